Context: an optimization exercise on an open-source flow, tuned for small area, a short achievable clock period and few clock cycles. The choices shown serve that exercise and are no tape-out recipe. RTL that was checked went through simulation tests only; none was proved equivalent to the original. The runs stand in the order in which they began. Some may have run side by side, so a run need not build on the results above it, and the first need not be the original design. The series may have gaps, and a smaller design here may also do less where the tests do not look. For runs 5 to 11 and 14 to 16, only the layout was checked, not whether the RTL still works.

## design/flow/constraint.sdc

```tcl
create_clock -name core_clock -period 8.0 [get_ports {clk}]
set_input_delay 1.6000 -clock core_clock [delete_from_list [all_inputs] [get_ports {clk}]]
set_output_delay 1.6000 -clock core_clock [all_outputs]
set_load 0.01 [all_outputs]
```

## design/flow/design.v

```verilog
module p1load_sync (
    input  wire        clk,
    input  wire        rst,
    input  wire        cmd_valid,
    output wire        cmd_ready,
    input  wire [71:0] cmd_data,
    output reg         rsp_valid,
    output reg  [2:0]  rsp_status,
    output reg  [31:0] rsp_data,
    output wire        trst_req,
    input  wire        trst_ack,
    output wire        tx_valid,
    input  wire        tx_ready,
    output wire [7:0]  tx_data,
    output wire        tx_last,
    output wire        rx_req,
    output wire [3:0]  rx_max,
    output wire [31:0] rx_timeout,
    input  wire        rx_valid,
    input  wire [7:0]  rx_data,
    input  wire        rx_last,
    input  wire        rx_empty,
    output reg         prog_valid,
    output reg  [2:0]  prog_phase,
    output reg  [31:0] prog_offset,
    output reg  [31:0] prog_total,
    output wire [12:0] img_addr,
    input  wire [31:0] img_data,
    input  wire [31:0] img_len
);
    localparam TXCAP     = 16;
    localparam RXCAP     = 8;
    localparam MAX_IMAGE = 32768;
    localparam [2:0] S_OK = 3'd0, S_TIMEOUT = 3'd1, S_ERROR = 3'd2,
                     S_PRECOND = 3'd3, S_ILLEGAL = 3'd4;
    localparam [1:0] SESS_READY = 2'd0, SESS_LINKED = 2'd1,
                     SESS_DONE = 2'd2, SESS_FAILED = 2'd3;
    localparam [7:0] OP_INIT = 8'h01, OP_READ_REG = 8'h02, OP_LFSR_SEED = 8'h03,
                     OP_LFSR_STEP = 8'h04, OP_APPEND_BYTE = 8'h05,
                     OP_APPEND_WORD = 8'h06, OP_FLUSH = 8'h07,
                     OP_RECEIVE_BIT = 8'h08, OP_HANDSHAKE = 8'h09,
                     OP_WAIT_FOR_ACK = 8'h0A, OP_LOAD_IMAGE = 8'h0B,
                     OP_SHUTDOWN = 8'h0C;
    localparam [5:0]
        ST_IDLE     = 6'd0,
        ST_DEC      = 6'd1,
        ST_RESP     = 6'd2,
        ST_APP      = 6'd3,    
        ST_FLUSH    = 6'd4,    
        ST_AW       = 6'd5,    
        ST_RB       = 6'd6,    
        ST_RXREQ    = 6'd7,    
        ST_WA       = 6'd8,    
        ST_WA_FL    = 6'd9,
        ST_WA_RX    = 6'd10,
        ST_OKDONE   = 6'd11,
        ST_RB_DONE  = 6'd12,
        ST_WA_DONE  = 6'd13,
        ST_HS_TRST  = 6'd14,
        ST_HS_CAL1  = 6'd15,
        ST_HS_PAT   = 6'd16,
        ST_HS_CAL2  = 6'd17,
        ST_HS_FL    = 6'd18,
        ST_HS_RESP  = 6'd19,
        ST_HS_RCHK  = 6'd20,
        ST_HS_VER   = 6'd21,
        ST_HS_VCHK  = 6'd22,
        ST_LI_CNT   = 6'd23,
        ST_LI_WORD  = 6'd24,
        ST_LI_RD    = 6'd25,
        ST_LI_NEXT  = 6'd26,
        ST_LI_ACK1  = 6'd27,
        ST_LI_A1D   = 6'd28,
        ST_LI_A2D   = 6'd29,
        ST_LI_A3D   = 6'd30,
        ST_SD       = 6'd31,
        ST_SD_DONE  = 6'd32;
    reg [7:0]  lfsr;
    reg [7:0]  version;
    reg [7:0]  txbuf [0:TXCAP-1];
    reg [4:0]  txcur;
    reg [7:0]  rxbuf [0:RXCAP-1];
    reg [3:0]  rxcur;
    reg [3:0]  rxlen;
    reg [3:0]  hs_state;
    reg [1:0]  sess;
    reg [2:0]  last_status;
    reg [5:0]  state;
    reg [7:0]  op;
    reg [31:0] arg0;
    reg [31:0] arg1;
    reg [5:0]  app_ret, fl_ret, aw_ret, rb_ret, wa_ret;
    reg [7:0]  app_byte;
    reg [4:0]  fl_idx;
    reg [31:0] aw_w;
    reg [3:0]  aw_i;
    reg [31:0] rx_to;
    reg [3:0]  rx_fill;
    reg        rb_tmo;
    reg        rb_bit;
    reg [31:0] wa_k;
    reg [2:0]  wa_st;
    reg [8:0]  cnt;
    reg [7:0]  acc;
    reg [15:0] li_off;
    wire [7:0] lfsr_next = {lfsr[6:0], lfsr[7] ^ lfsr[5] ^ lfsr[4] ^ lfsr[1]};
    wire [7:0] aw_byte = {1'b1, (aw_i == 4'd10) ? 1'b1 : aw_w[2],
                          (aw_i == 4'd10), 1'b1, aw_w[1], 1'b0, 1'b1, aw_w[0]};
    reg        must_be_zero_bad;
    reg        allowed;
    always @(*) begin
        case (op)
            OP_INIT, OP_LFSR_STEP, OP_FLUSH, OP_HANDSHAKE, OP_SHUTDOWN:
                must_be_zero_bad = (arg0 != 32'd0) || (arg1 != 32'd0);
            OP_READ_REG, OP_LFSR_SEED, OP_APPEND_BYTE:
                must_be_zero_bad = (arg0[31:8] != 24'd0) || (arg1 != 32'd0);
            OP_APPEND_WORD, OP_RECEIVE_BIT, OP_WAIT_FOR_ACK:
                must_be_zero_bad = (arg1 != 32'd0);
            OP_LOAD_IMAGE:
                must_be_zero_bad = (arg0[31:2] != 30'd0);
            default:
                must_be_zero_bad = 1'b0;
        endcase
        case (op)
            OP_INIT, OP_READ_REG: allowed = 1'b1;
            OP_HANDSHAKE:         allowed = (sess == SESS_READY);
            OP_LOAD_IMAGE, OP_SHUTDOWN: allowed = (sess == SESS_LINKED);
            default:              allowed = (sess != SESS_FAILED);
        endcase
    end
    reg [31:0] reg_value;
    always @(*) begin
        case (arg0[3:0])
            4'd0: reg_value = {23'd0, hs_state, last_status, sess};
            4'd1: reg_value = {24'd0, lfsr};
            4'd2: reg_value = {24'd0, version};
            4'd3: reg_value = {27'd0, txcur};
            4'd4: reg_value = {28'd0, rxcur};
            4'd5: reg_value = {28'd0, rxlen};
            4'd6: reg_value = TXCAP;
            4'd7: reg_value = RXCAP;
            default: reg_value = MAX_IMAGE;
        endcase
    end
    wire [7:0] rx_byte = rxbuf[rxcur[2:0]];
    assign cmd_ready  = (state == ST_IDLE);
    assign trst_req   = (state == ST_HS_TRST);
    assign tx_valid   = (state == ST_FLUSH) && (txcur != 5'd0);
    assign tx_data    = txbuf[fl_idx[3:0]];
    assign tx_last    = (fl_idx == txcur - 5'd1);
    assign rx_req     = (state == ST_RXREQ) || (state == ST_WA_RX);
    assign rx_max     = (state == ST_WA_RX) ? 4'd1 : RXCAP;
    assign rx_timeout = (state == ST_WA_RX) ? 32'd25 : rx_to;
    assign img_addr   = li_off[14:2];
    always @(posedge clk) begin
        if (rst) begin
            state       <= ST_IDLE;
            lfsr        <= 8'h00;
            version     <= 8'h00;
            txcur       <= 5'd0;
            rxcur       <= 4'd0;
            rxlen       <= 4'd0;
            hs_state    <= 4'd0;
            sess        <= SESS_READY;
            last_status <= S_OK;
            rsp_valid   <= 1'b0;
            prog_valid  <= 1'b0;
            fl_idx      <= 5'd0;
            li_off      <= 16'd0;
        end else begin
            rsp_valid  <= 1'b0;
            prog_valid <= 1'b0;
            case (state)
                ST_IDLE: begin
                    if (cmd_valid) begin
                        op    <= cmd_data[7:0];
                        arg0  <= cmd_data[39:8];
                        arg1  <= cmd_data[71:40];
                        state <= ST_DEC;
                    end
                end
                ST_DEC: begin
                    rsp_status <= S_OK;
                    rsp_data   <= 32'd0;
                    state      <= ST_RESP;
                    if (op == 8'h00 || op > OP_SHUTDOWN || must_be_zero_bad ||
                        (op == OP_READ_REG && arg0[7:0] > 8'h08)) begin
                        rsp_status <= S_ILLEGAL;
                    end else if (!allowed) begin
                        rsp_status <= S_PRECOND;
                    end else begin
                        case (op)
                            OP_INIT: begin
                                txcur    <= 5'd0;
                                rxcur    <= 4'd0;
                                rxlen    <= 4'd0;
                                lfsr     <= 8'h00;
                                version  <= 8'h00;
                                hs_state <= 4'd0;
                                sess     <= SESS_READY;
                            end
                            OP_READ_REG: rsp_data <= reg_value;
                            OP_LFSR_SEED: lfsr <= arg0[7:0];
                            OP_LFSR_STEP: begin
                                lfsr     <= lfsr_next;
                                rsp_data <= {31'd0, lfsr[0]};
                            end
                            OP_APPEND_BYTE: begin
                                app_byte <= arg0[7:0];
                                app_ret  <= ST_OKDONE;
                                state    <= ST_APP;
                            end
                            OP_APPEND_WORD: begin
                                aw_w   <= arg0;
                                aw_i   <= 4'd0;
                                aw_ret <= ST_OKDONE;
                                state  <= ST_AW;
                            end
                            OP_FLUSH: begin
                                fl_ret <= ST_OKDONE;
                                state  <= ST_FLUSH;
                            end
                            OP_RECEIVE_BIT: begin
                                rx_to  <= arg0;
                                rb_ret <= ST_RB_DONE;
                                state  <= ST_RB;
                            end
                            OP_HANDSHAKE: begin
                                hs_state    <= 4'd1;
                                prog_valid  <= 1'b1;
                                prog_phase  <= 3'd0;
                                prog_offset <= 32'd0;
                                prog_total  <= 32'd0;
                                state       <= ST_HS_TRST;
                            end
                            OP_WAIT_FOR_ACK: begin
                                wa_k   <= arg0;
                                wa_ret <= ST_WA_DONE;
                                state  <= ST_WA;
                            end
                            OP_LOAD_IMAGE: begin
                                if (arg1[1:0] != 2'd0 || arg1 > MAX_IMAGE || arg1 > img_len) begin
                                    rsp_status <= S_PRECOND;
                                end else begin
                                    aw_w   <= {30'd0, arg0[1:0]};
                                    aw_i   <= 4'd0;
                                    aw_ret <= ST_LI_CNT;
                                    state  <= ST_AW;
                                end
                            end
                            default: begin  
                                aw_w   <= 32'd0;
                                aw_i   <= 4'd0;
                                aw_ret <= ST_SD;
                                state  <= ST_AW;
                            end
                        endcase
                    end
                end
                ST_RESP: begin
                    rsp_valid   <= 1'b1;
                    last_status <= rsp_status;
                    if (rsp_status == S_TIMEOUT || rsp_status == S_ERROR)
                        sess <= SESS_FAILED;
                    if (rsp_status != S_OK)
                        rsp_data <= 32'd0;
                    state <= ST_IDLE;
                end
                ST_APP: begin
                    if (txcur == TXCAP) begin
                        fl_ret <= ST_APP;
                        state  <= ST_FLUSH;
                    end else begin
                        txbuf[txcur[3:0]] <= app_byte;
                        txcur <= txcur + 5'd1;
                        state <= app_ret;
                    end
                end
                ST_FLUSH: begin
                    if (txcur == 5'd0) begin
                        state <= fl_ret;
                    end else if (tx_ready) begin
                        if (tx_last) begin
                            fl_idx <= 5'd0;
                            txcur  <= 5'd0;
                            state  <= fl_ret;
                        end else begin
                            fl_idx <= fl_idx + 5'd1;
                        end
                    end
                end
                ST_AW: begin
                    if (aw_i == 4'd11) begin
                        state <= aw_ret;
                    end else begin
                        app_byte <= aw_byte;
                        aw_w     <= aw_w >> 3;
                        aw_i     <= aw_i + 4'd1;
                        app_ret  <= ST_AW;
                        state    <= ST_APP;
                    end
                end
                ST_RB: begin
                    if (rxcur == rxlen) begin
                        rx_fill <= 4'd0;
                        state   <= ST_RXREQ;
                    end else begin
                        rxcur <= rxcur + 4'd1;
                        if (rx_byte[7:1] == 7'h7F) begin
                            rb_bit <= rx_byte[0];
                            rb_tmo <= 1'b0;
                            state  <= rb_ret;
                        end
                    end
                end
                ST_RXREQ: begin
                    if (rx_valid) begin
                        if (rx_empty) begin
                            rxcur  <= 4'd0;
                            rxlen  <= 4'd0;
                            rb_tmo <= 1'b1;
                            rb_bit <= 1'b0;
                            state  <= rb_ret;
                        end else begin
                            rxbuf[rx_fill[2:0]] <= rx_data;
                            rx_fill <= rx_fill + 4'd1;
                            if (rx_last) begin
                                rxlen <= rx_fill + 4'd1;
                                rxcur <= 4'd0;
                                state <= ST_RB;
                            end
                        end
                    end
                end
                ST_WA: begin
                    if (wa_k == 32'd0) begin
                        wa_st <= S_TIMEOUT;
                        state <= wa_ret;
                    end else begin
                        app_byte <= 8'hF9;
                        app_ret  <= ST_WA_FL;
                        state    <= ST_APP;
                    end
                end
                ST_WA_FL: begin
                    fl_ret <= ST_WA_RX;
                    state  <= ST_FLUSH;
                end
                ST_WA_RX: begin
                    if (rx_valid) begin
                        if (rx_empty) begin
                            wa_k  <= wa_k - 32'd1;
                            state <= ST_WA;
                        end else begin
                            wa_st <= (rx_data == 8'hFE) ? S_OK : S_ERROR;
                            state <= wa_ret;
                        end
                    end
                end
                ST_OKDONE: state <= ST_RESP;
                ST_RB_DONE: begin
                    rsp_status <= rb_tmo ? S_TIMEOUT : S_OK;
                    rsp_data   <= {31'd0, rb_bit};
                    state      <= ST_RESP;
                end
                ST_WA_DONE: begin
                    rsp_status <= wa_st;
                    state      <= ST_RESP;
                end
                ST_HS_TRST: begin
                    if (trst_ack) begin
                        lfsr     <= 8'h50;
                        app_byte <= 8'hF9;
                        app_ret  <= ST_HS_CAL1;
                        state    <= ST_APP;
                    end
                end
                ST_HS_CAL1: begin
                    hs_state <= 4'd2;
                    cnt      <= 9'd0;
                    state    <= ST_HS_PAT;
                end
                ST_HS_PAT: begin
                    if (cnt == 9'd250) begin
                        hs_state <= 4'd3;
                        cnt      <= 9'd0;
                        state    <= ST_HS_CAL2;
                    end else begin
                        app_byte <= {7'h7F, lfsr[0]};
                        lfsr     <= lfsr_next;
                        cnt      <= cnt + 9'd1;
                        app_ret  <= ST_HS_PAT;
                        state    <= ST_APP;
                    end
                end
                ST_HS_CAL2: begin
                    if (cnt == 9'd258) begin
                        fl_ret <= ST_HS_FL;
                        state  <= ST_FLUSH;
                    end else begin
                        app_byte <= 8'hF9;
                        cnt      <= cnt + 9'd1;
                        app_ret  <= ST_HS_CAL2;
                        state    <= ST_APP;
                    end
                end
                ST_HS_FL: begin
                    prog_valid  <= 1'b1;
                    prog_phase  <= 3'd1;
                    prog_offset <= 32'd0;
                    prog_total  <= 32'd0;
                    hs_state    <= 4'd5;
                    cnt         <= 9'd0;
                    state       <= ST_HS_RESP;
                end
                ST_HS_RESP: begin
                    if (cnt == 9'd250) begin
                        prog_valid  <= 1'b1;
                        prog_phase  <= 3'd2;
                        prog_offset <= 32'd0;
                        prog_total  <= 32'd0;
                        hs_state    <= 4'd6;
                        cnt         <= 9'd0;
                        acc         <= 8'd0;
                        state       <= ST_HS_VER;
                    end else begin
                        rx_to  <= 32'd100;
                        rb_ret <= ST_HS_RCHK;
                        state  <= ST_RB;
                    end
                end
                ST_HS_RCHK: begin
                    if (rb_tmo) begin
                        hs_state   <= 4'd9;
                        rsp_status <= S_TIMEOUT;
                        state      <= ST_RESP;
                    end else begin
                        lfsr <= lfsr_next;
                        if (rb_bit != lfsr[0]) begin
                            hs_state   <= 4'd8;
                            rsp_status <= S_ERROR;
                            state      <= ST_RESP;
                        end else begin
                            cnt   <= cnt + 9'd1;
                            state <= ST_HS_RESP;
                        end
                    end
                end
                ST_HS_VER: begin
                    if (cnt == 9'd8) begin
                        prog_valid  <= 1'b1;
                        prog_phase  <= 3'd3;
                        prog_offset <= 32'd0;
                        prog_total  <= 32'd0;
                        hs_state    <= 4'd7;
                        version     <= acc;
                        sess        <= SESS_LINKED;
                        rsp_data    <= {24'd0, acc};
                        state       <= ST_RESP;
                    end else begin
                        rx_to  <= 32'd50;
                        rb_ret <= ST_HS_VCHK;
                        state  <= ST_RB;
                    end
                end
                ST_HS_VCHK: begin
                    if (rb_tmo) begin
                        hs_state   <= 4'd9;
                        rsp_status <= S_TIMEOUT;
                        state      <= ST_RESP;
                    end else begin
                        acc   <= {rb_bit, acc[7:1]};
                        cnt   <= cnt + 9'd1;
                        state <= ST_HS_VER;
                    end
                end
                ST_LI_CNT: begin
                    aw_w   <= {2'd0, arg1[31:2]};
                    aw_i   <= 4'd0;
                    aw_ret <= ST_LI_WORD;
                    li_off <= 16'd0;
                    state  <= ST_AW;
                end
                ST_LI_WORD: begin
                    if (li_off == arg1[15:0]) begin
                        fl_ret <= ST_LI_ACK1;
                        state  <= ST_FLUSH;
                    end else begin
                        if (li_off[9:0] == 10'd0) begin
                            prog_valid  <= 1'b1;
                            prog_phase  <= 3'd4;
                            prog_offset <= {16'd0, li_off};
                            prog_total  <= arg1;
                        end
                        state <= ST_LI_RD;
                    end
                end
                ST_LI_RD: begin
                    aw_w   <= img_data;
                    aw_i   <= 4'd0;
                    aw_ret <= ST_LI_NEXT;
                    state  <= ST_AW;
                end
                ST_LI_NEXT: begin
                    li_off <= li_off + 16'd4;
                    state  <= ST_LI_WORD;
                end
                ST_LI_ACK1: begin
                    wa_k   <= 32'd400;
                    wa_ret <= ST_LI_A1D;
                    state  <= ST_WA;
                end
                ST_LI_A1D: begin
                    if (wa_st != S_OK) begin
                        rsp_status <= wa_st;
                        state      <= ST_RESP;
                    end else if (arg0[1]) begin
                        prog_valid  <= 1'b1;
                        prog_phase  <= 3'd5;
                        prog_offset <= 32'd0;
                        prog_total  <= arg1;
                        wa_k        <= 32'd200;
                        wa_ret      <= ST_LI_A2D;
                        state       <= ST_WA;
                    end else begin
                        prog_valid  <= 1'b1;
                        prog_phase  <= 3'd7;
                        prog_offset <= 32'd0;
                        prog_total  <= arg1;
                        sess        <= SESS_DONE;
                        state       <= ST_RESP;
                    end
                end
                ST_LI_A2D: begin
                    if (wa_st != S_OK) begin
                        rsp_status <= wa_st;
                        state      <= ST_RESP;
                    end else begin
                        prog_valid  <= 1'b1;
                        prog_phase  <= 3'd6;
                        prog_offset <= 32'd0;
                        prog_total  <= arg1;
                        wa_k        <= 32'd80;
                        wa_ret      <= ST_LI_A3D;
                        state       <= ST_WA;
                    end
                end
                ST_LI_A3D: begin
                    if (wa_st != S_OK) begin
                        rsp_status <= wa_st;
                        state      <= ST_RESP;
                    end else begin
                        prog_valid  <= 1'b1;
                        prog_phase  <= 3'd7;
                        prog_offset <= 32'd0;
                        prog_total  <= arg1;
                        sess        <= SESS_DONE;
                        state       <= ST_RESP;
                    end
                end
                ST_SD: begin
                    fl_ret <= ST_SD_DONE;
                    state  <= ST_FLUSH;
                end
                ST_SD_DONE: begin
                    sess  <= SESS_DONE;
                    state <= ST_RESP;
                end
                default: state <= ST_IDLE;
            endcase
        end
    end
endmodule
```

## design/flow/config.mk

```make
export PLATFORM = sky130hd
export DESIGN_NAME = p1load_sync
export DESIGN_NICKNAME = p1load_sync
export VERILOG_FILES = /design/flow/design.v
export SDC_FILE = /design/flow/constraint.sdc
export NUM_CORES = 4
export LEC_CHECK = 0
export CAP_MARGIN = 20
export CORE_MARGIN = 2
export CORE_UTILIZATION = 40
export SLEW_MARGIN = 20
```

## design/flow/run.sh

```bash
#!/bin/bash
# synth_recipe.tcl (not shown) runs the flow's synth.tcl, then flattens the netlist and writes it again
# the make line also repeats each setting of config.mk as NAME=value (left out here)
make -C /OpenROAD-flow-scripts/flow DESIGN_CONFIG=/design/flow/config.mk WORK_HOME=/design/flow/orfs CLKGATE_MAP_FILE= SYNTH_SCRIPT=/design/flow/synth_recipe.tcl finish
```

==> impl_metrics.toml, run 1 <==
[outcome]
result_of_the_run = "timing/DRC/antenna clean"

[yosys]
synth.cell_area_sq_um = 26000
synth.ff_latch_count = 552
postSynthAreaPerCell_sq_um = 12.1
postSynth.topFlopCell = "edfxtp_1"
synth_cell_type_count = 88
synth_sequential_area_ratio_pct = 61.0
netlist_instances = 2150
synthesis.yosys.warnings = 1
asyncSetResetFlopFracSynth_pct = 0
synth_enable_flop_cells = 480

[global_route]
grt_antenna_before_repair = 6
grt_overflow = 0
grt_pass1_vias = 18700
grt_max_degree = 73
track_usage_pct = 23.5
grt_first_pass_wirelength_mm = 119

[floorplanning]
die_area_sq_um = 67000
core_area_sq_um = 64300
boundaryPins = 318
die_h_um = 259
std_cell_rows = 93
die_w_um = 259
initial_core_util_pct = 40.4

[routing]
routed_via_count_divided_by_cell_count = 5.66
drc_errors = 0
detail_route.wirelength_mm = 79.7
firstDrtPassIters = 8
avgRoutedWirePerCell_um = 24.1
drt.antenna.violating_nets = 0
drt_first_iter_violations = 2060
via_count = 18700

[clock_network]
cts_tree = "done"
htree_num_levels = 2
ctsResizeCount = 0
setup_buffers_after_cts = 0
cts-hold-fix-buffers = 0
clk_pin_slew_ns = 0.06
cts_inserted_buffers = 58
cts-root-buf = "clkbuf_16"
max-clock-path-buffers = 3
clkSinkCount = 552
clk_latency_ns = 0.65

[finish]
synthToLayoutAreaGrowth_pct = 21.5
drive_gt1_share_pct = 9.34
num-nets-final = 2603
final.fill_count = 5654

[placed_design]
post-dp-hpwl_mm = 57.2
io_buffers = 275
routabilityCongestion = 0.980

[worst_hold_path]
timing.hold.worst.class = "reg2reg"

[worst_setup_path]
worst_setup_path_end_kind = "output pin"
crit_required_ns = 6.40
timing.setup.critical_path_class = "reg2out"
worstPathMaxFanout = 72
setup.worst_path.start_class = "flop"
arrival_time_of_the_worst_setup_path_ns = 3.89

[sta]
clock-skew-final_ns = 0.0462
final.period_utilization_pct = 68.6
timing.max_slew.rel_slack_pct = 17.1
slew_violations = 0
max_slew.worst_pin.slew_ns = 1.23
fin_crit_ns = 5.49
fmax_ghz = 0.182
fin_setup_tns_ns = 0
report.final.hold_viol_count = 0
setup_violations = 0
setup_repair_after_global_routing_missed_its_margin = "no"

[run]
number_of_max_cap_violations = 0
## metrics by stage
| step | area (sq um) | util [%] | hold slack (ns) | cells | worst slack (ns) |
|---|---|---|---|---|---|
| floorplan | 26200 | - | 0.431 | 2191 | 0.678 |
| global placement | 29500 | 45.8 | 0.444 | 3197 | 2.81 |
| detailed placement | 29500 | 45.9 | 0.452 | 3197 | 2.64 |
| CTS | 31500 | 49.0 | 0.461 | 3306 | 2.52 |
| global route | 31600 | 49.1 | 0.475 | 3306 | 2.29 |
| finish | 31600 | 49.1 | 0.460 | 3307 | 2.51 |
## path summary, 6_finish.rpt
kind	to	cells past startpoint	start	slack [ns]
min	last_status[0]$_SDFFE_PP0P_	2	last_status[0]$_SDFFE_PP0P_	0.46
max	rx_max[0]	6	state[3]$_SDFFE_PP0P_	2.51
min reg2reg	last_status[0]$_SDFFE_PP0P_	2	last_status[0]$_SDFFE_PP0P_	0.46
max reg2reg	rx_to[13]$_DFFE_PP_	8	arg0[3]$_DFFE_PP_	3.34
## cell families after synthesis
family          Yosys count  synth area share, %
compound gates          332                 8.89
fa+ha+maj                49                 2.36
buf+inv                 230                 4.24
xor+xnor                 80                 2.70
other cells               1               0.0144
mux                      62                 4.54
flops                   552                 61.0
simple gates            844                 16.3
## worst max-delay path: stages, from the launching register on
cell	delay (ns)
dfxtp_1	0.31
buf_4	0.31
nor4b_1	0.79
nand2_4	0.44
buf_4	0.47
inv_1	0.25
clkdlybuf4s50_1	0.66
## synthesized netlist by cell type (all sizes together) (11+ instances only)
library cell / instances / share of area, %
a21oi: 69 / 1.3
a222oi: 30 / 1.2
a22oi: 18 / 0.52
and2: 40 / 0.97
and3: 61 / 1.5
buf: 72 / 1.9
clkbuf: 94 / 1.4
dfxtp: 72 / 5.5
edfxtp: 480 / 55
ha: 49 / 2.4
inv: 62 / 0.90
mux2i: 11 / 0.42
mux4: 44 / 3.8
nand2: 252 / 3.6
nand2b: 26 / 0.63
nand3: 45 / 0.87
nand4: 36 / 0.87
nor2: 176 / 2.5
nor2b: 52 / 1.3
nor3: 51 / 0.98
nor4: 45 / 1.2
o21ai: 66 / 1.3
o22ai: 28 / 0.67
xnor2: 53 / 1.8
xor2: 27 / 0.91
## area by class of cell
cell class | instances | area (sq um) | area share, %
sequential | 552 | 15900 | 50.2
multi-input combinational | 1409 | 9300 | 29.5
inverter | 63 | 236 | 0.749
antenna | 1 | 2.50 | 0.00793
clock inverter | 41 | 499 | 1.58
timing repair buffer | 318 | 3070 | 9.73
tap | 855 | 1070 | 3.39
clock buffer | 68 | 1530 | 4.84
## sequential cells by signal, summed over array words and instances, names as in the netlist, 6 cells and up, named ones only
name / count
aw_w: 32
acc: 8
state: 6
rx_to: 32
cnt: 9
wa_k: 32
app_byte: 8
rsp_data: 10
arg0: 32
prog_offset: 14
rxbuf: 64
op: 8
li_off: 14
arg1: 32
prog_total: 32
version: 8
lfsr: 8
txbuf: 128
## metal layers
layer	routed length (um)	track usage [%]	vias to the layer above	part of all wire [%]
met2	38000	38.7	797	48
met3	6100	4.59	135	7.7
met4	1950	6.15	8	2.4
li1	-	-	8509	-
met5	50	0	-	0.063
met1	33600	32.0	9255	42
## layout by cell type, fill, tap and decap left out, drive strengths merged, types with 8 or more instances in the layout
| cell | instances |
|---|---|
| a211oi | 8 |
| a21oi | 69 |
| a221oi | 10 |
| a222oi | 30 |
| a22o | 9 |
| a22oi | 18 |
| a311oi | 8 |
| and2 | 40 |
| and3 | 61 |
| buf | 44 |
| bufinv | 9 |
| clkbuf | 68 |
| clkdlybuf4s50 | 274 |
| clkinv | 26 |
| conb | 42 |
| dfxtp | 72 |
| edfxtp | 480 |
| ha | 49 |
| inv | 64 |
| mux2i | 11 |
| mux4 | 44 |
| nand2 | 252 |
| nand2b | 26 |
| nand3 | 45 |
| nand4 | 36 |
| nor2 | 176 |
| nor2b | 52 |
| nor3 | 51 |
| nor3b | 9 |
| nor4 | 45 |
| o21ai | 66 |
| o22ai | 28 |
| or4 | 10 |
| xnor2 | 53 |
| xor2 | 27 |
Testbench counts, summed over its fixed seeds: cycles 169,984.
Power of run 1 is not shown: the default activity estimate is doubtful for this run.
==> run 2: changes to the inputs <==
==> design/flow/design.v (replaced) <==
module p1load_sync (
    input  wire        clk,
    input  wire        rst,
    input  wire        cmd_valid,
    output wire        cmd_ready,
    input  wire [71:0] cmd_data,
    output reg         rsp_valid,
    output wire [2:0]  rsp_status,
    output wire [31:0] rsp_data,
    output wire        trst_req,
    input  wire        trst_ack,
    output wire        tx_valid,
    input  wire        tx_ready,
    output wire [7:0]  tx_data,
    output wire        tx_last,
    output wire        rx_req,
    output wire [3:0]  rx_max,
    output wire [31:0] rx_timeout,
    input  wire        rx_valid,
    input  wire [7:0]  rx_data,
    input  wire        rx_last,
    input  wire        rx_empty,
    output reg         prog_valid,
    output reg  [2:0]  prog_phase,
    output wire [31:0] prog_offset,
    output wire [31:0] prog_total,
    output wire [12:0] img_addr,
    input  wire [31:0] img_data,
    input  wire [31:0] img_len
);
    localparam [2:0] S_OK = 3'd0, S_TIMEOUT = 3'd1, S_ERROR = 3'd2,
                     S_PRECOND = 3'd3, S_ILLEGAL = 3'd4;
    localparam [1:0] SESS_READY = 2'd0, SESS_LINKED = 2'd1,
                     SESS_DONE = 2'd2, SESS_FAILED = 2'd3;
    localparam [3:0] OP_INIT = 4'h1, OP_READ_REG = 4'h2, OP_LFSR_SEED = 4'h3,
                     OP_LFSR_STEP = 4'h4, OP_APPEND_BYTE = 4'h5,
                     OP_APPEND_WORD = 4'h6, OP_FLUSH = 4'h7,
                     OP_RECEIVE_BIT = 4'h8, OP_HANDSHAKE = 4'h9,
                     OP_WAIT_FOR_ACK = 4'hA, OP_LOAD_IMAGE = 4'hB,
                     OP_SHUTDOWN = 4'hC;
    localparam [3:0] ST_IDLE  = 4'd0,
                     ST_DEC   = 4'd1,
                     ST_TRST  = 4'd2,    
                     ST_TXP   = 4'd3,    
                     ST_TXS   = 4'd4,    
                     ST_STORE = 4'd5,    
                     ST_TXW   = 4'd6,    
                     ST_RX    = 4'd7,    
                     ST_WARX  = 4'd8;    
    localparam [1:0] GM_HS = 2'd0, GM_WORD = 2'd1, GM_F9 = 2'd2, GM_AB = 2'd3;
    localparam [1:0] WP_ONE = 2'd0, WP_KIND = 2'd1, WP_CNT = 2'd2, WP_IMG = 2'd3;
    reg [7:0]  lfsr;
    reg [7:0]  version;
    reg [7:0]  txbuf [0:15];
    reg [4:0]  txcur;
    reg [7:0]  rxbit;           
    reg [7:0]  rxval;           
    reg [3:0]  rxcur;
    reg [3:0]  rxlen;
    reg [1:0]  hs;              
    reg [1:0]  sess;
    reg [2:0]  last_status;
    reg [3:0]  state;
    reg [3:0]  cm;              
    reg        opbad;
    reg        k1;              
    reg        a1hz;            
    reg [31:0] a;               
    reg [13:0] szw;             
    reg [13:0] cnt;             
    reg [1:0]  gm;
    reg [1:0]  wp;
    reg [3:0]  wi;
    reg [1:0]  b10;
    reg [3:0]  ix;              
    reg [1:0]  ackn;
    reg        cact;            
    reg        rq;
    reg        tsel;
    reg [2:0]  rst_s;
    reg [15:0] rdat;
    reg        tv;
    reg [7:0]  tdat;
    reg        tl;
    wire [7:0] lfsr_next = {lfsr[6:0], lfsr[7] ^ lfsr[5] ^ lfsr[4] ^ lfsr[1]};
    assign cmd_ready   = (state == ST_IDLE);
    assign trst_req    = (state == ST_TRST);
    assign tx_valid    = tv;
    assign tx_data     = tdat;
    assign tx_last     = tl;
    assign rx_req      = rq || (state == ST_WARX);
    assign rx_max      = (state == ST_WARX) ? 4'd1 : 4'd8;
    assign rx_timeout  = (state == ST_WARX) ? 32'd25 :
                         (cm == OP_HANDSHAKE) ? (tsel ? 32'd50 : 32'd100) : a;
    assign img_addr    = cnt[12:0];
    assign rsp_status  = rst_s;
    assign rsp_data    = {16'd0, rdat};
    assign prog_offset = (prog_phase == 3'd4) ? {17'd0, cnt[12:0], 2'b00} : 32'd0;
    assign prog_total  = {16'd0, szw, 2'b00};
    wire ofree = !tv || tx_ready;
    wire [31:0] src = (wp == WP_IMG) ? img_data :
                      (wp == WP_CNT) ? {18'd0, szw} : a;
    reg  [2:0] fld;
    always @(*) begin
        case (wi)
            4'd0: fld = src[2:0];
            4'd1: fld = src[5:3];
            4'd2: fld = src[8:6];
            4'd3: fld = src[11:9];
            4'd4: fld = src[14:12];
            4'd5: fld = src[17:15];
            4'd6: fld = src[20:18];
            4'd7: fld = src[23:21];
            4'd8: fld = src[26:24];
            default: fld = src[29:27];
        endcase
    end
    wire [7:0] wbyte = (wi == 4'd10) ? {4'b1111, b10[1], 2'b01, b10[0]}
                                     : {1'b1, fld[2], 2'b01, fld[1], 2'b01, fld[0]};
    wire       hs_pat = (cnt[8:0] != 9'd0) && (cnt[8:0] <= 9'd250);
    reg [7:0] gbyte;
    reg       gfinal;
    always @(*) begin
        case (gm)
            GM_HS: begin
                gbyte  = hs_pat ? {7'h7F, lfsr[0]} : 8'hF9;
                gfinal = (cnt[8:0] == 9'd508);
            end
            GM_WORD: begin
                gbyte  = wbyte;
                gfinal = (wi == 4'd10) && ((wp == WP_ONE) ||
                         (wp == WP_CNT && szw == 14'd0) ||
                         (wp == WP_IMG && cnt == szw));
            end
            GM_F9: begin
                gbyte  = 8'hF9;
                gfinal = 1'b1;
            end
            default: begin
                gbyte  = a[7:0];
                gfinal = 1'b1;
            end
        endcase
    end
    wire a0z   = (a == 32'd0);
    wire a0hz  = (a[31:8] == 24'd0);
    wire a1z   = a1hz && (szw == 14'd0);
    reg  mbz_bad;
    reg  allowed;
    always @(*) begin
        case (cm)
            OP_INIT, OP_LFSR_STEP, OP_FLUSH, OP_HANDSHAKE, OP_SHUTDOWN:
                mbz_bad = !a0z || !a1z;
            OP_READ_REG, OP_LFSR_SEED, OP_APPEND_BYTE:
                mbz_bad = !a0hz || !a1z;
            OP_APPEND_WORD, OP_RECEIVE_BIT, OP_WAIT_FOR_ACK:
                mbz_bad = !a1z;
            default:  
                mbz_bad = (a[31:2] != 30'd0);
        endcase
        case (cm)
            OP_INIT, OP_READ_REG: allowed = 1'b1;
            OP_HANDSHAKE:         allowed = (sess == SESS_READY);
            OP_LOAD_IMAGE, OP_SHUTDOWN: allowed = (sess == SESS_LINKED);
            default:              allowed = (sess != SESS_FAILED);
        endcase
    end
    wire illegal = opbad || mbz_bad || (cm == OP_READ_REG && a[7:0] > 8'd8);
    wire ld_bad  = !a1hz || (szw[13] && szw[12:0] != 13'd0) ||
                   (img_len[31:16] == 16'd0 && szw > img_len[15:2]);
    wire [3:0] hs_val = {hs[1], hs == 2'd1, hs == 2'd1, hs[0] | (hs == 2'd1)};
    reg [15:0] reg_value;
    always @(*) begin
        case (a[3:0])
            4'd0: reg_value = {7'd0, hs_val, last_status, sess};
            4'd1: reg_value = {8'd0, lfsr};
            4'd2: reg_value = {8'd0, version};
            4'd3: reg_value = {11'd0, txcur};
            4'd4: reg_value = {12'd0, rxcur};
            4'd5: reg_value = {12'd0, rxlen};
            4'd6: reg_value = 16'd16;
            4'd7: reg_value = 16'd8;
            default: reg_value = 16'h8000;
        endcase
    end
    wire rx_isb = (rx_data[7:1] == 7'h7F);
    wire [7:0] wsel = 8'd1 << rxcur[2:0];
    wire win_isb = |(rxbit & wsel);
    wire win_val = |(rxval & wsel);
    wire nxt_free = (txcur == 5'd0);
    always @(posedge clk) begin
        if (rst) begin
            state       <= ST_IDLE;
            lfsr        <= 8'h00;
            version     <= 8'h00;
            txcur       <= 5'd0;
            rxcur       <= 4'd0;
            rxlen       <= 4'd0;
            hs          <= 2'd0;
            sess        <= SESS_READY;
            last_status <= S_OK;
            rsp_valid   <= 1'b0;
            prog_valid  <= 1'b0;
            tv          <= 1'b0;
            rq          <= 1'b0;
        end else begin
            prog_valid <= 1'b0;
            rsp_valid  <= 1'b0;
            if (tx_ready) tv <= 1'b0;
            if (rsp_valid) begin
                last_status <= rst_s;
                if (rst_s == S_TIMEOUT || rst_s == S_ERROR)
                    sess <= SESS_FAILED;
            end
            case (state)
                ST_IDLE: begin
                    if (cmd_valid) begin
                        cm    <= cmd_data[3:0];
                        opbad <= (cmd_data[7:0] == 8'd0) || (cmd_data[7:0] > 8'd12);
                        a     <= cmd_data[39:8];
                        szw   <= cmd_data[55:42];
                        a1hz  <= (cmd_data[71:56] == 16'd0) && (cmd_data[41:40] == 2'd0);
                        state <= ST_DEC;
                    end
                end
                ST_DEC: begin
                    rst_s <= S_OK;
                    rdat  <= 16'd0;
                    wi    <= 4'd0;
                    ix    <= 4'd0;
                    cact  <= 1'b1;
                    state <= ST_IDLE;
                    if (illegal) begin
                        rst_s     <= S_ILLEGAL;
                        rsp_valid <= 1'b1;
                    end else if (!allowed) begin
                        rst_s     <= S_PRECOND;
                        rsp_valid <= 1'b1;
                    end else begin
                        case (cm)
                            OP_INIT: begin
                                txcur     <= 5'd0;
                                rxcur     <= 4'd0;
                                rxlen     <= 4'd0;
                                lfsr      <= 8'h00;
                                version   <= 8'h00;
                                hs        <= 2'd0;
                                sess      <= SESS_READY;
                                rsp_valid <= 1'b1;
                            end
                            OP_READ_REG: begin
                                rdat      <= reg_value;
                                rsp_valid <= 1'b1;
                            end
                            OP_LFSR_SEED: begin
                                lfsr      <= a[7:0];
                                rsp_valid <= 1'b1;
                            end
                            OP_LFSR_STEP: begin
                                lfsr      <= lfsr_next;
                                rdat      <= {15'd0, lfsr[0]};
                                rsp_valid <= 1'b1;
                            end
                            OP_APPEND_BYTE: begin
                                gm    <= GM_AB;
                                state <= ST_STORE;
                            end
                            OP_APPEND_WORD: begin
                                gm    <= GM_WORD;
                                wp    <= WP_ONE;
                                state <= ST_STORE;
                            end
                            OP_FLUSH: begin
                                if (nxt_free) rsp_valid <= 1'b1;
                                else state <= ST_TXP;
                            end
                            OP_RECEIVE_BIT: begin
                                rq    <= 1'b0;
                                state <= ST_RX;
                            end
                            OP_HANDSHAKE: begin
                                prog_valid <= 1'b1;
                                prog_phase <= 3'd0;
                                state      <= ST_TRST;
                            end
                            OP_WAIT_FOR_ACK: begin
                                gm   <= GM_F9;
                                ackn <= 2'd0;
                                if (a0z) begin
                                    rst_s     <= S_TIMEOUT;
                                    rsp_valid <= 1'b1;
                                end else begin
                                    state <= nxt_free ? ST_TXS : ST_TXP;
                                end
                            end
                            OP_LOAD_IMAGE: begin
                                if (ld_bad) begin
                                    rst_s     <= S_PRECOND;
                                    rsp_valid <= 1'b1;
                                end else begin
                                    gm   <= GM_WORD;
                                    wp   <= WP_KIND;
                                    k1   <= a[1];
                                    cnt  <= 14'd0;
                                    ackn <= 2'd1;
                                    if (szw != 14'd0) begin
                                        prog_valid <= 1'b1;
                                        prog_phase <= 3'd4;
                                    end
                                    state <= nxt_free ? ST_TXS : ST_TXP;
                                end
                            end
                            default: begin  
                                gm    <= GM_WORD;
                                wp    <= WP_ONE;
                                state <= nxt_free ? ST_TXS : ST_TXP;
                            end
                        endcase
                    end
                end
                ST_TRST: begin
                    if (trst_ack) begin
                        lfsr  <= 8'h50;
                        cnt   <= 14'd0;
                        gm    <= GM_HS;
                        state <= nxt_free ? ST_TXS : ST_TXP;
                    end
                end
                ST_TXP: begin
                    if (ofree) begin
                        tv   <= 1'b1;
                        tdat <= txbuf[ix];
                        tl   <= (ix == 4'd15) ||
                                ({1'b0, ix} == txcur - 5'd1 && cm == OP_FLUSH);
                        ix   <= ix + 4'd1;
                        if ({1'b0, ix} == txcur - 5'd1) begin
                            ix <= 4'd0;
                            if (cm == OP_FLUSH || txcur[4])
                                txcur <= 5'd0;
                            if (cm == OP_FLUSH)
                                state <= ST_TXW;
                            else if (cm == OP_APPEND_BYTE || cm == OP_APPEND_WORD)
                                state <= ST_STORE;
                            else
                                state <= ST_TXS;
                        end
                    end
                end
                ST_STORE: begin
                    if (txcur[4]) begin
                        state <= ST_TXP;
                    end else begin
                        txbuf[txcur[3:0]] <= gbyte;
                        txcur <= txcur + 5'd1;
                        if (gfinal) state <= ST_TXW;
                    end
                end
                ST_TXS: begin
                    if (ofree) begin
                        tv    <= 1'b1;
                        tdat  <= gbyte;
                        tl    <= (txcur[3:0] == 4'd15) || gfinal;
                        txcur <= gfinal ? 5'd0 : {1'b0, txcur[3:0] + 4'd1};
                        if (gfinal) begin
                            if (gm == GM_WORD && cm == OP_LOAD_IMAGE) begin
                                gm <= GM_F9;
                                a  <= 32'd400;
                            end else begin
                                state <= ST_TXW;
                            end
                        end
                    end
                end
                ST_TXW: begin
                    if (ofree) begin
                        case (cm)
                            OP_HANDSHAKE: begin
                                prog_valid <= 1'b1;
                                prog_phase <= 3'd1;
                                cnt        <= 14'd0;
                                rq         <= 1'b0;
                                state      <= ST_RX;
                            end
                            OP_LOAD_IMAGE, OP_WAIT_FOR_ACK: begin
                                state <= ST_WARX;
                            end
                            OP_SHUTDOWN: begin
                                sess      <= SESS_DONE;
                                rsp_valid <= 1'b1;
                                state     <= ST_IDLE;
                            end
                            default: begin
                                rsp_valid <= 1'b1;
                                state     <= ST_IDLE;
                            end
                        endcase
                    end
                end
                ST_WARX: begin
                    if (rx_valid) begin
                        if (rx_empty && a != 32'd1) begin
                            a     <= a - 32'd1;
                            state <= ST_TXS;
                        end else if (rx_empty || rx_data != 8'hFE || ackn == 2'd0) begin
                            rst_s     <= rx_empty ? S_TIMEOUT :
                                         (rx_data == 8'hFE) ? S_OK : S_ERROR;
                            rsp_valid <= 1'b1;
                            state     <= ST_IDLE;
                        end else if (ackn == 2'd1 && k1) begin
                            prog_valid <= 1'b1;
                            prog_phase <= 3'd5;
                            a          <= 32'd200;
                            ackn       <= 2'd2;
                            state      <= ST_TXS;
                        end else if (ackn == 2'd2) begin
                            prog_valid <= 1'b1;
                            prog_phase <= 3'd6;
                            a          <= 32'd80;
                            ackn       <= 2'd3;
                            state      <= ST_TXS;
                        end else begin
                            prog_valid <= 1'b1;
                            prog_phase <= 3'd7;
                            sess       <= SESS_DONE;
                            rsp_valid  <= 1'b1;
                            state      <= ST_IDLE;
                        end
                    end
                end
                ST_RX: begin
                    if (!rq) begin
                        if (!cact) begin
                            rsp_valid <= 1'b1;
                            state     <= ST_IDLE;
                        end else if (rxcur != rxlen) begin
                            rxcur <= rxcur + 4'd1;
                            if (win_isb) deliver(win_val);
                        end else begin
                            rq    <= 1'b1;
                            ix    <= 4'd0;
                            rxcur <= 4'd0;
                            tsel  <= cnt[8:0] >= 9'd250;
                        end
                    end else if (rx_valid) begin
                        if (rx_empty) begin
                            rq    <= 1'b0;
                            rxcur <= 4'd0;
                            rxlen <= 4'd0;
                            cact  <= 1'b0;
                            rst_s <= S_TIMEOUT;
                            if (cm == OP_HANDSHAKE) begin
                                hs      <= 2'd3;
                                version <= 8'h00;
                            end
                        end else begin
                            rxbit[ix[2:0]] <= rx_isb;
                            rxval[ix[2:0]] <= rx_data[0];
                            ix <= ix + 4'd1;
                            if (cact) begin
                                rxcur <= ix + 4'd1;
                                if (rx_isb) deliver(rx_data[0]);
                            end
                            if (rx_last) begin
                                rq    <= 1'b0;
                                rxlen <= ix + 4'd1;
                            end
                        end
                    end
                end
                default: state <= ST_IDLE;
            endcase
            if ((state == ST_TXS && ofree) || (state == ST_STORE && !txcur[4])) begin
                case (gm)
                    GM_HS: begin
                        cnt <= cnt + 14'd1;
                        if (hs_pat) lfsr <= lfsr_next;
                    end
                    GM_WORD: begin
                        if (wi == 4'd10) begin
                            wi <= 4'd0;
                            if (wp == WP_KIND) wp <= WP_CNT;
                            else if (wp == WP_CNT) wp <= WP_IMG;
                        end else begin
                            wi <= wi + 4'd1;
                            if (wi == 4'd9) begin
                                b10 <= src[31:30];
                                if (wp == WP_IMG) begin
                                    cnt <= cnt + 14'd1;
                                    if (cnt[7:0] == 8'hFF && cnt + 14'd1 != szw) begin
                                        prog_valid <= 1'b1;
                                        prog_phase <= 3'd4;
                                    end
                                end
                            end
                        end
                    end
                    default: ;
                endcase
            end
        end
    end
    task deliver(input b);
        begin
            if (cm != OP_HANDSHAKE) begin
                cact  <= 1'b0;
                rst_s <= S_OK;
                rdat  <= {15'd0, b};
            end else if (cnt[8:0] < 9'd250) begin
                lfsr <= lfsr_next;
                if (b != lfsr[0]) begin
                    cact    <= 1'b0;
                    hs      <= 2'd2;
                    rst_s   <= S_ERROR;
                end else begin
                    cnt <= cnt + 14'd1;
                    if (cnt[8:0] == 9'd249) begin
                        prog_valid <= 1'b1;
                        prog_phase <= 3'd2;
                    end
                end
            end else begin
                version <= {b, version[7:1]};
                cnt     <= cnt + 14'd1;
                if (cnt[8:0] == 9'd257) begin
                    cact       <= 1'b0;
                    hs         <= 2'd1;
                    sess       <= SESS_LINKED;
                    prog_valid <= 1'b1;
                    prog_phase <= 3'd3;
                    rst_s      <= S_OK;
                    rdat       <= {8'd0, b, version[7:1]};
                end
            end
        end
    endtask
endmodule
==> run 2 against run 1 <==
- largest cell class is now multi-input combinational cells
- sequential share of layout area is 13 points lower
- count of clock-buffer cells in the layout is 25 lower
- flip-flop and latch count is 250 lower
- critical path type unchanged
==> impl_metrics.toml, run 2 <==
[outcome]
result_of_the_run = "timing/DRC/antenna clean"

[yosys]
synth.most_common_cell = "edfxtp_1"
synth_largest_type_area_fraction_pct = 40.1
synthesis.yosys.warnings = 1
postSynthAreaPerCell_sq_um = 10.2
ys_top_cells_by_count = "edfxtp_1, nand2_1, nor2_1"
asyncSetResetFlopFracSynth_pct = 0
synth_sequential_area_ratio_pct = 45.1
yosys-top-cells-area = "edfxtp_1, mux4_2, dfxtp_1"
synth_area_leader_cell = "edfxtp_1"
synth_cell_type_count = 98
synth.cell_area_sq_um = 19000
netlist_instances = 1876
postSynth.topFlopCell = "edfxtp_1"
synth.ff_latch_count = 302
synth_enable_flop_cells = 254

[routing]
avgRoutedWirePerCell_um = 23.9
detail_route.wirelength_mm = 64.3
drt.antenna.violating_nets = 0
drc_errors = 0
via_count = 16300
drt_first_iter_violations = 1599
met2WireLength_mm = 29.6
m1WireLength_mm = 26.6
top_layer_used = "met5"
routed_via_count_divided_by_cell_count = 6.03
met3_length_mm = 5.52
firstDrtPassIters = 6

[finish]
synthToLayoutAreaGrowth_pct = 20.7
layout_common_cells = "edfxtp_1, clkdlybuf4s50_1, nand2_1"
layout_commonest_cell = "edfxtp_1"
drive_gt1_share_pct = 10.5
final.fill_count = 4285
antenna_cells_inserted = 0
multi_input_comb_area_sq_um = 9400
register_area_sq_um = 8590
num-nets-final = 2248
largest_register_ffs = 128

[clock_network]
clk_latency_ns = 0.57
cts_tree = "done"
htree_num_levels = 2
clk_pin_slew_ns = 0.06
max-clock-path-buffers = 3
cts-hold-fix-buffers = 0
setup_buffers_after_cts = 0
ctsResizeCount = 0
cts-root-buf = "clkbuf_16"
cts_inserted_buffers = 37
clkSinkCount = 302

[global_route]
grt_max_degree = 45
track_usage_pct = 25.5
grt_first_pass_wirelength_mm = 97.4
grt_antenna_before_repair = 4
grt_pass1_vias = 15800
grt_overflow = 0

[sta]
timing.max_slew.rel_slack_pct = 29.5
final.period_utilization_pct = 63.7
slew_violations = 0
max_slew.worst_pin.slew_ns = 1.05
setup_repair_after_global_routing_missed_its_margin = "no"
fin_setup_tns_ns = 0
fmax_ghz = 0.196
report.final.hold_viol_count = 0
fin_crit_ns = 5.10
setup_violations = 0
clock-skew-final_ns = 0.0279

[run]
number_of_max_cap_violations = 0

[worst_setup_path]
arrival_time_of_the_worst_setup_path_ns = 3.50
ff2ff_path_depth = 8
crit_required_ns = 6.40
timing.setup.critical_path_class = "reg2out"
setup.worst_path.start_class = "flop"
crit_chain = "nor2_1 > nand3b_1 > clkinv_1 > a21oi_1 > o21a_1 > clkdlybuf4s50_1"
worstPathMaxFanout = 19
worst_setup_path_end_kind = "output pin"
worst_path_max_delay_cell = "dfxtp_1"
critical-path-max-stage-delay_ns = 0.75

[placed_design]
io_buffers = 254
routabilityCongestion = 0.934
post-dp-hpwl_mm = 46.9

[worst_hold_path]
worst_hold_path.num_cells = 2
timing.hold.worst.class = "reg2reg"

[floorplanning]
die_w_um = 222
initial_core_util_pct = 40.7
die_h_um = 222
core_area_sq_um = 46800
std_cell_rows = 79
boundaryPins = 318
die_area_sq_um = 49400
==> run 2: cell count changes in the layout (fill, tap and decap cells not counted), sizes merged, moves of 31 or more <==
cell and delta:
nor2 -47, o21ai +39, nand2 -78, edfxtp -226, a21oi +31, nor2b -36
==> run 2: cells by family after synthesis <==
family | share of synthesized area (%)
AOI/OAI and AO/OA | 16.7
xor gates and xnor gates | 3.36
adders and majority gates | 2.43
buffers and inverters | 6.91
DFF | 45.1
muxes | 8.33
other | 0.0197
and+or+nand+nor | 17.1
==> run 2: final cells by class <==
| type | instances | area share (%) |
|---|---|---|
| Timing Repair Buffer | 287 | 12.1 |
| Clock buffer | 43 | 4.21 |
| Inverter | 61 | 0.996 |
| Sequential cell | 302 | 37.4 |
| Clock inverter | 23 | 1.08 |
| Multi-Input combinational cell | 1370 | 40.9 |
| Tap cell | 607 | 3.30 |
==> run 2: final timing paths <==
check,slack [ns],from,endpoint
hold / removal,0.46,version[0]$_SDFFE_PP0P_,version[0]$_SDFFE_PP0P_
setup reg to reg,3.33,wp[0]$_DFFE_PN_,a[9]$_DFFE_PP_
hold reg to reg,0.46,version[0]$_SDFFE_PP0P_,version[0]$_SDFFE_PP0P_
setup / recovery,2.90,state[2]$_SDFFE_PP0P_,rx_timeout[6]
==> run 2: per-stage QoR <==
step | instances | setup WS (ns) | util [%] | hold WS (ns) | area, sq um
after global placement | 2626 | 2.93 | 46.5 | 0.445 | 21700
after CTS | 2692 | 2.99 | 49.1 | 0.458 | 23000
after detailed placement | 2626 | 2.90 | 46.5 | 0.450 | 21800
after floorplan | 1936 | 1.27 | - | 0.434 | 19300
after global routing | 2693 | 2.77 | 49.2 | 0.482 | 23000
final | 2693 | 2.90 | 49.2 | 0.458 | 23000
==> run 2: worst max-delay path, delay by kind of cell, from the launching register on <==
family	cells	cell delay (ns)
buffers and inverters	2	1.07
AOI/OAI and AO/OA	2	0.67
DFF	1	0.75
and+or+nand+nor	2	0.43
==> run 2: per-layer routing <==
metal | track usage [%] | vias up
met3 | 4.84 | 147
met2 | 40.5 | 822
met4 | 9.72 | 8
met5 | 0 | -
li1 | - | 7362
met1 | 34.5 | 7913
Testbench counts for the RTL of run 2, summed over its fixed seeds: cycles 50,294.
Power of run 2 is not shown: the default activity estimate is doubtful for this run.
==> run 3: changes to the inputs <==
--- a/design/flow/config.mk
+++ b/design/flow/config.mk
@@ -8,4 +8,5 @@
 export CAP_MARGIN = 20
 export CORE_MARGIN = 2
 export CORE_UTILIZATION = 40
+export SETUP_SLACK_MARGIN = 4.0
 export SLEW_MARGIN = 20
==> run 3 against run 2 <==
- largest cell class unchanged
- highest routed layer unchanged
- cell count up 1.3%
- critical path depth down 2
- design area up 3.0%
==> impl_metrics.toml, run 3 <==
[yosys]
synthesis.yosys.warnings = 1
asyncSetResetFlopFracSynth_pct = 0
synth.ff_latch_count = 302
synth_largest_type_area_fraction_pct = 40.1
postSynthAreaPerCell_sq_um = 10.2
synth_enable_flop_cells = 254
synth.cell_area_sq_um = 19000
netlist_instances = 1876
synth.most_common_cell = "edfxtp_1"
yosys-top-cells-area = "edfxtp_1, mux4_2, dfxtp_1"
synth_sequential_area_ratio_pct = 45.1
synth_cell_type_count = 98
postSynth.topFlopCell = "edfxtp_1"
synth_area_leader_cell = "edfxtp_1"
ys_top_cells_by_count = "edfxtp_1, nand2_1, nor2_1"

[run]
number_of_max_cap_violations = 0

[worst_hold_path]
worst_hold_path.num_cells = 2
timing.hold.worst.class = "reg2reg"
min_from = "version[0]$_SDFFE_PP0P_"
end_of_the_worst_hold_path = "version[0]$_SDFFE_PP0P_"

[sta]
setup_violations = 0
fin_crit_ns = 3.94
clock-skew-final_ns = 0.0330
final.period_utilization_pct = 49.2
fmax_ghz = 0.254
slew_violations = 0
timing.max_slew.rel_slack_pct = 33.4
fin_setup_tns_ns = 0
report.final.hold_viol_count = 0
max_slew.worst_pin.slew_ns = 0.999
setup_repair_after_global_routing_missed_its_margin = "no"

[worst_setup_path]
worstPathMaxFanout = 31
r2r_end = "gm[0]$_DFFE_PP_"
rr_startpoint = "a[14]$_DFFE_PP_"
arrival_time_of_the_worst_setup_path_ns = 2.34
ff2ff_path_depth = 8
setup.worst_path.start_class = "flop"
worst_setup_path_end_kind = "output pin"
timing.setup.critical_path_class = "reg2out"
timing.reg2reg.setup_slack_ns = 4.12
crit_required_ns = 6.40

[finish]
largest_register_ffs = 128
final.fill_count = 4210
final_core_utilization_pct = 50.6
register_area_sq_um = 8600
antenna_cells_inserted = 0
layout_common_cells = "edfxtp_1, clkdlybuf4s50_1, nand2_1"
layout_commonest_cell = "edfxtp_1"
drive_gt1_share_pct = 13.5
finalNonFillerCells = 2728
synthToLayoutAreaGrowth_pct = 24.3
multi_input_comb_area_sq_um = 9650
num-nets-final = 2282

[clock_network]
cts-root-buf = "clkbuf_16"
cts_tree = "done"
clk_pin_slew_ns = 0.05
cts_inserted_buffers = 37
clk_latency_ns = 0.58
htree_num_levels = 2
clkSinkCount = 302
max-clock-path-buffers = 3

[routing]
drc_errors = 0
drt.antenna.violating_nets = 0
avgRoutedWirePerCell_um = 24.4
detail_route.wirelength_mm = 66.5
routed_via_count_divided_by_cell_count = 6.06
via_count = 16500
drt_first_iter_violations = 1650
firstDrtPassIters = 6

[global_route]
grt_antenna_before_repair = 4
grt_overflow = 0
grt_pass1_vias = 16200
grt_first_pass_wirelength_mm = 99.9
track_usage_pct = 26.3
grt_max_degree = 45

[placed_design]
io_buffers = 254
post-dp-hpwl_mm = 47.1
routabilityCongestion = 0.943
dpl.cell_count = 2629

[floorplanning]
die_h_um = 222
initial_core_util_pct = 40.7
core_area_sq_um = 46800
die_area_sq_um = 49400
die_w_um = 222
boundaryPins = 318
std_cell_rows = 79

[outcome]
result_of_the_run = "timing/DRC/antenna clean"
-- run 3: cell families (layout without fill, tap and decap cells) --
family,Yosys count,count (layout),synth area share [%]
flip-flops,302,302,45.1
buffers and inverters,264,447,6.91
multiplexers,99,99,8.33
adder cells (fa/ha/maj),37,37,2.43
AO/OA/AOI/OAI,465,465,16.7
XOR/XNOR,73,73,3.36
other,1,61,0.0197
AND/OR/NAND/NOR,635,637,17.1
-- run 3: worst max-delay path by stage --
| stage | startpoint | endpoint | slack [ns] | cells past startpoint |
|---|---|---|---|---|
| after global placement | img_len[3] | prog_phase[1]$_DFFE_PN_ | 2.82 | 11 |
| after floorplan | rx_data[7] | a[0]$_DFFE_PP_ | 4.03 | 8 |
| after global routing | img_len[11] | cnt[11]$_DFFE_PN_ | 4.00 | 10 |
| final | cm[1]$_DFFE_PP_ | rx_timeout[10] | 4.06 | 4 |
| after CTS | state[0]$_SDFFE_PP0P_ | rx_timeout[6] | 3.96 | 8 |
| after detailed placement | img_len[3] | prog_phase[1]$_DFFE_PN_ | 2.76 | 11 |
-- run 3: metal layers --
layer | track usage (%) | vias up | routed length [um]
li1 | - | 7428 | -
met1 | 35.0 | 8060 | 26900
met2 | 42.2 | 877 | 30900
met3 | 5.49 | 162 | 5990
met4 | 10.2 | 8 | 2660
met5 | 0 | - | 54
-- run 3: stage by stage --
stage	setup WS, ns	hold WS [ns]	instance area [sq um]
floorplan	4.03	0.434	19300
global placement	2.82	0.444	21800
detailed placement	2.76	0.456	21800
CTS	3.96	0.463	23500
global route	4.00	0.500	23700
finish	4.06	0.462	23700
-- run 3: what timing repair did --
action | 4_1_cts | 5_1_grt
hold buffers | 0 | 0
setup buffers | 14 | 12
pin swaps | 5 | 4
gates cloned | 6 | 0
gates resized for setup | 64 | 18
endpoints found under the setup margin | 97 | 76
-- run 3: final cells by class --
type / instances / area share [%]
Sequential cell: 302 / 36.3
Inverter: 61 / 1.02
Multi-Input combinational cell: 1372 / 40.8
Timing Repair Buffer: 319 / 13.5
Tap cell: 607 / 3.21
Clock buffer: 43 / 4.01
Clock inverter: 24 / 1.21
-- run 3: critical path: stages (launching register included) --
cell	delay, ns
edfxtp_1	0.35
buf_4	0.26
nand4bb_4	0.37
and3_1	0.30
clkdlybuf4s50_1	0.48
Power of run 3 is not shown: the default activity estimate is doubtful for this run.
==> run 4: changes to the inputs <==
--- a/design/flow/config.mk
+++ b/design/flow/config.mk
@@ -7,6 +7,6 @@
 export LEC_CHECK = 0
 export CAP_MARGIN = 20
 export CORE_MARGIN = 2
-export CORE_UTILIZATION = 40
-export SETUP_SLACK_MARGIN = 4.0
+export CORE_UTILIZATION = 60
+export SETUP_SLACK_MARGIN = 4.5
 export SLEW_MARGIN = 20
==> run 4 against run 3 <==
- critical endpoint is now gm[1]$_DFFE_PP_
- cell count decreased by 4.5%
- register-to-register slack improved by 0.42 ns
- via count increased by 8.2%
- flip-flop and latch count unchanged
==> impl_metrics.toml, run 4 <==
[finish]
layout_common_cells = "edfxtp_1, clkdlybuf4s50_1, nand2_1"
drive_gt1_share_pct = 23.5
largest_register_ffs = 128
final.fill_count = 1980
num-nets-final = 2367
synthToLayoutAreaGrowth_pct = 29.7
layout_commonest_cell = "edfxtp_1"
register_area_sq_um = 8610
multi_input_comb_area_sq_um = 10300

[routing]
routed_via_count_divided_by_cell_count = 6.86
firstDrtPassIters = 12
top_layer_used = "met4"
via_count = 17900
drc_errors = 0
m1WireLength_mm = 24.5
met2WireLength_mm = 32.1
avgRoutedWirePerCell_um = 26.3
drt.antenna.violating_nets = 0
drt_first_iter_violations = 2567
detail_route.wirelength_mm = 68.6
met3_length_mm = 7.97

[yosys]
synth_enable_flop_cells = 254
postSynthAreaPerCell_sq_um = 10.2
synthesis.yosys.warnings = 1
yosys-top-cells-area = "edfxtp_1, mux4_2, dfxtp_1"
synth.cell_area_sq_um = 19000
asyncSetResetFlopFracSynth_pct = 0
postSynth.topFlopCell = "edfxtp_1"
synth_area_leader_cell = "edfxtp_1"
synth_sequential_area_ratio_pct = 45.1
ys_top_cells_by_count = "edfxtp_1, nand2_1, nor2_1"
netlist_instances = 1876
synth.most_common_cell = "edfxtp_1"
synth_largest_type_area_fraction_pct = 40.1
synth.ff_latch_count = 302
synth_cell_type_count = 98

[placed_design]
io_buffers = 254
routabilityCongestion = 1.00
post-dp-hpwl_mm = 43.8
place_worst_setup_slack_ns = 3.17

[sta]
timing.max_slew.rel_slack_pct = 31.7
postLayoutSetupSlackWorst_ns = 4.35
report.final.hold_viol_count = 0
fmax_ghz = 0.274
setup_repair_after_global_routing_missed_its_margin = "yes"
fin_setup_tns_ns = 0
max_slew.worst_pin.slew_ns = 1.02
setup_violations = 0
fin_crit_ns = 3.65
clock-skew-final_ns = 0.0199
final.period_utilization_pct = 45.7
slew_violations = 0

[run]
number_of_max_cap_violations = 0

[clock_network]
cts_tree = "done"
clk_pin_slew_ns = 0.06
htree_num_levels = 2
clkSinkCount = 302
max-clock-path-buffers = 3
clk_latency_ns = 0.53
cts-root-buf = "clkbuf_16"
cts-hold-fix-buffers = 0
cts_inserted_buffers = 34

[worst_setup_path]
timing.setup.critical_path_class = "in2reg"
timing.reg2reg.setup_slack_ns = 4.54
crit_required_ns = 8.20
worstPathMaxFanout = 3
ff2ff_path_depth = 8
rr_startpoint = "a[8]$_DFFE_PP_"
setup.worst_path.start_class = "input port"
worst_setup_path_end_kind = "flop"
r2r_end = "gm[1]$_DFFE_PP_"
arrival_time_of_the_worst_setup_path_ns = 3.85

[floorplanning]
core_area_sq_um = 31400
die_h_um = 182
die_area_sq_um = 33200
std_cell_rows = 65
boundaryPins = 318
initial_core_util_pct = 60.7
die_w_um = 182

[global_route]
grt_max_degree = 45
grt_overflow = 0
grt_antenna_before_repair = 2
track_usage_pct = 38.4
grt_first_pass_wirelength_mm = 98.0
grt_pass1_vias = 16800

[worst_hold_path]
end_of_the_worst_hold_path = "version[0]$_SDFFE_PP0P_"
worst_hold_path.num_cells = 2
timing.hold.worst.class = "reg2reg"
min_from = "version[0]$_SDFFE_PP0P_"

[outcome]
result_of_the_run = "timing/DRC/antenna clean"
-- run 4: changes by cell type in the layout (fill, tap and decap cells not counted), moves of 11 or more --
cell	previous run	this run
and3_1	43	24
and3_4	0	18
buf_2	1	21
buf_4	54	106
buf_6	2	44
clkbuf_2	0	14
clkdlybuf4s50_1	230	178
ha_1	35	23
ha_4	1	12
inv_1	60	49
-- run 4: through the flow --
stage | utilization (%) | instance area, sq um | instances | hold slack, ns
6_report | 78.7 | 24700 | 2606 | 0.464
2_1_floorplan | - | 19400 | 1936 | 0.434
3_3_place_gp | 68.7 | 21600 | 2418 | 0.443
3_5_place_dp | 68.8 | 21600 | 2418 | 0.456
4_1_cts | 76.2 | 23900 | 2558 | 0.463
5_1_grt | 78.6 | 24700 | 2603 | 0.488
-- run 4: routing by layer --
layer,vias up,global-route usage (%)
met1,8532,49.8
met2,1422,62.8
li1,7606,-
met5,-,0
met3,327,7.48
met4,0,17.3
-- run 4: worst max path at each step --
stage	from	to	cells past startpoint
after CTS	cm[3]$_DFFE_PP_	rx_timeout[2]	6
after floorplan	rx_data[4]	a[0]$_DFFE_PP_	8
final	img_len[3]	gm[1]$_DFFE_PP_	12
after global placement	img_len[3]	prog_phase[1]$_DFFE_PN_	11
after detailed placement	img_len[3]	prog_phase[1]$_DFFE_PN_	11
after global routing	img_len[11]	cnt[10]$_DFFE_PN_	15
-- run 4: timing repair --
item,in CTS,in global routing
setup buffers,72,38
endpoints found under the setup margin,189,156
pin swaps,59,52
gates cloned,10,5
gates resized for setup,343,133
-- run 4: final cells by class --
type                            count  area share (%)
Antenna cell                        4          0.0405
Tap cell                          402            2.04
Timing Repair Buffer              405            16.0
Inverter                           61            1.02
Clock buffer                       47            3.85
Multi-Input combinational cell   1374            41.9
Sequential cell                   302            34.8
Clock inverter                     11           0.304
-- run 4: critical path, stage by stage --
cell       delay, ns
buf_8           0.11
inv_12          0.04
ha_4            0.18
nor2b_4         0.12
o211ai_1        0.23
a2111oi_2       0.11
o41a_4          0.52
buf_12          0.16
nor2_4          0.15
o21ai_2         0.09
a21o_1          0.22
a2111oi_4       0.32
-- run 4: logic make-up (layout without fill, tap and decap cells) --
logic type                 after synthesis  after routing  share of synthesized area, %
DFF                                    302            302                          45.1
AOI/OAI and AO/OA                      465            465                          16.7
and+or+nand+nor                        635            639                          17.1
adders and majority gates               37             37                          2.43
muxes                                   99             99                          8.33
buffers and inverters                  264            524                          6.91
xor gates and xnor gates                73             73                          3.36
other                                    1             65                        0.0197
Power of run 4 is not shown: the default activity estimate is doubtful for this run.
==> run 5: changes to the inputs <==
--- a/design/flow/design.v
+++ b/design/flow/design.v
@@ -51,7 +51,7 @@
     localparam [1:0] WP_ONE = 2'd0, WP_KIND = 2'd1, WP_CNT = 2'd2, WP_IMG = 2'd3;
     reg [7:0]  lfsr;
     reg [7:0]  version;
-    reg [7:0]  txbuf [0:15];
+    reg [127:0] txbuf;          
     reg [4:0]  txcur;
     reg [7:0]  rxbit;           
     reg [7:0]  rxval;           
@@ -76,7 +76,6 @@
     reg [1:0]  ackn;
     reg        cact;            
     reg        rq;
-    reg        tsel;
     reg [2:0]  rst_s;
     reg [15:0] rdat;
     reg        tv;
@@ -90,8 +89,7 @@
     assign tx_last     = tl;
     assign rx_req      = rq || (state == ST_WARX);
     assign rx_max      = (state == ST_WARX) ? 4'd1 : 4'd8;
-    assign rx_timeout  = (state == ST_WARX) ? 32'd25 :
-                         (cm == OP_HANDSHAKE) ? (tsel ? 32'd50 : 32'd100) : a;
+    assign rx_timeout  = (state == ST_WARX) ? 32'd25 : a;
     assign img_addr    = cnt[12:0];
     assign rsp_status  = rst_s;
     assign rsp_data    = {16'd0, rdat};
@@ -187,7 +185,18 @@
     wire [7:0] wsel = 8'd1 << rxcur[2:0];
     wire win_isb = |(rxbit & wsel);
     wire win_val = |(rxval & wsel);
+    wire dv = cact && (rq ? (rx_valid && !rx_empty && rx_isb)
+                          : (rxcur != rxlen && win_isb));
+    wire db = rq ? rx_data[0] : win_val;
     wire nxt_free = (txcur == 5'd0);
+    wire [4:0] txp_sum = {1'b0, ix} + txcur;
+    wire txp_pend = txp_sum[4] || txcur[4];
+    wire ring_app = (state == ST_STORE) && !txcur[4];
+    wire ring_rot = (state == ST_TXP) && (!txp_pend || ofree);
+    always @(posedge clk) begin
+        if (ring_app || ring_rot)
+            txbuf <= {ring_app ? gbyte : txbuf[7:0], txbuf[127:8]};
+    end
     always @(posedge clk) begin
         if (rst) begin
             state       <= ST_IDLE;
@@ -327,14 +336,14 @@
                     end
                 end
                 ST_TXP: begin
-                    if (ofree) begin
-                        tv   <= 1'b1;
-                        tdat <= txbuf[ix];
-                        tl   <= (ix == 4'd15) ||
-                                ({1'b0, ix} == txcur - 5'd1 && cm == OP_FLUSH);
-                        ix   <= ix + 4'd1;
-                        if ({1'b0, ix} == txcur - 5'd1) begin
-                            ix <= 4'd0;
+                    if (!txp_pend || ofree) begin
+                        if (txp_pend) begin
+                            tv   <= 1'b1;
+                            tdat <= txbuf[7:0];
+                            tl   <= (ix == 4'd15) && (txcur[4] || cm == OP_FLUSH);
+                        end
+                        ix <= ix + 4'd1;
+                        if (ix == 4'd15) begin
                             if (cm == OP_FLUSH || txcur[4])
                                 txcur <= 5'd0;
                             if (cm == OP_FLUSH)
@@ -350,7 +359,6 @@
                     if (txcur[4]) begin
                         state <= ST_TXP;
                     end else begin
-                        txbuf[txcur[3:0]] <= gbyte;
                         txcur <= txcur + 5'd1;
                         if (gfinal) state <= ST_TXW;
                     end
@@ -434,12 +442,12 @@
                             state     <= ST_IDLE;
                         end else if (rxcur != rxlen) begin
                             rxcur <= rxcur + 4'd1;
-                            if (win_isb) deliver(win_val);
                         end else begin
                             rq    <= 1'b1;
                             ix    <= 4'd0;
                             rxcur <= 4'd0;
-                            tsel  <= cnt[8:0] >= 9'd250;
+                            if (cm == OP_HANDSHAKE)
+                                a <= (cnt[8:0] >= 9'd250) ? 32'd50 : 32'd100;
                         end
                     end else if (rx_valid) begin
                         if (rx_empty) begin
@@ -456,16 +464,15 @@
                             rxbit[ix[2:0]] <= rx_isb;
                             rxval[ix[2:0]] <= rx_data[0];
                             ix <= ix + 4'd1;
-                            if (cact) begin
+                            if (cact)
                                 rxcur <= ix + 4'd1;
-                                if (rx_isb) deliver(rx_data[0]);
-                            end
                             if (rx_last) begin
                                 rq    <= 1'b0;
                                 rxlen <= ix + 4'd1;
                             end
                         end
                     end
+                    if (dv) deliver(db);
                 end
                 default: state <= ST_IDLE;
             endcase
--- a/design/flow/config.mk
+++ b/design/flow/config.mk
@@ -7,6 +7,6 @@
 export LEC_CHECK = 0
 export CAP_MARGIN = 20
 export CORE_MARGIN = 2
-export CORE_UTILIZATION = 60
-export SETUP_SLACK_MARGIN = 4.5
+export CORE_UTILIZATION = 50
+export SETUP_SLACK_MARGIN = 5.0
 export SLEW_MARGIN = 20
==> run 5 against run 4 <==
- worst hold slack lost 0.052 ns
- non-clock buffer count up 94
- flip-flop and latch count fell by 5
- synthesized cell count shrank 7.8%
- highest routed layer is now met5
- global-route usage down 4.2 points
- via count is 7.8% lower
- cell count increased by 1.2%
- largest cell class unchanged
- design area grew 1.4%
- critical path depth decreased by 5
- clock skew grew 0.0011 ns
- die area up 8.9%
==> impl_metrics.toml, run 5 <==
[outcome]
result_of_the_run = "timing/DRC/antenna clean"

[finish]
layout_common_cells = "edfxtp_1, buf_4, nand2_1"
antenna_cells_inserted = 0
layout_commonest_cell = "edfxtp_1"
drive_gt1_share_pct = 30.6
num-nets-final = 2345
largest_register_ffs = 128
synthToLayoutAreaGrowth_pct = 44.5
final.fill_count = 2424

[sta]
slew_violations = 0
setup_repair_after_global_routing_missed_its_margin = "yes"
final.period_utilization_pct = 45.1
setup_violations = 0
fin_setup_tns_ns = 0
fin_crit_ns = 3.61
max_slew.worst_pin.slew_ns = 0.948
clock-skew-final_ns = 0.0211
timing.max_slew.rel_slack_pct = 36.6
fmax_ghz = 0.277
report.final.hold_viol_count = 0

[floorplanning]
initial_core_util_pct = 50.5
die_h_um = 190
boundaryPins = 318
die_w_um = 190
die_area_sq_um = 36100
core_area_sq_um = 34300
std_cell_rows = 68

[yosys]
synthesis.yosys.warnings = 1
synth.most_common_cell = "edfxtp_1"
synth.ff_latch_count = 297
postSynth.topFlopCell = "edfxtp_1"
ys_top_cells_by_count = "edfxtp_1, nand2_1, nor2_1"
synth_sequential_area_ratio_pct = 49.0
synth_area_leader_cell = "edfxtp_1"
yosys-top-cells-area = "edfxtp_1, dfxtp_1, o21ai_0"
synth_largest_type_area_fraction_pct = 43.9
asyncSetResetFlopFracSynth_pct = 0
synth_enable_flop_cells = 253
netlist_instances = 1730
synth_cell_type_count = 92
synth.cell_area_sq_um = 17300
postSynthAreaPerCell_sq_um = 10.0

[placed_design]
routabilityCongestion = 0.984
post-dp-hpwl_mm = 40.1
io_buffers = 254

[global_route]
grt_overflow = 0
grt_antenna_before_repair = 2
grt_pass1_vias = 15800
grt_max_degree = 65
track_usage_pct = 34.2
grt_first_pass_wirelength_mm = 94.7

[routing]
firstDrtPassIters = 6
detail_route.wirelength_mm = 64.0
avgRoutedWirePerCell_um = 24.3
drt_first_iter_violations = 1890
routed_via_count_divided_by_cell_count = 6.25
drt.antenna.violating_nets = 0
drc_errors = 0
via_count = 16500

[clock_network]
cts_inserted_buffers = 34
cts-root-buf = "clkbuf_16"
max-clock-path-buffers = 3
htree_num_levels = 2
cts_tree = "done"
clk_latency_ns = 0.54
cts-hold-fix-buffers = 0
clk_pin_slew_ns = 0.07
clkSinkCount = 297

[worst_setup_path]
setup.worst_path.start_class = "flop"
worstPathMaxFanout = 7
crit_chain = "or2_4 > nor2_4 > nand2_8 > buf_12 > buf_16 > and2_4 > buf_6"
crit_required_ns = 6.40
arrival_time_of_the_worst_setup_path_ns = 2.01
cp_num_buf_inv = 3
path_delay_family = "simple AND/OR/NAND/NOR gates"
timing.setup.critical_path_class = "reg2out"
worst_setup_path_end_kind = "output pin"
worst_path_max_delay_cell = "dfxtp_4"
critical-path-max-stage-delay_ns = 0.34

[run]
number_of_max_cap_violations = 0

[worst_hold_path]
timing.hold.worst.class = "reg2reg"
-- run 5: changes by cell type in the layout (fill, tap and decap cells not counted), sizes merged, moves of 14 or more --
cell	previous run	this run
xnor2	55	41
o21ai	105	127
dlygate4sd2	15	56
clkbuf	65	43
nand2	174	159
mux4	45	2
and3	43	18
buf	185	321
mux2	25	10
clkdlybuf4s50	178	98
and2	25	46
-- run 5: worst paths after layout --
path	startpoint	cells after the start	slack, ns	endpoint
worst max register to register	state[3]$_SDFFE_PP0P_	8	4.61	txcur[1]$_SDFFE_PP0P_
worst max-delay path	state[0]$_SDFFE_PP0P_	7	4.39	rx_timeout[19]
worst min-delay path	txbuf[57]$_DFFE_PP_	0	0.41	txbuf[49]$_DFFE_PP_
worst min register to register	txbuf[57]$_DFFE_PP_	0	0.41	txbuf[49]$_DFFE_PP_
-- run 5: layer usage --
metal,share of wire [%],vias to the layer above,wire [um],global-route usage [%]
met2,47,987,30400,56.2
met4,5.4,4,3440,15.4
met1,38,7992,24400,43.9
met3,9.0,254,5770,6.83
met5,0.038,-,24,0
li1,-,7246,-,-
-- run 5: final cells by class --
type,instances,area (sq um),area share [%]
multi-input combinational,1268,9590,38.3
sequential,297,8500,33.9
timing repair buffer,499,4850,19.4
clock buffer,39,870,3.47
tap,455,569,2.27
clock inverter,23,383,1.53
inverter,53,260,1.04
timing repair inverter,2,16.3,0.0650
-- run 5: timing repair --
item,in CTS,in global routing
endpoints found under the hold margin,0,0
endpoints found under the setup margin,464,217
setup buffers,166,50
gates resized for setup,635,166
pin swaps,78,79
gates cloned,11,1
-- run 5: kinds of logic after synthesis --
family / synth area share (%)
simple gates: 18.0
compound gates: 17.8
flops: 49.0
buf+inv: 6.65
xor+xnor: 3.39
fa+ha+maj: 2.75
mux: 2.41
other cells: 0.0217
-- run 5: through the flow --
step | area [sq um] | cells | utilization [%] | setup WS [ns] | hold slack, ns
2_1_floorplan | 18100 | 1790 | - | 4.09 | 0.400
3_3_place_gp | 20300 | 2346 | 59.2 | 3.04 | 0.402
3_5_place_dp | 20300 | 2346 | 59.2 | 3.01 | 0.405
4_1_cts | 23900 | 2585 | 69.7 | 4.40 | 0.414
5_1_grt | 25000 | 2636 | 73.0 | 4.35 | 0.423
6_report | 25000 | 2636 | 73.0 | 4.39 | 0.412
Power of run 5 is not shown: the default activity estimate is doubtful for this run.
==> run 6: changes to the inputs <==
--- a/design/flow/design.v
+++ b/design/flow/design.v
@@ -62,9 +62,10 @@
     reg [2:0]  last_status;
     reg [3:0]  state;
     reg [3:0]  cm;              
-    reg        opbad;
+    reg        illegal;         
+    reg        ld_bad;
+    reg        a0z;
     reg        k1;              
-    reg        a1hz;            
     reg [31:0] a;               
     reg [13:0] szw;             
     reg [13:0] cnt;             
@@ -140,22 +141,32 @@
             end
         endcase
     end
-    wire a0z   = (a == 32'd0);
-    wire a0hz  = (a[31:8] == 24'd0);
-    wire a1z   = a1hz && (szw == 14'd0);
-    reg  mbz_bad;
-    reg  allowed;
+    wire [7:0]  c_op  = cmd_data[7:0];
+    wire [31:0] c_a0  = cmd_data[39:8];
+    wire [31:0] c_a1  = cmd_data[71:40];
+    wire c_a0z  = (c_a0 == 32'd0);
+    wire c_a0hz = (c_a0[31:8] == 24'd0);
+    wire c_a1z  = (c_a1 == 32'd0);
+    reg  c_mbz_bad;
     always @(*) begin
-        case (cm)
+        case (c_op[3:0])
             OP_INIT, OP_LFSR_STEP, OP_FLUSH, OP_HANDSHAKE, OP_SHUTDOWN:
-                mbz_bad = !a0z || !a1z;
+                c_mbz_bad = !c_a0z || !c_a1z;
             OP_READ_REG, OP_LFSR_SEED, OP_APPEND_BYTE:
-                mbz_bad = !a0hz || !a1z;
+                c_mbz_bad = !c_a0hz || !c_a1z;
             OP_APPEND_WORD, OP_RECEIVE_BIT, OP_WAIT_FOR_ACK:
-                mbz_bad = !a1z;
+                c_mbz_bad = !c_a1z;
             default:  
-                mbz_bad = (a[31:2] != 30'd0);
+                c_mbz_bad = (c_a0[31:2] != 30'd0);
         endcase
+    end
+    wire c_illegal = (c_op == 8'd0) || (c_op > 8'd12) || c_mbz_bad ||
+                     (c_op[3:0] == OP_READ_REG && c_a0[7:0] > 8'd8);
+    wire c_ld_bad  = (c_a1[1:0] != 2'd0) || (c_a1[31:16] != 16'd0) ||
+                     (c_a1[15] && c_a1[14:0] != 15'd0) ||
+                     (img_len[31:16] == 16'd0 && c_a1[15:2] > img_len[15:2]);
+    reg  allowed;
+    always @(*) begin
         case (cm)
             OP_INIT, OP_READ_REG: allowed = 1'b1;
             OP_HANDSHAKE:         allowed = (sess == SESS_READY);
@@ -163,9 +174,6 @@
             default:              allowed = (sess != SESS_FAILED);
         endcase
     end
-    wire illegal = opbad || mbz_bad || (cm == OP_READ_REG && a[7:0] > 8'd8);
-    wire ld_bad  = !a1hz || (szw[13] && szw[12:0] != 13'd0) ||
-                   (img_len[31:16] == 16'd0 && szw > img_len[15:2]);
     wire [3:0] hs_val = {hs[1], hs == 2'd1, hs == 2'd1, hs[0] | (hs == 2'd1)};
     reg [15:0] reg_value;
     always @(*) begin
@@ -224,11 +232,12 @@
             case (state)
                 ST_IDLE: begin
                     if (cmd_valid) begin
-                        cm    <= cmd_data[3:0];
-                        opbad <= (cmd_data[7:0] == 8'd0) || (cmd_data[7:0] > 8'd12);
-                        a     <= cmd_data[39:8];
-                        szw   <= cmd_data[55:42];
-                        a1hz  <= (cmd_data[71:56] == 16'd0) && (cmd_data[41:40] == 2'd0);
+                        cm      <= cmd_data[3:0];
+                        illegal <= c_illegal;
+                        ld_bad  <= c_ld_bad;
+                        a0z     <= c_a0z;
+                        a       <= c_a0;
+                        szw     <= cmd_data[55:42];
                         state <= ST_DEC;
                     end
                 end
--- a/design/flow/config.mk
+++ b/design/flow/config.mk
@@ -7,6 +7,6 @@
 export LEC_CHECK = 0
 export CAP_MARGIN = 20
 export CORE_MARGIN = 2
-export CORE_UTILIZATION = 50
+export CORE_UTILIZATION = 45
 export SETUP_SLACK_MARGIN = 5.0
 export SLEW_MARGIN = 20
==> run 6 against run 5 <==
- flip-flop and latch count rose by 1
- highest routed layer unchanged
- core utilization fell by 11 points
- worst hold slack got worse by 0.0029 ns
- critical endpoint is now rx_timeout[31]
- cell count fell by 0.83%
- count of clock-buffer cells in the layout rose by 1
- clock skew rose by 0.0019 ns
- synthesized cell count fell by 0.58%
- still clean
- critical path type unchanged
- non-clock buffer count fell by 70
==> impl_metrics.toml, run 6 <==
[yosys]
yosys.area_share.xor_xnor_pct = 3.21
synth.cell_area_sq_um = 17500
combinational_family_with_the_most_area_after_synthesis = "simple AND/OR/NAND/NOR gates"
postSynth.topFlopCell = "edfxtp_1"
ys_top_cells_by_count = "edfxtp_1, nand2_1, nor2_1"
synth.most_common_cell = "edfxtp_1"
synth_cell_type_count = 101
synthesis.yosys.warnings = 1
netlist_instances = 1720
synth_mux_area_share_pct = 3.23
synth_enable_flop_cells = 254
synth_compound_area_share_pct = 16.5
synthesized_area_fraction_occupied_by_adder_cells_pct = 2.78
postSynthAreaPerCell_sq_um = 10.2
synth_largest_type_area_fraction_pct = 43.6
synth_area_leader_cell = "edfxtp_1"
synth_simple_gate_area_share_pct = 18.7
synth_sequential_area_ratio_pct = 48.7
yosys-top-cells-area = "edfxtp_1, dfxtp_1, nand2_1"
asyncSetResetFlopFracSynth_pct = 0
synth.ff_latch_count = 298

[worst_hold_path]
timing.hold.worst.class = "reg2reg"
end_of_the_worst_hold_path = "txbuf[85]$_DFFE_PP_"
min_from = "txbuf[93]$_DFFE_PP_"
worst_hold_path.num_cells = 0

[global_route]
grt_first_pass_wirelength_mm = 92.5
grt_pass1_vias = 14900
track_usage_pct = 30.0
grt_overflow = 0
grt_max_degree = 65
grt_antenna_before_repair = 1

[clock_network]
clk_latency_ns = 0.56
cts_inserted_buffers = 36
clk_pin_slew_ns = 0.06
max-clock-path-buffers = 3
cts-root-buf = "clkbuf_16"
cts_tree = "done"
clkSinkCount = 298
htree_num_levels = 2

[routing]
drt_first_iter_violations = 1538
avgRoutedWirePerCell_um = 24.2
routed_via_count_divided_by_cell_count = 6.04
drc_errors = 0
via_count = 15800
firstDrtPassIters = 7
drt.antenna.violating_nets = 0
detail_route.wirelength_mm = 63.2

[sta]
final.period_utilization_pct = 44.4
setup_repair_after_global_routing_missed_its_margin = "yes"
timing.max_slew.rel_slack_pct = 46.6
setup_violations = 0
slew_violations = 0
max_slew.worst_pin.slew_ns = 0.798
fin_crit_ns = 3.55
whs_ns = 0.410
fin_setup_tns_ns = 0
fmax_ghz = 0.282
report.final.hold_viol_count = 0
clock-skew-final_ns = 0.0229

[finish]
multi_input_comb_area_sq_um = 9080
num-nets-final = 2258
largest_register_ffs = 128
layout_commonest_cell = "edfxtp_1"
layout_common_cells = "edfxtp_1, nand2_1, buf_4"
finalNonFillerCells = 2614
register_area_sq_um = 8530
synthToLayoutAreaGrowth_pct = 36.8
final_core_utilization_pct = 62.2
final.fill_count = 3253
antenna_cells_inserted = 0
drive_gt1_share_pct = 25.7

[floorplanning]
die_h_um = 201
std_cell_rows = 72
core_area_sq_um = 38500
initial_core_util_pct = 45.4
boundaryPins = 318
die_area_sq_um = 40400
die_w_um = 201

[worst_setup_path]
crit_required_ns = 6.40
critical-path-max-stage-delay_ns = 0.37
worst_setup_path_end_kind = "output pin"
r2r_end = "a[7]$_DFFE_PP_"
timing.reg2reg.setup_slack_ns = 4.90
critPathMostFrequentCell = "buf_6"
worstPathMaxFanout = 4
timing.setup.critical_path_class = "reg2out"
rr_startpoint = "a[1]$_DFFE_PP_"
setup.worst_path.start_class = "flop"
ff2ff_path_depth = 12
crit_chain = "nor2_4 > nand3b_1 > buf_6 > buf_12 > clkinvlp_4 > buf_12 > buf_6 > nor2_4 > buf_6"
arrival_time_of_the_worst_setup_path_ns = 1.95
worst_path_max_delay_cell = "dfxtp_4"

[placed_design]
io_buffers = 254
routabilityCongestion = 0.917
post-dp-hpwl_mm = 42.9
dpl.cell_count = 2387

[run]
number_of_max_cap_violations = 0

[outcome]
result_of_the_run = "timing/DRC/antenna clean"
-- run 6: worst max-delay path, delay by kind of cell, from the launching register on --
kind | cells | cell delay, ns
buf+inv | 6 | 0.74
flops | 1 | 0.37
simple gates | 3 | 0.27
-- run 6: timing repair --
item,4_1_cts,5_1_grt
hold buffers,0,0
gates resized for setup,589,129
gates cloned,11,0
setup endpoints to repair,429,276
pin swaps,68,70
setup buffers,110,40
-- run 6: logic make-up (layout without fill, tap and decap cells) --
family          Yosys count  after routing
other cells               1             61
buf+inv                 230            544
xor+xnor                 64             64
fa+ha+maj                39             39
mux                      49             49
flops                   298            298
compound gates          415            416
simple gates            624            625
-- run 6: area by class of cell --
class / count / area share [%]
multi-input cells: 1254 / 38.0
flip-flops and latches: 298 / 35.7
repair buffers: 429 / 17.6
clock buffers: 40 / 3.83
well taps: 518 / 2.71
clock inverters: 26 / 1.31
inverters: 49 / 0.905
-- run 6: worst max-delay path by stage --
stage | startpoint | endpoint | slack, ns | cells past startpoint
2_1_floorplan | rx_data[4] | a[0]$_DFFE_PP_ | 4.10 | 5
4_1_cts | state[2]$_SDFFE_PP0P_ | rx_timeout[1] | 4.47 | 9
5_1_grt | state[2]$_SDFFE_PP0P_ | rx_timeout[31] | 4.40 | 9
6_report | state[2]$_SDFFE_PP0P_ | rx_timeout[31] | 4.45 | 9
3_3_place_gp | rx_data[0] | cnt[13]$_DFFE_PN_ | 3.29 | 7
3_5_place_dp | rx_data[0] | cnt[13]$_DFFE_PN_ | 3.26 | 7
-- run 6: metrics by stage --
step / cell area (sq um) / worst slack, ns
after floorplan: 17900 / 4.10
after global placement: 20200 / 3.29
after detailed placement: 20200 / 3.26
after CTS: 23100 / 4.47
after global routing: 23900 / 4.40
final: 23900 / 4.45
-- run 6: routing by layer --
metal / track usage (%) / up-vias / share of wire (%)
li1: - / 7068 / -
met1: 39.9 / 7758 / 41
met2: 49.6 / 826 / 48
met3: 5.29 / 147 / 7.8
met4: 10.2 / 2 / 3.8
met5: 0 / - / 0.021
Power of run 6 is not shown: the default activity estimate is doubtful for this run.
==> run 7: changes to the inputs <==
--- a/design/flow/design.v
+++ b/design/flow/design.v
@@ -61,6 +61,8 @@
     reg [1:0]  sess;
     reg [2:0]  last_status;
     reg [3:0]  state;
+    reg        s_idle, s_trst, s_warx;    
+    reg        p4;              
     reg [3:0]  cm;              
     reg        illegal;         
     reg        ld_bad;
@@ -83,18 +85,18 @@
     reg [7:0]  tdat;
     reg        tl;
     wire [7:0] lfsr_next = {lfsr[6:0], lfsr[7] ^ lfsr[5] ^ lfsr[4] ^ lfsr[1]};
-    assign cmd_ready   = (state == ST_IDLE);
-    assign trst_req    = (state == ST_TRST);
+    assign cmd_ready   = s_idle;
+    assign trst_req    = s_trst;
     assign tx_valid    = tv;
     assign tx_data     = tdat;
     assign tx_last     = tl;
-    assign rx_req      = rq || (state == ST_WARX);
-    assign rx_max      = (state == ST_WARX) ? 4'd1 : 4'd8;
-    assign rx_timeout  = (state == ST_WARX) ? 32'd25 : a;
+    assign rx_req      = rq || s_warx;
+    assign rx_max      = s_warx ? 4'd1 : 4'd8;
+    assign rx_timeout  = s_warx ? 32'd25 : a;
     assign img_addr    = cnt[12:0];
     assign rsp_status  = rst_s;
     assign rsp_data    = {16'd0, rdat};
-    assign prog_offset = (prog_phase == 3'd4) ? {17'd0, cnt[12:0], 2'b00} : 32'd0;
+    assign prog_offset = p4 ? {17'd0, cnt[12:0], 2'b00} : 32'd0;
     assign prog_total  = {16'd0, szw, 2'b00};
     wire ofree = !tv || tx_ready;
     wire [31:0] src = (wp == WP_IMG) ? img_data :
@@ -208,6 +210,9 @@
     always @(posedge clk) begin
         if (rst) begin
             state       <= ST_IDLE;
+            s_idle      <= 1'b1;
+            s_trst      <= 1'b0;
+            s_warx      <= 1'b0;
             lfsr        <= 8'h00;
             version     <= 8'h00;
             txcur       <= 5'd0;
@@ -238,7 +243,7 @@
                         a0z     <= c_a0z;
                         a       <= c_a0;
                         szw     <= cmd_data[55:42];
-                        state <= ST_DEC;
+                        go(ST_DEC);
                     end
                 end
                 ST_DEC: begin
@@ -247,7 +252,7 @@
                     wi    <= 4'd0;
                     ix    <= 4'd0;
                     cact  <= 1'b1;
-                    state <= ST_IDLE;
+                    go(ST_IDLE);
                     if (illegal) begin
                         rst_s     <= S_ILLEGAL;
                         rsp_valid <= 1'b1;
@@ -281,25 +286,24 @@
                             end
                             OP_APPEND_BYTE: begin
                                 gm    <= GM_AB;
-                                state <= ST_STORE;
+                                go(ST_STORE);
                             end
                             OP_APPEND_WORD: begin
                                 gm    <= GM_WORD;
                                 wp    <= WP_ONE;
-                                state <= ST_STORE;
+                                go(ST_STORE);
                             end
                             OP_FLUSH: begin
                                 if (nxt_free) rsp_valid <= 1'b1;
-                                else state <= ST_TXP;
+                                else go(ST_TXP);
                             end
                             OP_RECEIVE_BIT: begin
                                 rq    <= 1'b0;
-                                state <= ST_RX;
+                                go(ST_RX);
                             end
                             OP_HANDSHAKE: begin
-                                prog_valid <= 1'b1;
-                                prog_phase <= 3'd0;
-                                state      <= ST_TRST;
+                                prog(3'd0);
+                                go(ST_TRST);
                             end
                             OP_WAIT_FOR_ACK: begin
                                 gm   <= GM_F9;
@@ -308,7 +312,7 @@
                                     rst_s     <= S_TIMEOUT;
                                     rsp_valid <= 1'b1;
                                 end else begin
-                                    state <= nxt_free ? ST_TXS : ST_TXP;
+                                    go(nxt_free ? ST_TXS : ST_TXP);
                                 end
                             end
                             OP_LOAD_IMAGE: begin
@@ -322,16 +326,15 @@
                                     cnt  <= 14'd0;
                                     ackn <= 2'd1;
                                     if (szw != 14'd0) begin
-                                        prog_valid <= 1'b1;
-                                        prog_phase <= 3'd4;
+                                        prog(3'd4);
                                     end
-                                    state <= nxt_free ? ST_TXS : ST_TXP;
+                                    go(nxt_free ? ST_TXS : ST_TXP);
                                 end
                             end
                             default: begin  
                                 gm    <= GM_WORD;
                                 wp    <= WP_ONE;
-                                state <= nxt_free ? ST_TXS : ST_TXP;
+                                go(nxt_free ? ST_TXS : ST_TXP);
                             end
                         endcase
                     end
@@ -341,7 +344,7 @@
                         lfsr  <= 8'h50;
                         cnt   <= 14'd0;
                         gm    <= GM_HS;
-                        state <= nxt_free ? ST_TXS : ST_TXP;
+                        go(nxt_free ? ST_TXS : ST_TXP);
                     end
                 end
                 ST_TXP: begin
@@ -356,20 +359,20 @@
                             if (cm == OP_FLUSH || txcur[4])
                                 txcur <= 5'd0;
                             if (cm == OP_FLUSH)
-                                state <= ST_TXW;
+                                go(ST_TXW);
                             else if (cm == OP_APPEND_BYTE || cm == OP_APPEND_WORD)
-                                state <= ST_STORE;
+                                go(ST_STORE);
                             else
-                                state <= ST_TXS;
+                                go(ST_TXS);
                         end
                     end
                 end
                 ST_STORE: begin
                     if (txcur[4]) begin
-                        state <= ST_TXP;
+                        go(ST_TXP);
                     end else begin
                         txcur <= txcur + 5'd1;
-                        if (gfinal) state <= ST_TXW;
+                        if (gfinal) go(ST_TXW);
                     end
                 end
                 ST_TXS: begin
@@ -383,7 +386,7 @@
                                 gm <= GM_F9;
                                 a  <= 32'd400;
                             end else begin
-                                state <= ST_TXW;
+                                go(ST_TXW);
                             end
                         end
                     end
@@ -392,23 +395,22 @@
                     if (ofree) begin
                         case (cm)
                             OP_HANDSHAKE: begin
-                                prog_valid <= 1'b1;
-                                prog_phase <= 3'd1;
+                                prog(3'd1);
                                 cnt        <= 14'd0;
                                 rq         <= 1'b0;
-                                state      <= ST_RX;
+                                go(ST_RX);
                             end
                             OP_LOAD_IMAGE, OP_WAIT_FOR_ACK: begin
-                                state <= ST_WARX;
+                                go(ST_WARX);
                             end
                             OP_SHUTDOWN: begin
                                 sess      <= SESS_DONE;
                                 rsp_valid <= 1'b1;
-                                state     <= ST_IDLE;
+                                go(ST_IDLE);
                             end
                             default: begin
                                 rsp_valid <= 1'b1;
-                                state     <= ST_IDLE;
+                                go(ST_IDLE);
                             end
                         endcase
                     end
@@ -417,30 +419,27 @@
                     if (rx_valid) begin
                         if (rx_empty && a != 32'd1) begin
                             a     <= a - 32'd1;
-                            state <= ST_TXS;
+                            go(ST_TXS);
                         end else if (rx_empty || rx_data != 8'hFE || ackn == 2'd0) begin
                             rst_s     <= rx_empty ? S_TIMEOUT :
                                          (rx_data == 8'hFE) ? S_OK : S_ERROR;
                             rsp_valid <= 1'b1;
-                            state     <= ST_IDLE;
+                            go(ST_IDLE);
                         end else if (ackn == 2'd1 && k1) begin
-                            prog_valid <= 1'b1;
-                            prog_phase <= 3'd5;
+                            prog(3'd5);
                             a          <= 32'd200;
                             ackn       <= 2'd2;
-                            state      <= ST_TXS;
+                            go(ST_TXS);
                         end else if (ackn == 2'd2) begin
-                            prog_valid <= 1'b1;
-                            prog_phase <= 3'd6;
+                            prog(3'd6);
                             a          <= 32'd80;
                             ackn       <= 2'd3;
-                            state      <= ST_TXS;
+                            go(ST_TXS);
                         end else begin
-                            prog_valid <= 1'b1;
-                            prog_phase <= 3'd7;
+                            prog(3'd7);
                             sess       <= SESS_DONE;
                             rsp_valid  <= 1'b1;
-                            state      <= ST_IDLE;
+                            go(ST_IDLE);
                         end
                     end
                 end
@@ -448,7 +447,7 @@
                     if (!rq) begin
                         if (!cact) begin
                             rsp_valid <= 1'b1;
-                            state     <= ST_IDLE;
+                            go(ST_IDLE);
                         end else if (rxcur != rxlen) begin
                             rxcur <= rxcur + 4'd1;
                         end else begin
@@ -483,7 +482,7 @@
                     end
                     if (dv) deliver(db);
                 end
-                default: state <= ST_IDLE;
+                default: go(ST_IDLE);
             endcase
             if ((state == ST_TXS && ofree) || (state == ST_STORE && !txcur[4])) begin
                 case (gm)
@@ -503,8 +502,7 @@
                                 if (wp == WP_IMG) begin
                                     cnt <= cnt + 14'd1;
                                     if (cnt[7:0] == 8'hFF && cnt + 14'd1 != szw) begin
-                                        prog_valid <= 1'b1;
-                                        prog_phase <= 3'd4;
+                                        prog(3'd4);
                                     end
                                 end
                             end
@@ -515,6 +513,21 @@
             end
         end
     end
+    task go(input [3:0] ns);
+        begin
+            state  <= ns;
+            s_idle <= (ns == ST_IDLE);
+            s_trst <= (ns == ST_TRST);
+            s_warx <= (ns == ST_WARX);
+        end
+    endtask
+    task prog(input [2:0] ph);
+        begin
+            prog_valid <= 1'b1;
+            prog_phase <= ph;
+            p4         <= (ph == 3'd4);
+        end
+    endtask
     task deliver(input b);
         begin
             if (cm != OP_HANDSHAKE) begin
@@ -530,8 +543,7 @@
                 end else begin
                     cnt <= cnt + 14'd1;
                     if (cnt[8:0] == 9'd249) begin
-                        prog_valid <= 1'b1;
-                        prog_phase <= 3'd2;
+                        prog(3'd2);
                     end
                 end
             end else begin
@@ -541,8 +553,7 @@
                     cact       <= 1'b0;
                     hs         <= 2'd1;
                     sess       <= SESS_LINKED;
-                    prog_valid <= 1'b1;
-                    prog_phase <= 3'd3;
+                    prog(3'd3);
                     rst_s      <= S_OK;
                     rdat       <= {8'd0, b, version[7:1]};
                 end
==> run 7 against run 6 <==
- register-to-register slack is essentially flat
- core utilization is 0.81 points lower
- area after synthesis rose by 3.0%
- first-iteration DRC count increased by 11%
- worst hold slack better by 0.0067 ns
- via count increased by 4.3%
- still clean on timing, DRC and antenna
- count of clock-buffer cells in the layout is 5 higher
==> impl_metrics.toml, run 7 <==
[yosys]
postSynthAreaPerCell_sq_um = 10.1
synth.ff_latch_count = 302
synthesis.yosys.warnings = 1
synth_cell_type_count = 107
yosys-top-cells-area = "edfxtp_1, dfxtp_1, buf_4"
asyncSetResetFlopFracSynth_pct = 0
synth_largest_type_area_fraction_pct = 42.5
ys_top_cells_by_count = "edfxtp_1, nand2_1, nor2_1"
netlist_instances = 1789
synth.most_common_cell = "edfxtp_1"
synth_sequential_area_ratio_pct = 47.8
synth.cell_area_sq_um = 18000
synth_enable_flop_cells = 255
synth_area_leader_cell = "edfxtp_1"
postSynth.topFlopCell = "edfxtp_1"

[worst_setup_path]
arrival_time_of_the_worst_setup_path_ns = 1.63
worst_path_max_delay_cell = "edfxtp_1"
setup.worst_path.start_class = "flop"
critical-path-max-stage-delay_ns = 0.50
worst_setup_path_end_kind = "output pin"
rr_startpoint = "cnt[3]$_DFFE_PN_"
crit_required_ns = 6.40
crit_chain = "buf_6 > buf_6 > and2_4 > buf_6"
timing.setup.critical_path_class = "reg2out"
worstPathMaxFanout = 5
critPathMostFrequentCell = "buf_6"
timing.critical_path.from = "p4$_DFFE_PN_"

[worst_hold_path]
timing.hold.worst.class = "reg2reg"
min_from = "txbuf[83]$_DFFE_PP_"

[clock_network]
cts_inserted_buffers = 36
clk_latency_ns = 0.57
clkSinkCount = 302
cts-hold-fix-buffers = 0
cts_tree = "done"
max-clock-path-buffers = 3
cts-root-buf = "clkbuf_16"
clk_pin_slew_ns = 0.07
htree_num_levels = 2

[finish]
layout_common_cells = "edfxtp_1, buf_4, nand2_1"
largest_register_ffs = 128
antenna_cells_inserted = 0
num-nets-final = 2345
final.fill_count = 3375
drive_gt1_share_pct = 24.6
finalNonFillerCells = 2707
layout_commonest_cell = "edfxtp_1"
synthToLayoutAreaGrowth_pct = 35.1

[floorplanning]
boundaryPins = 318
core_area_sq_um = 39600
die_area_sq_um = 41600
std_cell_rows = 73
initial_core_util_pct = 45.4
die_w_um = 204
die_h_um = 204

[routing]
drt_first_iter_violations = 1705
routed_via_count_divided_by_cell_count = 6.09
drc_errors = 0
drt.antenna.violating_nets = 0
firstDrtPassIters = 6
avgRoutedWirePerCell_um = 25.1
via_count = 16500
detail_route.wirelength_mm = 68.0

[outcome]
result_of_the_run = "timing/DRC/antenna clean"

[placed_design]
dpl.cell_count = 2463
routabilityCongestion = 0.959
io_buffers = 254
post-dp-hpwl_mm = 45.5

[sta]
timing.max_slew.rel_slack_pct = 31.3
final.period_utilization_pct = 40.4
fmax_ghz = 0.309
max_slew.worst_pin.slew_ns = 1.02
slew_violations = 0
setup_repair_after_global_routing_missed_its_margin = "yes"
fin_crit_ns = 3.23
report.final.hold_viol_count = 0
setup_violations = 0
fin_setup_tns_ns = 0
clock-skew-final_ns = 0.0225

[global_route]
grt_max_degree = 93
track_usage_pct = 31.7
grt_first_pass_wirelength_mm = 98.6
grt_pass1_vias = 15600
grt_antenna_before_repair = 4
grt_overflow = 0

[run]
number_of_max_cap_violations = 0
## run 7: worst paths after layout
check / to / slack (ns) / cells past startpoint
worst max register to register: a[28]$_DFFE_PP_ / 4.91 / 12
worst min-delay path: txbuf[75]$_DFFE_PP_ / 0.42 / 0
worst max-delay path: prog_offset[2] / 4.77 / 4
worst min register to register: txbuf[75]$_DFFE_PP_ / 0.42 / 0
## run 7: layer usage
metal | part of all wire [%] | GRT usage, %
met1 | 41 | 42.0
met2 | 47 | 51.2
met3 | 8.3 | 5.63
met4 | 4.4 | 13.6
met5 | 0 | 0
## run 7: through the flow
step                      setup WS (ns)  util, %  instance area (sq um)  hold slack [ns]
after floorplan                    3.60        -                  18500            0.400
after global placement             3.10     52.3                  20700            0.403
after detailed placement           3.04     52.3                  20700            0.405
after CTS                          4.74     59.2                  23500            0.412
after global routing               4.75     61.4                  24300            0.423
final                              4.77     61.4                  24300            0.416
## run 7: area by class of cell
class / count / area (sq um) / area share [%]
Clock buffer: 45 / 1030 / 4.23
Clock inverter: 20 / 188 / 0.772
Inverter: 61 / 236 / 0.972
Multi-Input combinational cell: 1307 / 9460 / 38.9
Sequential cell: 302 / 8620 / 35.4
Tap cell: 525 / 657 / 2.70
Timing Repair Buffer: 446 / 4120 / 17.0
Timing Repair inverter: 1 / 7.51 / 0.0309
## run 7: cells by family after synthesis
kind of cell	Yosys count	synth area share, %
flip-flops	302	47.8
AND/OR/NAND/NOR	619	18.2
buffers and inverters	243	7.26
adder cells (fa/ha/maj)	39	2.70
other	1	0.0208
AO/OA/AOI/OAI	476	18.2
multiplexers	38	2.38
XOR/XNOR	71	3.50
## run 7: what timing repair did
action	CTS	global route
setup endpoints to repair	427	238
pin swaps	59	77
gates cloned	10	4
setup buffers	132	33
resized for setup	461	144
## run 7: critical path, delay by kind of cell, from the launching register on
kind	cells	cell delay (ns)
buffers and inverters	3	0.41
and+or+nand+nor	1	0.14
DFF	1	0.50
Power of run 7 is not shown: the default activity estimate is doubtful for this run.
==> run 8: changes to the inputs <==
--- a/design/flow/config.mk
+++ b/design/flow/config.mk
@@ -8,5 +8,6 @@
 export CAP_MARGIN = 20
 export CORE_MARGIN = 2
 export CORE_UTILIZATION = 45
-export SETUP_SLACK_MARGIN = 5.0
+export CTS_BUF_LIST = sky130_fd_sc_hd__clkbuf_4
+export SETUP_SLACK_MARGIN = 4.7
 export SLEW_MARGIN = 20
==> run 8 against run 7 <==
- core utilization down 3.9 points
- sequential share of layout area is 2.4 points higher
- synthesized cell count did not move
- fmax down 5.3%
- critical endpoint is now prog_offset[10]
- flip-flop and latch count stayed put
- die area stayed put
- count of clock-buffer cells in the layout rose by 74
- largest cell class unchanged
- register-to-register slack worse by 0.11 ns
- design area decreased by 6.3%
- clock skew grew 0.028 ns
- still clean on timing, DRC and antenna
==> impl_metrics.toml, run 8 <==
[floorplanning]
die_area_sq_um = 41600
initial_core_util_pct = 45.4
boundaryPins = 318
die_w_um = 204
core_area_sq_um = 39600
std_cell_rows = 73
die_h_um = 204

[worst_setup_path]
r2r_end = "ackn[0]$_DFFE_PP_"
worstPathMaxFanout = 14
setup.worst_path.start_class = "flop"
worst_setup_path_end_kind = "output pin"
rr_startpoint = "a[0]$_DFFE_PP_"
timing.setup.critical_path_class = "reg2out"
arrival_time_of_the_worst_setup_path_ns = 1.82
crit_required_ns = 6.40
ff2ff_path_depth = 8
timing.reg2reg.setup_slack_ns = 4.80

[clock_network]
max-clock-path-buffers = 3
htree_num_levels = 3
clk_pin_slew_ns = 0.07
clk_latency_ns = 0.80
cts_tree = "done"
cts-root-buf = "clkbuf_4"
cts_inserted_buffers = 82
clkSinkCount = 302
cts-hold-fix-buffers = 0

[sta]
fmax_ghz = 0.293
slew_violations = 0
report.final.hold_viol_count = 0
setup_repair_after_global_routing_missed_its_margin = "yes"
max_slew.worst_pin.slew_ns = 0.841
setup_violations = 0
fin_crit_ns = 3.42
postLayoutSetupSlackWorst_ns = 4.58
final.period_utilization_pct = 42.7
fin_setup_tns_ns = 0
clock-skew-final_ns = 0.0509
timing.max_slew.rel_slack_pct = 43.8

[yosys]
netlist_instances = 1789
ys_top_cells_by_count = "edfxtp_1, nand2_1, nor2_1"
synth.most_common_cell = "edfxtp_1"
postSynth.topFlopCell = "edfxtp_1"
synth_cell_type_count = 107
synth_area_leader_cell = "edfxtp_1"
synthesis.yosys.warnings = 1
synth.cell_area_sq_um = 18000
asyncSetResetFlopFracSynth_pct = 0
postSynthAreaPerCell_sq_um = 10.1
synth_sequential_area_ratio_pct = 47.8
synth.ff_latch_count = 302
synth_largest_type_area_fraction_pct = 42.5
yosys-top-cells-area = "edfxtp_1, dfxtp_1, buf_4"
synth_enable_flop_cells = 255

[routing]
drt_first_iter_violations = 1647
drc_errors = 0
via_count = 16200
detail_route.wirelength_mm = 65.0
drt.antenna.violating_nets = 0
routed_via_count_divided_by_cell_count = 6.02
avgRoutedWirePerCell_um = 24.1
firstDrtPassIters = 6

[finish]
layout_commonest_cell = "edfxtp_1"
largest_register_ffs = 128
register_area_sq_um = 8610
synthToLayoutAreaGrowth_pct = 26.6
final.fill_count = 3533
layout_common_cells = "edfxtp_1, clkdlybuf4s50_1, nand2_1"
multi_input_comb_area_sq_um = 8840
drive_gt1_share_pct = 18.8
num-nets-final = 2303

[global_route]
track_usage_pct = 30.5
grt_antenna_before_repair = 3
grt_max_degree = 105
grt_overflow = 0
grt_first_pass_wirelength_mm = 95.5
grt_pass1_vias = 15400

[placed_design]
place_worst_setup_slack_ns = 3.07
post-dp-hpwl_mm = 45.6
routabilityCongestion = 0.964
io_buffers = 254

[run]
number_of_max_cap_violations = 0

[worst_hold_path]
min_from = "txbuf[93]$_DFFE_PP_"
worst_hold_path.num_cells = 0
end_of_the_worst_hold_path = "txbuf[85]$_DFFE_PP_"
timing.hold.worst.class = "reg2reg"

[outcome]
result_of_the_run = "timing/DRC/antenna clean"
[run 8: cell counts after synthesis]
No cell type changed its count.
[run 8: worst max-delay path: stages, from the launching register on]
cell           delay, ns
edfxtp_1            0.42
buf_12              0.17
and2_1              0.15
dlygate4sd2_1       0.28
[run 8: area by class of cell]
type,instances,area share [%]
timing repair buffer,361,14.9
multi-input combinational,1305,38.8
antenna,1,0.0110
inverter,61,1.04
clock inverter,26,0.697
clock buffer,119,3.92
tap,525,2.88
sequential,302,37.8
[run 8: worst max-delay path by stage]
stage	startpoint	to	slack (ns)	cells past startpoint
final	p4$_DFFE_PN_	prog_offset[10]	4.58	3
after global routing	p4$_DFFE_PN_	prog_offset[10]	4.51	3
after CTS	p4$_DFFE_PN_	prog_offset[10]	4.53	3
after detailed placement	rx_empty	a[26]$_DFFE_PP_	3.07	7
after global placement	rx_empty	a[28]$_DFFE_PP_	3.06	7
after floorplan	tx_ready	txbuf[0]$_DFFE_PP_	3.60	4
[run 8: per-layer routing]
layer	vias up	routed length [um]	part of all wire (%)	track usage, %
met1	7879	26600	41	40.7
met5	-	0	0	0
met2	874	30400	47	49.0
met4	0	2600	4.0	12.4
met3	153	5500	8.5	5.79
li1	7338	-	-	-
[run 8: cell families (layout without fill, tap and decap cells)]
family          Yosys count  after routing  share of synthesized area (%)
compound gates          476            477                           18.2
xor+xnor                 71             71                           3.50
fa+ha+maj                39             39                           2.70
buf+inv                 243            567                           7.26
flops                   302            302                           47.8
mux                      38             38                           2.38
other cells               1             62                         0.0208
simple gates            619            619                           18.2
[run 8: stage by stage]
step,cells,hold WS [ns],cell area (sq um),utilization [%]
after floorplan,1849,0.400,18400,-
after global placement,2462,0.401,20600,52.0
after detailed placement,2462,0.405,20600,52.0
after CTS,2683,0.384,22300,56.3
after global routing,2700,0.387,22800,57.5
final,2700,0.412,22800,57.5
[run 8: repair_timing]
item | CTS | global route
cloned | 4 | 1
endpoints found under the setup margin | 323 | 223
setup buffers | 72 | 14
gates resized for setup | 257 | 69
pin swaps | 7 | 13
Power of run 8 is not shown: the default activity estimate is doubtful for this run.
==> run 9: changes to the inputs <==
--- a/design/flow/config.mk
+++ b/design/flow/config.mk
@@ -9,5 +9,5 @@
 export CORE_MARGIN = 2
 export CORE_UTILIZATION = 45
 export CTS_BUF_LIST = sky130_fd_sc_hd__clkbuf_4
-export SETUP_SLACK_MARGIN = 4.7
+export SETUP_SLACK_MARGIN = 5.0
 export SLEW_MARGIN = 20
==> run 9 against run 8 <==
- still clean
- global-route usage up 1.0 points
- synthesized cell count unchanged
- sequential share of layout area is 1.5 points lower
- worst hold slack got worse by 0.015 ns
- clock skew grew 0.023 ns
- register-to-register slack better by 0.04 ns
- critical path type unchanged
==> impl_metrics.toml, run 9 <==
[finish]
largest_register_ffs = 128
finalInstanceArea_sq_um = 23700
num-nets-final = 2370
register_area_sq_um = 8620
layout_common_cells = "edfxtp_1, nand2_1, buf_4"
synthToLayoutAreaGrowth_pct = 31.9
final.fill_count = 3411
final_core_utilization_pct = 59.9
drive_gt1_share_pct = 27.1
layout_commonest_cell = "edfxtp_1"
multi_input_comb_area_sq_um = 9270

[yosys]
postSynth.topFlopCell = "edfxtp_1"
synth.cell_area_sq_um = 18000
synth_area_leader_cell = "edfxtp_1"
synth_largest_type_area_fraction_pct = 42.5
synth_enable_flop_cells = 255
ys_top_cells_by_count = "edfxtp_1, nand2_1, nor2_1"
asyncSetResetFlopFracSynth_pct = 0
netlist_instances = 1789
synthesis.yosys.warnings = 1
synth.most_common_cell = "edfxtp_1"
synth.ff_latch_count = 302
synth_sequential_area_ratio_pct = 47.8
postSynthAreaPerCell_sq_um = 10.1
yosys-top-cells-area = "edfxtp_1, dfxtp_1, buf_4"
synth_cell_type_count = 107

[routing]
avgRoutedWirePerCell_um = 24.2
drt.antenna.violating_nets = 0
drc_errors = 0
routed_via_count_divided_by_cell_count = 6.00
firstDrtPassIters = 6
drt_first_iter_violations = 1723
via_count = 16600
detail_route.wirelength_mm = 67.2

[worst_setup_path]
worstPathMaxFanout = 7
critPathMostFrequentCell = "buf_6"
timing.setup.critical_path_class = "reg2out"
critical-path-max-stage-delay_ns = 0.51
worst_path_max_delay_cell = "edfxtp_1"
crit_chain = "buf_6 > and2_4 > buf_6"
worst_setup_path_end_kind = "output pin"
arrival_time_of_the_worst_setup_path_ns = 1.77
setup.worst_path.start_class = "flop"
crit_required_ns = 6.40

[sta]
max_slew.worst_pin.slew_ns = 1.02
fin_crit_ns = 3.37
whs_ns = 0.397
fin_setup_tns_ns = 0
setup_violations = 0
setup_repair_after_global_routing_missed_its_margin = "yes"
report.final.hold_viol_count = 0
slew_violations = 0
clock-skew-final_ns = 0.0735
timing.max_slew.rel_slack_pct = 31.3
final.period_utilization_pct = 42.2
fmax_ghz = 0.296

[placed_design]
post-dp-hpwl_mm = 45.5
placed_cell_area_sq_um = 20700
io_buffers = 254
routabilityCongestion = 0.959

[worst_hold_path]
timing.hold.worst.class = "reg2reg"

[clock_network]
cts-root-buf = "clkbuf_4"
clk_pin_slew_ns = 0.08
max-clock-path-buffers = 3
clkSinkCount = 302
htree_num_levels = 3
clk_latency_ns = 0.82
cts-hold-fix-buffers = 0
cts_tree = "done"
cts_inserted_buffers = 82

[outcome]
result_of_the_run = "timing/DRC/antenna clean"

[global_route]
grt_first_pass_wirelength_mm = 98.2
grt_max_degree = 93
grt_overflow = 0
grt_pass1_vias = 15700
grt_antenna_before_repair = 5
track_usage_pct = 31.6

[floorplanning]
std_cell_rows = 73
die_w_um = 204
initial_core_util_pct = 45.4
die_h_um = 204
boundaryPins = 318
core_area_sq_um = 39600
die_area_sq_um = 41600

[run]
number_of_max_cap_violations = 0
## run 9: cell count changes in the layout (fill, tap and decap cells not counted), moves of 7 or more
cell             before  now
dlygate4sd2_1        67    6
buf_2                20   75
buf_4                88  133
buf_6                20   54
clkdlybuf4s50_1     144  131
clkinv_1             13   26
and2_1               24   14
and2_4                1   11
nor2_1              126  118
buf_16                3   10
clkbuf_4            119  112
## run 9: logic make-up (layout without fill, tap and decap cells)
group	after synthesis	count (layout)	share of synthesized area (%)
flip-flops	302	302	47.8
multiplexers	38	38	2.38
adder cells (fa/ha/maj)	39	39	2.70
AND/OR/NAND/NOR	619	620	18.2
XOR/XNOR	71	71	3.50
other	1	62	0.0208
AO/OA/AOI/OAI	476	476	18.2
buffers and inverters	243	640	7.26
## run 9: worst paths after layout
path | endpoint | slack [ns] | cells after the start | from
worst min-delay path | txbuf[68]$_DFFE_PP_ | 0.40 | 0 | txbuf[76]$_DFFE_PP_
worst max register to register | a[26]$_DFFE_PP_ | 4.84 | 13 | cnt[8]$_DFFE_PN_
worst max-delay path | prog_offset[12] | 4.63 | 3 | p4$_DFFE_PN_
worst min register to register | txbuf[68]$_DFFE_PP_ | 0.40 | 0 | txbuf[76]$_DFFE_PP_
## run 9: final cells by class
cell class | instances | area share (%)
inverter | 61 | 1.02
timing repair inverter | 1 | 0.0316
clock inverter | 39 | 0.875
sequential | 302 | 36.3
antenna | 1 | 0.0105
clock buffer | 112 | 3.54
tap | 525 | 2.77
timing repair buffer | 427 | 16.4
multi-input combinational | 1305 | 39.0
## run 9: critical path, delay by kind of cell, from the launching register on
| kind | cells | cell delay [ns] |
|---|---|---|
| flip-flops | 1 | 0.51 |
| buffers and inverters | 2 | 0.30 |
| AND/OR/NAND/NOR | 1 | 0.15 |
## run 9: through the flow
step	setup slack (ns)	instances
after floorplan	3.60	1849
after global placement	3.10	2463
after detailed placement	3.04	2463
after CTS	4.57	2745
after global routing	4.58	2773
final	4.63	2773
## run 9: per-layer routing
metal  part of all wire, %  wire length, um  global-route usage, %
met5                 0.016               11                      0
met2                    46            31200                   50.0
met4                   4.0             2690                   13.6
met3                   8.4             5620                   6.57
met1                    41            27600                   42.0
## run 9: repair_timing
| item | in CTS | in global routing |
|---|---|---|
| cloned | 12 | 1 |
| setup endpoints to repair | 383 | 291 |
| setup buffers | 119 | 26 |
| pin swaps | 46 | 23 |
| resized for setup | 573 | 114 |
Power of run 9 is not shown: the default activity estimate is doubtful for this run.
==> run 10: changes to the inputs <==
--- a/design/flow/design.v
+++ b/design/flow/design.v
@@ -52,6 +52,7 @@
     reg [7:0]  lfsr;
     reg [7:0]  version;
     reg [127:0] txbuf;          
+    reg [3:0]  rp;              
     reg [4:0]  txcur;
     reg [7:0]  rxbit;           
     reg [7:0]  rxval;           
@@ -68,6 +69,7 @@
     reg        ld_bad;
     reg        a0z;
     reg        k1;              
+    reg        k0;
     reg [31:0] a;               
     reg [13:0] szw;             
     reg [13:0] cnt;             
@@ -100,7 +102,8 @@
     assign prog_total  = {16'd0, szw, 2'b00};
     wire ofree = !tv || tx_ready;
     wire [31:0] src = (wp == WP_IMG) ? img_data :
-                      (wp == WP_CNT) ? {18'd0, szw} : a;
+                      (wp == WP_CNT) ? {18'd0, szw} :
+                      (wp == WP_KIND) ? {30'd0, k1, k0} : a;
     reg  [2:0] fld;
     always @(*) begin
         case (wi)
@@ -199,13 +202,11 @@
                           : (rxcur != rxlen && win_isb));
     wire db = rq ? rx_data[0] : win_val;
     wire nxt_free = (txcur == 5'd0);
-    wire [4:0] txp_sum = {1'b0, ix} + txcur;
-    wire txp_pend = txp_sum[4] || txcur[4];
-    wire ring_app = (state == ST_STORE) && !txcur[4];
-    wire ring_rot = (state == ST_TXP) && (!txp_pend || ofree);
+    wire ring_app = (state == ST_STORE) && !txcur[4] && (rp == txcur[3:0]);
+    wire txp_go   = (state == ST_TXP) && (rp == ix) && ofree;
     always @(posedge clk) begin
-        if (ring_app || ring_rot)
-            txbuf <= {ring_app ? gbyte : txbuf[7:0], txbuf[127:8]};
+        txbuf <= {ring_app ? gbyte : txbuf[7:0], txbuf[127:8]};
+        rp    <= rst ? 4'd0 : rp + 4'd1;
     end
     always @(posedge clk) begin
         if (rst) begin
@@ -323,6 +324,8 @@
                                     gm   <= GM_WORD;
                                     wp   <= WP_KIND;
                                     k1   <= a[1];
+                                    k0   <= a[0];
+                                    a    <= 32'd400;
                                     cnt  <= 14'd0;
                                     ackn <= 2'd1;
                                     if (szw != 14'd0) begin
@@ -348,14 +351,14 @@
                     end
                 end
                 ST_TXP: begin
-                    if (!txp_pend || ofree) begin
-                        if (txp_pend) begin
-                            tv   <= 1'b1;
-                            tdat <= txbuf[7:0];
-                            tl   <= (ix == 4'd15) && (txcur[4] || cm == OP_FLUSH);
-                        end
-                        ix <= ix + 4'd1;
-                        if (ix == 4'd15) begin
+                    if (txp_go) begin
+                        tv   <= 1'b1;
+                        tdat <= txbuf[7:0];
+                        tl   <= (ix == 4'd15) ||
+                                ({1'b0, ix} == txcur - 5'd1 && cm == OP_FLUSH);
+                        ix   <= ix + 4'd1;
+                        if ({1'b0, ix} == txcur - 5'd1) begin
+                            ix <= 4'd0;
                             if (cm == OP_FLUSH || txcur[4])
                                 txcur <= 5'd0;
                             if (cm == OP_FLUSH)
@@ -370,7 +373,7 @@
                 ST_STORE: begin
                     if (txcur[4]) begin
                         go(ST_TXP);
-                    end else begin
+                    end else if (ring_app) begin
                         txcur <= txcur + 5'd1;
                         if (gfinal) go(ST_TXW);
                     end
@@ -384,7 +387,6 @@
                         if (gfinal) begin
                             if (gm == GM_WORD && cm == OP_LOAD_IMAGE) begin
                                 gm <= GM_F9;
-                                a  <= 32'd400;
                             end else begin
                                 go(ST_TXW);
                             end
@@ -484,7 +486,7 @@
                 end
                 default: go(ST_IDLE);
             endcase
-            if ((state == ST_TXS && ofree) || (state == ST_STORE && !txcur[4])) begin
+            if ((state == ST_TXS && ofree) || ring_app) begin
                 case (gm)
                     GM_HS: begin
                         cnt <= cnt + 14'd1;
--- a/design/flow/config.mk
+++ b/design/flow/config.mk
@@ -8,6 +8,5 @@
 export CAP_MARGIN = 20
 export CORE_MARGIN = 2
 export CORE_UTILIZATION = 45
-export CTS_BUF_LIST = sky130_fd_sc_hd__clkbuf_4
 export SETUP_SLACK_MARGIN = 5.0
 export SLEW_MARGIN = 20
==> run 10 against run 9 <==
- synthesized cell count is 1.1% higher
- global-route usage is 0.34 points lower
- design area is 2.4% lower
- fmax is 6.2% higher
- wire length is 5.5% lower
- register-to-register slack better by 0.19 ns
- flip-flop and latch count is 5 higher
- sequential share of layout area is 4.2 points lower
- count of clock-buffer cells in the layout is 66 lower
- critical path type unchanged
==> impl_metrics.toml, run 10 <==
[worst_setup_path]
worstPathMaxFanout = 3
timing.reg2reg.setup_slack_ns = 5.03
worst_path_max_delay_cell = "edfxtp_1"
cp_num_buf_inv = 3
critPathMostFrequentCell = "buf_6"
timing.setup.critical_path_class = "reg2out"
setup.worst_path.start_class = "flop"
crit_required_ns = 6.40
crit_chain = "buf_6 > buf_12 > and2_4 > buf_6"
path_delay_family = "flip-flops"
worst_setup_path_end_kind = "output pin"
arrival_time_of_the_worst_setup_path_ns = 1.58
critical-path-max-stage-delay_ns = 0.48

[routing]
drt.antenna.violating_nets = 0
routed_via_count_divided_by_cell_count = 5.92
drc_errors = 0
drt_first_iter_violations = 1564
avgRoutedWirePerCell_um = 23.5
via_count = 16000
firstDrtPassIters = 6
detail_route.wirelength_mm = 63.4

[sta]
slew_violations = 0
setup_repair_after_global_routing_missed_its_margin = "yes"
fmax_ghz = 0.315
setup_violations = 0
final.period_utilization_pct = 39.7
clock-skew-final_ns = 0.0256
timing.max_slew.rel_slack_pct = 28.0
fin_setup_tns_ns = 0
report.final.hold_viol_count = 0
max_slew.worst_pin.slew_ns = 1.07
fin_crit_ns = 3.18

[yosys]
asyncSetResetFlopFracSynth_pct = 0
synth_largest_type_area_fraction_pct = 22.6
postSynth.topFlopCell = "dfxtp_1"
synth_area_leader_cell = "edfxtp_1"
netlist_instances = 1808
yosys-top-cells-area = "edfxtp_1, dfxtp_1, buf_4"
synth.most_common_cell = "dfxtp_1"
ys_top_cells_by_count = "dfxtp_1, nand2_1, edfxtp_1"
synth_enable_flop_cells = 128
synth.cell_area_sq_um = 17000
synth_sequential_area_ratio_pct = 43.8
postSynthAreaPerCell_sq_um = 9.39
synth.ff_latch_count = 307
synth_cell_type_count = 113
synthesis.yosys.warnings = 1

[floorplanning]
std_cell_rows = 71
initial_core_util_pct = 45.4
boundaryPins = 318
die_w_um = 198
die_area_sq_um = 39300
die_h_um = 198
core_area_sq_um = 37400

[clock_network]
htree_num_levels = 2
cts_inserted_buffers = 35
clk_pin_slew_ns = 0.06
clkSinkCount = 307
cts-root-buf = "clkbuf_16"
cts-hold-fix-buffers = 0
max-clock-path-buffers = 3
clk_latency_ns = 0.57
cts_tree = "done"

[finish]
final.fill_count = 3209
largest_register_ffs = 128
drive_gt1_share_pct = 24.0
layout_common_cells = "dfxtp_1, nand2_1, buf_4"
register_area_sq_um = 7440
multi_input_comb_area_sq_um = 9550
layout_commonest_cell = "dfxtp_1"
synthToLayoutAreaGrowth_pct = 36.5
num-nets-final = 2350

[global_route]
groute.layer.met2.usage_pct = 51.4
track_usage_pct = 31.2
met3_usage_pct = 5.71
grt_antenna_before_repair = 0
grt_util_met1_pct = 41.0
grt-busiest-layer = "met2"
grt_first_pass_wirelength_mm = 92.7
grt_overflow = 0
grt_pass1_vias = 15000
grt_max_degree = 53

[worst_hold_path]
timing.hold.worst.class = "reg2reg"

[placed_design]
io_buffers = 254
post-dp-hpwl_mm = 43.1
routabilityCongestion = 0.899

[outcome]
result_of_the_run = "timing/DRC/antenna clean"

[run]
number_of_max_cap_violations = 0
==> run 10: through the flow <==
stage | hold WS, ns | area [sq um] | setup slack [ns] | util (%) | cells
2_1_floorplan | 0.310 | 17300 | 4.36 | - | 1868
3_3_place_gp | 0.309 | 19600 | 3.31 | 52.4 | 2471
3_5_place_dp | 0.312 | 19600 | 3.21 | 52.5 | 2471
4_1_cts | 0.323 | 22000 | 4.81 | 58.9 | 2653
5_1_grt | 0.325 | 23200 | 4.80 | 61.9 | 2697
6_report | 0.316 | 23200 | 4.82 | 61.9 | 2698
==> run 10: final timing paths <==
| check | startpoint | to | depth (start not counted) |
|---|---|---|---|
| max | p4$_DFFE_PN_ | prog_offset[9] | 4 |
| min | txbuf[72]$_DFF_P_ | txbuf[64]$_DFF_P_ | 0 |
| max reg2reg | szw[13]$_DFFE_PP_ | gm[0]$_DFFE_PP_ | 8 |
| min reg2reg | txbuf[72]$_DFF_P_ | txbuf[64]$_DFF_P_ | 0 |
==> run 10: kinds of logic (layout without fill, tap and decap cells) <==
family                   count (synthesis)  in the layout  share of synthesized area (%)
flip-flops                             307            307                           43.8
AO/OA/AOI/OAI                          457            458                           19.0
XOR/XNOR                                88             88                           4.54
AND/OR/NAND/NOR                        637            639                           19.9
adder cells (fa/ha/maj)                 39             39                           2.86
buffers and inverters                  240            555                           7.42
multiplexers                            39             39                           2.49
other                                    1             62                         0.0221
==> run 10: final cells by class <==
class                      instances  area share [%]
multi-input combinational       1324            41.2
clock inverter                    17           0.832
clock buffer                      46            4.23
inverter                          54            1.02
tap                              511            2.76
antenna                            1          0.0108
sequential                       307            32.1
timing repair buffer             438            17.8
==> run 10: per-layer routing <==
layer	share of wire [%]	vias to the layer above
li1	-	7272
met5	0	-
met2	48	828
met1	41	7749
met3	7.7	133
met4	3.7	0
==> run 10: timing repair <==
item,CTS,global route
resized for setup,459,182
gates cloned,5,2
setup buffers,114,42
pin swaps,52,62
endpoints found under the hold margin,0,0
endpoints found under the setup margin,298,163
Power of run 10 is not shown: the default activity estimate is doubtful for this run.
==> run 11: changes to the inputs <==
==> design/flow/flow/run.sh (new file) <==
#!/bin/bash
# The standard layout, with plain buf_2 cells as the port buffers
# (every input and output port still gets its own buffer).
set -euo pipefail
export BUFFER_PORTS_ARGS="-buffer_cell sky130_fd_sc_hd__buf_2"
bash standard.sh > orfs_flow.log 2>&1
==> design/flow/standard.sh (new file) <==
#!/bin/bash
# synth_recipe.tcl (not shown) runs the flow's synth.tcl, then flattens the netlist and writes it again
# the make line also repeats each setting of config.mk as NAME=value (left out here)
make -C /OpenROAD-flow-scripts/flow DESIGN_CONFIG=/design/flow/config.mk WORK_HOME=/design/flow/orfs CLKGATE_MAP_FILE= SYNTH_SCRIPT=/design/flow/synth_recipe.tcl "${@:-finish}"
removed: design/flow/run.sh
==> run 11 against run 10 <==
- setup slack gained 0.075 ns
- non-clock buffer count shrank 67
- fmax grew 2.4%
- design area shrank 9.2%
- flip-flop and latch count is the same
- count of clock-buffer cells in the layout grew 1
- clock skew shrank 0.0058 ns
- wire length shrank 3.4%
- still clean
==> impl_metrics.toml, run 11 <==
[outcome]
result_of_the_run = "timing/DRC/antenna clean"

[clock_network]
clkSinkCount = 307
clk_latency_ns = 0.56
cts-hold-fix-buffers = 0
clk_pin_slew_ns = 0.06
cts_inserted_buffers = 35
htree_num_levels = 2
cts-root-buf = "clkbuf_16"
max-clock-path-buffers = 3
cts_tree = "done"

[yosys]
synthesis.yosys.warnings = 1
yosys-top-cells-area = "edfxtp_1, dfxtp_1, buf_4"
asyncSetResetFlopFracSynth_pct = 0
combinational_family_with_the_most_area_after_synthesis = "simple AND/OR/NAND/NOR gates"
synth_largest_type_area_fraction_pct = 22.6
postSynth.topFlopCell = "dfxtp_1"
synthesized_area_fraction_occupied_by_adder_cells_pct = 2.86
postSynthAreaPerCell_sq_um = 9.39
synth.ff_latch_count = 307
synth_compound_area_share_pct = 19.0
synth.most_common_cell = "dfxtp_1"
synth_mux_area_share_pct = 2.49
synth.cell_area_sq_um = 17000
synth_area_leader_cell = "edfxtp_1"
yosys.area_share.xor_xnor_pct = 4.54
ys_top_cells_by_count = "dfxtp_1, nand2_1, edfxtp_1"
synth_enable_flop_cells = 128
synth_cell_type_count = 113
synth_sequential_area_ratio_pct = 43.8
netlist_instances = 1808
synth_simple_gate_area_share_pct = 19.9

[routing]
via_count = 15700
avgRoutedWirePerCell_um = 23.3
routed_via_count_divided_by_cell_count = 5.96
drt.antenna.violating_nets = 0
firstDrtPassIters = 6
drt_first_iter_violations = 1833
drc_errors = 0
detail_route.wirelength_mm = 61.3

[floorplanning]
initial_core_util_pct = 45.4
std_cell_rows = 71
die_area_sq_um = 39300
boundaryPins = 318
core_area_sq_um = 37400
die_w_um = 198
die_h_um = 198

[worst_hold_path]
timing.hold.worst.class = "reg2reg"

[sta]
clock-skew-final_ns = 0.0198
fin_crit_ns = 3.10
final.period_utilization_pct = 38.8
slew_violations = 0
setup_repair_after_global_routing_missed_its_margin = "yes"
setup_violations = 0
fmax_ghz = 0.322
fin_setup_tns_ns = 0
timing.max_slew.rel_slack_pct = 32.0
report.final.hold_viol_count = 0
max_slew.worst_pin.slew_ns = 1.01

[worst_setup_path]
worst_setup_path_end_kind = "output pin"
cp_num_buf_inv = 3
timing.reg2reg.setup_slack_ns = 4.97
crit_required_ns = 6.40
path_delay_family = "buffers and inverters"
worst_path_max_delay_cell = "dfxtp_4"
setup.worst_path.start_class = "flop"
timing.setup.critical_path_class = "reg2out"
worstPathMaxFanout = 5
crit_chain = "buf_12 > clkbuf_16 > nor2b_1 > buf_2"
arrival_time_of_the_worst_setup_path_ns = 1.50
critical-path-max-stage-delay_ns = 0.39

[global_route]
grt_max_degree = 53
grt_first_pass_wirelength_mm = 88.4
track_usage_pct = 29.9
grt_antenna_before_repair = 0
grt_overflow = 0
grt_pass1_vias = 14400

[placed_design]
io_buffers = 254
routabilityCongestion = 0.944
post-dp-hpwl_mm = 42.6

[run]
number_of_max_cap_violations = 0

[finish]
synthToLayoutAreaGrowth_pct = 23.9
num-nets-final = 2282
layout_common_cells = "buf_2, dfxtp_1, nand2_1"
layout_commonest_cell = "buf_2"
drive_gt1_share_pct = 28.2
largest_register_ffs = 128
[run 11: timing repair]
action / 4_1_cts / 5_1_grt
cloned: 2 / 7
pin swaps: 12 / 33
setup buffers: 61 / 27
endpoints found under the hold margin: 0 / 0
setup endpoints to repair: 187 / 131
gates resized for setup: 72 / 95
[run 11: routing by layer]
layer	vias up	GRT usage [%]	wire [um]
met5	-	0	0
met3	122	5.71	5360
met2	898	48.8	28900
met4	0	10.6	2000
met1	7542	39.5	25100
li1	7114	-	-
[run 11: logic make-up after synthesis]
logic type	count (synthesis)
and+or+nand+nor	637
DFF	307
xor gates and xnor gates	88
AOI/OAI and AO/OA	457
other	1
adders and majority gates	39
muxes	39
buffers and inverters	240
[run 11: worst paths after layout]
check / startpoint / to / cells after the start
worst max-delay path: s_warx$_SDFFE_PP0P_ / rx_timeout[10] / 4
worst min register to register: txbuf[63]$_DFF_P_ / txbuf[55]$_DFF_P_ / 0
worst min-delay path: txbuf[63]$_DFF_P_ / txbuf[55]$_DFF_P_ / 0
worst max register to register: wp[1]$_DFFE_PN_ / cnt[9]$_DFFE_PN_ / 7
[run 11: layout make-up]
cell class	count	area (sq um)
antenna	1	2.50
clock buffer	47	993
clock inverter	15	151
fill	3386	16400
inverter	54	226
multi-input combinational	1323	9140
sequential	307	7440
tap	511	639
timing repair buffer	371	2440
[run 11: per-stage QoR]
| step | setup WS (ns) | hold slack [ns] | cells | utilization [%] | instance area [sq um] |
|---|---|---|---|---|---|
| floorplan | 4.36 | 0.310 | 1868 | - | 17300 |
| global placement | 3.81 | 0.310 | 2469 | 49.0 | 18300 |
| detailed placement | 3.78 | 0.312 | 2469 | 49.0 | 18300 |
| CTS | 4.89 | 0.312 | 2594 | 54.2 | 20300 |
| global route | 4.85 | 0.312 | 2628 | 56.2 | 21000 |
| finish | 4.90 | 0.325 | 2629 | 56.2 | 21000 |
Power of run 11 is not shown: the default activity estimate is doubtful for this run.
==> run 12: changes to the inputs <==
--- a/design/flow/design.v
+++ b/design/flow/design.v
@@ -328,9 +328,6 @@
                                     a    <= 32'd400;
                                     cnt  <= 14'd0;
                                     ackn <= 2'd1;
-                                    if (szw != 14'd0) begin
-                                        prog(3'd4);
-                                    end
                                     go(nxt_free ? ST_TXS : ST_TXP);
                                 end
                             end
@@ -493,6 +490,8 @@
                         if (hs_pat) lfsr <= lfsr_next;
                     end
                     GM_WORD: begin
+                        if (wp == WP_IMG && wi == 4'd0 && cnt[7:0] == 8'd0)
+                            prog(3'd4);
                         if (wi == 4'd10) begin
                             wi <= 4'd0;
                             if (wp == WP_KIND) wp <= WP_CNT;
@@ -503,9 +502,6 @@
                                 b10 <= src[31:30];
                                 if (wp == WP_IMG) begin
                                     cnt <= cnt + 14'd1;
-                                    if (cnt[7:0] == 8'hFF && cnt + 14'd1 != szw) begin
-                                        prog(3'd4);
-                                    end
                                 end
                             end
                         end
==> run 12 against run 11 <==
- still clean on timing, DRC and antenna
- critical path depth stayed put
- global-route usage is 0.47 points lower
- wire length is 5.7% lower
- worst hold slack worse by 0.0056 ns
- cell count is 5.9% lower
- fmax is 0.58% higher
- largest cell class unchanged
==> impl_metrics.toml, run 12 <==
[outcome]
result_of_the_run = "timing/DRC/antenna clean"

[floorplanning]
die_w_um = 194
std_cell_rows = 69
core_area_sq_um = 35600
initial_core_util_pct = 45.7
boundaryPins = 318
die_h_um = 194
die_area_sq_um = 37600

[sta]
slew_violations = 0
fin_crit_ns = 3.08
clock-skew-final_ns = 0.0193
timing.max_slew.rel_slack_pct = 17.1
fin_setup_tns_ns = 0
setup_repair_after_global_routing_missed_its_margin = "yes"
final.period_utilization_pct = 38.5
setup_violations = 0
fmax_ghz = 0.324
max_slew.worst_pin.slew_ns = 1.24
report.final.hold_viol_count = 0

[placed_design]
post-dp-hpwl_mm = 41.3
io_buffers = 254
routabilityCongestion = 0.972
dpl.cell_count = 2337

[yosys]
netlist_instances = 1714
combinational_family_with_the_most_area_after_synthesis = "simple AND/OR/NAND/NOR gates"
synth_mux_area_share_pct = 2.76
yosys-top-cells-area = "edfxtp_1, dfxtp_1, buf_4"
synth_sequential_area_ratio_pct = 45.7
synthesis.yosys.warnings = 1
yosys.area_share.xor_xnor_pct = 4.10
synthesized_area_fraction_occupied_by_adder_cells_pct = 2.77
synth.cell_area_sq_um = 16200
postSynth.topFlopCell = "dfxtp_1"
synth.ff_latch_count = 307
synth.most_common_cell = "dfxtp_1"
asyncSetResetFlopFracSynth_pct = 0
ys_top_cells_by_count = "dfxtp_1, nand2_1, nor2_1"
synth_cell_type_count = 97
synth_largest_type_area_fraction_pct = 23.7
synth_area_leader_cell = "edfxtp_1"
synth_simple_gate_area_share_pct = 19.2
postSynthAreaPerCell_sq_um = 9.47
synth_enable_flop_cells = 128
synth_compound_area_share_pct = 18.4

[worst_setup_path]
timing.critical_path.from = "s_warx$_SDFFE_PP0P_"
setup.worst_path.start_class = "flop"
worst_setup_path_end_kind = "output pin"
crit_required_ns = 6.40
timing.setup.critical_path_class = "reg2out"
rr_startpoint = "cm[0]$_DFFE_PP_"
arrival_time_of_the_worst_setup_path_ns = 1.48
worstPathMaxFanout = 8

[routing]
drt_first_iter_violations = 1512
drt.antenna.violating_nets = 0
avgRoutedWirePerCell_um = 23.4
drc_errors = 0
firstDrtPassIters = 6
routed_via_count_divided_by_cell_count = 5.98
detail_route.wirelength_mm = 57.8
via_count = 14800

[run]
number_of_max_cap_violations = 0

[finish]
synthToLayoutAreaGrowth_pct = 22.7
final.fill_count = 3237
antenna_cells_inserted = 0
finalNonFillerCells = 2473
largest_register_ffs = 128
layout_commonest_cell = "buf_2"
drive_gt1_share_pct = 26.9
num-nets-final = 2173
layout_common_cells = "buf_2, dfxtp_1, nand2_1"
final_core_utilization_pct = 56.0

[global_route]
grt_first_pass_wirelength_mm = 85.5
groute.layer.met2.usage_pct = 46.6
grt_util_met1_pct = 40.1
grt_pass1_vias = 14000
grt_max_degree = 36
grt_antenna_before_repair = 4
met3_usage_pct = 5.74
grt-busiest-layer = "met2"
grt_overflow = 0
track_usage_pct = 29.4

[worst_hold_path]
min_from = "txbuf[39]$_DFF_P_"
timing.hold.worst.class = "reg2reg"

[clock_network]
htree_num_levels = 2
cts_tree = "done"
max-clock-path-buffers = 3
cts-hold-fix-buffers = 0
cts-root-buf = "clkbuf_16"
clk_pin_slew_ns = 0.06
clkSinkCount = 307
cts_inserted_buffers = 36
clk_latency_ns = 0.54
-- run 12: cell count changes in the layout (fill, tap and decap cells not counted), moves of 8 or more --
cell     previous run  this run
buf_4             101        79
inv_1              46        37
nand2_1           159       146
nor2_1            116       126
nor2_4             10         2
nor3_1             37        50
o21ai_0           106        90
xnor2_1            54        42
-- run 12: worst paths after layout --
| check | endpoint | slack (ns) | cells past startpoint |
|---|---|---|---|
| worst max register to register | lfsr[5]$_SDFF_PP0_ | 5.04 | 6 |
| worst min register to register | txbuf[31]$_DFF_P_ | 0.32 | 0 |
| worst max-delay path | rx_timeout[18] | 4.92 | 4 |
| worst min-delay path | txbuf[31]$_DFF_P_ | 0.32 | 0 |
-- run 12: critical path, stage by stage, from the launching register on --
cell	delay, ns
dfxtp_4	0.38
buf_6	0.14
clkbuf_16	0.17
nor2b_1	0.11
buf_2	0.14
-- run 12: cell type report --
cell class              count  area (sq um)  area share [%]
repair buffers            344          2200            11.0
multi-input cells        1250          8340            41.9
clock buffers              47          1000            5.04
well taps                 461           577            2.90
inverters                  46           188           0.942
flip-flops and latches    307          7440            37.4
clock inverters            18           173           0.867
-- run 12: cell families after synthesis --
logic type,after synthesis
AOI/OAI and AO/OA,434
xor gates and xnor gates,76
adders and majority gates,36
buffers and inverters,217
DFF,307
muxes,39
other,1
and+or+nand+nor,604
-- run 12: metrics by stage --
| stage | hold WS, ns | setup WS, ns | area, sq um |
|---|---|---|---|
| detailed placement | 0.312 | 3.93 | 17600 |
| global route | 0.323 | 4.90 | 19900 |
| CTS | 0.322 | 4.87 | 19500 |
| finish | 0.320 | 4.92 | 19900 |
| floorplan | 0.310 | 4.15 | 16600 |
| global placement | 0.311 | 3.95 | 17600 |
-- run 12: timing repair --
item                       CTS  global route
setup endpoints to repair  215           135
gates resized for setup     69            62
pin swaps                    7            12
setup buffers               46            21
cloned                       3             1
-- run 12: per-layer routing --
layer | wire length (um) | vias to the layer above
met2 | 26100 | 850
met3 | 5420 | 141
li1 | - | 6742
met1 | 23900 | 7058
met4 | 2330 | 8
met5 | 57 | -
Testbench counts for the RTL of run 12, summed over its fixed seeds: cycles 50,294.
Power of run 12 is not shown: the default activity estimate is doubtful for this run.
==> run 13: changes to the inputs <==
==> design/flow/flow/run.sh (replaced) <==
#!/bin/bash
# The standard layout, with plain buf_1 cells as the port buffers
# (every input and output port still gets its own buffer).
set -euo pipefail
export BUFFER_PORTS_ARGS="-buffer_cell sky130_fd_sc_hd__buf_1"
bash standard.sh > orfs_flow.log 2>&1
==> run 13 against run 12 <==
- still clean on timing, DRC and antenna
- worst hold slack lost 0.0041 ns
- flip-flop and latch count is the same
- fmax shrank 0.93%
- area after synthesis is the same
- register-to-register slack lost 0.02 ns
- global-route usage grew 0.31 points
- non-clock buffer count grew 13
- die area is the same
- wire length grew 0.16%
- sequential share of layout area is essentially flat
- highest routed layer unchanged
==> impl_metrics.toml, run 13 <==
[sta]
final.period_utilization_pct = 38.9
clock-skew-final_ns = 0.0307
fmax_ghz = 0.321
report.final.hold_viol_count = 0
timing.max_slew.rel_slack_pct = 32.8
setup_repair_after_global_routing_missed_its_margin = "yes"
slew_violations = 0
fin_setup_tns_ns = 0
max_slew.worst_pin.slew_ns = 0.999
fin_crit_ns = 3.11
setup_violations = 0

[routing]
drt_first_iter_violations = 1654
drc_errors = 0
via_count = 15000
avgRoutedWirePerCell_um = 23.3
detail_route.wirelength_mm = 57.9
drt.antenna.violating_nets = 0
routed_via_count_divided_by_cell_count = 6.01
firstDrtPassIters = 6

[worst_setup_path]
path_delay_family = "flip-flops"
worst_path_max_delay_cell = "dfxtp_4"
worst_setup_path_end_kind = "output pin"
arrival_time_of_the_worst_setup_path_ns = 1.51
crit_chain = "buf_12 > or2_4 > buf_6"
timing.setup.critical_path_class = "reg2out"
critical-path-max-stage-delay_ns = 0.41
timing.critical_path.from = "s_warx$_SDFFE_PP0P_"
cp_num_buf_inv = 2
worstPathMaxFanout = 8
crit_required_ns = 6.40
rr_startpoint = "a[5]$_DFFE_PP_"
setup.worst_path.start_class = "flop"

[placed_design]
post-dp-hpwl_mm = 41.0
io_buffers = 254
routabilityCongestion = 0.974

[global_route]
grt_antenna_before_repair = 3
groute.layer.met2.usage_pct = 46.7
grt-busiest-layer = "met2"
grt_first_pass_wirelength_mm = 86.4
grt_overflow = 0
grt_util_met1_pct = 39.5
grt_max_degree = 35
track_usage_pct = 29.7
met3_usage_pct = 7.08
grt_pass1_vias = 14100

[yosys]
synthesized_area_fraction_occupied_by_adder_cells_pct = 2.77
postSynthAreaPerCell_sq_um = 9.47
synth_mux_area_share_pct = 2.76
synth.most_common_cell = "dfxtp_1"
combinational_family_with_the_most_area_after_synthesis = "simple AND/OR/NAND/NOR gates"
yosys.area_share.xor_xnor_pct = 4.10
synth_cell_type_count = 97
synth_simple_gate_area_share_pct = 19.2
synth_area_leader_cell = "edfxtp_1"
ys_top_cells_by_count = "dfxtp_1, nand2_1, nor2_1"
synth_largest_type_area_fraction_pct = 23.7
synth.ff_latch_count = 307
synth.cell_area_sq_um = 16200
synth_compound_area_share_pct = 18.4
asyncSetResetFlopFracSynth_pct = 0
postSynth.topFlopCell = "dfxtp_1"
synthesis.yosys.warnings = 1
netlist_instances = 1714
synth_sequential_area_ratio_pct = 45.7
yosys-top-cells-area = "edfxtp_1, dfxtp_1, buf_4"
synth_enable_flop_cells = 128

[finish]
num-nets-final = 2186
drive_gt1_share_pct = 17.5
multi_input_comb_area_sq_um = 8400
layout_common_cells = "buf_1, dfxtp_1, nand2_1"
synthToLayoutAreaGrowth_pct = 22.6
final_core_utilization_pct = 56.0
layout_commonest_cell = "buf_1"
register_area_sq_um = 7440
largest_register_ffs = 128
final.fill_count = 3266

[floorplanning]
die_h_um = 194
die_w_um = 194
std_cell_rows = 69
boundaryPins = 318
core_area_sq_um = 35600
die_area_sq_um = 37600
initial_core_util_pct = 45.7

[clock_network]
cts_tree = "done"
htree_num_levels = 2
clkSinkCount = 307
max-clock-path-buffers = 3
cts-root-buf = "clkbuf_16"
cts-hold-fix-buffers = 0
clk_pin_slew_ns = 0.06
cts_inserted_buffers = 36
clk_latency_ns = 0.57

[run]
number_of_max_cap_violations = 0

[outcome]
result_of_the_run = "timing/DRC/antenna clean"

[worst_hold_path]
timing.hold.worst.class = "reg2reg"
min_from = "txbuf[67]$_DFF_P_"
run 13: cell counts after synthesis:
Identical to the previous run, type by type.
run 13: per-stage QoR:
step,hold slack [ns],cell area (sq um),setup slack (ns),cells
floorplan,0.310,16600,4.15,1774
global placement,0.311,17300,3.77,2336
detailed placement,0.312,17300,3.75,2336
CTS,0.325,19500,4.88,2456
global route,0.328,19900,4.86,2488
finish,0.316,19900,4.89,2488
run 13: cell type report:
cell class / instances / area share [%]
tap: 461 / 2.90
sequential: 307 / 37.4
antenna: 1 / 0.0126
timing repair buffer: 357 / 10.1
clock inverter: 14 / 0.962
clock buffer: 52 / 5.50
inverter: 46 / 0.956
multi-input combinational: 1250 / 42.2
run 13: layer usage:
| metal | share of wire, % | up-vias | routed length, um |
|---|---|---|---|
| li1 | - | 6771 | - |
| met1 | 40 | 7127 | 23400 |
| met2 | 45 | 903 | 26100 |
| met3 | 10 | 155 | 5890 |
| met4 | 4.2 | 4 | 2430 |
| met5 | 0.054 | - | 31 |
run 13: worst paths after layout:
kind / endpoint / slack (ns) / cells after the start
setup / recovery: rx_timeout[3] / 4.89 / 3
hold / removal: txbuf[59]$_DFF_P_ / 0.32 / 0
setup reg to reg: a[22]$_DFFE_PP_ / 5.02 / 8
hold reg to reg: txbuf[59]$_DFF_P_ / 0.32 / 0
run 13: kinds of logic (layout without fill, tap and decap cells):
logic type / after synthesis / count (layout)
compound gates: 434 / 434
xor+xnor: 76 / 76
fa+ha+maj: 36 / 36
buf+inv: 217 / 469
flops: 307 / 307
mux: 39 / 39
other cells: 1 / 62
simple gates: 604 / 604
run 13: what timing repair did:
item	CTS	global route
setup buffers	52	31
setup endpoints to repair	236	151
gates resized for setup	137	49
pin swaps	9	13
cloned	2	0
Power of run 13 is not shown: the default activity estimate is doubtful for this run.
==> run 14: changes to the inputs <==
--- a/design/flow/design.v
+++ b/design/flow/design.v
@@ -63,7 +63,7 @@
     reg [2:0]  last_status;
     reg [3:0]  state;
     reg        s_idle, s_trst, s_warx;    
-    reg        p4;              
+    reg        hv;              
     reg [3:0]  cm;              
     reg        illegal;         
     reg        ld_bad;
@@ -98,7 +98,7 @@
     assign img_addr    = cnt[12:0];
     assign rsp_status  = rst_s;
     assign rsp_data    = {16'd0, rdat};
-    assign prog_offset = p4 ? {17'd0, cnt[12:0], 2'b00} : 32'd0;
+    assign prog_offset = {17'd0, cnt[12:0], 2'b00};
     assign prog_total  = {16'd0, szw, 2'b00};
     wire ofree = !tv || tx_ready;
     wire [31:0] src = (wp == WP_IMG) ? img_data :
@@ -304,6 +304,8 @@
                             end
                             OP_HANDSHAKE: begin
                                 prog(3'd0);
+                                cnt <= 14'd0;
+                                hv  <= 1'b0;
                                 go(ST_TRST);
                             end
                             OP_WAIT_FOR_ACK: begin
@@ -383,7 +385,8 @@
                         txcur <= gfinal ? 5'd0 : {1'b0, txcur[3:0] + 4'd1};
                         if (gfinal) begin
                             if (gm == GM_WORD && cm == OP_LOAD_IMAGE) begin
-                                gm <= GM_F9;
+                                gm  <= GM_F9;
+                                cnt <= 14'd0;
                             end else begin
                                 go(ST_TXW);
                             end
@@ -454,7 +457,7 @@
                             ix    <= 4'd0;
                             rxcur <= 4'd0;
                             if (cm == OP_HANDSHAKE)
-                                a <= (cnt[8:0] >= 9'd250) ? 32'd50 : 32'd100;
+                                a <= hv ? 32'd50 : 32'd100;
                         end
                     end else if (rx_valid) begin
                         if (rx_empty) begin
@@ -523,7 +526,6 @@
         begin
             prog_valid <= 1'b1;
             prog_phase <= ph;
-            p4         <= (ph == 3'd4);
         end
     endtask
     task deliver(input b);
@@ -532,7 +534,7 @@
                 cact  <= 1'b0;
                 rst_s <= S_OK;
                 rdat  <= {15'd0, b};
-            end else if (cnt[8:0] < 9'd250) begin
+            end else if (!hv) begin
                 lfsr <= lfsr_next;
                 if (b != lfsr[0]) begin
                     cact    <= 1'b0;
@@ -540,14 +542,17 @@
                     rst_s   <= S_ERROR;
                 end else begin
                     cnt <= cnt + 14'd1;
-                    if (cnt[8:0] == 9'd249) begin
+                    if (cnt[7:0] == 8'd249) begin
                         prog(3'd2);
+                        cnt <= 14'd0;
+                        hv  <= 1'b1;
                     end
                 end
             end else begin
                 version <= {b, version[7:1]};
                 cnt     <= cnt + 14'd1;
-                if (cnt[8:0] == 9'd257) begin
+                if (cnt[2:0] == 3'd7) begin
+                    cnt        <= 14'd0;
                     cact       <= 1'b0;
                     hs         <= 2'd1;
                     sess       <= SESS_LINKED;
--- a/design/flow/config.mk
+++ b/design/flow/config.mk
@@ -8,5 +8,6 @@
 export CAP_MARGIN = 20
 export CORE_MARGIN = 2
 export CORE_UTILIZATION = 45
+export CTS_CLUSTER_SIZE = 30
 export SETUP_SLACK_MARGIN = 5.0
 export SLEW_MARGIN = 20
==> run 14 against run 13 <==
- still clean on timing, DRC and antenna
- count of clock-buffer cells in the layout shrank 3
- area after synthesis is 1.3% higher
- clock skew is 0.0017 ns lower
- wire length shrank 0.38%
- highest routed layer unchanged
==> impl_metrics.toml, run 14 <==
[outcome]
result_of_the_run = "timing/DRC/antenna clean"

[floorplanning]
die_h_um = 195
boundaryPins = 318
die_w_um = 195
std_cell_rows = 70
initial_core_util_pct = 45.3
die_area_sq_um = 38100
core_area_sq_um = 36300

[clock_network]
cts-root-buf = "clkbuf_16"
max-clock-path-buffers = 3
cts_inserted_buffers = 35
clkSinkCount = 307
cts-hold-fix-buffers = 0
cts_tree = "done"
htree_num_levels = 2
clk_latency_ns = 0.56
clk_pin_slew_ns = 0.06

[worst_setup_path]
worst_path_max_delay_cell = "edfxtp_1"
timing.reg2reg.setup_slack_ns = 5.04
setup.worst_path.start_class = "flop"
cp_num_buf_inv = 2
crit_required_ns = 6.40
r2r_end = "a[27]$_DFFE_PP_"
timing.setup.critical_path_class = "reg2out"
critical-path-max-stage-delay_ns = 0.42
arrival_time_of_the_worst_setup_path_ns = 1.49
ff2ff_path_depth = 7
worstPathMaxFanout = 2
crit_chain = "buf_8 > or2_4 > buf_6"
path_delay_family = "flip-flops"
worst_setup_path_end_kind = "output pin"
rr_startpoint = "a[27]$_DFFE_PP_"

[global_route]
grt_overflow = 0
grt_pass1_vias = 14200
grt_max_degree = 48
grt_first_pass_wirelength_mm = 85.7
grt_antenna_before_repair = 1
track_usage_pct = 29.3

[yosys]
combinational_family_with_the_most_area_after_synthesis = "simple AND/OR/NAND/NOR gates"
synth_simple_gate_area_share_pct = 18.9
yosys.area_share.xor_xnor_pct = 3.78
yosys-top-cells-area = "edfxtp_1, dfxtp_1, buf_4"
postSynth.topFlopCell = "dfxtp_1"
synth.most_common_cell = "dfxtp_1"
synthesized_area_fraction_occupied_by_adder_cells_pct = 2.87
postSynthAreaPerCell_sq_um = 9.41
netlist_instances = 1748
synth_cell_type_count = 91
synth_sequential_area_ratio_pct = 45.1
synth_largest_type_area_fraction_pct = 23.4
synth.cell_area_sq_um = 16500
synth_compound_area_share_pct = 18.7
synth_area_leader_cell = "edfxtp_1"
synthesis.yosys.warnings = 1
ys_top_cells_by_count = "dfxtp_1, nand2_1, edfxtp_1"
synth_enable_flop_cells = 128
asyncSetResetFlopFracSynth_pct = 0
synth.ff_latch_count = 307
synth_mux_area_share_pct = 2.71

[placed_design]
dpl.cell_count = 2355
io_buffers = 254
routabilityCongestion = 0.965
post-dp-hpwl_mm = 41.7

[finish]
synthToLayoutAreaGrowth_pct = 21.5
finalNonFillerCells = 2499
drive_gt1_share_pct = 17.0
num-nets-final = 2193
layout_commonest_cell = "buf_1"
largest_register_ffs = 128
antenna_cells_inserted = 0
layout_common_cells = "buf_1, dfxtp_1, nand2_1"

[sta]
setup_repair_after_global_routing_missed_its_margin = "yes"
clock-skew-final_ns = 0.0290
timing.max_slew.rel_slack_pct = 42.2
report.final.hold_viol_count = 0
max_slew.worst_pin.slew_ns = 0.858
final.period_utilization_pct = 38.6
fin_crit_ns = 3.09
fmax_ghz = 0.324
slew_violations = 0
setup_violations = 0
fin_setup_tns_ns = 0

[routing]
drt_first_iter_violations = 1553
via_count = 15100
drc_errors = 0
detail_route.wirelength_mm = 57.7
routed_via_count_divided_by_cell_count = 6.05
avgRoutedWirePerCell_um = 23.1
firstDrtPassIters = 6
drt.antenna.violating_nets = 0

[worst_hold_path]
timing.hold.worst.class = "reg2reg"
worst_hold_path.num_cells = 0
min_from = "txbuf[91]$_DFF_P_"
end_of_the_worst_hold_path = "txbuf[83]$_DFF_P_"

[run]
number_of_max_cap_violations = 0
==> run 14: cell types whose count changed after synthesis, moves of 9 or more <==
| cell | delta |
|---|---|
| nor2_1 | -31 |
| clkbuf_1 | +22 |
| inv_1 | +14 |
| buf_4 | +12 |
| nand2b_1 | +11 |
| o211ai_1 | +11 |
| buf_2 | -9 |
| nand2_1 | +9 |
==> run 14: area by class of cell <==
| cell class | instances | area (sq um) |
|---|---|---|
| fillers | 3229 | 16400 |
| multi-input cells | 1249 | 8540 |
| flip-flops and latches | 307 | 7450 |
| clock inverters | 15 | 199 |
| well taps | 468 | 586 |
| inverters | 58 | 230 |
| repair buffers | 353 | 1930 |
| clock buffers | 49 | 1050 |
==> run 14: worst reg2reg max path: cells and delay by family (launching register included) <==
| kind | cells | cell delay [ns] |
|---|---|---|
| buffers and inverters | 1 | 0.19 |
| AND/OR/NAND/NOR | 6 | 2.01 |
| flip-flops | 1 | 0.47 |
==> run 14: worst max path at each step <==
stage | depth (start not counted) | startpoint | endpoint
after floorplan | 6 | rx_valid | a[0]$_DFFE_PP_
after global placement | 8 | rx_data[7] | cnt[6]$_DFFE_PN_
after detailed placement | 8 | rx_data[6] | cnt[6]$_DFFE_PN_
after CTS | 3 | s_warx$_SDFFE_PP0P_ | rx_req
after global routing | 8 | rx_data[3] | prog_phase[0]$_DFFE_PN_
final | 3 | a[4]$_DFFE_PP_ | rx_timeout[4]
==> run 14: layer usage <==
| metal | wire length [um] | track usage (%) | vias up |
|---|---|---|---|
| met3 | 5380 | 5.22 | 151 |
| li1 | - | - | 6852 |
| met5 | 13 | 0 | - |
| met2 | 25800 | 47.1 | 879 |
| met4 | 2560 | 11.8 | 2 |
| met1 | 24000 | 39.1 | 7246 |
==> run 14: logic make-up (layout without fill, tap and decap cells) <==
group / Yosys count / in the layout
and+or+nand+nor: 597 / 597
other: 1 / 61
adders and majority gates: 38 / 38
DFF: 307 / 307
AOI/OAI and AO/OA: 443 / 443
buffers and inverters: 252 / 475
xor gates and xnor gates: 71 / 71
muxes: 39 / 39
==> run 14: metrics by stage <==
step	cell area (sq um)	util, %	setup WS, ns	hold slack (ns)
global route	20000	55.0	4.87	0.329
global placement	17500	48.2	3.49	0.310
detailed placement	17500	48.2	3.46	0.312
CTS	19500	53.6	4.90	0.322
floorplan	17000	-	4.22	0.310
finish	20000	55.0	4.91	0.321
==> run 14: repair_timing <==
action / in CTS / in global routing
setup buffers: 50 / 27
pin swaps: 13 / 21
gates cloned: 0 / 3
endpoints found under the setup margin: 246 / 157
gates resized for setup: 92 / 82
Power of run 14 is not shown: the default activity estimate is doubtful for this run.
==> run 15: changes to the inputs <==
--- a/design/flow/config.mk
+++ b/design/flow/config.mk
@@ -8,6 +8,6 @@
 export CAP_MARGIN = 20
 export CORE_MARGIN = 2
 export CORE_UTILIZATION = 45
-export CTS_CLUSTER_SIZE = 30
 export SETUP_SLACK_MARGIN = 5.0
 export SLEW_MARGIN = 20
+export TNS_END_PERCENT = 20
==> run 15 against run 14 <==
- first-iteration DRC count fell by 2.4%
- worst hold slack improved by 0.0026 ns
- die area did not move
- via count fell by 2.4%
- synthesized cell count did not move
- non-clock buffer count fell by 40
- global-route usage fell by 0.55 points
- critical path type unchanged
- critical endpoint is now rx_timeout[5]
==> impl_metrics.toml, run 15 <==
[sta]
report.final.hold_viol_count = 0
fin_setup_tns_ns = 0
setup_repair_after_global_routing_missed_its_margin = "yes"
timing.max_slew.rel_slack_pct = 48.8
clock-skew-final_ns = 0.0217
slew_violations = 0
max_slew.worst_pin.slew_ns = 0.766
setup_violations = 0
final.period_utilization_pct = 39.9
fmax_ghz = 0.313
fin_crit_ns = 3.19

[floorplanning]
core_area_sq_um = 36300
die_area_sq_um = 38100
initial_core_util_pct = 45.3
die_h_um = 195
std_cell_rows = 70
boundaryPins = 318
die_w_um = 195

[routing]
routed_via_count_divided_by_cell_count = 6.00
avgRoutedWirePerCell_um = 22.7
drc_errors = 0
drt_first_iter_violations = 1516
detail_route.wirelength_mm = 55.9
via_count = 14800
drt.antenna.violating_nets = 0
firstDrtPassIters = 5

[clock_network]
max-clock-path-buffers = 3
cts_tree = "done"
cts-hold-fix-buffers = 0
cts-root-buf = "clkbuf_16"
clk_pin_slew_ns = 0.06
cts_inserted_buffers = 35
clkSinkCount = 307
htree_num_levels = 2
clk_latency_ns = 0.55

[yosys]
yosys-top-cells-area = "edfxtp_1, dfxtp_1, buf_4"
synth_area_leader_cell = "edfxtp_1"
synth_sequential_area_ratio_pct = 45.1
synth.most_common_cell = "dfxtp_1"
synth_largest_type_area_fraction_pct = 23.4
synthesis.yosys.warnings = 1
synth.cell_area_sq_um = 16500
synth_cell_type_count = 91
synth_enable_flop_cells = 128
ys_top_cells_by_count = "dfxtp_1, nand2_1, edfxtp_1"
netlist_instances = 1748
synth.ff_latch_count = 307
postSynthAreaPerCell_sq_um = 9.41
postSynth.topFlopCell = "dfxtp_1"
asyncSetResetFlopFracSynth_pct = 0

[global_route]
grt_overflow = 0
grt_first_pass_wirelength_mm = 83.4
track_usage_pct = 28.7
grt_max_degree = 48
grt_pass1_vias = 13700
grt_antenna_before_repair = 0

[worst_setup_path]
crit_required_ns = 6.40
timing.reg2reg.setup_slack_ns = 4.94
setup.worst_path.start_class = "flop"
worstPathMaxFanout = 7
timing.setup.critical_path_class = "reg2out"
arrival_time_of_the_worst_setup_path_ns = 1.59
worst_setup_path_end_kind = "output pin"

[finish]
finalInstanceArea_sq_um = 19200
drive_gt1_share_pct = 12.0
synthToLayoutAreaGrowth_pct = 16.7
multi_input_comb_area_sq_um = 8230
register_area_sq_um = 7440
final.fill_count = 3393
largest_register_ffs = 128
num-nets-final = 2153
layout_common_cells = "buf_1, dfxtp_1, nand2_1"
layout_commonest_cell = "buf_1"

[placed_design]
placed_cell_area_sq_um = 17400
post-dp-hpwl_mm = 40.9
io_buffers = 254
routabilityCongestion = 0.952

[run]
number_of_max_cap_violations = 0

[worst_hold_path]
timing.hold.worst.class = "reg2reg"

[outcome]
result_of_the_run = "timing/DRC/antenna clean"
-- run 15: what timing repair did --
| item | CTS | global route |
|---|---|---|
| gates resized for setup | 69 | 22 |
| setup buffers | 22 | 12 |
| endpoints found under the hold margin | 0 | 0 |
| endpoints found under the setup margin | 197 | 159 |
| cloned | 1 | 0 |
| pin swaps | 9 | 3 |
-- run 15: per-layer routing --
metal / part of all wire, % / global-route usage [%]
met1: 42 / 39.4
met3: 8.8 / 5.01
met2: 44 / 44.0
met4: 4.6 / 13.9
met5: 0 / 0
-- run 15: worst max-delay path, cell delays in order, from the launching register on --
cell and delay (ns):
dfxtp_4 0.38, buf_12 0.15, buf_4 0.14, nor2b_1 0.20, buf_1 0.18
-- run 15: final timing paths --
| kind | startpoint | endpoint | cells after the start |
|---|---|---|---|
| worst min register to register | txbuf[27]$_DFF_P_ | txbuf[19]$_DFF_P_ | 0 |
| worst max register to register | cm[1]$_DFFE_PP_ | cnt[8]$_DFFE_PN_ | 8 |
| worst min-delay path | txbuf[27]$_DFF_P_ | txbuf[19]$_DFF_P_ | 0 |
| worst max-delay path | s_warx$_SDFFE_PP0P_ | rx_timeout[5] | 4 |
-- run 15: final cells by class --
type,count,share of cell area [%]
Antenna cell,1,0.0130
Multi-Input combinational cell,1249,42.9
Tap cell,468,3.05
Clock buffer,53,5.78
Timing Repair Buffer,313,7.72
Inverter,58,1.19
Sequential cell,307,38.8
Clock inverter,11,0.593
-- run 15: logic make-up after synthesis --
logic type      count (synthesis)  synth area share [%]
xor+xnor                       71                  3.78
mux                            39                  2.71
compound gates                443                  18.7
other cells                     1                0.0228
flops                         307                  45.1
simple gates                  597                  18.9
fa+ha+maj                      38                  2.87
buf+inv                       252                  7.91
-- run 15: stage by stage --
stage	hold slack (ns)	worst slack, ns	instances	utilization (%)
6_report	0.323	4.81	2460	52.8
5_1_grt	0.327	4.79	2459	52.8
4_1_cts	0.326	4.81	2447	52.4
3_5_place_dp	0.312	3.52	2360	47.8
3_3_place_gp	0.310	3.13	2360	47.8
2_1_floorplan	0.310	4.22	1808	-
Power of run 15 is not shown: the default activity estimate is doubtful for this run.
==> run 16: changes to the inputs <==
--- a/design/flow/config.mk
+++ b/design/flow/config.mk
@@ -10,4 +10,4 @@
 export CORE_UTILIZATION = 45
 export SETUP_SLACK_MARGIN = 5.0
 export SLEW_MARGIN = 20
-export TNS_END_PERCENT = 20
+export TNS_END_PERCENT = 5
==> run 16 against run 15 <==
- still clean
- design area barely moved
- clock skew rose by 0.0030 ns
- critical path depth fell by 1
- wire length fell by 0.15%
- count of clock-buffer cells in the layout fell by 5
- worst hold slack got worse by 0.0010 ns
- global-route usage fell by 0.25 points
- critical endpoint is now rx_timeout[2]
- highest routed layer unchanged
==> impl_metrics.toml, run 16 <==
[clock_network]
clkSinkCount = 307
cts-hold-fix-buffers = 0
htree_num_levels = 2
cts-root-buf = "clkbuf_16"
cts_inserted_buffers = 35
clk_pin_slew_ns = 0.06
cts_tree = "done"
max-clock-path-buffers = 3
clk_latency_ns = 0.55

[outcome]
result_of_the_run = "timing/DRC/antenna clean"

[routing]
firstDrtPassIters = 7
drt.antenna.violating_nets = 0
avgRoutedWirePerCell_um = 22.7
routed_via_count_divided_by_cell_count = 6.05
drt_first_iter_violations = 1641
detail_route.wirelength_mm = 55.8
drc_errors = 0
via_count = 14900

[yosys]
postSynthAreaPerCell_sq_um = 9.41
ys_top_cells_by_count = "dfxtp_1, nand2_1, edfxtp_1"
synth_area_leader_cell = "edfxtp_1"
synthesis.yosys.warnings = 1
synth_largest_type_area_fraction_pct = 23.4
synth_sequential_area_ratio_pct = 45.1
postSynth.topFlopCell = "dfxtp_1"
asyncSetResetFlopFracSynth_pct = 0
synth_cell_type_count = 91
netlist_instances = 1748
synth_enable_flop_cells = 128
synth.ff_latch_count = 307
synth.most_common_cell = "dfxtp_1"
yosys-top-cells-area = "edfxtp_1, dfxtp_1, buf_4"
synth.cell_area_sq_um = 16500

[worst_setup_path]
arrival_time_of_the_worst_setup_path_ns = 1.49
worst_setup_path_end_kind = "output pin"
critPathCapture = "rx_timeout[2]"
timing.critical_path.from = "a[2]$_DFFE_PP_"
timing.reg2reg.setup_slack_ns = 4.98
critical-path-max-stage-delay_ns = 0.35
worst_path_max_delay_cell = "edfxtp_1"
r2r_end = "rdat[5]$_DFFE_PP_"
setup.worst_path.start_class = "flop"
timing.setup.critical_path_class = "reg2out"
crit_chain = "buf_8 > nor2b_2 > buf_1"
rr_startpoint = "rxcur[2]$_SDFFE_PP0P_"
path_delay_family = "buffers and inverters"
ff2ff_path_depth = 7
critical_path_cell_count = 3
crit_required_ns = 6.40
cp_num_buf_inv = 2
worstPathMaxFanout = 18

[sta]
setup_repair_after_global_routing_missed_its_margin = "yes"
max_slew.worst_pin.slew_ns = 0.940
slew_violations = 0
fin_crit_ns = 3.09
clock-skew-final_ns = 0.0247
timing.max_slew.rel_slack_pct = 37.3
fmax_ghz = 0.323
setup_violations = 0
report.final.hold_viol_count = 0
final.period_utilization_pct = 38.7
fin_setup_tns_ns = 0

[placed_design]
post-dp-hpwl_mm = 40.9
routabilityCongestion = 0.940
io_buffers = 254

[floorplanning]
die_h_um = 195
boundaryPins = 318
die_w_um = 195
std_cell_rows = 70
initial_core_util_pct = 45.3
die_area_sq_um = 38100
core_area_sq_um = 36300

[worst_hold_path]
timing.hold.worst.class = "reg2reg"

[finish]
register_area_sq_um = 7440
layout_commonest_cell = "buf_1"
drive_gt1_share_pct = 11.8
multi_input_comb_area_sq_um = 8290
num-nets-final = 2152
synthToLayoutAreaGrowth_pct = 16.8
layout_common_cells = "buf_1, dfxtp_1, nand2_1"
largest_register_ffs = 128
antenna_cells_inserted = 0
final.fill_count = 3368

[global_route]
grt_antenna_before_repair = 0
grt_max_degree = 48
grt_first_pass_wirelength_mm = 83.5
grt_pass1_vias = 13900
grt_overflow = 0
track_usage_pct = 28.5

[run]
number_of_max_cap_violations = 0
run 16: changes by cell type in the layout (fill, tap and decap cells not counted), moves of 3 or more:
cell | previous run | this run
a21oi_2 | 1 | 5
buf_4 | 51 | 44
clkinv_2 | 2 | 6
clkbuf_2 | 7 | 1
buf_1 | 241 | 250
a21oi_1 | 77 | 74
run 16: what timing repair did:
| item | CTS | global route |
|---|---|---|
| resized for setup | 52 | 48 |
| hold endpoints to repair | 0 | 0 |
| pin swaps | 5 | 15 |
| setup buffers | 20 | 16 |
| setup endpoints to repair | 215 | 214 |
run 16: metrics by stage:
stage               instances  worst slack, ns  util [%]  area (sq um)  hold WS, ns
finish                   2458             4.91      52.9         19200        0.322
floorplan                1808             4.22         -         16700        0.310
CTS                      2442             4.84      52.0         18900        0.323
global route             2458             4.87      52.9         19200        0.328
detailed placement       2358             3.50      47.7         17300        0.312
global placement         2358             3.09      47.7         17300        0.310
run 16: worst min path at each step:
stage | startpoint | to | depth (start not counted)
floorplan | txbuf[8]$_DFF_P_ | txbuf[0]$_DFF_P_ | 0
global placement | txbuf[119]$_DFF_P_ | txbuf[111]$_DFF_P_ | 0
detailed placement | txbuf[41]$_DFF_P_ | txbuf[33]$_DFF_P_ | 0
CTS | txbuf[44]$_DFF_P_ | txbuf[36]$_DFF_P_ | 0
global route | txbuf[123]$_DFF_P_ | txbuf[115]$_DFF_P_ | 0
finish | txbuf[44]$_DFF_P_ | txbuf[36]$_DFF_P_ | 0
run 16: layout make-up:
| cell class | instances | share of cell area (%) |
|---|---|---|
| multi-input combinational | 1249 | 43.2 |
| tap | 468 | 3.05 |
| inverter | 58 | 1.15 |
| clock buffer | 48 | 5.46 |
| timing repair buffer | 312 | 7.68 |
| clock inverter | 16 | 0.768 |
| sequential | 307 | 38.7 |
run 16: layer usage:
layer,routed length [um],vias up,track usage (%),share of wire (%)
li1,-,6766,-,-
met1,23200,7135,39.0,42
met2,25000,827,44.4,45
met3,5210,135,5.04,9.3
met4,2380,0,12.1,4.3
met5,0,-,0,0
run 16: cell families (layout without fill, tap and decap cells):
kind of cell	count (synthesis)	count (layout)	share of synthesized area [%]
simple gates	597	597	18.9
fa+ha+maj	38	38	2.87
buf+inv	252	434	7.91
xor+xnor	71	71	3.78
flops	307	307	45.1
compound gates	443	443	18.7
other cells	1	61	0.0228
mux	39	39	2.71
Power of run 16 is not shown: the default activity estimate is doubtful for this run.
==> run 17: changes to the inputs <==
--- a/design/flow/design.v
+++ b/design/flow/design.v
@@ -81,7 +81,6 @@
     reg [1:0]  ackn;
     reg        cact;            
     reg        rq;
-    reg [2:0]  rst_s;
     reg [15:0] rdat;
     reg        tv;
     reg [7:0]  tdat;
@@ -96,7 +95,7 @@
     assign rx_max      = s_warx ? 4'd1 : 4'd8;
     assign rx_timeout  = s_warx ? 32'd25 : a;
     assign img_addr    = cnt[12:0];
-    assign rsp_status  = rst_s;
+    assign rsp_status  = last_status;
     assign rsp_data    = {16'd0, rdat};
     assign prog_offset = {17'd0, cnt[12:0], 2'b00};
     assign prog_total  = {16'd0, szw, 2'b00};
@@ -231,8 +230,7 @@
             rsp_valid  <= 1'b0;
             if (tx_ready) tv <= 1'b0;
             if (rsp_valid) begin
-                last_status <= rst_s;
-                if (rst_s == S_TIMEOUT || rst_s == S_ERROR)
+                if (last_status == S_TIMEOUT || last_status == S_ERROR)
                     sess <= SESS_FAILED;
             end
             case (state)
@@ -248,17 +246,17 @@
                     end
                 end
                 ST_DEC: begin
-                    rst_s <= S_OK;
+                    last_status <= S_OK;
                     rdat  <= 16'd0;
                     wi    <= 4'd0;
                     ix    <= 4'd0;
                     cact  <= 1'b1;
                     go(ST_IDLE);
                     if (illegal) begin
-                        rst_s     <= S_ILLEGAL;
+                        last_status     <= S_ILLEGAL;
                         rsp_valid <= 1'b1;
                     end else if (!allowed) begin
-                        rst_s     <= S_PRECOND;
+                        last_status     <= S_PRECOND;
                         rsp_valid <= 1'b1;
                     end else begin
                         case (cm)
@@ -312,7 +310,7 @@
                                 gm   <= GM_F9;
                                 ackn <= 2'd0;
                                 if (a0z) begin
-                                    rst_s     <= S_TIMEOUT;
+                                    last_status     <= S_TIMEOUT;
                                     rsp_valid <= 1'b1;
                                 end else begin
                                     go(nxt_free ? ST_TXS : ST_TXP);
@@ -320,7 +318,7 @@
                             end
                             OP_LOAD_IMAGE: begin
                                 if (ld_bad) begin
-                                    rst_s     <= S_PRECOND;
+                                    last_status     <= S_PRECOND;
                                     rsp_valid <= 1'b1;
                                 end else begin
                                     gm   <= GM_WORD;
@@ -423,7 +421,7 @@
                             a     <= a - 32'd1;
                             go(ST_TXS);
                         end else if (rx_empty || rx_data != 8'hFE || ackn == 2'd0) begin
-                            rst_s     <= rx_empty ? S_TIMEOUT :
+                            last_status     <= rx_empty ? S_TIMEOUT :
                                          (rx_data == 8'hFE) ? S_OK : S_ERROR;
                             rsp_valid <= 1'b1;
                             go(ST_IDLE);
@@ -465,7 +463,7 @@
                             rxcur <= 4'd0;
                             rxlen <= 4'd0;
                             cact  <= 1'b0;
-                            rst_s <= S_TIMEOUT;
+                            last_status <= S_TIMEOUT;
                             if (cm == OP_HANDSHAKE) begin
                                 hs      <= 2'd3;
                                 version <= 8'h00;
@@ -532,14 +530,14 @@
         begin
             if (cm != OP_HANDSHAKE) begin
                 cact  <= 1'b0;
-                rst_s <= S_OK;
+                last_status <= S_OK;
                 rdat  <= {15'd0, b};
             end else if (!hv) begin
                 lfsr <= lfsr_next;
                 if (b != lfsr[0]) begin
                     cact    <= 1'b0;
                     hs      <= 2'd2;
-                    rst_s   <= S_ERROR;
+                    last_status   <= S_ERROR;
                 end else begin
                     cnt <= cnt + 14'd1;
                     if (cnt[7:0] == 8'd249) begin
@@ -557,7 +555,7 @@
                     hs         <= 2'd1;
                     sess       <= SESS_LINKED;
                     prog(3'd3);
-                    rst_s      <= S_OK;
+                    last_status      <= S_OK;
                     rdat       <= {8'd0, b, version[7:1]};
                 end
             end
--- a/design/flow/config.mk
+++ b/design/flow/config.mk
@@ -7,7 +7,7 @@
 export LEC_CHECK = 0
 export CAP_MARGIN = 20
 export CORE_MARGIN = 2
-export CORE_UTILIZATION = 45
+export CORE_UTILIZATION = 55
 export SETUP_SLACK_MARGIN = 5.0
 export SLEW_MARGIN = 20
 export TNS_END_PERCENT = 5
==> run 17 against run 16 <==
- sequential share of layout area rose by 0.69 points
- non-clock buffer count decreased by 5
- critical endpoint is now rx_timeout[3]
- still clean
- register-to-register slack got worse by 0.11 ns
- critical path type unchanged
- global-route usage up 6.2 points
- count of clock-buffer cells in the layout down 4
==> impl_metrics.toml, run 17 <==
[worst_setup_path]
arrival_time_of_the_worst_setup_path_ns = 1.59
timing.setup.critical_path_class = "reg2out"
path_delay_family = "flip-flops"
worst_path_max_delay_cell = "edfxtp_1"
critical-path-max-stage-delay_ns = 0.38
setup.worst_path.start_class = "flop"
cp_num_buf_inv = 2
ff2ff_path_depth = 8
worst_setup_path_end_kind = "output pin"
crit_required_ns = 6.40
worstPathMaxFanout = 10
critical_path_cell_count = 3
crit_chain = "buf_4 > or2_2 > buf_1"

[floorplanning]
core_area_sq_um = 29500
die_w_um = 177
boundaryPins = 318
die_h_um = 177
initial_core_util_pct = 55.6
die_area_sq_um = 31200
std_cell_rows = 63

[routing]
drt.antenna.violating_nets = 0
detail_route.wirelength_mm = 55.8
drc_errors = 0
avgRoutedWirePerCell_um = 23.6
routed_via_count_divided_by_cell_count = 6.40
via_count = 15100
drt_first_iter_violations = 2071
firstDrtPassIters = 6

[finish]
layout_common_cells = "buf_1, dfxtp_1, nand2_1"
largest_register_ffs = 128
drive_gt1_share_pct = 10.9
synthToLayoutAreaGrowth_pct = 13.8
num-nets-final = 2136
layout_commonest_cell = "buf_1"

[sta]
fin_crit_ns = 3.19
fin_setup_tns_ns = 0
timing.max_slew.rel_slack_pct = 29.7
report.final.hold_viol_count = 0
final.period_utilization_pct = 39.8
setup_repair_after_global_routing_missed_its_margin = "yes"
clock-skew-final_ns = 0.0122
max_slew.worst_pin.slew_ns = 1.04
slew_violations = 0
fmax_ghz = 0.314
setup_violations = 0

[yosys]
yosys-top-cells-area = "edfxtp_1, dfxtp_1, buf_4"
synth_sequential_area_ratio_pct = 44.8
synth.cell_area_sq_um = 16400
synthesis.yosys.warnings = 1
synth_area_leader_cell = "edfxtp_1"
synth_largest_type_area_fraction_pct = 22.9
netlist_instances = 1745
synth.ff_latch_count = 304
synth_enable_flop_cells = 125
ys_top_cells_by_count = "dfxtp_1, nand2_1, edfxtp_1"
synth.most_common_cell = "dfxtp_1"
synth_cell_type_count = 86
postSynth.topFlopCell = "dfxtp_1"
postSynthAreaPerCell_sq_um = 9.39
asyncSetResetFlopFracSynth_pct = 0

[clock_network]
clk_latency_ns = 0.58
cts-hold-fix-buffers = 0
cts_inserted_buffers = 31
htree_num_levels = 1
cts-root-buf = "clkbuf_16"
clkSinkCount = 304
max-clock-path-buffers = 3
clk_pin_slew_ns = 0.06
cts_tree = "done"

[worst_hold_path]
worst_hold_path.num_cells = 0
timing.hold.worst.class = "reg2reg"

[global_route]
grt_pass1_vias = 13700
grt_first_pass_wirelength_mm = 82.5
grt_antenna_before_repair = 1
track_usage_pct = 34.7
grt_overflow = 0
grt_max_degree = 45

[run]
number_of_max_cap_violations = 0

[placed_design]
io_buffers = 254
routabilityCongestion = 0.987
post-dp-hpwl_mm = 40.1

[outcome]
result_of_the_run = "timing/DRC/antenna clean"
==> run 17: worst reg2reg max path: cells and delay by family (launching register included) <==
kind                     cells  cell delay (ns)
flip-flops                   1             0.62
adder cells (fa/ha/maj)      1             0.28
AO/OA/AOI/OAI                5             1.69
buffers and inverters        1             0.21
AND/OR/NAND/NOR              1             0.22
==> run 17: layout make-up <==
class | instances | area (sq um)
diodes | 1 | 2.50
clock buffers | 44 | 926
clock inverters | 14 | 109
fillers | 2559 | 10800
inverters | 52 | 195
multi-input cells | 1250 | 8190
flip-flops and latches | 304 | 7340
well taps | 390 | 488
repair buffers | 307 | 1380
==> run 17: kinds of logic (layout without fill, tap and decap cells) <==
logic type | Yosys count | after routing | synth area share, %
AO/OA/AOI/OAI | 441 | 441 | 18.8
XOR/XNOR | 72 | 72 | 3.93
adder cells (fa/ha/maj) | 39 | 39 | 2.96
buffers and inverters | 252 | 417 | 7.85
flip-flops | 304 | 304 | 44.8
multiplexers | 44 | 44 | 3.07
other | 1 | 62 | 0.0229
AND/OR/NAND/NOR | 592 | 593 | 18.6
==> run 17: metrics by stage <==
step / utilization, % / instances / worst slack, ns / instance area, sq um / hold WS, ns
global route: 63.2 / 2361 / 4.76 / 18600 / 0.329
detailed placement: 58.2 / 2270 / 3.73 / 17100 / 0.312
CTS: 62.8 / 2357 / 4.78 / 18500 / 0.324
finish: 63.2 / 2362 / 4.81 / 18600 / 0.323
global placement: 58.2 / 2270 / 3.76 / 17100 / 0.310
floorplan: - / 1805 / 4.22 / 16600 / 0.310
==> run 17: metal layers <==
| metal | GRT usage (%) | share of wire (%) | up-vias |
|---|---|---|---|
| met2 | 54.4 | 45 | 1009 |
| met1 | 48.7 | 41 | 7223 |
| met3 | 5.25 | 10 | 155 |
| met5 | 0 | 0 | - |
| li1 | - | - | 6741 |
| met4 | 12.7 | 4.2 | 0 |
==> run 17: final timing paths <==
kind | startpoint | end | slack (ns)
max | a[3]$_DFFE_PP_ | rx_timeout[3] | 4.81
min | txbuf[16]$_DFF_P_ | txbuf[8]$_DFF_P_ | 0.32
min reg2reg | txbuf[16]$_DFF_P_ | txbuf[8]$_DFF_P_ | 0.32
max reg2reg | rxcur[2]$_SDFFE_PP0P_ | prog_phase[2]$_DFFE_PN_ | 4.87
==> run 17: repair_timing <==
action                     in CTS  in global routing
cloned                          1                  0
setup buffers                  28                  4
gates resized for setup        35                 17
pin swaps                       7                  1
setup endpoints to repair     214                199
Testbench counts for the RTL of run 17, summed over its fixed seeds: cycles 50,294.
Power of run 17 is not shown: the default activity estimate is doubtful for this run.
==> run 18: changes to the inputs <==
==> design/flow/flow/run.sh (replaced) <==
#!/bin/bash
# The standard layout, with plain buf_1 cells as the port buffers
# (every input and output port still gets its own buffer), and the
# resizer's downsizing of gates off the critical paths after routing.
set -euo pipefail
export BUFFER_PORTS_ARGS="-buffer_cell sky130_fd_sc_hd__buf_1"
export RECOVER_POWER=100
bash standard.sh > orfs_flow.log 2>&1
--- a/design/flow/config.mk
+++ b/design/flow/config.mk
@@ -7,7 +7,9 @@
 export LEC_CHECK = 0
 export CAP_MARGIN = 20
 export CORE_MARGIN = 2
-export CORE_UTILIZATION = 55
+export CORE_UTILIZATION = 45
+export CTS_CLUSTER_DIAMETER = 100
+export CTS_CLUSTER_SIZE = 20
 export SETUP_SLACK_MARGIN = 5.0
 export SLEW_MARGIN = 20
 export TNS_END_PERCENT = 5
==> run 18 against run 17 <==
- now fails the layout checks on max-capacitance violations, max-slew violations
- core utilization decreased by 12 points
- synthesized cell count unchanged
- wire length decreased by 1.3%
- fmax decreased by 39%
- clock skew increased by 0.016 ns
- count of clock-buffer cells in the layout decreased by 17
- area after synthesis unchanged
- largest cell class unchanged
- highest routed layer unchanged
==> impl_metrics.toml, run 18 <==
[outcome]
result_of_the_run = "complete, but fails checks"
so_faults = "max-capacitance violations, max-slew violations"

[routing]
drt.antenna.violating_nets = 0
drt_first_iter_violations = 1724
detail_route.wirelength_mm = 55.1
avgRoutedWirePerCell_um = 22.7
routed_via_count_divided_by_cell_count = 6.07
drc_errors = 0
via_count = 14700
firstDrtPassIters = 6

[finish]
layout_common_cells = "buf_1, dfxtp_1, nand2_1"
layout_commonest_cell = "buf_1"
multi_input_comb_area_sq_um = 8150
final.fill_count = 3403
synthToLayoutAreaGrowth_pct = 11.7
num-nets-final = 2139
drive_gt1_share_pct = 9.14
register_area_sq_um = 7350
largest_register_ffs = 128
finalInstanceArea_sq_um = 18300

[yosys]
synth.most_common_cell = "dfxtp_1"
synth.cell_area_sq_um = 16400
postSynthAreaPerCell_sq_um = 9.39
synth_enable_flop_cells = 125
synth_mux_area_share_pct = 3.07
yosys.area_share.xor_xnor_pct = 3.93
synthesis.yosys.warnings = 1
synthesized_area_fraction_occupied_by_adder_cells_pct = 2.96
synth_sequential_area_ratio_pct = 44.8
netlist_instances = 1745
synth.ff_latch_count = 304
ys_top_cells_by_count = "dfxtp_1, nand2_1, edfxtp_1"
synth_largest_type_area_fraction_pct = 22.9
synth_simple_gate_area_share_pct = 18.6
combinational_family_with_the_most_area_after_synthesis = "compound AO/OA/AOI/OAI gates"
yosys-top-cells-area = "edfxtp_1, dfxtp_1, buf_4"
synth_cell_type_count = 86
synth_area_leader_cell = "edfxtp_1"
synth_compound_area_share_pct = 18.8
postSynth.topFlopCell = "dfxtp_1"
asyncSetResetFlopFracSynth_pct = 0

[floorplanning]
die_area_sq_um = 37900
boundaryPins = 318
core_area_sq_um = 35700
die_w_um = 195
die_h_um = 195
std_cell_rows = 69
initial_core_util_pct = 45.8

[sta]
setup_violations = 0
clock-skew-final_ns = 0.0287
setup_repair_after_global_routing_missed_its_margin = "yes"
fin_setup_tns_ns = 0
timing.max_slew.rel_slack_pct = -64.2
fin_crit_ns = 5.20
report.final.hold_viol_count = 0
slew_violations = 113
final.period_utilization_pct = 65.0
max_slew.worst_pin.slew_ns = 2.46
fmax_ghz = 0.192

[worst_setup_path]
arrival_time_of_the_worst_setup_path_ns = 5.20
worstPathMaxFanout = 44
worst_setup_path_end_kind = "flop"
timing.setup.critical_path_class = "in2reg"
crit_required_ns = 8.00
setup.worst_path.start_class = "input port"

[clock_network]
htree_num_levels = 1
clkSinkCount = 304
cts_inserted_buffers = 19
max-clock-path-buffers = 3
clk_latency_ns = 0.53
clk_pin_slew_ns = 0.09
cts_tree = "done"
cts-root-buf = "clkbuf_16"

[global_route]
grt_antenna_before_repair = 1
grt_overflow = 0
track_usage_pct = 27.9
grt_max_degree = 45
grt_first_pass_wirelength_mm = 81.9
grt_pass1_vias = 13500

[placed_design]
post-dp-hpwl_mm = 40.3
io_buffers = 254
placed_cell_area_sq_um = 17200
routabilityCongestion = 0.940

[run]
number_of_max_cap_violations = 3

[worst_hold_path]
timing.hold.worst.class = "reg2reg"
-- run 18: changes by cell type in the layout (fill, tap and decap cells not counted), moves of 4 or more --
| cell | before | now |
|---|---|---|
| inv_4 | 4 | 0 |
| buf_1 | 251 | 247 |
| nor4_1 | 45 | 49 |
| clkbuf_1 | 4 | 28 |
| clkinv_2 | 4 | 0 |
| nor2b_1 | 46 | 42 |
| buf_4 | 49 | 43 |
| clkbuf_16 | 32 | 20 |
| nor2b_2 | 1 | 5 |
| clkbuf_8 | 8 | 1 |
-- run 18: per-layer routing --
| metal | GRT usage [%] | wire length (um) |
|---|---|---|
| met5 | 0 | 0 |
| met2 | 43.4 | 24400 |
| met1 | 38.5 | 22900 |
| met3 | 5.28 | 5620 |
| met4 | 10.7 | 2160 |
-- run 18: layout make-up --
cell class	instances	area share [%]
multi-input cells	1250	44.5
clock inverters	4	0.226
flip-flops and latches	304	40.2
well taps	461	3.15
clock buffers	27	2.88
diodes	1	0.0137
repair buffers	322	7.96
inverters	52	1.07
-- run 18: critical path: stages --
cell      delay [ns]
clkbuf_2        0.07
clkbuf_1        1.74
inv_1           0.41
buf_6           0.38
nand2_1         0.20
nor3_4          0.04
clkbuf_1        0.70
-- run 18: cell families after synthesis --
kind of cell	after synthesis
other	1
adder cells (fa/ha/maj)	39
multiplexers	44
flip-flops	304
XOR/XNOR	72
buffers and inverters	252
AND/OR/NAND/NOR	592
AO/OA/AOI/OAI	441
-- run 18: what timing repair did --
item | 4_1_cts | 5_1_grt
pin swaps | 5 | 6
setup endpoints to repair | 214 | 201
resized for setup | 40 | 41
setup buffers | 22 | 25
gates cloned | 1 | 1
hold buffers | 0 | 0
-- run 18: worst paths after layout --
check,startpoint,end,slack [ns],cells after the start
worst max-delay path,rst,a[24]$_DFFE_PP_,2.80,7
worst min-delay path,txbuf[74]$_DFF_P_,txbuf[66]$_DFF_P_,0.30,0
worst max register to register,state[2]$_SDFFE_PP0P_,prog_phase[2]$_DFFE_PN_,3.51,7
worst min register to register,txbuf[74]$_DFF_P_,txbuf[66]$_DFF_P_,0.30,0
-- run 18: per-stage QoR --
| stage | instances | hold slack (ns) | util [%] | setup slack, ns |
|---|---|---|---|---|
| finish | 2421 | 0.303 | 51.2 | 2.80 |
| global placement | 2340 | 0.310 | 48.2 | 3.65 |
| global route | 2420 | 0.316 | 51.2 | 2.65 |
| floorplan | 1805 | 0.310 | - | 4.22 |
| CTS | 2394 | 0.312 | 50.7 | 4.87 |
| detailed placement | 2340 | 0.312 | 48.2 | 3.78 |
Power of run 18 is not shown: the default activity estimate is doubtful for this run.
==> run 19: changes to the inputs <==
==> design/flow/flow/run.sh (replaced) <==
#!/bin/bash
# The standard layout, with plain buf_1 cells as the port buffers
# (every input and output port still gets its own buffer).
set -euo pipefail
export BUFFER_PORTS_ARGS="-buffer_cell sky130_fd_sc_hd__buf_1"
bash standard.sh > orfs_flow.log 2>&1
--- a/design/flow/config.mk
+++ b/design/flow/config.mk
@@ -10,6 +10,7 @@
 export CORE_UTILIZATION = 45
 export CTS_CLUSTER_DIAMETER = 100
 export CTS_CLUSTER_SIZE = 20
+export PLACE_DENSITY = 0.8
 export SETUP_SLACK_MARGIN = 5.0
 export SLEW_MARGIN = 20
 export TNS_END_PERCENT = 5
==> run 19 against run 18 <==
- the run now finishes clean
- sequential share of layout area decreased by 0.41 points
- count of clock-buffer cells in the layout unchanged
- fmax increased by 65%
- via count increased by 2.1%
- area after synthesis unchanged
- register-to-register slack improved by 1.4 ns
- core utilization increased by 0.50 points
- worst hold slack improved by 0.019 ns
- wire length decreased by 0.69%
- cell count about the same
- critical path type is now reg2out
- critical endpoint is now rx_timeout[3]
==> impl_metrics.toml, run 19 <==
[outcome]
result_of_the_run = "timing/DRC/antenna clean"

[clock_network]
max-clock-path-buffers = 3
htree_num_levels = 1
cts_tree = "done"
clk_pin_slew_ns = 0.10
clkSinkCount = 304
cts-hold-fix-buffers = 0
cts-root-buf = "clkbuf_16"
cts_inserted_buffers = 19
clk_latency_ns = 0.53

[finish]
final.fill_count = 3247
layout_commonest_cell = "buf_1"
layout_common_cells = "buf_1, dfxtp_1, nand2_1"
largest_register_ffs = 128
synthToLayoutAreaGrowth_pct = 12.8
drive_gt1_share_pct = 10.9
num-nets-final = 2138

[worst_setup_path]
worst_path_max_delay_cell = "dfxtp_1"
worstPathMaxFanout = 31
worst_setup_path_end_kind = "output pin"
arrival_time_of_the_worst_setup_path_ns = 1.56
crit_chain = "buf_12 > or2_2 > buf_1"
crit_required_ns = 6.40
timing.setup.critical_path_class = "reg2out"
setup.worst_path.start_class = "flop"
critical-path-max-stage-delay_ns = 0.37

[floorplanning]
std_cell_rows = 69
die_area_sq_um = 37900
boundaryPins = 318
initial_core_util_pct = 45.8
die_h_um = 195
core_area_sq_um = 35700
die_w_um = 195

[routing]
avgRoutedWirePerCell_um = 22.6
via_count = 15000
met2WireLength_mm = 25.3
drt_first_iter_violations = 1933
drt.antenna.violating_nets = 0
detail_route.wirelength_mm = 54.7
top_layer_used = "met4"
firstDrtPassIters = 5
m1WireLength_mm = 21.1
met3_length_mm = 5.74
routed_via_count_divided_by_cell_count = 6.20
drc_errors = 0

[run]
number_of_max_cap_violations = 0

[placed_design]
post-dp-hpwl_mm = 39.7
routabilityCongestion = 0.991
io_buffers = 254

[global_route]
track_usage_pct = 27.4
grt_overflow = 0
grt_pass1_vias = 14000
grt_antenna_before_repair = 1
grt_first_pass_wirelength_mm = 81.7
grt_max_degree = 45

[yosys]
yosys-top-cells-area = "edfxtp_1, dfxtp_1, buf_4"
synthesis.yosys.warnings = 1
ys_top_cells_by_count = "dfxtp_1, nand2_1, edfxtp_1"
synth_sequential_area_ratio_pct = 44.8
synth_cell_type_count = 86
postSynth.topFlopCell = "dfxtp_1"
synth_area_leader_cell = "edfxtp_1"
synth.most_common_cell = "dfxtp_1"
synth_enable_flop_cells = 125
synth.ff_latch_count = 304
asyncSetResetFlopFracSynth_pct = 0
netlist_instances = 1745
synth.cell_area_sq_um = 16400
synth_largest_type_area_fraction_pct = 22.9
postSynthAreaPerCell_sq_um = 9.39

[sta]
setup_repair_after_global_routing_missed_its_margin = "yes"
timing.max_slew.rel_slack_pct = 24.6
final.period_utilization_pct = 39.5
report.final.hold_viol_count = 0
fin_setup_tns_ns = 0
slew_violations = 0
max_slew.worst_pin.slew_ns = 1.13
fmax_ghz = 0.317
fin_crit_ns = 3.16
setup_violations = 0
clock-skew-final_ns = 0.0320

[worst_hold_path]
timing.hold.worst.class = "reg2reg"
## run 19: worst paths after layout
| kind | cells after the start | start | end | slack (ns) |
|---|---|---|---|---|
| hold / removal | 0 | txbuf[66]$_DFF_P_ | txbuf[58]$_DFF_P_ | 0.32 |
| setup reg to reg | 7 | a[10]$_DFFE_PP_ | last_status[1]$_SDFFE_PP0P_ | 4.87 |
| hold reg to reg | 0 | txbuf[66]$_DFF_P_ | txbuf[58]$_DFF_P_ | 0.32 |
| setup / recovery | 3 | s_warx$_SDFFE_PP0P_ | rx_timeout[3] | 4.84 |
## run 19: through the flow
stage	utilization [%]	hold slack (ns)	setup slack [ns]	area, sq um	std cells
after floorplan	-	0.310	4.22	16600	1805
after detailed placement	48.2	0.312	3.68	17200	2339
after CTS	50.5	0.321	4.75	18100	2395
final	51.7	0.322	4.84	18500	2420
after global routing	51.7	0.329	4.81	18500	2419
after global placement	48.2	0.310	3.75	17200	2339
## run 19: kinds of logic (layout without fill, tap and decap cells)
family | after synthesis | in the layout | synth area share (%)
xor+xnor | 72 | 72 | 3.93
simple gates | 592 | 592 | 18.6
mux | 44 | 44 | 3.07
buf+inv | 252 | 404 | 7.85
fa+ha+maj | 39 | 39 | 2.96
flops | 304 | 304 | 44.8
compound gates | 441 | 441 | 18.8
other cells | 1 | 63 | 0.0229
## run 19: timing repair
item                                    in CTS  in global routing
pin swaps                                    3                  9
endpoints found under the setup margin     188                190
setup buffers                               26                 23
gates resized for setup                     31                 53
hold endpoints to repair                     0                  0
## run 19: metal layers
| layer | global-route usage [%] | vias to the layer above |
|---|---|---|
| met3 | 4.34 | 151 |
| met4 | 12.8 | 0 |
| li1 | - | 6702 |
| met5 | 0 | - |
| met2 | 44.8 | 1037 |
| met1 | 35.7 | 7110 |
## run 19: area by class of cell
cell class                 count  area, sq um  area share [%]
antenna                        2         5.00          0.0271
clock buffer                  27          505            2.74
clock inverter                 3         30.0           0.163
inverter                      52          195            1.06
multi-input combinational   1249         8290            44.9
sequential                   304         7340            39.8
tap                          461          577            3.12
timing repair buffer         322         1520            8.25
## run 19: critical path: cells and delay by family, from the launching register on
kind | cells | cell delay, ns
flip-flops | 1 | 0.37
buffers and inverters | 2 | 0.31
AND/OR/NAND/NOR | 1 | 0.32
Power of run 19 is not shown: the default activity estimate is doubtful for this run.
==> run 20: changes to the inputs <==
--- a/design/flow/config.mk
+++ b/design/flow/config.mk
@@ -10,7 +10,6 @@
 export CORE_UTILIZATION = 45
 export CTS_CLUSTER_DIAMETER = 100
 export CTS_CLUSTER_SIZE = 20
-export PLACE_DENSITY = 0.8
 export SETUP_SLACK_MARGIN = 5.0
 export SLEW_MARGIN = 20
-export TNS_END_PERCENT = 5
+export TNS_END_PERCENT = 20
==> run 20 against run 19 <==
- still clean on timing, DRC and antenna
- fmax increased by 1.6%
- setup slack improved by 0.049 ns
- via count decreased by 1.6%
- global-route usage increased by 0.55 points
- critical path type unchanged
- critical endpoint unchanged
- largest cell class unchanged
==> impl_metrics.toml, run 20 <==
[routing]
avgRoutedWirePerCell_um = 22.8
firstDrtPassIters = 6
drt_first_iter_violations = 1615
drc_errors = 0
via_count = 14800
routed_via_count_divided_by_cell_count = 6.06
drt.antenna.violating_nets = 0
detail_route.wirelength_mm = 55.5

[sta]
final.period_utilization_pct = 38.9
timing.max_slew.rel_slack_pct = 20.7
fmax_ghz = 0.322
setup_violations = 0
max_slew.worst_pin.slew_ns = 1.17
report.final.hold_viol_count = 0
clock-skew-final_ns = 0.0296
slew_violations = 0
fin_crit_ns = 3.11
fin_setup_tns_ns = 0
setup_repair_after_global_routing_missed_its_margin = "yes"

[clock_network]
cts_tree = "done"
cts_inserted_buffers = 19
cts-root-buf = "clkbuf_16"
htree_num_levels = 1
clk_latency_ns = 0.53
clkSinkCount = 304
max-clock-path-buffers = 3
clk_pin_slew_ns = 0.09

[finish]
register_area_sq_um = 7350
finalInstanceArea_sq_um = 18700
finalNonFillerCells = 2435
final.fill_count = 3359
multi_input_comb_area_sq_um = 8350
drive_gt1_share_pct = 11.9
num-nets-final = 2152
layout_commonest_cell = "buf_1"
layout_common_cells = "buf_1, dfxtp_1, nand2_1"
largest_register_ffs = 128
synthToLayoutAreaGrowth_pct = 13.9

[placed_design]
placed_cell_area_sq_um = 17200
io_buffers = 254
routabilityCongestion = 0.940
post-dp-hpwl_mm = 40.3
dpl.cell_count = 2340

[global_route]
grt_max_degree = 45
track_usage_pct = 28.0
grt_first_pass_wirelength_mm = 82.2
grt_overflow = 0
grt_antenna_before_repair = 1
grt_pass1_vias = 13600

[floorplanning]
core_area_sq_um = 35700
std_cell_rows = 69
boundaryPins = 318
die_h_um = 195
die_w_um = 195
die_area_sq_um = 37900
initial_core_util_pct = 45.8

[yosys]
netlist_instances = 1745
synth.cell_area_sq_um = 16400
synth_sequential_area_ratio_pct = 44.8
postSynthAreaPerCell_sq_um = 9.39
ys_top_cells_by_count = "dfxtp_1, nand2_1, edfxtp_1"
synth.ff_latch_count = 304
synthesis.yosys.warnings = 1
synth_largest_type_area_fraction_pct = 22.9
synth_area_leader_cell = "edfxtp_1"
synth.most_common_cell = "dfxtp_1"
yosys-top-cells-area = "edfxtp_1, dfxtp_1, buf_4"
synth_enable_flop_cells = 125
asyncSetResetFlopFracSynth_pct = 0
postSynth.topFlopCell = "dfxtp_1"
synth_cell_type_count = 86

[worst_hold_path]
timing.hold.worst.class = "reg2reg"

[worst_setup_path]
timing.setup.critical_path_class = "reg2out"
setup.worst_path.start_class = "flop"
worstPathMaxFanout = 12
crit_required_ns = 6.40
worst_setup_path_end_kind = "output pin"
arrival_time_of_the_worst_setup_path_ns = 1.51

[outcome]
result_of_the_run = "timing/DRC/antenna clean"

[run]
number_of_max_cap_violations = 0
## run 20: cell counts after synthesis
No cell type changed its count.
## run 20: final timing paths
kind | from | end | slack, ns | cells past startpoint
worst max register to register | cm[0]$_DFFE_PP_ | cnt[8]$_DFFE_PN_ | 4.93 | 7
worst max-delay path | a[3]$_DFFE_PP_ | rx_timeout[3] | 4.89 | 3
worst min-delay path | txbuf[74]$_DFF_P_ | txbuf[66]$_DFF_P_ | 0.30 | 0
worst min register to register | txbuf[74]$_DFF_P_ | txbuf[66]$_DFF_P_ | 0.30 | 0
## run 20: worst max-delay path: stages (launching register included)
cell,delay (ns)
edfxtp_1,0.38
buf_6,0.19
or2_2,0.29
buf_1,0.13
## run 20: cell type report
| class | instances | area share, % |
|---|---|---|
| repair buffers | 335 | 8.61 |
| flip-flops and latches | 304 | 39.4 |
| multi-input cells | 1250 | 44.8 |
| diodes | 2 | 0.0268 |
| inverters | 52 | 1.07 |
| clock buffers | 27 | 2.82 |
| well taps | 461 | 3.09 |
| clock inverters | 4 | 0.221 |
## run 20: cells by family after synthesis
logic type,Yosys count,share of synthesized area (%)
and+or+nand+nor,592,18.6
DFF,304,44.8
buffers and inverters,252,7.85
adders and majority gates,39,2.96
muxes,44,3.07
AOI/OAI and AO/OA,441,18.8
xor gates and xnor gates,72,3.93
other,1,0.0229
## run 20: stage by stage
step | setup WS (ns) | hold WS, ns | utilization (%)
floorplan | 4.22 | 0.310 | -
global placement | 3.65 | 0.310 | 48.2
detailed placement | 3.78 | 0.312 | 48.2
CTS | 4.87 | 0.312 | 50.9
global route | 4.78 | 0.316 | 52.2
finish | 4.89 | 0.301 | 52.2
## run 20: timing repair
| item | 4_1_cts | 5_1_grt |
|---|---|---|
| setup endpoints to repair | 214 | 201 |
| pin swaps | 5 | 12 |
| resized for setup | 43 | 57 |
| hold buffers | 0 | 0 |
| gates cloned | 1 | 1 |
| setup buffers | 28 | 32 |
## run 20: routing by layer
layer,track usage (%),wire length [um]
met1,38.5,23200
met2,43.6,24600
met3,5.26,5580
met4,10.9,2160
met5,0,0
Power of run 20 is not shown: the default activity estimate is doubtful for this run.
==> run 21: changes to the inputs <==
--- a/design/flow/design.v
+++ b/design/flow/design.v
@@ -213,6 +213,7 @@
             s_idle      <= 1'b1;
             s_trst      <= 1'b0;
             s_warx      <= 1'b0;
+            cnt         <= 14'd0;
             lfsr        <= 8'h00;
             version     <= 8'h00;
             txcur       <= 5'd0;
--- a/design/flow/config.mk
+++ b/design/flow/config.mk
@@ -10,6 +10,7 @@
 export CORE_UTILIZATION = 45
 export CTS_CLUSTER_DIAMETER = 100
 export CTS_CLUSTER_SIZE = 20
+export PLACE_DENSITY = 0.8
 export SETUP_SLACK_MARGIN = 5.0
 export SLEW_MARGIN = 20
-export TNS_END_PERCENT = 20
+export TNS_END_PERCENT = 5
==> run 21 against run 20 <==
- fmax shrank 1.6%
- largest cell class unchanged
- sequential share of layout area shrank 0.89 points
- area after synthesis grew 2.5%
- core utilization shrank 1.2 points
- count of clock-buffer cells in the layout grew 2
- worst hold slack gained 0.020 ns
- flip-flop and latch count is the same
- global-route usage grew 0.55 points
- clock skew shrank 0.0029 ns
- wire length grew 4.9%
- still clean
==> impl_metrics.toml, run 21 <==
[outcome]
result_of_the_run = "timing/DRC/antenna clean"

[yosys]
ys_top_cells_by_count = "dfxtp_1, nand2_1, nor2_1"
synth.cell_area_sq_um = 16800
synth_largest_type_area_fraction_pct = 23.0
netlist_instances = 1795
synth_mux_area_share_pct = 2.24
combinational_family_with_the_most_area_after_synthesis = "compound AO/OA/AOI/OAI gates"
asyncSetResetFlopFracSynth_pct = 0
synth_enable_flop_cells = 111
yosys-top-cells-area = "dfxtp_1, edfxtp_1, buf_4"
synth.most_common_cell = "dfxtp_1"
synthesized_area_fraction_occupied_by_adder_cells_pct = 2.89
synth_simple_gate_area_share_pct = 19.2
synthesis.yosys.warnings = 1
synth_sequential_area_ratio_pct = 42.9
synth_cell_type_count = 118
postSynthAreaPerCell_sq_um = 9.35
synth_area_leader_cell = "dfxtp_1"
synth_compound_area_share_pct = 20.2
postSynth.topFlopCell = "dfxtp_1"
synth.ff_latch_count = 304
yosys.area_share.xor_xnor_pct = 4.13

[sta]
setup_violations = 0
clock-skew-final_ns = 0.0267
fmax_ghz = 0.317
timing.max_slew.rel_slack_pct = 33.0
whs_ns = 0.321
final.period_utilization_pct = 39.5
report.final.hold_viol_count = 0
slew_violations = 0
fin_crit_ns = 3.16
max_slew.worst_pin.slew_ns = 1.01
setup_repair_after_global_routing_missed_its_margin = "yes"
fin_setup_tns_ns = 0

[finish]
multi_input_comb_area_sq_um = 8590
layout_commonest_cell = "buf_1"
synthToLayoutAreaGrowth_pct = 11.6
layout_common_cells = "buf_1, dfxtp_1, nand2_1"
drive_gt1_share_pct = 11.6
final_core_utilization_pct = 51.0
largest_register_ffs = 128
register_area_sq_um = 7210
final.fill_count = 3288
num-nets-final = 2192

[worst_setup_path]
crit_chain = "nor2b_1 > buf_1"
cp_num_buf_inv = 1
timing.setup.critical_path_class = "reg2out"
critical-path-max-stage-delay_ns = 0.68
path_delay_family = "flip-flops"
arrival_time_of_the_worst_setup_path_ns = 1.56
crit_required_ns = 6.40
setup.worst_path.start_class = "flop"
worst_path_max_delay_cell = "edfxtp_1"
worstPathMaxFanout = 7
worst_setup_path_end_kind = "output pin"

[clock_network]
cts_inserted_buffers = 19
cts-root-buf = "clkbuf_16"
clk_pin_slew_ns = 0.08
max-clock-path-buffers = 3
clkSinkCount = 304
cts-hold-fix-buffers = 0
htree_num_levels = 1
cts_tree = "done"
clk_latency_ns = 0.54

[floorplanning]
core_area_sq_um = 36700
boundaryPins = 318
die_h_um = 197
std_cell_rows = 70
initial_core_util_pct = 45.7
die_w_um = 197
die_area_sq_um = 38900

[routing]
drt_first_iter_violations = 2260
routed_via_count_divided_by_cell_count = 6.24
detail_route.wirelength_mm = 58.2
drc_errors = 0
firstDrtPassIters = 6
drt.antenna.violating_nets = 0
via_count = 15500
avgRoutedWirePerCell_um = 23.5

[global_route]
grt_first_pass_wirelength_mm = 85.3
grt_max_degree = 55
grt_antenna_before_repair = 0
track_usage_pct = 28.5
grt_pass1_vias = 14400
grt_overflow = 0

[placed_design]
post-dp-hpwl_mm = 42.1
io_buffers = 254
routabilityCongestion = 0.976

[run]
number_of_max_cap_violations = 0

[worst_hold_path]
timing.hold.worst.class = "reg2reg"
[run 21: cell type report]
cell class / count / share of cell area (%)
Tap cell: 468 / 3.13
Sequential cell: 304 / 38.5
Clock buffer: 29 / 2.91
Clock inverter: 2 / 0.107
Timing Repair Buffer: 321 / 8.52
Multi-Input combinational cell: 1309 / 45.9
Inverter: 47 / 0.942
Antenna cell: 1 / 0.0134
[run 21: worst reg2reg max path: cells and delay by family (launching register included)]
| kind | cells | cell delay [ns] |
|---|---|---|
| compound gates | 4 | 1.21 |
| simple gates | 3 | 0.84 |
| flops | 1 | 0.69 |
| xor+xnor | 1 | 0.20 |
[run 21: kinds of logic (layout without fill, tap and decap cells)]
family                     Yosys count  in the layout
AOI/OAI and AO/OA                  486            487
xor gates and xnor gates            77             77
adders and majority gates           39             39
buffers and inverters              244            399
DFF                                304            304
muxes                               32             32
other                                1             62
and+or+nand+nor                    612            613
[run 21: timing repair]
item / CTS / global route
gates cloned: 1 / 5
resized for setup: 34 / 40
setup buffers: 21 / 25
pin swaps: 6 / 8
setup endpoints to repair: 195 / 201
[run 21: metrics by stage]
stage	instances	setup slack (ns)	instance area, sq um
3_5_place_dp	2397	3.55	17500
6_report	2481	4.84	18700
5_1_grt	2480	4.80	18700
3_3_place_gp	2397	3.67	17500
2_1_floorplan	1855	4.71	17000
4_1_cts	2450	4.76	18300
[run 21: routing by layer]
metal	vias up	share of wire, %	GRT usage, %
met5	-	0	0
met4	0	4.9	12.5
met3	192	11	4.92
met2	1143	45	45.7
met1	7290	38	37.9
li1	6858	-	-
[run 21: path summary, 6_finish.rpt]
kind / from / end / slack, ns / cells after the start
setup / recovery: a[6]$_DFFE_PP_ / rx_timeout[6] / 4.84 / 2
hold / removal: txbuf[117]$_DFF_P_ / txbuf[109]$_DFF_P_ / 0.32 / 0
setup reg to reg: cnt[5]$_SDFF_PP0_ / cnt[10]$_SDFF_PP0_ / 4.93 / 8
hold reg to reg: txbuf[117]$_DFF_P_ / txbuf[109]$_DFF_P_ / 0.32 / 0
Testbench counts for the RTL of run 21, summed over its fixed seeds: cycles 50,294.
Power of run 21 is not shown: the default activity estimate is doubtful for this run.
==> run 22: changes to the inputs <==
--- a/design/flow/config.mk
+++ b/design/flow/config.mk
@@ -10,7 +10,6 @@
 export CORE_UTILIZATION = 45
 export CTS_CLUSTER_DIAMETER = 100
 export CTS_CLUSTER_SIZE = 20
-export PLACE_DENSITY = 0.8
-export SETUP_SLACK_MARGIN = 5.0
+export SETUP_SLACK_MARGIN = 4.8
 export SLEW_MARGIN = 20
-export TNS_END_PERCENT = 5
+export TNS_END_PERCENT = 10
==> run 22 against run 21 <==
- core utilization fell by 1.2 points
- register-to-register slack got worse by 0.11 ns
- design area fell by 2.3%
- cell count fell by 1.2%
- first-iteration DRC count fell by 24%
- fmax fell by 4.8%
- global-route usage rose by 0.67 points
- via count fell by 3.6%
- critical path type unchanged
- non-clock buffer count fell by 29
- synthesized cell count did not move
- critical path depth did not move
- clock skew rose by 0.0040 ns
==> impl_metrics.toml, run 22 <==
[sta]
report.final.hold_viol_count = 0
setup_repair_after_global_routing_missed_its_margin = "yes"
setup_violations = 0
whs_ns = 0.313
fin_crit_ns = 3.32
timing.max_slew.rel_slack_pct = 32.0
fin_setup_tns_ns = 0
fmax_ghz = 0.301
max_slew.worst_pin.slew_ns = 1.02
slew_violations = 0
final.period_utilization_pct = 41.5
clock-skew-final_ns = 0.0307

[finish]
layout_common_cells = "buf_1, dfxtp_1, nand2_1"
register_area_sq_um = 7200
synthToLayoutAreaGrowth_pct = 8.95
multi_input_comb_area_sq_um = 8520
finalNonFillerCells = 2451
drive_gt1_share_pct = 9.29
num-nets-final = 2162
final.fill_count = 3512
layout_commonest_cell = "buf_1"
largest_register_ffs = 128

[floorplanning]
boundaryPins = 318
core_area_sq_um = 36700
die_w_um = 197
die_area_sq_um = 38900
die_h_um = 197
std_cell_rows = 70
initial_core_util_pct = 45.7

[worst_setup_path]
crit_required_ns = 6.40
arrival_time_of_the_worst_setup_path_ns = 1.72
timing.reg2reg.setup_slack_ns = 4.82
r2r_end = "cnt[10]$_SDFF_PP0_"
rr_startpoint = "wi[0]$_DFFE_PN_"
ff2ff_path_depth = 8
timing.setup.critical_path_class = "reg2out"
worst_setup_path_end_kind = "output pin"
setup.worst_path.start_class = "flop"
worstPathMaxFanout = 17

[yosys]
synthesis.yosys.warnings = 1
postSynthAreaPerCell_sq_um = 9.35
yosys.area_share.xor_xnor_pct = 4.13
synth_compound_area_share_pct = 20.2
synth_mux_area_share_pct = 2.24
ys_top_cells_by_count = "dfxtp_1, nand2_1, nor2_1"
synth_largest_type_area_fraction_pct = 23.0
synth.cell_area_sq_um = 16800
synth.ff_latch_count = 304
synth_enable_flop_cells = 111
postSynth.topFlopCell = "dfxtp_1"
netlist_instances = 1795
synth_simple_gate_area_share_pct = 19.2
synthesized_area_fraction_occupied_by_adder_cells_pct = 2.89
yosys-top-cells-area = "dfxtp_1, edfxtp_1, buf_4"
synth_area_leader_cell = "dfxtp_1"
synth_sequential_area_ratio_pct = 42.9
synth_cell_type_count = 118
asyncSetResetFlopFracSynth_pct = 0
combinational_family_with_the_most_area_after_synthesis = "compound AO/OA/AOI/OAI gates"
synth.most_common_cell = "dfxtp_1"

[clock_network]
clk_latency_ns = 0.54
clk_pin_slew_ns = 0.10
htree_num_levels = 1
clkSinkCount = 304
cts_inserted_buffers = 19
cts-root-buf = "clkbuf_16"
cts-hold-fix-buffers = 0
cts_tree = "done"
max-clock-path-buffers = 3

[worst_hold_path]
timing.hold.worst.class = "reg2reg"
min_from = "txbuf[121]$_DFF_P_"
worst_hold_path.num_cells = 0
end_of_the_worst_hold_path = "txbuf[113]$_DFF_P_"

[routing]
firstDrtPassIters = 6
drt.antenna.violating_nets = 0
via_count = 14900
routed_via_count_divided_by_cell_count = 6.09
drt_first_iter_violations = 1726
detail_route.wirelength_mm = 58.8
avgRoutedWirePerCell_um = 24.0
drc_errors = 0

[placed_design]
dpl.cell_count = 2399
io_buffers = 254
post-dp-hpwl_mm = 43.3
routabilityCongestion = 1.01

[run]
number_of_max_cap_violations = 0

[global_route]
track_usage_pct = 29.2
grt_max_degree = 41
grt_overflow = 0
grt_antenna_before_repair = 2
grt_first_pass_wirelength_mm = 86.0
grt_pass1_vias = 13700

[outcome]
result_of_the_run = "timing/DRC/antenna clean"
## run 22: stage by stage
step | setup slack (ns) | instance area [sq um] | util (%)
after floorplan | 4.69 | 17000 | -
after global placement | 3.85 | 17500 | 47.7
after detailed placement | 3.83 | 17500 | 47.7
after CTS | 4.59 | 18200 | 49.6
after global routing | 4.65 | 18300 | 49.8
final | 4.68 | 18300 | 49.8
## run 22: cells by family after synthesis
| logic type | Yosys count |
|---|---|
| AOI/OAI and AO/OA | 486 |
| xor gates and xnor gates | 77 |
| adders and majority gates | 39 |
| buffers and inverters | 244 |
| DFF | 304 |
| muxes | 32 |
| other | 1 |
| and+or+nand+nor | 612 |
## run 22: critical path, cell delays in order (launching register included)
cell,delay (ns)
dfxtp_1,0.79
or2_2,0.24
buf_1,0.15
## run 22: worst max path at each step
stage	startpoint	to	slack [ns]
floorplan	rx_data[7]	prog_phase[0]$_DFFE_PN_	4.69
global placement	rx_valid	prog_phase[2]$_DFFE_PN_	3.85
detailed placement	rx_valid	prog_phase[2]$_DFFE_PN_	3.83
CTS	rx_data[7]	ackn[0]$_DFFE_PP_	4.59
global route	rst	szw[6]$_DFFE_PP_	4.65
finish	rq$_SDFFE_PP0P_	rx_req	4.68
## run 22: cell type report
cell class              count  share of cell area (%)
clock buffers              27                    2.76
repair buffers            292                    6.93
well taps                 468                    3.20
diodes                      2                  0.0274
flip-flops and latches    304                    39.4
multi-input cells        1308                    46.6
clock inverters             3                   0.150
inverters                  47                   0.985
## run 22: routing by layer
metal  up-vias  wire (um)  global-route usage, %
met5         -          0                      0
li1       6799          -                      -
met2       891      26800                   46.0
met3       118       5470                   4.59
met1      7113      24700                   41.2
met4         0       1860                   9.19
## run 22: what timing repair did
action | CTS | global route
resized for setup | 9 | 17
pin swaps | 4 | 3
cloned | 0 | 1
setup buffers | 15 | 4
setup endpoints to repair | 127 | 155
Power of run 22 is not shown: the default activity estimate is doubtful for this run.
==> run 23: changes to the inputs <==
--- a/design/flow/config.mk
+++ b/design/flow/config.mk
@@ -10,6 +10,7 @@
 export CORE_UTILIZATION = 45
 export CTS_CLUSTER_DIAMETER = 100
 export CTS_CLUSTER_SIZE = 20
-export SETUP_SLACK_MARGIN = 4.8
+export GPL_ROUTABILITY_DRIVEN = 0
+export SETUP_SLACK_MARGIN = 5.0
 export SLEW_MARGIN = 20
-export TNS_END_PERCENT = 10
+export TNS_END_PERCENT = 20
==> run 23 against run 22 <==
- area after synthesis unchanged
- flip-flop and latch count unchanged
- highest routed layer unchanged
- critical path depth up 1
- clock skew up 0.010 ns
- die area unchanged
- global-route usage up 0.13 points
==> impl_metrics.toml, run 23 <==
[outcome]
result_of_the_run = "timing/DRC/antenna clean"

[worst_setup_path]
critical-path-max-stage-delay_ns = 0.50
path_delay_family = "flip-flops"
crit_chain = "inv_1 > nand2_1 > buf_2"
worstPathMaxFanout = 4
worst_path_max_delay_cell = "edfxtp_1"
worst_setup_path_end_kind = "output pin"
timing.setup.critical_path_class = "reg2out"
arrival_time_of_the_worst_setup_path_ns = 1.56
crit_required_ns = 6.40
cp_num_buf_inv = 2
setup.worst_path.start_class = "flop"

[yosys]
asyncSetResetFlopFracSynth_pct = 0
synth_enable_flop_cells = 111
netlist_instances = 1795
yosys-top-cells-area = "dfxtp_1, edfxtp_1, buf_4"
synth.most_common_cell = "dfxtp_1"
synthesis.yosys.warnings = 1
synth.ff_latch_count = 304
postSynthAreaPerCell_sq_um = 9.35
synth_sequential_area_ratio_pct = 42.9
ys_top_cells_by_count = "dfxtp_1, nand2_1, nor2_1"
postSynth.topFlopCell = "dfxtp_1"
synth_cell_type_count = 118
synth.cell_area_sq_um = 16800
synth_largest_type_area_fraction_pct = 23.0
synth_area_leader_cell = "dfxtp_1"

[finish]
layout_commonest_cell = "buf_1"
largest_register_ffs = 128
num-nets-final = 2208
final.fill_count = 3423
multi_input_comb_area_sq_um = 8730
drive_gt1_share_pct = 14.6
synthToLayoutAreaGrowth_pct = 13.3
finalInstanceArea_sq_um = 19000
layout_common_cells = "buf_1, dfxtp_1, nand2_1"
register_area_sq_um = 7220

[placed_design]
post-dp-hpwl_mm = 42.3
place_worst_setup_slack_ns = 3.85
placed_cell_area_sq_um = 17500
io_buffers = 254

[sta]
postLayoutSetupSlackWorst_ns = 4.84
setup_repair_after_global_routing_missed_its_margin = "yes"
setup_violations = 0
final.period_utilization_pct = 39.5
fin_crit_ns = 3.16
slew_violations = 0
report.final.hold_viol_count = 0
max_slew.worst_pin.slew_ns = 1.15
timing.max_slew.rel_slack_pct = 23.0
whs_ns = 0.297
fin_setup_tns_ns = 0
clock-skew-final_ns = 0.0411
fmax_ghz = 0.316

[floorplanning]
die_w_um = 197
core_area_sq_um = 36700
die_h_um = 197
std_cell_rows = 70
die_area_sq_um = 38900
initial_core_util_pct = 45.7
boundaryPins = 318

[global_route]
grt_antenna_before_repair = 2
grt_max_degree = 39
track_usage_pct = 29.3
grt_first_pass_wirelength_mm = 86.8
grt_pass1_vias = 14100
grt_overflow = 0

[routing]
via_count = 15500
drt_first_iter_violations = 1706
drc_errors = 0
routed_via_count_divided_by_cell_count = 6.21
avgRoutedWirePerCell_um = 23.8
drt.antenna.violating_nets = 0
firstDrtPassIters = 8
detail_route.wirelength_mm = 59.5

[clock_network]
htree_num_levels = 1
max-clock-path-buffers = 3
cts_inserted_buffers = 19
clk_latency_ns = 0.56
cts-root-buf = "clkbuf_16"
cts_tree = "done"
cts-hold-fix-buffers = 0
clk_pin_slew_ns = 0.10
clkSinkCount = 304

[worst_hold_path]
timing.hold.worst.class = "reg2reg"

[run]
number_of_max_cap_violations = 0
-- run 23: cell counts after synthesis --
Identical to the previous run, type by type.
-- run 23: cell families (layout without fill, tap and decap cells) --
group	count (synthesis)	after routing	share of synthesized area (%)
XOR/XNOR	77	77	4.13
flip-flops	304	304	42.9
buffers and inverters	244	413	8.44
multiplexers	32	32	2.24
other	1	62	0.0223
AND/OR/NAND/NOR	612	615	19.2
adder cells (fa/ha/maj)	39	39	2.89
AO/OA/AOI/OAI	486	487	20.2
-- run 23: path summary, 6_finish.rpt --
path                startpoint                end  slack [ns]  depth (start not counted)
max reg2reg    cm[2]$_DFFE_PP_    a[24]$_DFFE_PP_        4.93                          7
min          txbuf[93]$_DFF_P_  txbuf[85]$_DFF_P_        0.30                          0
min reg2reg  txbuf[93]$_DFF_P_  txbuf[85]$_DFF_P_        0.30                          0
max             a[0]$_DFFE_PP_      rx_timeout[0]        4.84                          3
-- run 23: timing repair --
item,4_1_cts,5_1_grt
gates cloned,6,1
setup endpoints to repair,202,208
pin swaps,12,14
gates resized for setup,96,36
setup buffers,36,23
-- run 23: routing by layer --
layer | GRT usage [%] | vias to the layer above | wire length [um]
li1 | - | 6901 | -
met1 | 39.2 | 7416 | 23500
met3 | 5.45 | 186 | 6180
met2 | 46.6 | 1015 | 27200
met5 | 0 | - | 0
met4 | 12.4 | 0 | 2640
-- run 23: area by class of cell --
type | count | share of cell area [%]
diodes | 1 | 0.0132
clock buffers | 29 | 2.81
clock inverters | 2 | 0.132
inverters | 47 | 0.954
multi-input cells | 1311 | 45.9
flip-flops and latches | 304 | 38.0
well taps | 468 | 3.08
repair buffers | 335 | 9.17
-- run 23: metrics by stage --
step | instances | utilization, %
floorplan | 1855 | -
global placement | 2399 | 47.7
detailed placement | 2399 | 47.7
CTS | 2472 | 51.0
global route | 2497 | 51.8
finish | 2497 | 51.8
Power of run 23 is not shown: the default activity estimate is doubtful for this run.
==> run 24: changes to the inputs <==
--- a/design/flow/config.mk
+++ b/design/flow/config.mk
@@ -7,10 +7,9 @@
 export LEC_CHECK = 0
 export CAP_MARGIN = 20
 export CORE_MARGIN = 2
-export CORE_UTILIZATION = 45
+export CORE_UTILIZATION = 40
 export CTS_CLUSTER_DIAMETER = 100
 export CTS_CLUSTER_SIZE = 20
-export GPL_ROUTABILITY_DRIVEN = 0
 export SETUP_SLACK_MARGIN = 5.0
 export SLEW_MARGIN = 20
 export TNS_END_PERCENT = 20
==> run 24 against run 23 <==
- critical endpoint is now rx_timeout[2]
- still clean
- first-iteration DRC count fell by 1.7%
- fmax barely moved
- critical path type unchanged
- core utilization fell by 6.7 points
- area after synthesis did not move
==> impl_metrics.toml, run 24 <==
[outcome]
result_of_the_run = "timing/DRC/antenna clean"

[clock_network]
cts-hold-fix-buffers = 0
max-clock-path-buffers = 3
clk_latency_ns = 0.56
cts-root-buf = "clkbuf_16"
clk_pin_slew_ns = 0.09
cts_inserted_buffers = 20
cts_tree = "done"
clkSinkCount = 304
htree_num_levels = 1

[global_route]
track_usage_pct = 26.4
grt_overflow = 0
grt_antenna_before_repair = 0
grt_first_pass_wirelength_mm = 88.1
grt_max_degree = 40
grt_pass1_vias = 14000

[yosys]
synth.ff_latch_count = 304
combinational_family_with_the_most_area_after_synthesis = "compound AO/OA/AOI/OAI gates"
synthesized_area_fraction_occupied_by_adder_cells_pct = 2.89
synth_simple_gate_area_share_pct = 19.2
postSynthAreaPerCell_sq_um = 9.35
synth.cell_area_sq_um = 16800
synth_enable_flop_cells = 111
synth_mux_area_share_pct = 2.24
asyncSetResetFlopFracSynth_pct = 0
postSynth.topFlopCell = "dfxtp_1"
synth_largest_type_area_fraction_pct = 23.0
synth_cell_type_count = 118
synth_area_leader_cell = "dfxtp_1"
synth_compound_area_share_pct = 20.2
synth.most_common_cell = "dfxtp_1"
synth_sequential_area_ratio_pct = 42.9
yosys.area_share.xor_xnor_pct = 4.13
ys_top_cells_by_count = "dfxtp_1, nand2_1, nor2_1"
synthesis.yosys.warnings = 1
netlist_instances = 1795
yosys-top-cells-area = "dfxtp_1, edfxtp_1, buf_4"

[sta]
setup_repair_after_global_routing_missed_its_margin = "yes"
max_slew.worst_pin.slew_ns = 1.01
fin_setup_tns_ns = 0
clock-skew-final_ns = 0.0229
postLayoutSetupSlackWorst_ns = 4.84
setup_violations = 0
fin_crit_ns = 3.16
final.period_utilization_pct = 39.6
timing.max_slew.rel_slack_pct = 32.7
report.final.hold_viol_count = 0
slew_violations = 0
fmax_ghz = 0.316

[worst_setup_path]
arrival_time_of_the_worst_setup_path_ns = 1.56
setup.worst_path.start_class = "flop"
worst_setup_path_end_kind = "output pin"
timing.setup.critical_path_class = "reg2out"
ff2ff_path_depth = 8
critPathCapture = "rx_timeout[2]"
worstPathMaxFanout = 17
timing.critical_path.from = "a[2]$_DFFE_PP_"
rr_startpoint = "a[3]$_DFFE_PP_"
r2r_end = "a[27]$_DFFE_PP_"
timing.reg2reg.setup_slack_ns = 5.01
crit_required_ns = 6.40

[finish]
multi_input_comb_area_sq_um = 8670
layout_common_cells = "buf_1, dfxtp_1, nand2_1"
final.fill_count = 4121
num-nets-final = 2192
largest_register_ffs = 128
antenna_cells_inserted = 0
final_core_utilization_pct = 45.2
drive_gt1_share_pct = 12.0
register_area_sq_um = 7210
layout_commonest_cell = "buf_1"
synthToLayoutAreaGrowth_pct = 12.1

[routing]
via_count = 15200
drt_first_iter_violations = 1677
detail_route.wirelength_mm = 60.0
routed_via_count_divided_by_cell_count = 5.97
firstDrtPassIters = 5
drc_errors = 0
drt.antenna.violating_nets = 0
avgRoutedWirePerCell_um = 23.5

[run]
number_of_max_cap_violations = 0

[floorplanning]
core_area_sq_um = 41700
die_w_um = 209
die_area_sq_um = 43600
die_h_um = 209
initial_core_util_pct = 40.3
std_cell_rows = 75
boundaryPins = 318

[worst_hold_path]
timing.hold.worst.class = "reg2reg"

[placed_design]
routabilityCongestion = 0.940
place_worst_setup_slack_ns = 3.58
post-dp-hpwl_mm = 43.6
io_buffers = 254
-- run 24: worst min-delay path by stage --
stage	to	cells after the start	start
after floorplan	txbuf[0]$_DFF_P_	0	txbuf[8]$_DFF_P_
after global placement	txbuf[118]$_DFF_P_	0	txbuf[126]$_DFF_P_
after detailed placement	txbuf[107]$_DFF_P_	0	txbuf[115]$_DFF_P_
after CTS	txbuf[34]$_DFF_P_	0	txbuf[42]$_DFF_P_
after global routing	txbuf[85]$_DFF_P_	0	txbuf[93]$_DFF_P_
final	txbuf[85]$_DFF_P_	0	txbuf[93]$_DFF_P_
-- run 24: what timing repair did --
action	CTS	global route
gates cloned	2	2
endpoints found under the setup margin	218	209
gates resized for setup	40	30
setup buffers	24	19
pin swaps	9	8
-- run 24: cell type report --
| cell class | instances | share of cell area (%) |
|---|---|---|
| timing repair buffer | 318 | 7.88 |
| clock inverter | 5 | 0.286 |
| multi-input combinational | 1311 | 46.1 |
| tap | 539 | 3.58 |
| sequential | 304 | 38.3 |
| inverter | 47 | 0.937 |
| clock buffer | 27 | 2.91 |
-- run 24: critical path, cell delays in order (launching register included) --
cell and delay [ns]:
edfxtp_1 0.33, buf_4 0.29, nor2b_1 0.21, buf_1 0.16
-- run 24: routing by layer --
metal,global-route usage [%],vias up,part of all wire [%]
met5,0,-,0
met4,9.06,0,3.2
met3,3.47,128,8.6
li1,-,6867,-
met2,41.1,872,45
met1,37.8,7353,43
-- run 24: metrics by stage --
stage / area [sq um] / hold slack [ns] / std cells
after floorplan: 17000 / 0.310 / 1855
after global placement: 17600 / 0.310 / 2472
after detailed placement: 17600 / 0.312 / 2472
after CTS: 18600 / 0.329 / 2530
after global routing: 18800 / 0.331 / 2551
final: 18800 / 0.322 / 2551
-- run 24: cell families after synthesis --
group | Yosys count
multiplexers | 32
AND/OR/NAND/NOR | 612
XOR/XNOR | 77
buffers and inverters | 244
adder cells (fa/ha/maj) | 39
flip-flops | 304
AO/OA/AOI/OAI | 486
other | 1
Power of run 24 is not shown: the default activity estimate is doubtful for this run.
==> run 25: changes to the inputs <==
--- a/design/flow/design.v
+++ b/design/flow/design.v
@@ -65,6 +65,7 @@
     reg        s_idle, s_trst, s_warx;    
     reg        hv;              
     reg [3:0]  cm;              
+    reg        c_hs, c_ld, c_fl, c_st, c_sd, c_wa;    
     reg        illegal;         
     reg        ld_bad;
     reg        a0z;
@@ -213,7 +214,6 @@
             s_idle      <= 1'b1;
             s_trst      <= 1'b0;
             s_warx      <= 1'b0;
-            cnt         <= 14'd0;
             lfsr        <= 8'h00;
             version     <= 8'h00;
             txcur       <= 5'd0;
@@ -238,6 +238,13 @@
                 ST_IDLE: begin
                     if (cmd_valid) begin
                         cm      <= cmd_data[3:0];
+                        c_hs    <= (cmd_data[3:0] == OP_HANDSHAKE);
+                        c_ld    <= (cmd_data[3:0] == OP_LOAD_IMAGE);
+                        c_fl    <= (cmd_data[3:0] == OP_FLUSH);
+                        c_st    <= (cmd_data[3:0] == OP_APPEND_BYTE) ||
+                                   (cmd_data[3:0] == OP_APPEND_WORD);
+                        c_sd    <= (cmd_data[3:0] == OP_SHUTDOWN);
+                        c_wa    <= (cmd_data[3:0] == OP_WAIT_FOR_ACK);
                         illegal <= c_illegal;
                         ld_bad  <= c_ld_bad;
                         a0z     <= c_a0z;
@@ -353,15 +360,15 @@
                         tv   <= 1'b1;
                         tdat <= txbuf[7:0];
                         tl   <= (ix == 4'd15) ||
-                                ({1'b0, ix} == txcur - 5'd1 && cm == OP_FLUSH);
+                                ({1'b0, ix} == txcur - 5'd1 && c_fl);
                         ix   <= ix + 4'd1;
                         if ({1'b0, ix} == txcur - 5'd1) begin
                             ix <= 4'd0;
-                            if (cm == OP_FLUSH || txcur[4])
+                            if (c_fl || txcur[4])
                                 txcur <= 5'd0;
-                            if (cm == OP_FLUSH)
+                            if (c_fl)
                                 go(ST_TXW);
-                            else if (cm == OP_APPEND_BYTE || cm == OP_APPEND_WORD)
+                            else if (c_st)
                                 go(ST_STORE);
                             else
                                 go(ST_TXS);
@@ -383,7 +390,7 @@
                         tl    <= (txcur[3:0] == 4'd15) || gfinal;
                         txcur <= gfinal ? 5'd0 : {1'b0, txcur[3:0] + 4'd1};
                         if (gfinal) begin
-                            if (gm == GM_WORD && cm == OP_LOAD_IMAGE) begin
+                            if (gm == GM_WORD && c_ld) begin
                                 gm  <= GM_F9;
                                 cnt <= 14'd0;
                             end else begin
@@ -394,26 +401,18 @@
                 end
                 ST_TXW: begin
                     if (ofree) begin
-                        case (cm)
-                            OP_HANDSHAKE: begin
-                                prog(3'd1);
-                                cnt        <= 14'd0;
-                                rq         <= 1'b0;
-                                go(ST_RX);
-                            end
-                            OP_LOAD_IMAGE, OP_WAIT_FOR_ACK: begin
-                                go(ST_WARX);
-                            end
-                            OP_SHUTDOWN: begin
-                                sess      <= SESS_DONE;
-                                rsp_valid <= 1'b1;
-                                go(ST_IDLE);
-                            end
-                            default: begin
-                                rsp_valid <= 1'b1;
-                                go(ST_IDLE);
-                            end
-                        endcase
+                        if (c_hs) begin
+                            prog(3'd1);
+                            cnt        <= 14'd0;
+                            rq         <= 1'b0;
+                            go(ST_RX);
+                        end else if (c_ld || c_wa) begin
+                            go(ST_WARX);
+                        end else begin
+                            if (c_sd) sess <= SESS_DONE;
+                            rsp_valid <= 1'b1;
+                            go(ST_IDLE);
+                        end
                     end
                 end
                 ST_WARX: begin
@@ -455,7 +454,7 @@
                             rq    <= 1'b1;
                             ix    <= 4'd0;
                             rxcur <= 4'd0;
-                            if (cm == OP_HANDSHAKE)
+                            if (c_hs)
                                 a <= hv ? 32'd50 : 32'd100;
                         end
                     end else if (rx_valid) begin
@@ -465,7 +464,7 @@
                             rxlen <= 4'd0;
                             cact  <= 1'b0;
                             last_status <= S_TIMEOUT;
-                            if (cm == OP_HANDSHAKE) begin
+                            if (c_hs) begin
                                 hs      <= 2'd3;
                                 version <= 8'h00;
                             end
@@ -529,7 +528,7 @@
     endtask
     task deliver(input b);
         begin
-            if (cm != OP_HANDSHAKE) begin
+            if (!c_hs) begin
                 cact  <= 1'b0;
                 last_status <= S_OK;
                 rdat  <= {15'd0, b};
--- a/design/flow/config.mk
+++ b/design/flow/config.mk
@@ -7,7 +7,7 @@
 export LEC_CHECK = 0
 export CAP_MARGIN = 20
 export CORE_MARGIN = 2
-export CORE_UTILIZATION = 40
+export CORE_UTILIZATION = 45
 export CTS_CLUSTER_DIAMETER = 100
 export CTS_CLUSTER_SIZE = 20
 export SETUP_SLACK_MARGIN = 5.0
==> run 25 against run 24 <==
- design area grew 2.0%
- die area down 10%
- count of clock-buffer cells in the layout grew 3
- cell count grew 0.27%
- flip-flop and latch count up 6
- fmax grew 3.6%
- global-route usage up 2.4 points
- area after synthesis grew 0.93%
- non-clock buffer count rose by 16
- setup slack improved by 0.11 ns
- core utilization increased by 6.2 points
- largest cell class unchanged
==> impl_metrics.toml, run 25 <==
[global_route]
grt_pass1_vias = 14100
grt_max_degree = 42
grt_first_pass_wirelength_mm = 86.5
grt_overflow = 0
track_usage_pct = 28.9
grt_antenna_before_repair = 2

[yosys]
synth_area_leader_cell = "edfxtp_1"
combinational_family_with_the_most_area_after_synthesis = "simple AND/OR/NAND/NOR gates"
synthesis.yosys.warnings = 1
synth_simple_gate_area_share_pct = 20.2
ys_top_cells_by_count = "dfxtp_1, nand2_1, edfxtp_1"
synth_sequential_area_ratio_pct = 44.4
synth_compound_area_share_pct = 18.0
netlist_instances = 1829
synth_enable_flop_cells = 131
asyncSetResetFlopFracSynth_pct = 0
synth.cell_area_sq_um = 16900
synth_cell_type_count = 96
synthesized_area_fraction_occupied_by_adder_cells_pct = 2.73
postSynthAreaPerCell_sq_um = 9.26
postSynth.topFlopCell = "dfxtp_1"
synth_largest_type_area_fraction_pct = 23.2
yosys.area_share.xor_xnor_pct = 4.03
synth.ff_latch_count = 310
synth.most_common_cell = "dfxtp_1"
synth_mux_area_share_pct = 2.58
yosys-top-cells-area = "edfxtp_1, dfxtp_1, buf_4"

[routing]
avgRoutedWirePerCell_um = 22.6
detail_route.wirelength_mm = 57.8
routed_via_count_divided_by_cell_count = 5.91
firstDrtPassIters = 6
drc_errors = 0
via_count = 15100
drt_first_iter_violations = 1561
drt.antenna.violating_nets = 0

[sta]
max_slew.worst_pin.slew_ns = 0.927
clock-skew-final_ns = 0.0323
final.period_utilization_pct = 38.2
slew_violations = 0
timing.max_slew.rel_slack_pct = 38.1
report.final.hold_viol_count = 0
fmax_ghz = 0.327
setup_violations = 0
setup_repair_after_global_routing_missed_its_margin = "yes"
fin_setup_tns_ns = 0
fin_crit_ns = 3.05

[finish]
register_area_sq_um = 7530
layout_commonest_cell = "buf_1"
final.fill_count = 3540
drive_gt1_share_pct = 11.6
layout_common_cells = "buf_1, nand2_1, dfxtp_1"
synthToLayoutAreaGrowth_pct = 13.3
largest_register_ffs = 128
num-nets-final = 2223
final_core_utilization_pct = 51.3
multi_input_comb_area_sq_um = 8640

[outcome]
result_of_the_run = "timing/DRC/antenna clean"

[floorplanning]
die_w_um = 198
die_area_sq_um = 39200
std_cell_rows = 71
boundaryPins = 318
die_h_um = 198
core_area_sq_um = 37400
initial_core_util_pct = 45.3

[clock_network]
htree_num_levels = 1
max-clock-path-buffers = 3
cts-hold-fix-buffers = 0
cts-root-buf = "clkbuf_16"
clkSinkCount = 310
clk_latency_ns = 0.54
clk_pin_slew_ns = 0.10
cts_tree = "done"
cts_inserted_buffers = 19

[placed_design]
post-dp-hpwl_mm = 41.9
routabilityCongestion = 0.959
io_buffers = 254

[worst_setup_path]
critPathCapture = "rx_timeout[9]"
ff2ff_path_depth = 8
rr_startpoint = "a[3]$_DFFE_PP_"
setup.worst_path.start_class = "flop"
timing.critical_path.from = "a[9]$_DFFE_PP_"
worst_setup_path_end_kind = "output pin"
arrival_time_of_the_worst_setup_path_ns = 1.45
timing.reg2reg.setup_slack_ns = 4.98
crit_required_ns = 6.40
timing.setup.critical_path_class = "reg2out"
worstPathMaxFanout = 7
r2r_end = "a[21]$_DFFE_PP_"

[run]
number_of_max_cap_violations = 0

[worst_hold_path]
timing.hold.worst.class = "reg2reg"
## run 25: cells by family after synthesis
kind of cell / count (synthesis)
xor+xnor: 78
other cells: 1
simple gates: 652
mux: 38
fa+ha+maj: 37
flops: 310
buf+inv: 264
compound gates: 449
## run 25: timing repair
item	4_1_cts	5_1_grt
setup buffers	37	21
pin swaps	6	14
setup endpoints to repair	198	182
resized for setup	39	64
## run 25: worst min path at each step
stage	end	slack [ns]	from	depth (start not counted)
after floorplan	txbuf[0]$_DFF_P_	0.31	txbuf[8]$_DFF_P_	0
after global placement	txbuf[116]$_DFF_P_	0.31	txbuf[124]$_DFF_P_	0
after detailed placement	txbuf[0]$_DFF_P_	0.31	txbuf[8]$_DFF_P_	0
after CTS	txbuf[58]$_DFF_P_	0.33	txbuf[66]$_DFF_P_	0
after global routing	txbuf[45]$_DFF_P_	0.34	txbuf[53]$_DFF_P_	0
final	txbuf[58]$_DFF_P_	0.32	txbuf[66]$_DFF_P_	0
## run 25: area by class of cell
class | instances | area share [%]
inverter | 54 | 1.10
clock buffer | 30 | 2.69
clock inverter | 3 | 0.111
multi-input combinational | 1315 | 45.0
antenna | 1 | 0.0130
timing repair buffer | 334 | 8.56
tap | 511 | 3.33
sequential | 310 | 39.2
## run 25: per-stage QoR
step / hold WS, ns / std cells / setup slack (ns) / area [sq um]
4_1_cts: 0.327 / 2536 / 4.76 / 18800
6_report: 0.322 / 2558 / 4.95 / 19200
2_1_floorplan: 0.310 / 1889 / 4.42 / 17200
5_1_grt: 0.335 / 2558 / 4.87 / 19200
3_5_place_dp: 0.312 / 2466 / 3.57 / 17800
3_3_place_gp: 0.311 / 2465 / 3.66 / 17800
## run 25: critical path: stages, from the launching register on
cell,delay (ns)
edfxtp_1,0.57
nor2b_1,0.19
buf_1,0.16
## run 25: routing by layer
metal | routed length [um] | vias up | track usage (%)
li1 | - | 6951 | -
met1 | 23600 | 7243 | 38.4
met2 | 27200 | 800 | 47.8
met3 | 4820 | 134 | 4.46
met4 | 2140 | 2 | 10.1
met5 | 13 | - | 0
Testbench counts for the RTL of run 25, summed over its fixed seeds: cycles 50,294.
Power of run 25 is not shown: the default activity estimate is doubtful for this run.
==> run 26: changes to the inputs <==
--- a/design/flow/config.mk
+++ b/design/flow/config.mk
@@ -10,6 +10,7 @@
 export CORE_UTILIZATION = 45
 export CTS_CLUSTER_DIAMETER = 100
 export CTS_CLUSTER_SIZE = 20
+export PLACE_DENSITY = 0.8
 export SETUP_SLACK_MARGIN = 5.0
 export SLEW_MARGIN = 20
-export TNS_END_PERCENT = 20
+export TNS_END_PERCENT = 5
==> run 26 against run 25 <==
- still clean on timing, DRC and antenna
- sequential share of layout area grew 0.37 points
- core utilization is 0.49 points lower
- critical path depth is 6 higher
- area after synthesis unchanged
- first-iteration DRC count increased by 42%
- critical endpoint is now tdat[0]$_DFFE_PP_
- wire length decreased by 0.12%
- highest routed layer is now met4
- count of clock-buffer cells in the layout decreased by 1
==> impl_metrics.toml, run 26 <==
[routing]
drt_first_iter_violations = 2223
detail_route.wirelength_mm = 57.7
firstDrtPassIters = 6
routed_via_count_divided_by_cell_count = 6.15
drc_errors = 0
via_count = 15600
avgRoutedWirePerCell_um = 22.7
drt.antenna.violating_nets = 0

[outcome]
result_of_the_run = "timing/DRC/antenna clean"

[finish]
layout_common_cells = "buf_1, nand2_1, dfxtp_1"
multi_input_comb_area_sq_um = 8580
synthToLayoutAreaGrowth_pct = 12.3
final.fill_count = 3399
finalInstanceArea_sq_um = 19000
drive_gt1_share_pct = 9.96
num-nets-final = 2206
antenna_cells_inserted = 0
layout_commonest_cell = "buf_1"
register_area_sq_um = 7530
largest_register_ffs = 128

[clock_network]
cts-root-buf = "clkbuf_16"
max-clock-path-buffers = 3
clkSinkCount = 310
clk_pin_slew_ns = 0.09
cts_tree = "done"
cts_inserted_buffers = 19
clk_latency_ns = 0.54
cts-hold-fix-buffers = 0
htree_num_levels = 1

[sta]
slew_violations = 0
fmax_ghz = 0.315
postLayoutSetupSlackWorst_ns = 4.82
fin_setup_tns_ns = 0
report.final.hold_viol_count = 0
clock-skew-final_ns = 0.0309
final.period_utilization_pct = 39.7
setup_repair_after_global_routing_missed_its_margin = "yes"
fin_crit_ns = 3.18
setup_violations = 0
max_slew.worst_pin.slew_ns = 0.829
timing.max_slew.rel_slack_pct = 44.7

[floorplanning]
core_area_sq_um = 37400
initial_core_util_pct = 45.3
std_cell_rows = 71
die_w_um = 198
die_area_sq_um = 39200
boundaryPins = 318
die_h_um = 198

[global_route]
grt_antenna_before_repair = 0
grt_overflow = 0
track_usage_pct = 28.2
grt_max_degree = 52
grt_first_pass_wirelength_mm = 85.1
grt_pass1_vias = 14400

[run]
number_of_max_cap_violations = 0

[worst_hold_path]
timing.hold.worst.class = "reg2reg"

[yosys]
synth_compound_area_share_pct = 18.0
yosys-top-cells-area = "edfxtp_1, dfxtp_1, buf_4"
postSynthAreaPerCell_sq_um = 9.26
synth.ff_latch_count = 310
ys_top_cells_by_count = "dfxtp_1, nand2_1, edfxtp_1"
yosys.area_share.xor_xnor_pct = 4.03
netlist_instances = 1829
synth_enable_flop_cells = 131
synth_simple_gate_area_share_pct = 20.2
synth_largest_type_area_fraction_pct = 23.2
synth.most_common_cell = "dfxtp_1"
synth_mux_area_share_pct = 2.58
synth_cell_type_count = 96
asyncSetResetFlopFracSynth_pct = 0
synthesized_area_fraction_occupied_by_adder_cells_pct = 2.73
combinational_family_with_the_most_area_after_synthesis = "simple AND/OR/NAND/NOR gates"
synth_sequential_area_ratio_pct = 44.4
postSynth.topFlopCell = "dfxtp_1"
synth_area_leader_cell = "edfxtp_1"
synth.cell_area_sq_um = 16900
synthesis.yosys.warnings = 1

[worst_setup_path]
timing.setup.critical_path_class = "in2reg"
crit_required_ns = 8.25
arrival_time_of_the_worst_setup_path_ns = 3.43
worst_setup_path_end_kind = "flop"
worstPathMaxFanout = 2
setup.worst_path.start_class = "input port"

[placed_design]
place_worst_setup_slack_ns = 3.64
placed_cell_area_sq_um = 17800
post-dp-hpwl_mm = 42.2
routabilityCongestion = 0.984
io_buffers = 254
==> run 26: cell counts after synthesis <==
No cell type changed its count.
==> run 26: per-stage QoR <==
step / util [%] / hold WS, ns / cells
after detailed placement: 47.5 / 0.312 / 2460
after global placement: 47.5 / 0.311 / 2460
after floorplan: - / 0.310 / 1889
after CTS: 49.9 / 0.328 / 2515
after global routing: 50.9 / 0.333 / 2539
final: 50.9 / 0.313 / 2539
==> run 26: worst paths after layout <==
path | end | slack [ns] | cells past startpoint | start
min reg2reg | txbuf[81]$_DFF_P_ | 0.31 | 0 | txbuf[89]$_DFF_P_
max reg2reg | cnt[8]$_DFFE_PN_ | 4.96 | 8 | wi[1]$_DFFE_PN_
max | tdat[0]$_DFFE_PP_ | 4.82 | 8 | img_data[0]
min | txbuf[81]$_DFF_P_ | 0.31 | 0 | txbuf[89]$_DFF_P_
==> run 26: repair_timing <==
action	4_1_cts	5_1_grt
pin swaps	4	7
setup buffers	21	21
cloned	2	2
endpoints found under the setup margin	204	212
gates resized for setup	37	35
==> run 26: area by class of cell <==
type                            count  share of cell area, %
Clock buffer                       29                   2.70
Clock inverter                      3                  0.112
Inverter                           54                   1.14
Multi-Input combinational cell   1317                   45.1
Sequential cell                   310                   39.6
Tap cell                          511                   3.36
Timing Repair Buffer              315                   8.01
==> run 26: worst max-delay path, cell delays in order <==
cell      delay (ns)
buf_1           0.09
mux4_2          0.47
nor2_1          0.14
nor4_1          0.07
o21ai_0         0.32
a211oi_1        0.13
nor3_1          0.47
a21oi_1         0.14
==> run 26: cells by family (layout without fill, tap and decap cells) <==
kind of cell / after synthesis / after routing
other: 1 / 61
adder cells (fa/ha/maj): 37 / 37
AND/OR/NAND/NOR: 652 / 652
XOR/XNOR: 78 / 78
flip-flops: 310 / 310
buffers and inverters: 264 / 401
multiplexers: 38 / 38
AO/OA/AOI/OAI: 449 / 451
==> run 26: routing by layer <==
metal | routed length (um) | up-vias | part of all wire [%] | global-route usage [%]
li1 | - | 6926 | - | -
met1 | 22000 | 7456 | 38 | 36.5
met2 | 27500 | 1063 | 48 | 46.9
met3 | 5820 | 165 | 10 | 4.74
met4 | 2400 | 0 | 4.1 | 11.5
met5 | 0 | - | 0 | 0
Power of run 26 is not shown: the default activity estimate is doubtful for this run.
==> run 27: changes to the inputs <==
--- a/design/flow/config.mk
+++ b/design/flow/config.mk
@@ -8,9 +8,8 @@
 export CAP_MARGIN = 20
 export CORE_MARGIN = 2
 export CORE_UTILIZATION = 45
-export CTS_CLUSTER_DIAMETER = 100
-export CTS_CLUSTER_SIZE = 20
-export PLACE_DENSITY = 0.8
+export CTS_CLUSTER_DIAMETER = 90
+export CTS_CLUSTER_SIZE = 24
 export SETUP_SLACK_MARGIN = 5.0
 export SLEW_MARGIN = 20
-export TNS_END_PERCENT = 5
+export TNS_END_PERCENT = 20
==> run 27 against run 26 <==
- largest cell class unchanged
- critical endpoint is now rx_timeout[19]
- synthesized cell count unchanged
- non-clock buffer count rose by 23
- sequential share of layout area is 0.50 points lower
- count of clock-buffer cells in the layout decreased by 5
- global-route usage increased by 0.40 points
==> impl_metrics.toml, run 27 <==
[finish]
num-nets-final = 2226
layout_commonest_cell = "buf_1"
layout_common_cells = "buf_1, nand2_1, dfxtp_1"
synthToLayoutAreaGrowth_pct = 13.7
drive_gt1_share_pct = 11.9
final_core_utilization_pct = 51.5
largest_register_ffs = 128

[clock_network]
htree_num_levels = 1
cts-hold-fix-buffers = 0
clk_latency_ns = 0.56
clk_pin_slew_ns = 0.11
cts_tree = "done"
cts_inserted_buffers = 18
clkSinkCount = 310
max-clock-path-buffers = 3
cts-root-buf = "clkbuf_16"

[sta]
timing.max_slew.rel_slack_pct = 37.3
final.period_utilization_pct = 38.9
fmax_ghz = 0.321
fin_setup_tns_ns = 0
fin_crit_ns = 3.11
setup_violations = 0
max_slew.worst_pin.slew_ns = 0.939
setup_repair_after_global_routing_missed_its_margin = "yes"
slew_violations = 0
clock-skew-final_ns = 0.0427
report.final.hold_viol_count = 0

[yosys]
synth.ff_latch_count = 310
synth.cell_area_sq_um = 16900
synth_cell_type_count = 96
synth_sequential_area_ratio_pct = 44.4
netlist_instances = 1829
synth_largest_type_area_fraction_pct = 23.2
synthesis.yosys.warnings = 1
synth.most_common_cell = "dfxtp_1"
asyncSetResetFlopFracSynth_pct = 0
ys_top_cells_by_count = "dfxtp_1, nand2_1, edfxtp_1"
synth_enable_flop_cells = 131
yosys-top-cells-area = "edfxtp_1, dfxtp_1, buf_4"
postSynthAreaPerCell_sq_um = 9.26
postSynth.topFlopCell = "dfxtp_1"
synth_area_leader_cell = "edfxtp_1"

[outcome]
result_of_the_run = "timing/DRC/antenna clean"

[routing]
drt_first_iter_violations = 1469
detail_route.wirelength_mm = 57.5
met3_length_mm = 4.69
via_count = 15200
top_layer_used = "met5"
drc_errors = 0
m1WireLength_mm = 23.5
met2WireLength_mm = 27.2
routed_via_count_divided_by_cell_count = 5.92
drt.antenna.violating_nets = 0
firstDrtPassIters = 6
avgRoutedWirePerCell_um = 22.5

[worst_hold_path]
worst_hold_path.num_cells = 0
timing.hold.worst.class = "reg2reg"
end_of_the_worst_hold_path = "txbuf[81]$_DFF_P_"
min_from = "txbuf[89]$_DFF_P_"

[worst_setup_path]
crit_chain = "nor2b_1 > buf_1"
r2r_end = "txcur[2]$_SDFFE_PP0P_"
rr_startpoint = "state[3]$_SDFFE_PP0P_"
arrival_time_of_the_worst_setup_path_ns = 1.51
timing.reg2reg.setup_slack_ns = 5.11
worstPathMaxFanout = 6
critical_path_cell_count = 2
cp_num_buf_inv = 1
ff2ff_path_depth = 7
path_delay_family = "flip-flops"
worst_path_max_delay_cell = "edfxtp_1"
timing.setup.critical_path_class = "reg2out"
crit_required_ns = 6.40
setup.worst_path.start_class = "flop"
worst_setup_path_end_kind = "output pin"
critical-path-max-stage-delay_ns = 0.62

[global_route]
grt_max_degree = 42
track_usage_pct = 28.6
grt_overflow = 0
grt_first_pass_wirelength_mm = 85.8
grt_pass1_vias = 14100
grt_antenna_before_repair = 2

[run]
number_of_max_cap_violations = 0

[floorplanning]
die_h_um = 198
die_area_sq_um = 39200
core_area_sq_um = 37400
boundaryPins = 318
initial_core_util_pct = 45.3
std_cell_rows = 71
die_w_um = 198

[placed_design]
post-dp-hpwl_mm = 41.9
routabilityCongestion = 0.959
io_buffers = 254
run 27: cell counts after synthesis:
No cell type changed its count.
run 27: through the flow:
stage,std cells,hold WS (ns),worst slack (ns),cell area (sq um)
floorplan,1889,0.310,4.42,17200
detailed placement,2466,0.312,3.57,17800
finish,2561,0.323,4.89,19300
global placement,2465,0.311,3.66,17800
global route,2560,0.333,4.85,19300
CTS,2535,0.325,4.73,18800
run 27: how the worst max path moves through the flow:
stage / from / to / slack [ns]
floorplan: rx_data[6] / a[0]$_DFFE_PP_ / 4.42
global placement: wp[0]$_DFFE_PN_ / cnt[12]$_DFFE_PN_ / 3.66
detailed placement: wp[0]$_DFFE_PN_ / cnt[12]$_DFFE_PN_ / 3.57
CTS: a[6]$_DFFE_PP_ / rx_timeout[6] / 4.73
global route: a[19]$_DFFE_PP_ / rx_timeout[19] / 4.85
finish: a[19]$_DFFE_PP_ / rx_timeout[19] / 4.89
run 27: logic make-up after synthesis:
logic type	count (synthesis)	synth area share, %
adder cells (fa/ha/maj)	37	2.73
other	1	0.0221
multiplexers	38	2.58
XOR/XNOR	78	4.03
AND/OR/NAND/NOR	652	20.2
buffers and inverters	264	8.07
AO/OA/AOI/OAI	449	18.0
flip-flops	310	44.4
run 27: per-layer routing:
layer,track usage (%),vias up
li1,-,6967
met1,38.0,7263
met2,47.7,812
met3,4.00,122
met4,10.1,2
met5,0,-
run 27: timing repair:
item / 4_1_cts / 5_1_grt
pin swaps: 6 / 12
setup buffers: 38 / 24
setup endpoints to repair: 196 / 179
gates resized for setup: 39 / 59
run 27: cell type report:
type,instances,area (sq um)
Fill cell,3529,18100
Multi-Input combinational cell,1315,8630
Sequential cell,310,7530
Timing Repair Buffer,338,1660
Tap cell,511,639
Clock buffer,24,483
Inverter,54,211
Clock inverter,7,104
Antenna cell,2,5.00
Power of run 27 is not shown: the default activity estimate is doubtful for this run.
==> run 28: changes to the inputs <==
--- a/design/flow/config.mk
+++ b/design/flow/config.mk
@@ -8,8 +8,8 @@
 export CAP_MARGIN = 20
 export CORE_MARGIN = 2
 export CORE_UTILIZATION = 45
-export CTS_CLUSTER_DIAMETER = 90
-export CTS_CLUSTER_SIZE = 24
+export CTS_CLUSTER_DIAMETER = 100
+export CTS_CLUSTER_SIZE = 20
 export SETUP_SLACK_MARGIN = 5.0
 export SLEW_MARGIN = 20
-export TNS_END_PERCENT = 20
+export TNS_END_PERCENT = 40
==> run 28 against run 27 <==
- largest cell class unchanged
- critical path depth up 1
- design area up 0.62%
- still clean on timing, DRC and antenna
- global-route usage about the same
- highest routed layer unchanged
==> impl_metrics.toml, run 28 <==
[clock_network]
cts-hold-fix-buffers = 0
max-clock-path-buffers = 3
htree_num_levels = 1
clkSinkCount = 310
cts_inserted_buffers = 20
clk_pin_slew_ns = 0.10
cts_tree = "done"
cts-root-buf = "clkbuf_16"
clk_latency_ns = 0.55

[sta]
fin_crit_ns = 3.08
clock-skew-final_ns = 0.0236
fin_setup_tns_ns = 0
fmax_ghz = 0.325
setup_violations = 0
max_slew.worst_pin.slew_ns = 0.822
report.final.hold_viol_count = 0
timing.max_slew.rel_slack_pct = 45.1
slew_violations = 0
whs_ns = 0.319
setup_repair_after_global_routing_missed_its_margin = "yes"
final.period_utilization_pct = 38.5

[global_route]
grt_pass1_vias = 14000
grt_first_pass_wirelength_mm = 85.7
grt_overflow = 0
grt_antenna_before_repair = 5
track_usage_pct = 28.6
grt_max_degree = 52

[floorplanning]
die_w_um = 198
boundaryPins = 318
std_cell_rows = 71
initial_core_util_pct = 45.3
die_area_sq_um = 39200
die_h_um = 198
core_area_sq_um = 37400

[worst_hold_path]
min_from = "txbuf[22]$_DFF_P_"
timing.hold.worst.class = "reg2reg"

[yosys]
ys_top_cells_by_count = "dfxtp_1, nand2_1, edfxtp_1"
synth.ff_latch_count = 310
synth.most_common_cell = "dfxtp_1"
synth.cell_area_sq_um = 16900
asyncSetResetFlopFracSynth_pct = 0
netlist_instances = 1829
synth_sequential_area_ratio_pct = 44.4
synth_area_leader_cell = "edfxtp_1"
postSynthAreaPerCell_sq_um = 9.26
postSynth.topFlopCell = "dfxtp_1"
yosys-top-cells-area = "edfxtp_1, dfxtp_1, buf_4"
synthesis.yosys.warnings = 1
synth_cell_type_count = 96
synth_largest_type_area_fraction_pct = 23.2
synth_enable_flop_cells = 131

[routing]
routed_via_count_divided_by_cell_count = 5.91
drc_errors = 0
drt.antenna.violating_nets = 0
firstDrtPassIters = 6
via_count = 15200
avgRoutedWirePerCell_um = 22.4
detail_route.wirelength_mm = 57.6
drt_first_iter_violations = 1423

[finish]
largest_register_ffs = 128
multi_input_comb_area_sq_um = 8690
num-nets-final = 2229
final.fill_count = 3491
layout_commonest_cell = "buf_1"
register_area_sq_um = 7530
synthToLayoutAreaGrowth_pct = 14.4
layout_common_cells = "buf_1, nand2_1, dfxtp_1"
antenna_cells_inserted = 0
drive_gt1_share_pct = 12.0

[worst_setup_path]
ff2ff_path_depth = 7
critPathCapture = "rx_timeout[1]"
rr_startpoint = "state[3]$_SDFFE_PP0P_"
crit_required_ns = 6.40
worstPathMaxFanout = 2
timing.setup.critical_path_class = "reg2out"
r2r_end = "txcur[2]$_SDFFE_PP0P_"
timing.reg2reg.setup_slack_ns = 5.00
setup.worst_path.start_class = "flop"
arrival_time_of_the_worst_setup_path_ns = 1.48
worst_setup_path_end_kind = "output pin"
timing.critical_path.from = "a[1]$_DFFE_PP_"

[run]
number_of_max_cap_violations = 0

[placed_design]
io_buffers = 254
routabilityCongestion = 0.957
post-dp-hpwl_mm = 41.7

[outcome]
result_of_the_run = "timing/DRC/antenna clean"
## run 28: cell count changes in the layout (fill, tap and decap cells not counted), sizes merged
cell,before,now
clkinvlp,1,3
bufinv,2,0
clkinv,4,1
buf,333,337
diode,2,0
inv,54,55
clkbuf,29,32
## run 28: metal layers
layer / track usage, % / part of all wire [%]
met2: 46.9 / 46
met3: 4.68 / 8.3
met1: 38.2 / 41
met5: 0 / 0.087
met4: 10.6 / 3.9
## run 28: per-stage QoR
stage | instance area (sq um) | utilization, % | instances | setup slack, ns
after floorplan | 17200 | - | 1889 | 4.42
after global placement | 17800 | 47.6 | 2465 | 3.69
after detailed placement | 17800 | 47.7 | 2466 | 3.68
after CTS | 19000 | 50.8 | 2544 | 4.79
after global routing | 19400 | 51.8 | 2564 | 4.88
final | 19400 | 51.8 | 2564 | 4.92
## run 28: kinds of logic (layout without fill, tap and decap cells)
kind of cell	after synthesis	after routing	synth area share (%)
AO/OA/AOI/OAI	449	449	18.0
XOR/XNOR	78	78	4.03
adder cells (fa/ha/maj)	37	37	2.73
buffers and inverters	264	428	8.07
flip-flops	310	310	44.4
multiplexers	38	38	2.58
other	1	61	0.0221
AND/OR/NAND/NOR	652	652	20.2
## run 28: worst min path at each step
stage | cells past startpoint | slack [ns] | to
2_1_floorplan | 0 | 0.31 | txbuf[0]$_DFF_P_
3_3_place_gp | 0 | 0.31 | txbuf[75]$_DFF_P_
3_5_place_dp | 0 | 0.31 | txbuf[13]$_DFF_P_
4_1_cts | 0 | 0.33 | txbuf[47]$_DFF_P_
5_1_grt | 0 | 0.33 | txbuf[102]$_DFF_P_
6_report | 0 | 0.32 | txbuf[14]$_DFF_P_
## run 28: repair_timing
item | 4_1_cts | 5_1_grt
setup endpoints to repair | 214 | 146
pin swaps | 7 | 16
gates resized for setup | 60 | 55
setup buffers | 43 | 20
hold endpoints to repair | 0 | 0
## run 28: critical path: stages (launching register included)
cell and delay, ns:
edfxtp_1 0.48, clkinvlp_4 0.20, nor2_2 0.11, buf_2 0.13
## run 28: area by class of cell
class	count	share of cell area (%)
multi-input cells	1315	44.8
flip-flops and latches	310	38.9
repair buffers	339	8.82
well taps	511	3.30
clock buffers	30	2.83
inverters	54	1.14
clock inverters	5	0.252
Power of run 28 is not shown: the default activity estimate is doubtful for this run.

==> re-timing with driven ports <==
No port has a modelled driver above. Below, the same layouts with a new extraction and two added sets of constraints.
Step 1, drivers: a clkbuf_16 drives clk and a buf_2 each remaining input, both assumed.
Step 2 adds t to the input delays and takes it off the output delays; t is the mean of the earliest and latest rising clock arrival at the registers after step 1. Input paths then give back, and output paths get back, about the clock's delay inside the block.
Slacks: ideal / step 1 / step 2; pairs: ideal / step 1.
| run | t (ns) | setup slack, ns | hold WS [ns] | cell pins on the clock port's net |
|---|---|---|---|---|
| run 1 | 0.686 | 2.514 / 2.456 / 2.581 | 0.460 / 0.460 / 0.460 | 1 |
| run 2 | 0.603 | 2.904 / 2.852 / 2.845 | 0.458 / 0.458 / 0.458 | 1 |
| run 3 | 0.613 | 4.060 / 4.006 / 3.499 | 0.462 / 0.462 / 0.462 | 1 |
| run 4 | 0.577 | 4.347 / 4.300 / 3.765 | 0.464 / 0.464 / 0.464 | 1 |
| run 5 | 0.587 | 4.394 / 4.340 / 3.885 | 0.412 / 0.412 / 0.412 | 1 |
| run 6 | 0.607 | 4.448 / 4.393 / 4.191 | 0.410 / 0.410 / 0.410 | 1 |
| run 7 | 0.619 | 4.765 / 4.709 / 4.350 | 0.416 / 0.416 / 0.416 | 1 |
| run 8 | 0.828 | 4.583 / 4.532 / 3.889 | 0.412 / 0.412 / 0.412 | 1 |
| run 9 | 0.839 | 4.627 / 4.575 / 4.199 | 0.397 / 0.397 / 0.397 | 1 |
| run 10 | 0.608 | 4.824 / 4.771 / 4.304 | 0.316 / 0.316 / 0.316 | 1 |
| run 11 | 0.596 | 4.899 / 4.848 / 4.342 | 0.325 / 0.325 / 0.325 | 1 |
| run 12 | 0.589 | 4.917 / 4.860 / 4.474 | 0.320 / 0.320 / 0.320 | 1 |
| run 13 | 0.615 | 4.888 / 4.832 / 4.478 | 0.316 / 0.316 / 0.316 | 1 |
| run 14 | 0.594 | 4.911 / 4.860 / 4.369 | 0.321 / 0.321 / 0.321 | 1 |
| run 15 | 0.589 | 4.809 / 4.758 / 4.367 | 0.323 / 0.323 / 0.323 | 1 |
| run 16 | 0.587 | 4.905 / 4.855 / 4.374 | 0.322 / 0.322 / 0.322 | 1 |
| run 17 | 0.626 | 4.815 / 4.765 / 4.243 | 0.323 / 0.323 / 0.323 | 1 |
| run 18 | 0.570 | 2.798 / 2.827 / 2.257 | 0.303 / 0.303 / 0.303 | 1 |
| run 19 | 0.569 | 4.843 / 4.792 / 4.320 | 0.322 / 0.322 / 0.322 | 1 |
| run 20 | 0.573 | 4.891 / 4.837 / 4.382 | 0.301 / 0.301 / 0.301 | 1 |
| run 21 | 0.577 | 4.841 / 4.789 / 4.389 | 0.321 / 0.321 / 0.321 | 1 |
| run 22 | 0.580 | 4.682 / 4.626 / 4.210 | 0.313 / 0.313 / 0.313 | 1 |
| run 23 | 0.587 | 4.837 / 4.788 / 4.343 | 0.297 / 0.297 / 0.297 | 1 |
| run 24 | 0.603 | 4.836 / 4.779 / 4.388 | 0.322 / 0.322 / 0.322 | 1 |
| run 25 | 0.585 | 4.945 / 4.887 / 4.473 | 0.322 / 0.322 / 0.322 | 1 |
| run 26 | 0.581 | 4.824 / 4.782 / 4.249 | 0.313 / 0.313 / 0.313 | 1 |
| run 27 | 0.595 | 4.887 / 4.827 / 4.401 | 0.323 / 0.323 / 0.323 | 1 |
| run 28 | 0.604 | 4.920 / 4.859 / 4.390 | 0.319 / 0.319 / 0.319 | 1 |
The setup slack of run 8, which loses most, moves by -0.051 ns with the drivers and by -0.694 ns with both steps.
